Context: an optimization exercise on an open-source flow, tuned for small area, a short achievable clock period and few clock cycles per item. The choices shown serve that exercise and are no tape-out recipe.
RTL that was checked went through simulation tests only; none was proved equivalent to the original.
Runs are listed by start time; runs that overlapped did not see each other's results, and the first one shown may already differ from the original design.
Not every run is shown, and edits may drop behaviour that the tests do not exercise.
Only the layout flow was run in runs 3 to 8; the RTL was not checked for function there.

==> design/flow/design.v <==
module crc64_nvme_byte (
    input  wire [63:0] crc_in,
    input  wire [7:0]  data,
    output wire [63:0] crc_out
);
    localparam [63:0] POLY_R = 64'h9A6C9329AC4BC9B5;
    reg [63:0] c;
    integer i;
    always @(*) begin
        c = crc_in ^ {56'd0, data};
        for (i = 0; i < 8; i = i + 1)
            c = c[0] ? ((c >> 1) ^ POLY_R) : (c >> 1);
    end
    assign crc_out = c;
endmodule
module frame_encoder (
    input  wire        clk,
    input  wire        rst,           
    input  wire        cmd_valid,
    output wire        cmd_ready,
    input  wire [63:0] cmd_content_len,
    input  wire [63:0] cmd_seg_size,
    input  wire [63:0] cmd_flags,
    output reg         rsp_valid,
    output reg  [7:0]  rsp_status,
    output reg  [7:0]  rsp_cause,
    output reg  [63:0] rsp_msg_len,
    input  wire        in_valid,
    output wire        in_ready,
    input  wire [7:0]  in_data,
    output wire        out_valid,
    input  wire        out_ready,
    output wire [7:0]  out_data,
    output wire        done
);
    localparam [7:0] ST_OK       = 8'd0;
    localparam [7:0] ST_FORMAT   = 8'd1;
    localparam [7:0] ST_ARGUMENT = 8'd4;
    localparam [7:0] C_BAD_FLAGS            = 8'h13;
    localparam [7:0] C_SEGMENT_SIZE         = 8'h40;
    localparam [7:0] C_CONTENT_LENGTH_RANGE = 8'h41;
    localparam [7:0] C_SEGMENT_COUNT_RANGE  = 8'h42;
    localparam [7:0] C_MESSAGE_LENGTH_RANGE = 8'h43;
    localparam [3:0] S_IDLE = 4'd0;    
    localparam [3:0] S_DIV  = 4'd1;    
    localparam [3:0] S_FIN  = 4'd2;    
    localparam [3:0] S_MHDR = 4'd3;    
    localparam [3:0] S_SHDR = 4'd4;    
    localparam [3:0] S_CONT = 4'd5;    
    localparam [3:0] S_SFTR = 4'd6;    
    localparam [3:0] S_MFTR = 4'd7;    
    localparam [3:0] S_DONE = 4'd8;    
    reg [3:0]  state;
    reg [63:0] content_len;
    reg [63:0] seg_size;
    reg        crc_on;
    reg [15:0] num_segs;
    reg [63:0] msg_len;
    reg [63:0] div_rem;
    reg [63:0] div_quo;
    reg [6:0]  div_cnt;
    reg [3:0]  ridx;
    reg [15:0] seg_num;
    reg [63:0] seg_len;
    reg [63:0] seg_off;
    reg [63:0] consumed;
    reg [63:0] seg_crc;
    reg [63:0] msg_crc;
    wire [64:0] div_trial = {div_rem, div_quo[63]};
    wire        div_ge    = div_trial >= {1'b0, seg_size};
    wire [63:0] div_diff  = div_trial[63:0] - seg_size;
    wire [64:0] n_full   = {1'b0, div_quo} + {64'd0, (div_rem != 64'd0)};
    wire [64:0] n_segs   = (n_full == 65'd0) ? 65'd1 : n_full;
    wire        n_too_big = n_segs > 65'd65535;
    wire [64:0] per_seg  = crc_on ? 65'd18 : 65'd10;
    wire [64:0] fixed    = crc_on ? 65'd21 : 65'd13;
    wire [64:0] m_calc   = {1'b0, content_len} + n_segs[15:0] * per_seg + fixed;
    wire        m_too_big = m_calc[64] | m_calc[63];
    reg [7:0] frame_byte;
    always @(*) begin
        frame_byte = 8'h00;
        case (state)
            S_MHDR: case (ridx)
                4'd0:  frame_byte = 8'h01;
                4'd1:  frame_byte = msg_len[7:0];
                4'd2:  frame_byte = msg_len[15:8];
                4'd3:  frame_byte = msg_len[23:16];
                4'd4:  frame_byte = msg_len[31:24];
                4'd5:  frame_byte = msg_len[39:32];
                4'd6:  frame_byte = msg_len[47:40];
                4'd7:  frame_byte = msg_len[55:48];
                4'd8:  frame_byte = msg_len[63:56];
                4'd9:  frame_byte = {7'd0, crc_on};
                4'd10: frame_byte = 8'h00;
                4'd11: frame_byte = num_segs[7:0];
                4'd12: frame_byte = num_segs[15:8];
                default: frame_byte = 8'h00;
            endcase
            S_SHDR: case (ridx)
                4'd0:  frame_byte = seg_num[7:0];
                4'd1:  frame_byte = seg_num[15:8];
                4'd2:  frame_byte = seg_len[7:0];
                4'd3:  frame_byte = seg_len[15:8];
                4'd4:  frame_byte = seg_len[23:16];
                4'd5:  frame_byte = seg_len[31:24];
                4'd6:  frame_byte = seg_len[39:32];
                4'd7:  frame_byte = seg_len[47:40];
                4'd8:  frame_byte = seg_len[55:48];
                4'd9:  frame_byte = seg_len[63:56];
                default: frame_byte = 8'h00;
            endcase
            S_SFTR: frame_byte = ~seg_crc[ridx[2:0]*8 +: 8];
            S_MFTR: frame_byte = ~msg_crc[ridx[2:0]*8 +: 8];
            default: frame_byte = 8'h00;
        endcase
    end
    wire in_content = (state == S_CONT);
    wire framing    = (state == S_MHDR) || (state == S_SHDR) ||
                      (state == S_SFTR) || (state == S_MFTR);
    assign out_valid = framing || (in_content && in_valid);
    assign out_data  = in_content ? in_data : frame_byte;
    assign in_ready  = in_content && out_ready;
    assign cmd_ready = (state != S_DIV) && (state != S_FIN);
    assign done      = (state == S_DONE);
    wire xfer      = out_valid && out_ready;
    wire cmd_fire  = cmd_valid && cmd_ready;
    wire [63:0] seg_crc_next, msg_crc_next;
    crc64_nvme_byte u_seg_crc (.crc_in(seg_crc), .data(in_data), .crc_out(seg_crc_next));
    crc64_nvme_byte u_msg_crc (.crc_in(msg_crc), .data(in_data), .crc_out(msg_crc_next));
    wire [63:0] content_left = content_len - consumed;
    wire [63:0] next_seg_len = (content_left > seg_size) ? seg_size : content_left;
    wire        last_seg     = (seg_num == num_segs);
    always @(posedge clk) begin
        rsp_valid <= 1'b0;
        if (rst) begin
            state    <= S_IDLE;
            ridx     <= 4'd0;
        end else if (cmd_fire) begin
            rsp_msg_len <= 64'd0;
            state       <= S_IDLE;
            if (cmd_seg_size == 64'd0) begin
                rsp_valid  <= 1'b1;
                rsp_status <= ST_ARGUMENT;
                rsp_cause  <= C_SEGMENT_SIZE;
            end else if (cmd_flags > 64'd1) begin
                rsp_valid  <= 1'b1;
                rsp_status <= ST_FORMAT;
                rsp_cause  <= C_BAD_FLAGS;
            end else if (cmd_content_len[63]) begin
                rsp_valid  <= 1'b1;
                rsp_status <= ST_ARGUMENT;
                rsp_cause  <= C_CONTENT_LENGTH_RANGE;
            end else begin
                content_len <= cmd_content_len;
                seg_size    <= cmd_seg_size;
                crc_on      <= cmd_flags[0];
                div_rem     <= 64'd0;
                div_quo     <= cmd_content_len;
                div_cnt     <= 7'd0;
                state       <= S_DIV;
            end
        end else begin
            case (state)
                S_DIV: begin
                    if (div_ge) div_rem <= div_diff;
                    else        div_rem <= div_trial[63:0];
                    div_quo <= {div_quo[62:0], div_ge};
                    div_cnt <= div_cnt + 7'd1;
                    if (div_cnt == 7'd63) state <= S_FIN;
                end
                S_FIN: begin
                    rsp_valid <= 1'b1;
                    if (n_too_big) begin
                        rsp_status <= ST_ARGUMENT;
                        rsp_cause  <= C_SEGMENT_COUNT_RANGE;
                        state      <= S_IDLE;
                    end else if (m_too_big) begin
                        rsp_status <= ST_ARGUMENT;
                        rsp_cause  <= C_MESSAGE_LENGTH_RANGE;
                        state      <= S_IDLE;
                    end else begin
                        rsp_status  <= ST_OK;
                        rsp_cause   <= 8'd0;
                        rsp_msg_len <= m_calc[63:0];
                        num_segs    <= n_segs[15:0];
                        msg_len     <= m_calc[63:0];
                        ridx        <= 4'd0;
                        seg_num     <= 16'd0;
                        seg_len     <= 64'd0;
                        seg_off     <= 64'd0;
                        consumed    <= 64'd0;
                        msg_crc     <= {64{1'b1}};
                        state       <= S_MHDR;
                    end
                end
                S_MHDR: if (xfer) begin
                    if (ridx == 4'd12) begin
                        seg_num <= 16'd1;
                        seg_len <= next_seg_len;
                        seg_off <= 64'd0;
                        seg_crc <= {64{1'b1}};
                        ridx    <= 4'd0;
                        state   <= S_SHDR;
                    end else begin
                        ridx <= ridx + 4'd1;
                    end
                end
                S_SHDR: if (xfer) begin
                    if (ridx == 4'd9) begin
                        ridx <= 4'd0;
                        if (seg_len != 64'd0)
                            state <= S_CONT;
                        else if (crc_on)
                            state <= S_SFTR;
                        else
                            state <= S_DONE;    
                    end else begin
                        ridx <= ridx + 4'd1;
                    end
                end
                S_CONT: if (xfer) begin
                    seg_off  <= seg_off + 64'd1;
                    consumed <= consumed + 64'd1;
                    if (crc_on) begin
                        seg_crc <= seg_crc_next;
                        msg_crc <= msg_crc_next;
                    end
                    if (seg_off + 64'd1 == seg_len) begin
                        ridx <= 4'd0;
                        if (crc_on) begin
                            state <= S_SFTR;
                        end else if (last_seg) begin
                            state <= S_DONE;
                        end else begin
                            seg_num <= seg_num + 16'd1;
                            seg_len <= (content_len - consumed - 64'd1 > seg_size) ?
                                       seg_size : content_len - consumed - 64'd1;
                            seg_off <= 64'd0;
                            seg_crc <= {64{1'b1}};
                            state   <= S_SHDR;
                        end
                    end
                end
                S_SFTR: if (xfer) begin
                    if (ridx == 4'd7) begin
                        ridx <= 4'd0;
                        if (last_seg) begin
                            state <= S_MFTR;
                        end else begin
                            seg_num <= seg_num + 16'd1;
                            seg_len <= next_seg_len;
                            seg_off <= 64'd0;
                            seg_crc <= {64{1'b1}};
                            state   <= S_SHDR;
                        end
                    end else begin
                        ridx <= ridx + 4'd1;
                    end
                end
                S_MFTR: if (xfer) begin
                    if (ridx == 4'd7) begin
                        ridx  <= 4'd0;
                        state <= S_DONE;
                    end else begin
                        ridx <= ridx + 4'd1;
                    end
                end
                default: ;
            endcase
        end
    end
endmodule
==> design/flow/run.sh <==
#!/bin/bash
# synth_recipe.tcl (not shown) runs the flow's synth.tcl, then flattens the netlist and writes it again
# the make line also repeats each setting of config.mk as NAME=value (left out here)
make -C /OpenROAD-flow-scripts/flow DESIGN_CONFIG=/design/flow/config.mk WORK_HOME=/design/flow/orfs CLKGATE_MAP_FILE= SYNTH_SCRIPT=/design/flow/synth_recipe.tcl finish
==> design/flow/config.mk <==
export PLATFORM = sky130hd
export DESIGN_NAME = frame_encoder
export DESIGN_NICKNAME = frame_encoder
export VERILOG_FILES = /design/flow/design.v
export SDC_FILE = /design/flow/constraint.sdc
export NUM_CORES = 4
export LEC_CHECK = 0
export CAP_MARGIN = 20
export CORE_MARGIN = 2
export CORE_UTILIZATION = 40
export SLEW_MARGIN = 20
==> design/flow/constraint.sdc <==
create_clock -name core_clock -period 11.0 [get_ports {clk}]
set_input_delay 2.2000 -clock core_clock [delete_from_list [all_inputs] [get_ports {clk}]]
set_output_delay 2.2000 -clock core_clock [all_outputs]
set_load 0.01 [all_outputs]
==> metrics.md, run 1 <==
| Metric | Value |
|---|---|
| Fin Clk Skew | `roughly 0.053 ns` |
| Routability cong. | `slightly below 1` |
| Slew Viols, Final | `0` |
| Startpoint types | `flip-flop` |
| Worst-case clock buffer depth | `3` |
| Syn. warnings | `2` |
| Post-Syn Instances | `~5800` |
| First-pass GRT wire length | `around 290 mm` |
| Unrepaired setup endpoints after global routing | `false` |
| Via/cell ratio | `around 6` |
| I/O Buffers | `~290` |
| Unique cell type count in the Yosys netlist | `just over 100` |
| Post-synth ARST share | `0` |
| Gr usage total | `0.271` |
| DR WL/cell | `25.0 µm` |
| Share of the clock period used by the worst path | `0.930` |
| CTS tree | `done` |
| Core area | `about 140000 µm²` |
| Syn_area_per_cell | `9.56 µm²` |
| Pre-CTS setup slack | `slightly below 0.7 ns` |
| Post-synthesis xor/xnor area fraction | `0.115` |
| Critical path's largest stage delay | `approximately 0.8 ns` |
| Slowest cell on crit path | `or4_1` |
| Post-synthesis sequential area ratio | `0.407` |
| Clock Tree Root | `clkbuf_16` |
| Reg2reg start | `div_rem[21]` |
| Number of CTS-inserted buffers | `91` |
| Vias in the first global route | `around 45000` |
| Ports | `298` |
| Slew margin rel. | `0.243` |
| Clock sinks | `between 700 and 800` |
| Tightest Pin Transition | `~1.1 ns` |
| DRT antenna net count | `0` |
| Commonest non-fill, non-tap cell in the layout | `edfxtp_1` |
| Pin count of the biggest net entering global routing | `92` |
| Outcome | `timing/DRC/antenna clean` |
| Min Hold Slack | `approximately 0.57 ns` |
| Most common cell on crit path | `ha_1` |
| Clk pin slew, worst setup/hold paths | `approximately 0.060 ns` |
| Max frequency | `between 90 and 100 MHz` |
| Fillers | `around 13000` |
| Final Util | `0.462` |
| Routed wire length | `197 mm` |
| Layout area overhead | `14.5%` |
| Post-synthesis adder-cell area fraction | `0.0847` |
| Via count | `approximately 47000` |
| Crit Path Max Fanout | `24` |
| Drt drc | `0` |
| Worst skew pair latency | `0.73 ns` |
| Fraction of layout cells with a size suffix above 1 | `0.0538` |
| Post-CTS Hold Fix Bufs | `0` |
| Worst setup path end | `seg_off[48]` |
| Setup Viol. Count Final | `0` |
| Final net count | `between 6000 and 7000` |
| Total congestion overflow | `0` |
| Largest family of logic cells by synthesized area | `simple AND/OR/NAND/NOR gates` |
| Initial Util | `0.404` |
| Most frequent cells in the layout | `748 x edfxtp_1, 722 x nand2_1, 456 x xnor2_1` |
| Die H | `between 300 and 400 µm` |
| CP endpoint kind | `flip-flop` |
| Crit path time final | `around 10 ns` |
| Post-synthesis simple-gate area fraction | `0.190` |
| Crit path kind | `reg -> reg` |
| Max_cap viols | `0` |
| Dominant synthesized flop cell | `edfxtp_1` |
| PnR worst setup slack | `roughly 0.77 ns` |
| H-tree depth | `3` |
| FF+latch count, synth | `approximately 760` |
| Core Rows | `136` |
| Pre-Repair DR Iteration Count | `7` |
| Initial DRC Count | `5394` |
| Complex-gate fraction of the synthesized area | `0.143` |
| Die Width | `roughly 380 µm` |
| Post-Syn Area | `between 50000 and 60000 µm²` |
| FF-to-FF setup slack | `around 0.77 ns` |
| Reg-to-reg endpoint | `seg_off[48]` |
| EDFF count, synth | `748` |
| Initial antenna violation count | `6` |
| Setup TNS | `0 ns` |
| Post-DP HPWL | `152 mm` |
| Required time worst endpoint | `11.38 ns` |
| Mux share of post-synthesis cell area | `0.0249` |
| Die ar. | `142000 µm²` |
| Reg2Reg Depth | `37` |
| Hold crit path type | `reg -> reg` |
| Final Hold Vio Count | `0` |
| CP startpoint | `div_rem[21]` |
| Crit path arrival time | `10.61 ns` |
==> Yosys cell counts, drive strengths merged (23+ instances only) <==
library cell / count / area, µm²
edfxtp: 748 / 22500
nand2: 726 / 2730
xnor2: 462 / 4080
nor2: 448 / 1680
ha: 336 / 4200
a21oi: 326 / 1630
inv: 255 / 957
xor2: 247 / 2170
clkbuf: 225 / 845
o21ai: 201 / 1010
nand3: 189 / 946
a21o: 140 / 1050
nor4: 137 / 937
nand4: 131 / 820
and2: 121 / 757
nor3: 118 / 591
and3: 68 / 427
o22ai: 68 / 425
mux2i: 63 / 631
a31oi: 50 / 313
a221oi: 41 / 377
a22o: 41 / 359
or3: 41 / 258
a211oi: 38 / 285
a22oi: 36 / 270
o21bai: 35 / 263
buf: 34 / 178
and4: 32 / 280
mux4: 32 / 721
nand2b: 32 / 200
nor2b: 32 / 200
o21a: 32 / 240
o31ai: 26 / 200
fa: 25 / 500
o211ai: 23 / 173
or4: 23 / 181
==> cell families after synthesis <==
kind of cell / count (synthesis)
xor+xnor: 714
simple gates: 2166
mux: 98
flops: 757
buf+inv: 514
other cells: 2
fa+ha+maj: 361
compound gates: 1203
==> critical path, delay by kind of cell, from the launching register on <==
family,cells,cell delay [ns]
adders and majority gates,6,2.07
and+or+nand+nor,14,3.53
buffers and inverters,6,0.98
DFF,1,0.42
AOI/OAI and AO/OA,11,2.83
==> what timing repair did <==
item	in CTS	in global routing
endpoints found under the setup margin	0	107
endpoints found under the hold margin	0	0
setup buffers	0	0
resized for setup	0	3
==> area by class of cell <==
cell class	count	area (µm²)	area share
Multi-Input combinational cell	4559	31200	0.490
Sequential cell	757	22600	0.356
Timing Repair Buffer	358	3510	0.0551
Clock buffer	116	2440	0.0384
Tap cell	1794	2240	0.0353
Inverter	255	957	0.0150
Clock inverter	54	619	0.00974
Antenna cell	3	7.51	0.000118
==> registers in the layout, summed over array words and instances, names as in the netlist, 4 cells and up <==
name	count
msg_len	64
content_len	63
rsp_msg_len	64
ridx	4
seg_len	64
msg_crc	64
consumed	64
div_cnt	7
seg_crc	64
seg_size	64
seg_off	64
div_quo	64
state	4
num_segs	16
div_rem	64
seg_num	16
rsp_cause	4
==> how the worst min path moves through the flow <==
stage | startpoint | to | slack, ns | cells past startpoint
after floorplan | ridx[3] | ridx[3] | 0.52 | 2
after global placement | msg_crc[14] | msg_crc[6] | 0.56 | 2
after detailed placement | msg_crc[48] | msg_crc[40] | 0.57 | 2
after CTS | msg_crc[50] | msg_crc[42] | 0.56 | 2
after global routing | msg_crc[32] | msg_crc[24] | 0.60 | 2
final | msg_crc[50] | msg_crc[42] | 0.57 | 2
==> layer usage <==
layer / wire length [µm] / track usage / vias to the layer above
met1: 82200 / 0.365 / 23000
met2: 90100 / 0.430 / 2086
met5: 0 / 0 / -
li1: - / - / 21800
met3: 16500 / 0.0469 / 360
met4: 8460 / 0.112 / 0
==> per-stage QoR <==
step	cell area, µm²	cells
final	63600	7896
after CTS	63600	7893
after global routing	63600	7894
after global placement	60500	7723
after detailed placement	60500	7723
after floorplan	55600	5830
Testbench counts, summed over its fixed seeds: cycles 98,343, items 87,783.
Power of run 1 is not shown: the default activity estimate is doubtful for this run.
==> run 2: changes to the inputs <==
==> design/flow/design.v (replaced) <==
module crc64_nvme_byte (
    input  wire [63:0] crc_in,
    input  wire [7:0]  data,
    output wire [63:0] crc_out
);
    localparam [63:0] POLY_R = 64'h9A6C9329AC4BC9B5;
    reg [63:0] c;
    integer i;
    always @(*) begin
        c = crc_in ^ {56'd0, data};
        for (i = 0; i < 8; i = i + 1)
            c = c[0] ? ((c >> 1) ^ POLY_R) : (c >> 1);
    end
    assign crc_out = c;
endmodule
module frame_encoder (
    input  wire        clk,
    input  wire        rst,           
    input  wire        cmd_valid,
    output wire        cmd_ready,
    input  wire [63:0] cmd_content_len,
    input  wire [63:0] cmd_seg_size,
    input  wire [63:0] cmd_flags,
    output reg         rsp_valid,
    output reg  [7:0]  rsp_status,
    output reg  [7:0]  rsp_cause,
    output wire [63:0] rsp_msg_len,
    input  wire        in_valid,
    output wire        in_ready,
    input  wire [7:0]  in_data,
    output wire        out_valid,
    input  wire        out_ready,
    output wire [7:0]  out_data,
    output wire        done
);
    localparam [3:0] S_IDLE = 4'd0;    
    localparam [3:0] S_DIV  = 4'd1;    
    localparam [3:0] S_FIN1 = 4'd2;    
    localparam [3:0] S_FIN2 = 4'd3;    
    localparam [3:0] S_RESP = 4'd4;    
    localparam [3:0] S_MHDR = 4'd5;    
    localparam [3:0] S_SHDR = 4'd6;    
    localparam [3:0] S_CONT = 4'd7;    
    localparam [3:0] S_SFTR = 4'd8;    
    localparam [3:0] S_MFTR = 4'd9;    
    reg [3:0]  state;
    reg [4:0]  cnt;         
    reg [63:0] seg_size;    
    reg [63:0] x;           
    reg [63:0] rem;         
    reg [16:0] q;           
    reg [15:0] seg_num;
    reg        crc_on;
    reg        bad_flags;
    reg        len_big;
    reg        last_is_s;   
    reg [63:0] seg_crc;
    reg [63:0] msg_crc;
    reg        cmd_rdy;
    reg        active;      
    reg        ib_v, is_v, in_rdy;
    reg [7:0]  ib_d, is_d;
    reg        ob_v, ob_last, done_r;
    reg [7:0]  ob_d;
    assign cmd_ready   = cmd_rdy;
    assign in_ready    = in_rdy;
    assign out_valid   = ob_v;
    assign out_data    = ob_d;
    assign done        = done_r;
    assign rsp_msg_len = x;
    wire cmd_fire = cmd_valid & cmd_rdy;
    wire flush    = rst | cmd_fire;
    wire in_fire  = in_valid & in_rdy;
    wire [64:0] div_trial = {rem, q[16]};
    wire [65:0] div_diff  = {1'b0, div_trial} - {2'b0, seg_size};
    wire        div_ge    = ~div_diff[65];
    wire        rem_nz = |rem;
    wire [16:0] n_inc  = {1'b0, q[15:0]} + {16'd0, rem_nz};
    wire [15:0] n_segs = (n_inc[15:0] == 16'd0) ? 16'd1 : n_inc[15:0];
    wire [21:0] per_seg = crc_on ? ({2'b0, q[15:0], 4'b0} + {5'b0, q[15:0], 1'b0} + 22'd21)
                                 : ({3'b0, q[15:0], 3'b0} + {5'b0, q[15:0], 1'b0} + 22'd13);
    wire [63:0] m_calc  = x + {42'd0, per_seg};
    wire        last_seg = (seg_num == q[15:0]);
    wire [2:0]  bsel     = cnt[2:0] - 3'd1;
    wire [7:0]  x_byte   = x[bsel*8 +: 8];
    wire        x_one    = (x[63:1] == 63'd0) & x[0];
    wire        x_zero   = (x == 64'd0);
    reg [7:0] frame_byte;
    always @(*) begin
        frame_byte = 8'h00;
        case (state)
            S_RESP: frame_byte = 8'h01;
            S_MHDR: case (cnt[3:0])
                4'd9:    frame_byte = {7'd0, crc_on};
                4'd10:   frame_byte = 8'h00;
                4'd11:   frame_byte = q[7:0];
                4'd12:   frame_byte = q[15:8];
                default: frame_byte = x_byte;
            endcase
            S_SHDR: case (cnt[3:0])
                4'd15:   frame_byte = seg_num[7:0];
                4'd0:    frame_byte = seg_num[15:8];
                default: frame_byte = x_byte;
            endcase
            S_CONT: frame_byte = ib_d;
            S_SFTR: frame_byte = ~seg_crc[bsel*8 +: 8];
            S_MFTR: frame_byte = ~msg_crc[bsel*8 +: 8];
            default: frame_byte = 8'h00;
        endcase
    end
    wire s_zero = (seg_size == 64'd0);
    wire rsp_ok = ~s_zero & ~bad_flags & ~len_big & ~q[16] & ~x[63];
    wire can_push = ~ob_v | out_ready;
    wire streaming = (state == S_MHDR) | (state == S_SHDR) | (state == S_SFTR) |
                     (state == S_MFTR) | ((state == S_CONT) & ib_v);
    wire push     = can_push & (streaming | ((state == S_RESP) & rsp_ok));
    wire pop      = can_push & (state == S_CONT) & ib_v;
    wire msg_end  = ((state == S_MFTR) & (cnt[3:0] == 4'd8)) |
                    ((state == S_CONT) & x_one & ~crc_on & last_seg) |
                    ((state == S_SHDR) & (cnt[3:0] == 4'd8) & x_zero & ~crc_on);
    wire [63:0] seg_crc_next, msg_crc_next;
    crc64_nvme_byte u_seg_crc (.crc_in(seg_crc), .data(ib_d), .crc_out(seg_crc_next));
    crc64_nvme_byte u_msg_crc (.crc_in(msg_crc), .data(ib_d), .crc_out(msg_crc_next));
    always @(posedge clk) begin
        if (rst) begin
            state <= S_IDLE;
        end else if (cmd_fire) begin
            state <= S_DIV;
            cnt   <= 5'd0;
        end else begin
            case (state)
                S_DIV: begin
                    cnt <= cnt + 5'd1;
                    if (cnt == 5'd16) state <= S_FIN1;
                end
                S_FIN1: state <= S_FIN2;
                S_FIN2: state <= S_RESP;
                S_RESP: begin
                    cnt   <= 5'd1;
                    state <= rsp_ok ? S_MHDR : S_IDLE;
                end
                S_MHDR: if (push) begin
                    if (cnt[3:0] == 4'd12) begin
                        cnt   <= 5'd15;
                        state <= S_SHDR;
                    end else
                        cnt <= cnt + 5'd1;
                end
                S_SHDR: if (push) begin
                    if (cnt[3:0] == 4'd8) begin
                        cnt <= 5'd1;
                        if (!x_zero)     state <= S_CONT;
                        else if (crc_on) state <= S_SFTR;
                        else             state <= S_IDLE;
                    end else
                        cnt <= {1'b0, cnt[3:0] + 4'd1};
                end
                S_CONT: if (push && x_one) begin
                    cnt <= crc_on ? 5'd1 : 5'd15;
                    if (crc_on)        state <= S_SFTR;
                    else if (last_seg) state <= S_IDLE;
                    else               state <= S_SHDR;
                end
                S_SFTR: if (push) begin
                    if (cnt[3:0] == 4'd8) begin
                        cnt   <= last_seg ? 5'd1 : 5'd15;
                        state <= last_seg ? S_MFTR : S_SHDR;
                    end else
                        cnt <= cnt + 5'd1;
                end
                S_MFTR: if (push) begin
                    if (cnt[3:0] == 4'd8) state <= S_IDLE;
                    else                  cnt <= cnt + 5'd1;
                end
                default: ;
            endcase
        end
    end
    always @(posedge clk) begin
        if (cmd_fire) begin
            seg_size  <= cmd_seg_size;
            x         <= cmd_content_len;
            rem       <= {17'd0, cmd_content_len[63:17]};
            q         <= cmd_content_len[16:0];
            crc_on    <= cmd_flags[0];
            bad_flags <= |cmd_flags[63:1];
            len_big   <= cmd_content_len[63];
        end else begin
            case (state)
                S_DIV: begin
                    rem <= div_ge ? div_diff[63:0] : div_trial[63:0];
                    q   <= {q[15:0], div_ge};
                end
                S_FIN1: begin
                    q         <= {q[16] | n_inc[16], n_segs};
                    last_is_s <= ~rem_nz & (q[15:0] != 16'd0);
                end
                S_FIN2: x <= m_calc;
                S_MHDR: if (push && cnt[3:0] == 4'd12) seg_num <= 16'd1;
                S_SHDR: if (push && cnt[3:0] == 4'd0)
                    x <= (last_seg && !last_is_s) ? rem : seg_size;
                S_CONT: if (pop) x <= x - 64'd1;
                default: ;
            endcase
            if (((state == S_CONT) && push && x_one && !crc_on && !last_seg) ||
                ((state == S_SFTR) && push && cnt[3:0] == 4'd8 && !last_seg))
                seg_num <= seg_num + 16'd1;
        end
    end
    always @(posedge clk) begin
        if (state == S_MHDR)
            msg_crc <= {64{1'b1}};
        else if (pop)
            msg_crc <= msg_crc_next;
        if (state == S_SHDR)
            seg_crc <= {64{1'b1}};
        else if (pop)
            seg_crc <= seg_crc_next;
    end
    always @(posedge clk) begin
        rsp_valid <= 1'b0;
        if (rst) begin
            cmd_rdy <= 1'b1;
            done_r  <= 1'b0;
            active  <= 1'b0;
        end else begin
            if (cmd_fire) begin
                cmd_rdy <= 1'b0;
                done_r  <= 1'b0;
                active  <= 1'b0;
            end else begin
                if (ob_v && out_ready && ob_last) done_r <= 1'b1;
                if (state == S_RESP) begin
                    cmd_rdy   <= 1'b1;
                    rsp_valid <= 1'b1;
                    active    <= rsp_ok;
                    if (s_zero) begin
                        rsp_status <= 8'd4; rsp_cause <= 8'h40;
                    end else if (bad_flags) begin
                        rsp_status <= 8'd1; rsp_cause <= 8'h13;
                    end else if (len_big) begin
                        rsp_status <= 8'd4; rsp_cause <= 8'h41;
                    end else if (q[16]) begin
                        rsp_status <= 8'd4; rsp_cause <= 8'h42;
                    end else if (x[63]) begin
                        rsp_status <= 8'd4; rsp_cause <= 8'h43;
                    end else begin
                        rsp_status <= 8'd0; rsp_cause <= 8'h00;
                    end
                end
                if (push && msg_end) active <= 1'b0;
            end
        end
    end
    reg ib_v_n, is_v_n;
    always @(*) begin
        ib_v_n = ib_v;
        is_v_n = is_v;
        if (flush) begin
            ib_v_n = 1'b0;
            is_v_n = 1'b0;
        end else if (!ib_v || pop) begin
            ib_v_n = is_v | in_fire;
            is_v_n = 1'b0;
        end else if (in_fire) begin
            is_v_n = 1'b1;
        end
    end
    wire active_n = ~flush & (((state == S_RESP) & rsp_ok) |
                              (active & ~(push & msg_end)));
    always @(posedge clk) begin
        ib_v   <= ib_v_n;
        is_v   <= is_v_n;
        in_rdy <= active_n & ~is_v_n;
        if (!ib_v || pop)
            ib_d <= is_v ? is_d : in_data;
        if (in_fire && ib_v && !pop)
            is_d <= in_data;
    end
    always @(posedge clk) begin
        if (flush) begin
            ob_v <= 1'b0;
        end else if (can_push) begin
            ob_v    <= push;
            ob_d    <= frame_byte;
            ob_last <= msg_end;
        end
    end
endmodule
==> run 2 against run 1 <==
  * Register-to-register slack gained 2.8 ns
  * Final area is 42% lower
  * Non-clock buffer count is 36 lower
  * Clock skew decreased by 0.020 ns
  * Global-route usage is 0.45 points higher
  * Cell count down 39%
  * Sequential share of layout area is 7.2 points lower
  * Die area fell by 43%
  * Critical path depth fell by 12
  * Hold slack lost 0.058 ns
  * Area after synthesis decreased by 43%
==> metrics.md, run 2 <==
| Metric | Value |
|---|---|
| Outcome | `timing/DRC/antenna clean` |
| Area of the multi-input gates | `20000 µm²` |
| Via/cell ratio | `6.01` |
| Post-CTS Hold Fix Bufs | `0` |
| CP endpoint kind | `flip-flop` |
| Gr usage total | `0.275` |
| Syn. warnings | `2` |
| Commonest non-fill, non-tap cell in the layout | `nand2_1` |
| Initial antenna violation count | `5` |
| Drt drc | `0` |
| Hold crit path type | `reg -> reg` |
| Most common cell on crit path | `o21ai_0` |
| Share of the clock period used by the worst path | `0.679` |
| Post-synth ARST share | `0` |
| Required time worst endpoint | `about 11 ns` |
| Total congestion overflow | `0` |
| Die H | `285 µm` |
| Yosys top cell area share | `0.234` |
| Hold Crit Start | `seg_crc[46]` |
| Pin count of the biggest net entering global routing | `96` |
| Post-Syn Area | `about 32000 µm²` |
| Die Width | `around 290 µm` |
| Crit path arrival time | `between 7 and 8 ns` |
| Initial DRC Count | `between 3000 and 4000` |
| EDFF count, synth | `~250` |
| Setup TNS | `0 ns` |
| Worst skew pair latency | `around 0.64 ns` |
| Pre-Repair DR Iteration Count | `6` |
| Die ar. | `81400 µm²` |
| Final Util | `0.472` |
| Reg2reg start | `q[4]` |
| Crit path buffers/inverters | `0` |
| Worst-case clock buffer depth | `3` |
| Initial Util | `0.402` |
| Slew Viols, Final | `0` |
| Crit path kind | `reg -> reg` |
| CP startpoint | `q[4]` |
| Core area | `roughly 79000 µm²` |
| Startpoint types | `flip-flop` |
| Crit path time final | `7.47 ns` |
| Post-synthesis sequential area ratio | `0.333` |
| Clock sinks | `roughly 400` |
| Crit Path Max Fanout | `12` |
| H-tree depth | `2` |
| Layout area overhead | `17.3%` |
| CTS tree | `done` |
| Max_cap viols | `0` |
| Vias in the first global route | `~27000` |
| First-pass GRT wire length | `about 170 mm` |
| Core Rows | `between 100 and 150` |
| Routability cong. | `about 0.97` |
| Post-DP HPWL | `87.7 mm` |
| Syn_area_per_cell | `8.90 µm²` |
| Final Hold Vio Count | `0` |
| DR WL/cell | `24.0 µm` |
| Unique cell type count in the Yosys netlist | `76` |
| Routed wire length | `116 mm` |
| Number of CTS-inserted buffers | `50` |
| Ports | `between 200 and 300` |
| Fin Clk Skew | `between 0.03 and 0.04 ns` |
| DRT antenna net count | `0` |
| Postcts setup bufs | `0` |
| FF+latch count, synth | `around 400` |
| I/O Buffers | `between 200 and 300` |
| Tightest Pin Transition | `around 1.1 ns` |
| Most frequent cells in the layout | `396 x nand2_1, 303 x a21oi_1, 287 x clkdlybuf4s50_1` |
| Min Hold Slack | `around 0.51 ns` |
| Largest area contributor in the netlist | `edfxtp_1` |
| Final net count | `around 4100` |
| Sequential cell area | `around 11000 µm²` |
| Synth top area cells | `edfxtp_1 23%, dfxtp_1 9.9%, ha_1 7.5%` |
| Via count | `29000` |
| Post-Syn Instances | `around 3600` |
| Unrepaired setup endpoints after global routing | `false` |
| Critical path's largest stage delay | `just over 0.7 ns` |
| Clock Tree Root | `clkbuf_16` |
| Slowest cell on crit path | `edfxtp_1` |
| Fraction of layout cells with a size suffix above 1 | `0.0658` |
| Max frequency | `about 130 MHz` |
| CP top delay family | `compound AO/OA/AOI/OAI gates` |
| Slew margin rel. | `0.279` |
| Clk pin slew, worst setup/hold paths | `0.06 ns` |
| Synth cell count leaders | `398 x nand2_1, 303 x a21oi_1, 267 x nor2_1` |
| Setup Viol. Count Final | `0` |
| Dominant synthesized flop cell | `edfxtp_1` |
| Most frequent cell after synthesis | `nand2_1` |
| Fillers | `7580` |
| # resized after CTS | `0` |
[run 2: changes by cell type in the layout (fill, tap and decap cells not counted), sizes merged, moves of 84 or more]
cell	delta
edfxtp	-501
nand2	-328
xnor2	-209
nor2	-181
dfxtp	+148
ha	-146
inv	-144
o211ai	+134
and2	-114
nand3	-114
nand4	-84
[run 2: worst min-delay path, cell delays in order, from the launching register on]
cell and delay, ns:
dfxtp_1 0.32, nand2_1 0.06, o211ai_1 0.08
[run 2: cells by family after synthesis]
logic type / share of synthesized area
compound gates: 0.206
simple gates: 0.148
mux: 0.0610
other cells: 0.000118
fa+ha+maj: 0.0770
buf+inv: 0.0407
xor+xnor: 0.134
flops: 0.333
[run 2: per-layer routing]
| layer | up-vias | global-route usage | share of wire |
|---|---|---|---|
| met3 | 181 | 0.0366 | 0.082 |
| met4 | 6 | 0.0709 | 0.027 |
| li1 | 13400 | - | - |
| met1 | 14000 | 0.408 | 0.45 |
| met5 | - | 0 | 0.00032 |
| met2 | 1350 | 0.421 | 0.44 |
[run 2: worst paths after layout]
kind / endpoint / slack (ns) / cells after the start
max: x[59] / 3.53 / 25
min: seg_crc[46] / 0.51 / 2
max reg2reg: x[59] / 3.53 / 25
min reg2reg: seg_crc[46] / 0.51 / 2
[run 2: through the flow]
| stage | std cells | worst slack [ns] | cell area [µm²] |
|---|---|---|---|
| 3_3_place_gp | 4724 | 4.00 | 35400 |
| 6_report | 4818 | 3.53 | 37200 |
| 3_5_place_dp | 4724 | 3.83 | 35400 |
| 2_1_floorplan | 3569 | 0.885 | 31700 |
| 5_1_grt | 4817 | 3.17 | 37200 |
| 4_1_cts | 4817 | 3.77 | 37200 |
[run 2: area by class of cell]
type	instances	share of cell area
clock buffer	68	0.0386
timing repair buffer	322	0.0844
sequential	404	0.284
inverter	113	0.0115
antenna	1	0.0000673
multi-input combinational	2835	0.537
tap	1050	0.0354
clock inverter	25	0.00892
Testbench counts for the RTL of run 2, summed over its fixed seeds: cycles 91,143, items 87,783.
Power of run 2 is not shown: the default activity estimate is doubtful for this run.
==> run 3: changes to the inputs <==
--- a/design/flow/design.v
+++ b/design/flow/design.v
@@ -36,7 +36,7 @@
     localparam [3:0] S_IDLE = 4'd0;    
     localparam [3:0] S_DIV  = 4'd1;    
     localparam [3:0] S_FIN1 = 4'd2;    
-    localparam [3:0] S_FIN2 = 4'd3;    
+    localparam [3:0] S_MADD = 4'd3;    
     localparam [3:0] S_RESP = 4'd4;    
     localparam [3:0] S_MHDR = 4'd5;    
     localparam [3:0] S_SHDR = 4'd6;    
@@ -54,6 +54,7 @@
     reg        bad_flags;
     reg        len_big;
     reg        last_is_s;   
+    reg        madd_c;      
     reg [63:0] seg_crc;
     reg [63:0] msg_crc;
     reg        cmd_rdy;
@@ -77,12 +78,23 @@
     wire        rem_nz = |rem;
     wire [16:0] n_inc  = {1'b0, q[15:0]} + {16'd0, rem_nz};
     wire [15:0] n_segs = (n_inc[15:0] == 16'd0) ? 16'd1 : n_inc[15:0];
-    wire [21:0] per_seg = crc_on ? ({2'b0, q[15:0], 4'b0} + {5'b0, q[15:0], 1'b0} + 22'd21)
-                                 : ({3'b0, q[15:0], 3'b0} + {5'b0, q[15:0], 1'b0} + 22'd13);
-    wire [63:0] m_calc  = x + {42'd0, per_seg};
+    wire [21:0] n_term = crc_on ? ({2'b0, q[15:0], 4'b0} + {5'b0, q[15:0], 1'b0} + 22'd21)
+                                : ({3'b0, q[15:0], 3'b0} + {5'b0, q[15:0], 1'b0} + 22'd13);
+    reg  [7:0]  t_byte;
+    always @(*) begin
+        case (cnt[1:0])
+            2'd0:    t_byte = n_term[7:0];
+            2'd1:    t_byte = n_term[15:8];
+            2'd2:    t_byte = {2'b0, n_term[21:16]};
+            default: t_byte = 8'd0;
+        endcase
+        if (state != S_MADD || cnt[2]) t_byte = 8'd0;
+    end
+    wire [8:0]  x_lo_sum = {1'b0, x[7:0]} + {1'b0, t_byte} + {8'd0, madd_c};
+    wire [63:0] x_rot    = {x_lo_sum[7:0], x[63:8]};
     wire        last_seg = (seg_num == q[15:0]);
     wire [2:0]  bsel     = cnt[2:0] - 3'd1;
-    wire [7:0]  x_byte   = x[bsel*8 +: 8];
+    wire [7:0]  x_byte   = x[7:0];
     wire        x_one    = (x[63:1] == 63'd0) & x[0];
     wire        x_zero   = (x == 64'd0);
     reg [7:0] frame_byte;
@@ -133,8 +145,14 @@
                     cnt <= cnt + 5'd1;
                     if (cnt == 5'd16) state <= S_FIN1;
                 end
-                S_FIN1: state <= S_FIN2;
-                S_FIN2: state <= S_RESP;
+                S_FIN1: begin
+                    cnt   <= 5'd0;
+                    state <= S_MADD;
+                end
+                S_MADD: begin
+                    cnt <= cnt + 5'd1;
+                    if (cnt[2:0] == 3'd7) state <= S_RESP;
+                end
                 S_RESP: begin
                     cnt   <= 5'd1;
                     state <= rsp_ok ? S_MHDR : S_IDLE;
@@ -194,11 +212,22 @@
                 S_FIN1: begin
                     q         <= {q[16] | n_inc[16], n_segs};
                     last_is_s <= ~rem_nz & (q[15:0] != 16'd0);
+                    madd_c    <= 1'b0;
+                end
+                S_MADD: begin
+                    x      <= x_rot;
+                    madd_c <= x_lo_sum[8];
+                end
+                S_MHDR: if (push) begin
+                    if (cnt[3:0] == 4'd12) seg_num <= 16'd1;
+                    if (cnt[3:0] <= 4'd8) x <= x_rot;
+                end
+                S_SHDR: if (push) begin
+                    if (cnt[3:0] == 4'd0)
+                        x <= (last_seg && !last_is_s) ? rem : seg_size;
+                    else if (cnt[3:0] != 4'd15)
+                        x <= x_rot;
                 end
-                S_FIN2: x <= m_calc;
-                S_MHDR: if (push && cnt[3:0] == 4'd12) seg_num <= 16'd1;
-                S_SHDR: if (push && cnt[3:0] == 4'd0)
-                    x <= (last_seg && !last_is_s) ? rem : seg_size;
                 S_CONT: if (pop) x <= x - 64'd1;
                 default: ;
             endcase
--- a/design/flow/config.mk
+++ b/design/flow/config.mk
@@ -5,7 +5,9 @@
 export SDC_FILE = /design/flow/constraint.sdc
 export NUM_CORES = 4
 export LEC_CHECK = 0
+export ABC_CLOCK_PERIOD_IN_PS = 3000
 export CAP_MARGIN = 20
 export CORE_MARGIN = 2
 export CORE_UTILIZATION = 40
+export SETUP_SLACK_MARGIN = 5
 export SLEW_MARGIN = 20
==> run 3 against run 2 <==
  * Register-to-register slack improved by 2.0 ns
  * Global-route usage increased by 1.4 points
  * Via count decreased by 1.2%
  * Core utilization increased by 0.59 points
  * Largest cell class unchanged
  * First-iteration DRC count decreased by 1.3%
  * Highest routed layer is now met4
  * Hold slack got worse by 0.024 ns
==> metrics.md, run 3 <==
| Metric | Value |
|---|---|
| Reg2Reg Depth | `26` |
| Crit path time final | `about 5.4 ns` |
| I/O Buffers | `about 290` |
| Unique cell type count in the Yosys netlist | `between 90 and 100` |
| Initial Util | `0.404` |
| Hold EP | `active` |
| Clock Tree Root | `clkbuf_16` |
| Commonest non-fill, non-tap cell in the layout | `nand2_1` |
| Die ar. | `roughly 78000 µm²` |
| Hold crit path type | `reg -> reg` |
| H-tree depth | `2` |
| First-pass GRT wire length | `172 mm` |
| Largest area contributor in the netlist | `edfxtp_1` |
| Gr usage total | `0.290` |
| Yosys top cell area share | `0.247` |
| Post-CTS Hold Fix Bufs | `0` |
| Synth cell count leaders | `523 x nand2_1, 290 x a21oi_1, 270 x nor2_1` |
| Required time worst endpoint | `approximately 11 ns` |
| Core Rows | `100` |
| Postcts setup bufs | `0` |
| Dominant synthesized flop cell | `edfxtp_1` |
| Met1 Usage GRT | `0.413` |
| Slew Viols, Final | `0` |
| Post-synth ARST share | `0` |
| Startpoint types | `flip-flop` |
| Core area | `~75000 µm²` |
| Die Width | `279 µm` |
| Clock sinks | `slightly above 400` |
| Hold Path Depth | `2` |
| Placed Cells | `approximately 4600` |
| Most frequent cells in the layout | `519 x nand2_1, 290 x a21oi_1, 287 x clkdlybuf4s50_1` |
| GRT busiest layer | `met2` |
| Worst-case clock buffer depth | `3` |
| Routed wire length | `115 mm` |
| FF-to-FF setup slack | `around 5.6 ns` |
| Vias in the first global route | `26900` |
| Via count | `28600` |
| Die H | `roughly 280 µm` |
| Unrepaired setup endpoints after global routing | `false` |
| Pre-Repair DR Iteration Count | `6` |
| Number of CTS-inserted buffers | `48` |
| Reg2reg start | `q[2]` |
| Met3 GRT Util | `0.0772` |
| Tightest Pin Transition | `1.15 ns` |
| Share of the clock period used by the worst path | `0.494` |
| Syn. warnings | `2` |
| GR Util met2 | `0.424` |
| Slew margin rel. | `0.226` |
| Hold Crit Start | `active` |
| Initial antenna violation count | `2` |
| Via/cell ratio | `6.09` |
| Worst skew pair latency | `~0.61 ns` |
| Initial DRC Count | `3457` |
| Pin count of the biggest net entering global routing | `128` |
| Post-DP HPWL | `approximately 84 mm` |
| Drt drc | `0` |
| Clk pin slew, worst setup/hold paths | `around 0.060 ns` |
| Post-synthesis sequential area ratio | `0.351` |
| Crit path kind | `reg -> reg` |
| Synth top area cells | `edfxtp_1 25%, dfxtp_1 10%, xnor2_1 6.8%` |
| Most frequent cell after synthesis | `nand2_1` |
| DRT antenna net count | `0` |
| Total congestion overflow | `0` |
| DR WL/cell | `24.5 µm` |
| CP endpoint kind | `flip-flop` |
| Final Hold Vio Count | `0` |
| Fraction of layout cells with a size suffix above 1 | `0.0647` |
| Outcome | `timing/DRC/antenna clean` |
| Finished Layout Cells | `between 4000 and 5000` |
| Reg-to-reg endpoint | `x[63]` |
| EDFF count, synth | `248` |
| Layout area overhead | `18.1%` |
| Max frequency | `184 MHz` |
| Max_cap viols | `0` |
| FF+latch count, synth | `about 410` |
| Syn_area_per_cell | `between 8 and 9 µm²` |
| Final net count | `4033` |
| Crit path arrival time | `approximately 6 ns` |
| Fin Clk Skew | `roughly 0.022 ns` |
| Routability cong. | `around 0.96` |
| CTS tree | `done` |
| # resized after CTS | `0` |
| Setup Viol. Count Final | `0` |
| Setup TNS | `0 ns` |
| Min Hold Slack | `between 0.4 and 0.5 ns` |
| Post-Syn Area | `between 30000 and 40000 µm²` |
| Post-Syn Instances | `3511` |
| Crit Path Max Fanout | `10` |
| Ports | `298` |
-- run 3: cell types whose count changed after synthesis, sizes merged, moves of 18 or more --
cell    before  now
nand2      398  524
mux4        55   33
o21ai      220  194
a31oi       58   76
ha         190  137
a21o        88   31
o21bai      34   15
mux2i       48   23
-- run 3: final cells by class --
cell class / count / area (µm²)
timing repair buffer: 340 / 3280
antenna: 2 / 5.00
tap: 969 / 1210
clock inverter: 16 / 145
multi-input combinational: 2780 / 18400
sequential: 405 / 10600
clock buffer: 74 / 1580
inverter: 112 / 425
fill: 7307 / 38900
-- run 3: critical path, cell delays in order, from the launching register on --
cell      delay [ns]
edfxtp_1        0.58
inv_1           0.10
ha_1            0.30
inv_1           0.04
ha_1            0.21
fa_1            0.41
a21o_1          0.20
a21o_1          0.20
a21oi_1         0.20
o21ai_0         0.15
a211oi_1        0.37
a21oi_1         0.17
xnor2_1         0.22
mux2i_1         0.09
o21ai_0         0.25
a21oi_1         0.11
ha_1            0.28
nor2b_1         0.13
o21ai_0         0.15
nand2b_1        0.10
a21o_1          0.20
nand2_1         0.06
a21oi_1         0.07
xor2_1          0.19
nor2_1          0.08
a311o_1         0.34
a21oi_1         0.11
-- run 3: kinds of logic after synthesis --
group / count (synthesis) / synth area share
and+or+nand+nor: 1169 / 0.176
AOI/OAI and AO/OA: 948 / 0.199
xor gates and xnor gates: 443 / 0.134
DFF: 405 / 0.351
buffers and inverters: 335 / 0.0434
adders and majority gates: 141 / 0.0595
muxes: 69 / 0.0371
other: 1 / 0.000124
-- run 3: stage by stage --
stage / utilization / instance area, µm² / worst slack (ns)
6_report: 0.478 / 35600 / 5.56
5_1_grt: 0.478 / 35600 / 5.08
4_1_cts: 0.477 / 35600 / 5.54
3_5_place_dp: 0.454 / 33900 / 5.53
3_3_place_gp: 0.454 / 33900 / 5.63
2_1_floorplan: - / 30200 / 5.76
-- run 3: worst max-delay path by stage --
stage | from | to | slack (ns) | depth (start not counted)
floorplan | cmd_valid | last_is_s | 5.76 | 5
global placement | out_ready | msg_crc[35] | 5.63 | 6
detailed placement | out_ready | msg_crc[41] | 5.53 | 6
CTS | q[2] | x[63] | 5.54 | 26
global route | q[2] | x[63] | 5.08 | 26
finish | q[2] | x[63] | 5.56 | 26
-- run 3: layer usage --
metal	vias up	share of wire
met5	-	0
met4	0	0.033
met3	217	0.12
met2	1535	0.42
met1	13700	0.43
li1	13100	-
Power of run 3 is not shown: the default activity estimate is doubtful for this run.
==> run 4: changes to the inputs <==
--- a/design/flow/config.mk
+++ b/design/flow/config.mk
@@ -9,5 +9,4 @@
 export CAP_MARGIN = 20
 export CORE_MARGIN = 2
 export CORE_UTILIZATION = 40
-export SETUP_SLACK_MARGIN = 5
 export SLEW_MARGIN = 20
==> run 4 against run 3 <==
  * Still clean on timing, DRC and antenna
  * Register-to-register slack gained 0.05 ns
  * Cell count down 0.17%
  * Maximum frequency up 0.97%
  * Sequential share of layout area is 0.057 points higher
  * Worst setup slack improved by 0.052 ns
  * Clock skew increased by 0.0036 ns
  * Count of clock-buffer cells in the layout shrank 9
==> metrics.md, run 4 <==
| Metric | Value |
|---|---|
| Reg2reg start | `q[7]` |
| CP top delay family | `compound AO/OA/AOI/OAI gates` |
| CP endpoint kind | `flip-flop` |
| Vias in the first global route | `between 20000 and 30000` |
| Final net count | `about 4000` |
| Clock Tree Root | `clkbuf_16` |
| Yosys top cell area share | `0.247` |
| Fillers | `7222` |
| Setup TNS | `0 ns` |
| DRT antenna net count | `0` |
| Startpoint types | `flip-flop` |
| Sequential cell area | `roughly 11000 µm²` |
| Crit path arrival time | `5.75 ns` |
| Largest area contributor in the netlist | `edfxtp_1` |
| Crit path kind | `reg -> reg` |
| FF-to-FF setup slack | `around 5.6 ns` |
| Area of the multi-input gates | `roughly 18000 µm²` |
| Clk pin slew, worst setup/hold paths | `about 0.060 ns` |
| Critical path's largest stage delay | `0.74 ns` |
| Initial DRC Count | `approximately 3600` |
| First-pass GRT wire length | `about 170 mm` |
| Via/cell ratio | `just over 6` |
| Worst-case clock buffer depth | `3` |
| Gr usage total | `0.290` |
| Reg2Reg Depth | `22` |
| Routability cong. | `~0.97` |
| Number of CTS-inserted buffers | `50` |
| Die H | `279 µm` |
| Hold Crit Start | `active` |
| Dominant synthesized flop cell | `edfxtp_1` |
| Most frequent cell after synthesis | `nand2_1` |
| Drt drc | `0` |
| Reg-to-reg endpoint | `x[62]` |
| Hold Path Depth | `2` |
| Clock sinks | `just over 400` |
| Final Hold Vio Count | `0` |
| Initial antenna violation count | `1` |
| Synth cell count leaders | `523 x nand2_1, 290 x a21oi_1, 270 x nor2_1` |
| Fin Clk Skew | `0.0261 ns` |
| Unrepaired setup endpoints after global routing | `false` |
| Hold crit path type | `reg -> reg` |
| Unique cell type count in the Yosys netlist | `91` |
| Post-synth ARST share | `0` |
| Required time worst endpoint | `around 11 ns` |
| Postcts setup bufs | `0` |
| Commonest non-fill, non-tap cell in the layout | `nand2_1` |
| Worst skew pair latency | `~0.62 ns` |
| Tightest Pin Transition | `1.28 ns` |
| Pin count of the biggest net entering global routing | `99` |
| Max_cap viols | `0` |
| DR WL/cell | `~25 µm` |
| Cell Area, Placed | `33800 µm²` |
| Syn_area_per_cell | `around 8.6 µm²` |
| Crit path time final | `around 5.4 ns` |
| FF+latch count, synth | `between 400 and 500` |
| Total congestion overflow | `0` |
| Syn. warnings | `2` |
| Pre-CTS setup slack | `5.52 ns` |
| Routed wire length | `around 120 mm` |
| Post-Layout Inst Area | `35600 µm²` |
| Post-DP HPWL | `around 85 mm` |
| WP depth | `22` |
| Inserted Diodes | `0` |
| Min Hold Slack | `between 0.4 and 0.5 ns` |
| Ports | `between 200 and 300` |
| I/O Buffers | `roughly 290` |
| Setup Viol. Count Final | `0` |
| Share of the clock period used by the worst path | `0.490` |
| Max frequency | `about 190 MHz` |
| Via count | `roughly 29000` |
| # resized after CTS | `0` |
| Core Rows | `100` |
| Post-Syn Instances | `3511` |
| Initial Util | `0.404` |
| Synth top area cells | `edfxtp_1 25%, dfxtp_1 10%, xnor2_1 6.8%` |
| Hold EP | `active` |
| EDFF count, synth | `around 250` |
| Core area | `approximately 75000 µm²` |
| H-tree depth | `2` |
| Critical-path cell list | `ha_1 > ha_1 > a21o_1 > a21o_1 > a221oi_1 > o31ai_1 > o21ai_0 > nand3_1 > o21ai_0 > a221oi_1 > or2_2 > fa_1 > fa_1 > nor2b_1 > o21ai_0 > nand2b_1 > a21o_1 > a21oi_1 > xnor2_1 > nand2_1 > o221a_1 > o21ai_2` |
| Pre-Repair DR Iteration Count | `7` |
| Post-Syn Area | `around 30000 µm²` |
| Crit Path Max Fanout | `13` |
| Post-synthesis sequential area ratio | `0.351` |
| Slew Viols, Final | `0` |
| Die Width | `279 µm` |
| Slew margin rel. | `0.136` |
| CTS tree | `done` |
| Crit path buffers/inverters | `0` |
| Fraction of layout cells with a size suffix above 1 | `0.0634` |
| Outcome | `timing/DRC/antenna clean` |
| PnR worst setup slack | `about 5.6 ns` |
| Post-CTS Hold Fix Bufs | `0` |
| Slowest cell on crit path | `edfxtp_1` |
| Die ar. | `77600 µm²` |
| Most frequent cells in the layout | `518 x nand2_1, 290 x a21oi_1, 287 x clkdlybuf4s50_1` |
| Layout area overhead | `17.9%` |
run 4: cell families (layout without fill, tap and decap cells):
family | after synthesis | count (layout) | synth area share
AOI/OAI and AO/OA | 948 | 948 | 0.199
xor gates and xnor gates | 443 | 443 | 0.134
adders and majority gates | 141 | 141 | 0.0595
buffers and inverters | 335 | 536 | 0.0434
DFF | 405 | 405 | 0.351
muxes | 69 | 69 | 0.0371
other | 1 | 10 | 0.000124
and+or+nand+nor | 1169 | 1169 | 0.176
run 4: worst max-delay path by stage:
stage                     startpoint    end  slack (ns)
after floorplan            out_ready   x[0]        3.05
after global placement     cmd_valid  x[48]        5.59
after detailed placement   cmd_valid  x[46]        5.52
after CTS                       q[7]  x[62]        5.62
after global routing            q[2]  x[63]        5.21
final                           q[7]  x[62]        5.61
run 4: metrics by stage:
step	utilization	cells
CTS	0.477	4690
floorplan	-	3520
global placement	0.453	4597
finish	0.477	4690
detailed placement	0.454	4597
global route	0.477	4690
run 4: final cells by class:
class | count | share of cell area
Timing Repair Buffer | 331 | 0.0901
Multi-Input combinational cell | 2780 | 0.518
Tap cell | 969 | 0.0341
Sequential cell | 405 | 0.298
Clock buffer | 65 | 0.0394
Clock inverter | 28 | 0.00897
Inverter | 112 | 0.0120
run 4: tightest hold or removal path, stage by stage, from the launching register on:
cell and delay (ns):
dfxtp_1 0.31, nand2_1 0.05, a221oi_1 0.06
run 4: routing by layer:
metal,track usage,part of all wire
met2,0.428,0.42
met3,0.0729,0.11
met5,0,0
met1,0.415,0.43
met4,0.0884,0.032
Power of run 4 is not shown: the default activity estimate is doubtful for this run.
==> run 5: changes to the inputs <==
==> design/flow/flow/run.sh (new file) <==
#!/bin/bash
# Standard ORFS layout (standard.sh, unchanged synthesis), asking
# repair_timing for extra setup slack so the design is sized for speed.
set -euo pipefail
cd "$(dirname "$0")/.."
bash standard.sh SETUP_SLACK_MARGIN=7 finish > flow_standard.log 2>&1
==> design/flow/standard.sh (new file) <==
#!/bin/bash
# synth_recipe.tcl (not shown) runs the flow's synth.tcl, then flattens the netlist and writes it again
# the make line also repeats each setting of config.mk as NAME=value (left out here)
make -C /OpenROAD-flow-scripts/flow DESIGN_CONFIG=/design/flow/config.mk WORK_HOME=/design/flow/orfs CLKGATE_MAP_FILE= SYNTH_SCRIPT=/design/flow/synth_recipe.tcl "${@:-finish}"
--- a/design/flow/config.mk
+++ b/design/flow/config.mk
@@ -5,7 +5,6 @@
 export SDC_FILE = /design/flow/constraint.sdc
 export NUM_CORES = 4
 export LEC_CHECK = 0
-export ABC_CLOCK_PERIOD_IN_PS = 3000
 export CAP_MARGIN = 20
 export CORE_MARGIN = 2
 export CORE_UTILIZATION = 40
removed: design/flow/run.sh
==> run 5 against run 4 <==
  * Maximum frequency rose by 14%
  * Critical path depth rose by 2
  * Routed wire length rose by 3.2%
  * Die area did not move
  * Still clean on timing, DRC and antenna
  * Area after synthesis did not move
  * Sequential cell count did not move
  * Global-route usage rose by 0.60 points
  * Core utilization rose by 2.5 points
  * Via count rose by 2.5%
  * Final area rose by 5.3%
  * Critical endpoint unchanged
  * Clock skew rose by 0.0093 ns
==> metrics.md, run 5 <==
| Metric | Value |
|---|---|
| Outcome | `timing/DRC/antenna clean` |
| Slowest cell on crit path | `edfxtp_1` |
| First-pass GRT wire length | `175 mm` |
| Routability cong. | `0.972` |
| Final Hold Vio Count | `0` |
| CP top delay family | `compound AO/OA/AOI/OAI gates` |
| Share of the clock period used by the worst path | `0.428` |
| Ports | `between 200 and 300` |
| Synth cell count leaders | `523 x nand2_1, 290 x a21oi_1, 270 x nor2_1` |
| Routed wire length | `roughly 120 mm` |
| Post-DP HPWL | `84.9 mm` |
| M1 wire length | `approximately 50 mm` |
| Reg2reg start | `q[3]` |
| Crit path arrival time | `just over 5 ns` |
| Crit path kind | `reg -> reg` |
| Clock Tree Root | `clkbuf_16` |
| Unique cell type count in the Yosys netlist | `91` |
| Fraction of layout cells with a size suffix above 1 | `0.126` |
| Core Rows | `100` |
| Die ar. | `slightly below 80000 µm²` |
| Die Width | `around 280 µm` |
| Pin count of the biggest net entering global routing | `approximately 110` |
| FF+latch count, synth | `between 400 and 500` |
| Fin Clk Skew | `roughly 0.035 ns` |
| Via count | `around 30000` |
| Commonest non-fill, non-tap cell in the layout | `nand2_1` |
| Setup Viol. Count Final | `0` |
| Most frequent cell after synthesis | `nand2_1` |
| DRT antenna net count | `0` |
| Most common cell on crit path | `o21ai_2` |
| DR top layer | `met5` |
| Final net count | `about 4200` |
| Max_cap viols | `0` |
| Placed Cells | `roughly 4600` |
| Vias in the first global route | `about 27000` |
| Slew margin rel. | `0.245` |
| DR WL/cell | `about 25 µm` |
| Slew Viols, Final | `0` |
| Post-Syn Area | `~30000 µm²` |
| Worst skew pair latency | `0.63 ns` |
| Yosys top cell area share | `0.247` |
| CTS tree | `done` |
| Unrepaired setup endpoints after global routing | `true` |
| Initial antenna violation count | `3` |
| H-tree depth | `2` |
| Pre-Repair DR Iteration Count | `8` |
| Post-CTS Hold Fix Bufs | `0` |
| Crit path buffers/inverters | `1` |
| Startpoint types | `flip-flop` |
| Number of CTS-inserted buffers | `around 50` |
| Post-Syn Instances | `between 3000 and 4000` |
| Met3 wire len | `between 10 and 15 mm` |
| Post-synthesis sequential area ratio | `0.351` |
| Total congestion overflow | `0` |
| Hold Crit Start | `active` |
| FF-to-FF setup slack | `around 6.3 ns` |
| EDFF count, synth | `248` |
| Dominant synthesized flop cell | `edfxtp_1` |
| Syn. warnings | `2` |
| Crit Path Max Fanout | `5` |
| Critical path's largest stage delay | `around 0.52 ns` |
| Clk pin slew, worst setup/hold paths | `~0.060 ns` |
| Tightest Pin Transition | `approximately 1.1 ns` |
| Most frequent cells in the layout | `515 x nand2_1, 283 x clkdlybuf4s50_1, 271 x a21oi_1` |
| Hold crit path type | `reg -> reg` |
| Finished Layout Cells | `slightly below 5000` |
| Die H | `around 280 µm` |
| Critical-path cell list | `ha_4 > buf_6 > ha_4 > a211oi_4 > o21ai_2 > a21oi_2 > o21ai_2 > a221o_1 > nor2_1 > xor2_1 > o21ai_2 > a221oi_2 > or2_4 > fa_2 > fa_2 > nor2b_1 > o21ai_1 > nand2b_1 > a21o_1 > a21oi_2 > xnor2_1 > nand2_1 > o221a_1 > o21ai_2` |
| CP endpoint kind | `flip-flop` |
| Via/cell ratio | `between 6 and 7` |
| Setup TNS | `0 ns` |
| Worst-case clock buffer depth | `3` |
| Core area | `approximately 75000 µm²` |
| Met2 WL post-DR | `a little over 50 mm` |
| Synth top area cells | `edfxtp_1 25%, dfxtp_1 10%, xnor2_1 6.8%` |
| Syn_area_per_cell | `8.59 µm²` |
| Drt drc | `0` |
| Clock sinks | `~410` |
| Largest area contributor in the netlist | `edfxtp_1` |
| Initial DRC Count | `3962` |
| I/O Buffers | `287` |
| Layout area overhead | `24.1%` |
| Required time worst endpoint | `11.38 ns` |
| Initial Util | `0.404` |
| CP startpoint | `q[3]` |
| Gr usage total | `0.296` |
| Max frequency | `~210 MHz` |
| Post-synth ARST share | `0` |
| PnR worst setup slack | `around 6.3 ns` |
| Crit path time final | `around 4.7 ns` |
| Pre-CTS setup slack | `~5.4 ns` |
## run 5: cell type report
type	count	area (µm²)
fillers	7115	37100
multi-input cells	2782	19200
flip-flops and latches	405	10600
repair buffers	474	4370
clock buffers	64	1320
well taps	969	1210
inverters	112	449
clock inverters	23	284
diodes	2	5.00
## run 5: worst min-delay path, stage by stage, from the launching register on
cell and delay [ns]:
dfxtp_1 0.31, nand2_1 0.05, a221oi_1 0.06
## run 5: cells by family after synthesis
group,share of synthesized area
XOR/XNOR,0.134
buffers and inverters,0.0434
AND/OR/NAND/NOR,0.176
AO/OA/AOI/OAI,0.199
adder cells (fa/ha/maj),0.0595
flip-flops,0.351
other,0.000124
multiplexers,0.0371
## run 5: path summary, 6_finish.rpt
check	end	cells after the start
setup / recovery	x[62]	24
hold reg to reg	active	2
setup reg to reg	x[62]	24
hold / removal	active	2
## run 5: what timing repair did
item                       CTS  global route
pin swaps                   45            40
setup buffers              103            38
setup endpoints to repair  444           397
cloned                       0             2
resized for setup           92            67
## run 5: metrics by stage
step           area (µm²)   util  hold slack (ns)
6_report            37400  0.502            0.473
2_1_floorplan       30400      -            0.441
3_3_place_gp        34000  0.455            0.456
5_1_grt             37400  0.502            0.494
3_5_place_dp        34000  0.455            0.462
4_1_cts             36800  0.493            0.471
## run 5: per-layer routing
| layer | track usage | vias to the layer above |
|---|---|---|
| met1 | 0.423 | 14200 |
| li1 | - | 13400 |
| met3 | 0.0746 | 246 |
| met5 | 0 | - |
| met2 | 0.438 | 1794 |
| met4 | 0.0871 | 2 |
Power of run 5 is not shown: the default activity estimate is doubtful for this run.
==> run 6: changes to the inputs <==
--- a/design/flow/design.v
+++ b/design/flow/design.v
@@ -54,7 +54,9 @@
     reg        bad_flags;
     reg        len_big;
     reg        last_is_s;   
-    reg        madd_c;      
+    reg [1:0]  madd_c;      
+    reg        s_zero;      
+    reg        early_err;   
     reg [63:0] seg_crc;
     reg [63:0] msg_crc;
     reg        cmd_rdy;
@@ -78,19 +80,25 @@
     wire        rem_nz = |rem;
     wire [16:0] n_inc  = {1'b0, q[15:0]} + {16'd0, rem_nz};
     wire [15:0] n_segs = (n_inc[15:0] == 16'd0) ? 16'd1 : n_inc[15:0];
-    wire [21:0] n_term = crc_on ? ({2'b0, q[15:0], 4'b0} + {5'b0, q[15:0], 1'b0} + 22'd21)
-                                : ({3'b0, q[15:0], 3'b0} + {5'b0, q[15:0], 1'b0} + 22'd13);
-    reg  [7:0]  t_byte;
+    wire [23:0] n_x2  = {7'd0, q[15:0], 1'b0};
+    wire [23:0] n_x8  = crc_on ? {4'd0, q[15:0], 4'd0} : {5'd0, q[15:0], 3'd0};
+    reg  [7:0]  a_byte, b_byte, k_byte;
     always @(*) begin
         case (cnt[1:0])
-            2'd0:    t_byte = n_term[7:0];
-            2'd1:    t_byte = n_term[15:8];
-            2'd2:    t_byte = {2'b0, n_term[21:16]};
-            default: t_byte = 8'd0;
+            2'd0:    begin a_byte = n_x2[7:0];   b_byte = n_x8[7:0];   end
+            2'd1:    begin a_byte = n_x2[15:8];  b_byte = n_x8[15:8];  end
+            default: begin a_byte = n_x2[23:16]; b_byte = n_x8[23:16]; end
         endcase
-        if (state != S_MADD || cnt[2]) t_byte = 8'd0;
+        k_byte = crc_on ? 8'd21 : 8'd13;
+        if (cnt[1:0] == 2'd3 || cnt[2] || state != S_MADD) begin
+            a_byte = 8'd0;
+            b_byte = 8'd0;
+        end
+        if (cnt[2:0] != 3'd0 || state != S_MADD)
+            k_byte = 8'd0;
     end
-    wire [8:0]  x_lo_sum = {1'b0, x[7:0]} + {1'b0, t_byte} + {8'd0, madd_c};
+    wire [9:0]  x_lo_sum = {2'b0, x[7:0]} + {2'b0, a_byte} + {2'b0, b_byte} +
+                           {2'b0, k_byte} + {8'd0, madd_c};
     wire [63:0] x_rot    = {x_lo_sum[7:0], x[63:8]};
     wire        last_seg = (seg_num == q[15:0]);
     wire [2:0]  bsel     = cnt[2:0] - 3'd1;
@@ -120,8 +128,7 @@
             default: frame_byte = 8'h00;
         endcase
     end
-    wire s_zero = (seg_size == 64'd0);
-    wire rsp_ok = ~s_zero & ~bad_flags & ~len_big & ~q[16] & ~x[63];
+    wire rsp_ok = ~early_err & ~x[63];
     wire can_push = ~ob_v | out_ready;
     wire streaming = (state == S_MHDR) | (state == S_SHDR) | (state == S_SFTR) |
                      (state == S_MFTR) | ((state == S_CONT) & ib_v);
@@ -206,17 +213,19 @@
         end else begin
             case (state)
                 S_DIV: begin
+                    s_zero <= (seg_size == 64'd0);
                     rem <= div_ge ? div_diff[63:0] : div_trial[63:0];
                     q   <= {q[15:0], div_ge};
                 end
                 S_FIN1: begin
                     q         <= {q[16] | n_inc[16], n_segs};
                     last_is_s <= ~rem_nz & (q[15:0] != 16'd0);
-                    madd_c    <= 1'b0;
+                    madd_c    <= 2'd0;
                 end
                 S_MADD: begin
                     x      <= x_rot;
-                    madd_c <= x_lo_sum[8];
+                    madd_c <= x_lo_sum[9:8];
+                    early_err <= s_zero | bad_flags | len_big | q[16];
                 end
                 S_MHDR: if (push) begin
                     if (cnt[3:0] == 4'd12) seg_num <= 16'd1;
==> design/flow/flow/run.sh (replaced) <==
#!/bin/bash
# Standard ORFS layout (standard.sh, unchanged synthesis), asking
# repair_timing for extra setup slack so the design is sized for speed.
set -euo pipefail
cd "$(dirname "$0")/.."
bash standard.sh SETUP_SLACK_MARGIN=7.5 finish > flow_standard.log 2>&1
==> run 6 against run 5 <==
  * Still clean on timing, DRC and antenna
  * Worst setup slack better by 0.68 ns
  * Area after synthesis shrank 2.2%
  * Cell count down 2.3%
  * Core utilization up 2.7 points
  * First-iteration DRC count shrank 4.8%
  * Final area rose by 3.1%
  * Maximum frequency grew 17%
  * Hold slack better by 0.019 ns
  * Highest routed layer is now met4
==> metrics.md, run 6 <==
| Metric | Value |
|---|---|
| CP top delay family | `adder cells` |
| Clock sinks | `between 400 and 500` |
| Clock Tree Root | `clkbuf_16` |
| EDFF count, synth | `251` |
| Total congestion overflow | `0` |
| First-pass GRT wire length | `173 mm` |
| Crit path buffers/inverters | `5` |
| DRT antenna net count | `0` |
| WP depth | `20` |
| Unrepaired setup endpoints after global routing | `true` |
| CTS tree | `done` |
| Worst-case clock buffer depth | `3` |
| Reg-to-reg endpoint | `x[63]` |
| Fin Clk Skew | `between 0.03 and 0.04 ns` |
| PnR worst setup slack | `6.97 ns` |
| Most frequent cell after synthesis | `nand2_1` |
| Pre-CTS setup slack | `5.72 ns` |
| Unique cell type count in the Yosys netlist | `93` |
| Via count | `a little under 30000` |
| Slowest cell on crit path | `fa_1` |
| Setup Viol. Count Final | `0` |
| Slew margin rel. | `0.206` |
| Routed wire length | `120 mm` |
| Ports | `just under 300` |
| Post-Syn Area | `29500 µm²` |
| Crit path time final | `4.03 ns` |
| Core area | `around 73000 µm²` |
| Reg2reg start | `cnt[0]` |
| CP endpoint kind | `flip-flop` |
| Syn. warnings | `2` |
| Yosys top cell area share | `0.256` |
| Pin count of the biggest net entering global routing | `around 120` |
| Critical-path cell list | `buf_6 > ha_4 > buf_6 > nor3b_4 > a21oi_2 > a21oi_2 > nand2_1 > fa_1 > inv_2 > fa_1 > inv_1 > fa_2 > inv_2 > a21oi_4 > o21bai_4 > a21oi_2 > o21bai_2 > xor2_1 > a221oi_2 > nor2_1` |
| I/O Buffers | `~290` |
| Clk pin slew, worst setup/hold paths | `0.07 ns` |
| Setup TNS | `0 ns` |
| Max_cap viols | `0` |
| Critical path's largest stage delay | `around 0.50 ns` |
| Reg2Reg Depth | `20` |
| Final Hold Vio Count | `0` |
| FF+latch count, synth | `~400` |
| Die H | `around 280 µm` |
| Tightest Pin Transition | `around 1.2 ns` |
| Most common cell on crit path | `a21oi_2` |
| H-tree depth | `2` |
| Commonest non-fill, non-tap cell in the layout | `nand2_1` |
| Inserted Diodes | `0` |
| Initial Util | `0.404` |
| Crit path kind | `reg -> reg` |
| Routability cong. | `0.947` |
| Gr usage total | `0.302` |
| Worst skew pair latency | `0.64 ns` |
| Pre-Repair DR Iteration Count | `6` |
| Dominant synthesized flop cell | `edfxtp_1` |
| Outcome | `timing/DRC/antenna clean` |
| Initial antenna violation count | `1` |
| Crit Path Max Fanout | `6` |
| Required time worst endpoint | `11.36 ns` |
| Post-CTS Hold Fix Bufs | `0` |
| Core Rows | `just under 100` |
| Max frequency | `about 250 MHz` |
| Hold crit path type | `reg -> reg` |
| Post-synthesis sequential area ratio | `0.362` |
| Min Hold Slack | `just under 0.5 ns` |
| Final Util | `0.529` |
| Fraction of layout cells with a size suffix above 1 | `0.204` |
| Die Width | `between 200 and 300 µm` |
| Synth cell count leaders | `371 x nand2_1, 276 x nor2_1, 269 x a21oi_1` |
| Synth top area cells | `edfxtp_1 26%, dfxtp_1 11%, xnor2_1 6.7%` |
| CP startpoint | `cnt[0]` |
| Post-Syn Instances | `3293` |
| Slew Viols, Final | `0` |
| Share of the clock period used by the worst path | `0.366` |
| Layout area overhead | `30.8%` |
| FF-to-FF setup slack | `between 6 and 7 ns` |
| Most frequent cells in the layout | `363 x nand2_1, 258 x nor2_1, 251 x edfxtp_1` |
| Initial DRC Count | `3772` |
| Die ar. | `approximately 76000 µm²` |
| Post-synth ARST share | `0` |
| Final net count | `slightly above 4000` |
| DR WL/cell | `roughly 25 µm` |
| Syn_area_per_cell | `8.96 µm²` |
| Via/cell ratio | `approximately 6.1` |
| Post-DP HPWL | `between 70 and 80 mm` |
| Crit path arrival time | `4.39 ns` |
| Drt drc | `0` |
| Vias in the first global route | `about 27000` |
| Startpoint types | `flip-flop` |
| Worst setup path end | `x[63]` |
| Fillers | `about 6700` |
| Number of CTS-inserted buffers | `slightly above 50` |
| Largest area contributor in the netlist | `edfxtp_1` |
[run 6: how the worst min path moves through the flow]
stage | from | endpoint | cells after the start
2_1_floorplan | active | in_rdy | 2
3_3_place_gp | active | in_rdy | 2
3_5_place_dp | active | in_rdy | 2
4_1_cts | active | in_rdy | 2
5_1_grt | active | in_rdy | 2
6_report | done_r | done_r | 2
[run 6: metrics by stage]
step | cells | cell area [µm²]
after global routing | 4722 | 38600
after floorplan | 3302 | 29800
final | 4722 | 38600
after CTS | 4644 | 37300
after detailed placement | 4358 | 33200
after global placement | 4358 | 33200
[run 6: tightest hold or removal path: stages (launching register included)]
cell and delay (ns):
dfxtp_1 0.34, a31oi_1 0.05, nor2_1 0.07
[run 6: routing by layer]
layer | global-route usage | wire, µm
met5 | 0 | 0
met4 | 0.111 | 5050
met3 | 0.0668 | 15100
met2 | 0.449 | 51600
met1 | 0.428 | 48600
[run 6: timing repair]
item,CTS,global route
pin swaps,53,65
setup buffers,176,73
setup endpoints to repair,558,252
resized for setup,436,171
gates cloned,14,5
[run 6: kinds of logic (layout without fill, tap and decap cells)]
kind of cell / count (synthesis) / after routing / synth area share
DFF: 408 / 408 / 0.362
buffers and inverters: 357 / 815 / 0.0493
adders and majority gates: 101 / 101 / 0.0467
xor gates and xnor gates: 422 / 422 / 0.133
muxes: 138 / 138 / 0.0610
AOI/OAI and AO/OA: 880 / 880 / 0.193
other: 1 / 10 / 0.000127
and+or+nand+nor: 986 / 989 / 0.154
[run 6: layout make-up]
| type | count | area [µm²] | share of cell area |
|---|---|---|---|
| Clock buffer | 65 | 1390 | 0.0360 |
| Multi-Input combinational cell | 2540 | 18900 | 0.490 |
| Sequential cell | 408 | 10700 | 0.277 |
| Timing Repair Buffer | 591 | 5590 | 0.145 |
| Clock inverter | 31 | 305 | 0.00791 |
| Inverter | 127 | 503 | 0.0130 |
| Timing Repair inverter | 1 | 8.76 | 0.000227 |
| Tap cell | 959 | 1200 | 0.0311 |
Power of run 6 is not shown: the default activity estimate is doubtful for this run.
==> run 7: changes to the inputs <==
==> design/flow/flow/run.sh (replaced) <==
#!/bin/bash
# The standard ORFS layout (standard.sh, synthesis unchanged) with:
#  - repair_timing asked for extra setup slack, so gates are sized for speed;
#  - port buffers made of sky130_fd_sc_hd__buf_1 instead of the default delay-cell buffer.
# Each step's full output goes to flow_standard.log (and orfs/logs/).
set -euo pipefail
bash standard.sh SETUP_SLACK_MARGIN=7.5 "BUFFER_PORTS_ARGS=-buffer_cell sky130_fd_sc_hd__buf_1" finish > flow_standard.log 2>&1
--- a/design/flow/config.mk
+++ b/design/flow/config.mk
@@ -7,5 +7,5 @@
 export LEC_CHECK = 0
 export CAP_MARGIN = 20
 export CORE_MARGIN = 2
-export CORE_UTILIZATION = 40
+export CORE_UTILIZATION = 60
 export SLEW_MARGIN = 20
==> run 7 against run 6 <==
  * Still clean on timing, DRC and antenna
  * Register-to-register slack worse by 0.20 ns
  * Core utilization increased by 22 points
  * First-iteration DRC count increased by 39%
  * Synthesized cell count is the same
  * Die area is 33% lower
  * Sequential cell count stayed put
  * Maximum frequency decreased by 4.7%
  * Cell count decreased by 6.8%
  * Sequential share of layout area rose by 1.5 points
  * Worst setup slack worse by 0.20 ns
  * Highest routed layer is now met5
==> metrics.md, run 7 <==
| Metric | Value |
|---|---|
| Outcome | `timing/DRC/antenna clean` |
| EDFF count, synth | `251` |
| Slowest cell on crit path | `fa_1` |
| Routed wire length | `about 120 mm` |
| Startpoint types | `flip-flop` |
| Synth cell count leaders | `371 x nand2_1, 276 x nor2_1, 269 x a21oi_1` |
| Drt drc | `0` |
| Syn_area_per_cell | `8.96 µm²` |
| Fin Clk Skew | `approximately 0.020 ns` |
| CP top delay family | `adder cells` |
| Most frequent cells in the layout | `363 x nand2_1, 252 x buf_1, 251 x a21oi_1, 251 x edfxtp_1, 246 x nor2_1` |
| Clock sinks | `408` |
| Post-Syn Instances | `roughly 3300` |
| Crit path time final | `about 4.2 ns` |
| Pin count of the biggest net entering global routing | `116` |
| Unrepaired setup endpoints after global routing | `true` |
| Via count | `between 30000 and 40000` |
| Die Width | `between 200 and 250 µm` |
| Routability cong. | `~0.97` |
| Tightest Pin Transition | `between 1 and 1.5 ns` |
| Dominant synthesized flop cell | `edfxtp_1` |
| Core area | `roughly 49000 µm²` |
| Final net count | `roughly 4000` |
| Most frequent cell after synthesis | `nand2_1` |
| DR WL/cell | `between 20 and 30 µm` |
| Largest area contributor in the netlist | `edfxtp_1` |
| Clock Tree Root | `clkbuf_16` |
| Post-synthesis sequential area ratio | `0.362` |
| Core Rows | `81` |
| First-pass GRT wire length | `169 mm` |
| Required time worst endpoint | `~11 ns` |
| Ports | `approximately 300` |
| Critical path's largest stage delay | `approximately 0.5 ns` |
| Synth top area cells | `edfxtp_1 26%, dfxtp_1 11%, xnor2_1 6.7%` |
| Vias in the first global route | `between 20000 and 30000` |
| Commonest non-fill, non-tap cell in the layout | `nand2_1` |
| FF+latch count, synth | `just over 400` |
| Unique cell type count in the Yosys netlist | `93` |
| Clk pin slew, worst setup/hold paths | `about 0.070 ns` |
| DRT antenna net count | `0` |
| Post-CTS Hold Fix Bufs | `0` |
| Layout area overhead | `23.9%` |
| Setup TNS | `0 ns` |
| Fraction of layout cells with a size suffix above 1 | `0.195` |
| CTS tree | `done` |
| Initial DRC Count | `about 5200` |
| Initial antenna violation count | `3` |
| Critical-path cell list | `buf_12 > ha_4 > buf_6 > nor3b_2 > a211oi_1 > a21oi_1 > nand2_1 > fa_1 > inv_1 > fa_1 > inv_1 > fa_2 > inv_2 > a21oi_2 > o21bai_1 > a21oi_1 > o21bai_1 > xor2_1 > a221oi_1 > nor2_1` |
| Final Hold Vio Count | `0` |
| Via/cell ratio | `6.86` |
| Post-synth ARST share | `0` |
| Worst-case clock buffer depth | `3` |
| Crit path buffers/inverters | `5` |
| Pre-Repair DR Iteration Count | `8` |
| Number of CTS-inserted buffers | `between 40 and 50` |
| CP endpoint kind | `flip-flop` |
| Crit path arrival time | `between 4 and 5 ns` |
| Slew margin rel. | `0.204` |
| Hold crit path type | `reg -> reg` |
| Syn. warnings | `2` |
| Total congestion overflow | `0` |
| Setup Viol. Count Final | `0` |
| Worst skew pair latency | `0.64 ns` |
| Gr usage total | `0.439` |
| Crit Path Max Fanout | `6` |
| H-tree depth | `2` |
| Max frequency | `approximately 240 MHz` |
| Crit path kind | `reg -> reg` |
| I/O Buffers | `287` |
| Max_cap viols | `0` |
| Post-Syn Area | `slightly below 30000 µm²` |
| Share of the clock period used by the worst path | `0.384` |
| Initial Util | `0.605` |
| Die H | `roughly 230 µm` |
| Post-DP HPWL | `about 78 mm` |
| Yosys top cell area share | `0.256` |
| Slew Viols, Final | `0` |
| Die ar. | `roughly 51000 µm²` |
-- run 7: cell counts after synthesis --
Identical to the previous run, type by type.
-- run 7: final cells by class --
type,count,area (µm²)
multi-input combinational,2544,19000
fill,3433,12200
sequential,408,10700
timing repair buffer,566,3840
clock buffer,58,1330
tap,664,831
inverter,127,513
clock inverter,30,285
timing repair inverter,1,8.76
antenna,2,5.00
-- run 7: kinds of logic after synthesis --
| logic type | count (synthesis) | share of synthesized area |
|---|---|---|
| multiplexers | 138 | 0.0610 |
| other | 1 | 0.000127 |
| AND/OR/NAND/NOR | 986 | 0.154 |
| adder cells (fa/ha/maj) | 101 | 0.0467 |
| buffers and inverters | 357 | 0.0493 |
| XOR/XNOR | 422 | 0.133 |
| flip-flops | 408 | 0.362 |
| AO/OA/AOI/OAI | 880 | 0.193 |
-- run 7: what timing repair did --
action	4_1_cts	5_1_grt
gates resized for setup	211	175
pin swaps	57	64
setup endpoints to repair	566	250
cloned	12	10
setup buffers	139	95
-- run 7: routing by layer --
layer	GRT usage	part of all wire	up-vias
li1	-	-	12800
met1	0.593	0.37	14300
met2	0.648	0.42	2542
met3	0.127	0.15	538
met4	0.208	0.060	6
met5	0	0.00040	-
-- run 7: metrics by stage --
step,util,instance area (µm²),worst slack (ns),instances,hold WS [ns]
finish,0.750,36600,6.77,4400,0.467
global route,0.750,36600,6.59,4400,0.498
CTS,0.714,34800,6.91,4293,0.472
detailed placement,0.635,31000,5.77,4054,0.459
global placement,0.635,31000,5.91,4054,0.450
floorplan,-,29800,6.73,3302,0.455
-- run 7: worst paths after layout --
kind              cells after the start  slack (ns)      to    from
setup / recovery                     20        6.77   x[63]  cnt[0]
hold / removal                        2        0.47  done_r  done_r
setup reg to reg                     20        6.77   x[63]  cnt[0]
hold reg to reg                       2        0.47  done_r  done_r
-- run 7: worst min-delay path: cells and delay by family (launching register included) --
family             cells  cell delay [ns]
AOI/OAI and AO/OA      1             0.04
and+or+nand+nor        1             0.07
DFF                    1             0.32
Power of run 7 is not shown: the default activity estimate is doubtful for this run.
==> run 8: changes to the inputs <==
--- a/design/flow/config.mk
+++ b/design/flow/config.mk
@@ -7,5 +7,5 @@
 export LEC_CHECK = 0
 export CAP_MARGIN = 20
 export CORE_MARGIN = 2
-export CORE_UTILIZATION = 60
+export CORE_UTILIZATION = 40
 export SLEW_MARGIN = 20
==> run 8 against run 7 <==
  * Maximum frequency up 0.69%
  * Clock skew is 0.0093 ns higher
  * Die area grew 49%
  * Critical path type unchanged
  * Highest routed layer unchanged
  * Synthesized cell count is the same
  * Worst setup slack better by 0.029 ns
  * Core utilization is 25 points lower
  * First-iteration DRC count fell by 30%
  * Final area hardly changed
  * Via count is 6.0% lower
  * Sequential cell count is the same
  * Register-to-register slack improved by 0.03 ns
==> metrics.md, run 8 <==
| Metric | Value |
|---|---|
| Outcome | `timing/DRC/antenna clean` |
| Syn_area_per_cell | `about 9 µm²` |
| Post-synth ARST share | `0` |
| Clk pin slew, worst setup/hold paths | `around 0.060 ns` |
| Max_cap viols | `0` |
| Post-synthesis sequential area ratio | `0.362` |
| Largest family of logic cells by synthesized area | `compound AO/OA/AOI/OAI gates` |
| Fraction of layout cells with a size suffix above 1 | `0.181` |
| Via/cell ratio | `between 6 and 7` |
| DRT antenna net count | `0` |
| Mux share of post-synthesis cell area | `0.0610` |
| Fillers | `6863` |
| Dominant synthesized flop cell | `edfxtp_1` |
| Ports | `roughly 300` |
| Share of the clock period used by the worst path | `0.381` |
| Gr usage total | `0.289` |
| Unique cell type count in the Yosys netlist | `just over 90` |
| Finished Layout Cells | `4680` |
| Met3 wire len | `approximately 13 mm` |
| Slew Viols, Final | `0` |
| Post-Layout Inst Area | `about 37000 µm²` |
| Pre-Repair DR Iteration Count | `10` |
| Met2 WL post-DR | `between 40 and 50 mm` |
| Drt drc | `0` |
| Worst skew pair latency | `0.62 ns` |
| Cell Area, Placed | `approximately 31000 µm²` |
| Crit path arrival time | `approximately 4.6 ns` |
| M1 wire length | `roughly 50 mm` |
| Crit path kind | `reg -> reg` |
| Unrepaired setup endpoints after global routing | `true` |
| CTS tree | `done` |
| Die ar. | `~76000 µm²` |
| Clock sinks | `roughly 410` |
| Yosys top cell area share | `0.256` |
| Max frequency | `approximately 240 MHz` |
| EDFF count, synth | `between 200 and 300` |
| Syn. warnings | `2` |
| FF+latch count, synth | `408` |
| Initial Util | `0.404` |
| Most frequent cell after synthesis | `nand2_1` |
| Core area | `around 73000 µm²` |
| Number of CTS-inserted buffers | `50` |
| Post-CTS Hold Fix Bufs | `0` |
| Layout area overhead | `24.0%` |
| Post-synthesis simple-gate area fraction | `0.154` |
| Crit Path Max Fanout | `6` |
| I/O Buffers | `287` |
| H-tree depth | `2` |
| Routability cong. | `0.990` |
| Fin Clk Skew | `0.0291 ns` |
| Die Width | `approximately 280 µm` |
| Setup Viol. Count Final | `0` |
| Clock Tree Root | `clkbuf_16` |
| Tightest Pin Transition | `1.30 ns` |
| Setup TNS | `0 ns` |
| Post-synthesis xor/xnor area fraction | `0.133` |
| DR WL/cell | `between 20 and 25 µm` |
| Slew margin rel. | `0.127` |
| Final Hold Vio Count | `0` |
| Die H | `276 µm` |
| Required time worst endpoint | `about 11 ns` |
| Initial antenna violation count | `1` |
| First-pass GRT wire length | `about 170 mm` |
| Routed wire length | `about 120 mm` |
| Synth top area cells | `edfxtp_1 26%, dfxtp_1 11%, xnor2_1 6.7%` |
| Synth cell count leaders | `371 x nand2_1, 276 x nor2_1, 269 x a21oi_1` |
| Core Rows | `between 90 and 100` |
| Complex-gate fraction of the synthesized area | `0.193` |
| Final net count | `around 4000` |
| Worst-case clock buffer depth | `3` |
| Post-DP HPWL | `between 70 and 80 mm` |
| DR top layer | `met5` |
| Crit path time final | `roughly 4.2 ns` |
| Initial DRC Count | `around 3700` |
| Min Hold Slack | `~0.51 ns` |
| Largest area contributor in the netlist | `edfxtp_1` |
| Via count | `28400` |
| Post-Syn Area | `between 20000 and 30000 µm²` |
| Commonest non-fill, non-tap cell in the layout | `nand2_1` |
| CP endpoint kind | `flip-flop` |
| Post-synthesis adder-cell area fraction | `0.0467` |
| Startpoint types | `flip-flop` |
| Post-Syn Instances | `3293` |
| Hold crit path type | `reg -> reg` |
| Total congestion overflow | `0` |
| Pin count of the biggest net entering global routing | `107` |
| Most frequent cells in the layout | `362 x nand2_1, 266 x buf_1, 254 x nor2_1` |
| Placed Cells | `between 4000 and 5000` |
| Vias in the first global route | `25600` |
run 8: cell count changes in the layout (fill, tap and decap cells not counted), moves of 8 or more:
cell,before,now
nor2_1,246,254
buf_2,21,6
ha_1,42,54
buf_4,230,213
nor2_4,25,12
buf_1,252,266
run 8: repair_timing:
action / in CTS / in global routing
setup buffers: 144 / 75
gates resized for setup: 176 / 167
cloned: 5 / 5
pin swaps: 45 / 54
endpoints found under the setup margin: 429 / 267
run 8: kinds of logic (layout without fill, tap and decap cells):
family	count (synthesis)	after routing
adders and majority gates	101	101
muxes	138	138
DFF	408	408
xor gates and xnor gates	422	422
AOI/OAI and AO/OA	880	880
other	1	12
and+or+nand+nor	986	988
buffers and inverters	357	772
run 8: worst max-delay path, stage by stage (launching register included):
cell and delay (ns):
edfxtp_1 0.47, buf_12 0.18, ha_4 0.19, nor3b_4 0.24
a21oi_4 0.06, a21oi_2 0.18, nand2_2 0.06, fa_1 0.49
inv_1 0.05, fa_1 0.53, inv_2 0.05, fa_2 0.39
inv_2 0.07, a21oi_2 0.05, o21bai_1 0.19, a21oi_1 0.10
o21bai_1 0.21, xor2_1 0.11, a221oi_1 0.27, nor2_1 0.06
run 8: stage by stage:
stage	setup WS, ns	utilization
3_5_place_dp	5.90	0.430
5_1_grt	6.69	0.501
4_1_cts	6.94	0.481
2_1_floorplan	6.73	-
6_report	6.80	0.501
3_3_place_gp	5.92	0.430
run 8: area by class of cell:
cell class,count,area [µm²],share of cell area
multi-input cells,2539,18900,0.515
flip-flops and latches,408,10700,0.292
repair buffers,551,3640,0.0995
clock buffers,70,1470,0.0402
well taps,959,1200,0.0328
inverters,127,499,0.0136
clock inverters,24,225,0.00616
diodes,2,5.00,0.000137
run 8: path summary, 6_finish.rpt:
path,startpoint,to,slack [ns],depth (start not counted)
worst max-delay path,cnt[0],x[63],6.80,19
worst min-delay path,seg_crc[13],seg_crc[13],0.51,2
worst max register to register,cnt[0],x[63],6.80,19
worst min register to register,seg_crc[13],seg_crc[13],0.51,2
run 8: layer usage:
layer  vias to the layer above  global-route usage
met5                         -                   0
met4                         2               0.117
met3                       286              0.0564
met2                      1698               0.415
met1                     13600               0.423
li1                      12800                   -
Power of run 8 is not shown: the default activity estimate is doubtful for this run.
==> run 9: changes to the inputs <==
--- a/design/flow/design.v
+++ b/design/flow/design.v
@@ -57,6 +57,10 @@
     reg [1:0]  madd_c;      
     reg        s_zero;      
     reg        early_err;   
+    reg        empty;       
+    reg        last_r;      
+    reg        x_one_r;     
+    reg [3:0]  n_prev;      
     reg [63:0] seg_crc;
     reg [63:0] msg_crc;
     reg        cmd_rdy;
@@ -80,31 +84,17 @@
     wire        rem_nz = |rem;
     wire [16:0] n_inc  = {1'b0, q[15:0]} + {16'd0, rem_nz};
     wire [15:0] n_segs = (n_inc[15:0] == 16'd0) ? 16'd1 : n_inc[15:0];
-    wire [23:0] n_x2  = {7'd0, q[15:0], 1'b0};
-    wire [23:0] n_x8  = crc_on ? {4'd0, q[15:0], 4'd0} : {5'd0, q[15:0], 3'd0};
-    reg  [7:0]  a_byte, b_byte, k_byte;
-    always @(*) begin
-        case (cnt[1:0])
-            2'd0:    begin a_byte = n_x2[7:0];   b_byte = n_x8[7:0];   end
-            2'd1:    begin a_byte = n_x2[15:8];  b_byte = n_x8[15:8];  end
-            default: begin a_byte = n_x2[23:16]; b_byte = n_x8[23:16]; end
-        endcase
-        k_byte = crc_on ? 8'd21 : 8'd13;
-        if (cnt[1:0] == 2'd3 || cnt[2] || state != S_MADD) begin
-            a_byte = 8'd0;
-            b_byte = 8'd0;
-        end
-        if (cnt[2:0] != 3'd0 || state != S_MADD)
-            k_byte = 8'd0;
-    end
-    wire [9:0]  x_lo_sum = {2'b0, x[7:0]} + {2'b0, a_byte} + {2'b0, b_byte} +
-                           {2'b0, k_byte} + {8'd0, madd_c};
-    wire [63:0] x_rot    = {x_lo_sum[7:0], x[63:8]};
-    wire        last_seg = (seg_num == q[15:0]);
+    wire [7:0]  a_byte = {seg_num[6:0], n_prev[3]};
+    wire [7:0]  b_byte = crc_on ? {seg_num[3:0], n_prev[3:0]} : {seg_num[4:0], n_prev[3:1]};
+    wire [4:0]  k_byte = (cnt[2:0] == 3'd0) ? (crc_on ? 5'd21 : 5'd13) : {3'd0, madd_c};
+    wire [9:0]  x_lo_sum = {2'b0, x[7:0]} + {2'b0, a_byte} + {2'b0, b_byte} + {5'd0, k_byte};
+    wire [63:0] x_rot    = {(state == S_MADD) ? x_lo_sum[7:0] : x[7:0], x[63:8]};
+    wire        last_seg = last_r;
     wire [2:0]  bsel     = cnt[2:0] - 3'd1;
     wire [7:0]  x_byte   = x[7:0];
-    wire        x_one    = (x[63:1] == 63'd0) & x[0];
-    wire        x_zero   = (x == 64'd0);
+    wire        x_one    = x_one_r;
+    wire        x_zero   = empty;
+    wire        x_hi_z   = (x[63:2] == 62'd0);
     reg [7:0] frame_byte;
     always @(*) begin
         frame_byte = 8'h00;
@@ -219,12 +209,16 @@
                 end
                 S_FIN1: begin
                     q         <= {q[16] | n_inc[16], n_segs};
+                    seg_num   <= n_segs;
+                    n_prev    <= 4'd0;
                     last_is_s <= ~rem_nz & (q[15:0] != 16'd0);
-                    madd_c    <= 2'd0;
+                    empty     <= ~rem_nz & (q[15:0] == 16'd0);
                 end
                 S_MADD: begin
-                    x      <= x_rot;
-                    madd_c <= x_lo_sum[9:8];
+                    x         <= x_rot;
+                    madd_c    <= x_lo_sum[9:8];
+                    seg_num   <= {8'd0, seg_num[15:8]};
+                    n_prev    <= seg_num[7:4];
                     early_err <= s_zero | bad_flags | len_big | q[16];
                 end
                 S_MHDR: if (push) begin
@@ -236,10 +230,16 @@
                         x <= (last_seg && !last_is_s) ? rem : seg_size;
                     else if (cnt[3:0] != 4'd15)
                         x <= x_rot;
+                    if (cnt[3:0] == 4'd1)
+                        x_one_r <= x_hi_z & (x[1:0] == 2'd1);
+                end
+                S_CONT: if (pop) begin
+                    x       <= x - 64'd1;
+                    x_one_r <= x_hi_z & (x[1:0] == 2'd2);
                 end
-                S_CONT: if (pop) x <= x - 64'd1;
                 default: ;
             endcase
+            last_r <= (seg_num == q[15:0]);
             if (((state == S_CONT) && push && x_one && !crc_on && !last_seg) ||
                 ((state == S_SFTR) && push && cnt[3:0] == 4'd8 && !last_seg))
                 seg_num <= seg_num + 16'd1;
==> design/flow/flow/run.sh (replaced) <==
#!/bin/bash
# The standard ORFS layout (standard.sh, synthesis unchanged) with:
#  - repair_timing asked for extra setup slack, so gates are sized for speed;
#  - port buffers made of sky130_fd_sc_hd__buf_1 instead of the default delay-cell buffer.
# Each step's full output goes to flow_standard.log (and orfs/logs/).
set -euo pipefail
bash standard.sh SETUP_SLACK_MARGIN=7 "BUFFER_PORTS_ARGS=-buffer_cell sky130_fd_sc_hd__buf_1" finish > flow_standard.log 2>&1
==> run 9 against run 8 <==
  * Die area is 2.9% lower
  * Maximum frequency is 5.0% higher
  * Synthesized cell count is 3.4% lower
  * Area after synthesis is 3.0% lower
  * Critical path depth is 5 lower
  * Count of clock-buffer cells in the layout is 6 higher
  * Via count is 8.0% lower
  * Final area is 11% lower
==> metrics.md, run 9 <==
| Metric | Value |
|---|---|
| Clock Tree Root | `clkbuf_16` |
| Outcome | `timing/DRC/antenna clean` |
| CP endpoint kind | `flip-flop` |
| Crit Path Max Fanout | `4` |
| I/O Buffers | `roughly 290` |
| Met3 GRT Util | `0.0535` |
| DRT antenna net count | `0` |
| Max frequency | `around 250 MHz` |
| Syn. warnings | `2` |
| Initial DRC Count | `3162` |
| Ports | `just under 300` |
| Initial antenna violation count | `2` |
| Share of the clock period used by the worst path | `0.363` |
| PnR worst setup slack | `between 7 and 8 ns` |
| Initial Util | `0.402` |
| GRT busiest layer | `met2` |
| Post-DP HPWL | `around 76 mm` |
| Worst skew pair latency | `0.64 ns` |
| Core Rows | `between 90 and 100` |
| Number of CTS-inserted buffers | `~50` |
| Synth cell count leaders | `365 x nand2_1, 298 x a21oi_1, 258 x edfxtp_1` |
| Slew margin rel. | `0.148` |
| Layout area overhead | `14.1%` |
| Syn_area_per_cell | `9.00 µm²` |
| Crit path arrival time | `4.36 ns` |
| Vias in the first global route | `23800` |
| Post-Syn Area | `around 29000 µm²` |
| Required time worst endpoint | `roughly 11 ns` |
| Die H | `about 270 µm` |
| Slew Viols, Final | `0` |
| FF-to-FF setup slack | `between 7 and 8 ns` |
| DR WL/cell | `~24 µm` |
| Yosys top cell area share | `0.271` |
| Sequential cell area | `10900 µm²` |
| GR Util met2 | `0.408` |
| Largest area contributor in the netlist | `edfxtp_1` |
| Via count | `around 26000` |
| Dominant synthesized flop cell | `edfxtp_1` |
| FF+latch count, synth | `around 420` |
| Finished Layout Cells | `roughly 4400` |
| Pin count of the biggest net entering global routing | `96` |
| Max_cap viols | `0` |
| Hold crit path type | `reg -> reg` |
| Setup TNS | `0 ns` |
| Placed Cells | `~4300` |
| Fraction of layout cells with a size suffix above 1 | `0.0804` |
| Total congestion overflow | `0` |
| First-pass GRT wire length | `154 mm` |
| Synth top area cells | `edfxtp_1 27%, dfxtp_1 11%, xnor2_1 7.7%` |
| Unique cell type count in the Yosys netlist | `75` |
| Clk pin slew, worst setup/hold paths | `around 0.060 ns` |
| Clock sinks | `between 400 and 500` |
| Die Width | `about 270 µm` |
| Post-Syn Instances | `~3200` |
| Final Hold Vio Count | `0` |
| EDFF count, synth | `approximately 260` |
| Fin Clk Skew | `between 0.04 and 0.05 ns` |
| Startpoint types | `flip-flop` |
| Pre-CTS setup slack | `around 5.4 ns` |
| Drt drc | `0` |
| Routed wire length | `between 100 and 150 mm` |
| Commonest non-fill, non-tap cell in the layout | `nand2_1` |
| Core area | `approximately 71000 µm²` |
| CTS tree | `done` |
| Pre-Repair DR Iteration Count | `9` |
| Fillers | `between 6000 and 7000` |
| Final net count | `about 3700` |
| Unrepaired setup endpoints after global routing | `true` |
| Met1 Usage GRT | `0.396` |
| Setup Viol. Count Final | `0` |
| Gr usage total | `0.272` |
| Die ar. | `73700 µm²` |
| Worst-case clock buffer depth | `3` |
| Via/cell ratio | `approximately 6.0` |
| Post-synthesis sequential area ratio | `0.381` |
| Area of the multi-input gates | `16900 µm²` |
| Routability cong. | `~0.97` |
| Crit path time final | `between 3 and 4 ns` |
| Most frequent cells in the layout | `361 x nand2_1, 294 x a21oi_1, 287 x buf_1` |
| Tightest Pin Transition | `between 1 and 1.5 ns` |
| H-tree depth | `2` |
| Most frequent cell after synthesis | `nand2_1` |
| Post-synth ARST share | `0` |
| Crit path kind | `reg -> reg` |
-- run 9: changes by cell type after synthesis, sizes merged, moves of 25 or more --
cell	previous run	this run
a21oi	269	298
o21ai	158	206
xnor2	243	268
o211ai	152	121
nor2	278	251
mux2i	91	25
-- run 9: cell families after synthesis --
logic type               Yosys count  synth area share
AND/OR/NAND/NOR                  959             0.153
XOR/XNOR                         433             0.143
flip-flops                       415             0.381
multiplexers                      75            0.0442
other                              1          0.000131
buffers and inverters            322            0.0442
adder cells (fa/ha/maj)          101            0.0478
AO/OA/AOI/OAI                    875             0.187
-- run 9: layout make-up --
type,instances,share of cell area
sequential,415,0.334
tap,950,0.0364
clock inverter,17,0.00690
inverter,112,0.0132
antenna,1,0.0000766
multi-input combinational,2456,0.517
clock buffer,76,0.0450
timing repair buffer,346,0.0480
-- run 9: path summary, 6_finish.rpt --
check / startpoint / to / depth (start not counted)
worst max-delay path: crc_on / x[63] / 14
worst min-delay path: msg_crc[2] / msg_crc[2] / 2
worst max register to register: crc_on / x[63] / 14
worst min register to register: msg_crc[2] / msg_crc[2] / 2
-- run 9: repair_timing --
action / 4_1_cts / 5_1_grt
hold endpoints to repair: 0 / 0
gates resized for setup: 25 / 33
pin swaps: 4 / 5
cloned: 1 / 2
endpoints found under the setup margin: 310 / 287
hold buffers: 0 / 0
setup buffers: 8 / 17
-- run 9: critical path: stages, from the launching register on --
cell and delay, ns:
edfxtp_1 0.45, buf_4 0.19, mux2_4 0.30, fa_1 0.39, fa_1 0.49, ha_2 0.22
fa_2 0.35, a21o_1 0.16, a21o_1 0.20, a21o_1 0.20, a21oi_2 0.16, xor2_1 0.17
o21ai_1 0.12, a221oi_2 0.30, nor2_1 0.06
-- run 9: per-stage QoR --
stage | hold WS [ns] | util | cell area (µm²)
global route | 0.530 | 0.459 | 32700
CTS | 0.506 | 0.455 | 32400
global placement | 0.492 | 0.428 | 30400
floorplan | 0.473 | - | 28700
finish | 0.509 | 0.459 | 32700
detailed placement | 0.491 | 0.428 | 30500
-- run 9: layer usage --
metal,wire (µm),up-vias
li1,-,12000
met1,45800,12600
met2,45200,1329
met3,10400,192
met4,3350,2
met5,10,-
Testbench counts for the RTL of run 9, summed over its fixed seeds: cycles 92,263, items 87,783.
Power of run 9 is not shown: the default activity estimate is doubtful for this run.
==> run 10: changes to the inputs <==
==> design/flow/flow/run.sh (replaced) <==
#!/bin/bash
# The standard ORFS layout (standard.sh, synthesis unchanged) with:
#  - repair_timing asked for extra setup slack, so gates are sized for speed;
#  - port buffers made of sky130_fd_sc_hd__buf_1 instead of the default delay-cell buffer.
# Each step's full output goes to flow_standard.log (and orfs/logs/).
set -euo pipefail
bash standard.sh SETUP_SLACK_MARGIN=7.5 "BUFFER_PORTS_ARGS=-buffer_cell sky130_fd_sc_hd__buf_1" finish > flow_standard.log 2>&1
--- a/design/flow/config.mk
+++ b/design/flow/config.mk
@@ -7,5 +7,5 @@
 export LEC_CHECK = 0
 export CAP_MARGIN = 20
 export CORE_MARGIN = 2
-export CORE_UTILIZATION = 40
+export CORE_UTILIZATION = 60
 export SLEW_MARGIN = 20
==> run 10 against run 9 <==
  * Still clean
  * Non-clock buffer count up 129
  * Final area up 5.2%
  * Register-to-register slack better by 0.07 ns
  * Clock skew down 0.012 ns
  * Critical path depth up 3
  * Die area down 33%
  * Highest routed layer is now met4
==> metrics.md, run 10 <==
| Metric | Value |
|---|---|
| Via/cell ratio | `around 6.7` |
| Total congestion overflow | `0` |
| Crit path kind | `reg -> reg` |
| Crit path arrival time | `roughly 4.3 ns` |
| Fin Clk Skew | `approximately 0.035 ns` |
| Required time worst endpoint | `about 11 ns` |
| Post-Syn Area | `28600 µm²` |
| Post-synth ARST share | `0` |
| Yosys top cell area share | `0.271` |
| Gr usage total | `0.419` |
| Complex-gate fraction of the synthesized area | `0.187` |
| Syn_area_per_cell | `approximately 9.0 µm²` |
| Max_cap viols | `0` |
| Post-Syn Instances | `between 3000 and 4000` |
| Post-DP HPWL | `between 70 and 80 mm` |
| Post-synthesis sequential area ratio | `0.381` |
| Setup TNS | `0 ns` |
| Commonest non-fill, non-tap cell in the layout | `nand2_1` |
| Pre-Repair DR Iteration Count | `9` |
| CTS tree | `done` |
| Setup Viol. Count Final | `0` |
| Clock Tree Root | `clkbuf_16` |
| Initial DRC Count | `4463` |
| FF+latch count, synth | `between 400 and 500` |
| Crit Path Max Fanout | `6` |
| Drt drc | `0` |
| M1 wire length | `39.3 mm` |
| Hold crit path type | `reg -> reg` |
| Initial antenna violation count | `1` |
| Core Rows | `80` |
| Share of the clock period used by the worst path | `0.357` |
| Post-synthesis simple-gate area fraction | `0.153` |
| Pin count of the biggest net entering global routing | `about 150` |
| Post-CTS Hold Fix Bufs | `0` |
| Synth cell count leaders | `365 x nand2_1, 298 x a21oi_1, 258 x edfxtp_1` |
| Die H | `around 220 µm` |
| I/O Buffers | `roughly 290` |
| Layout area overhead | `20.1%` |
| Vias in the first global route | `26100` |
| Crit path time final | `just under 4 ns` |
| Unique cell type count in the Yosys netlist | `75` |
| Most common cell on crit path | `a21o_1` |
| DR WL/cell | `around 26 µm` |
| Fraction of layout cells with a size suffix above 1 | `0.152` |
| Max frequency | `between 200 and 300 MHz` |
| Worst skew pair latency | `around 0.65 ns` |
| Unrepaired setup endpoints after global routing | `true` |
| First-pass GRT wire length | `~160 mm` |
| H-tree depth | `2` |
| Post-synthesis xor/xnor area fraction | `0.143` |
| Critical path's largest stage delay | `between 0.4 and 0.5 ns` |
| Slew Viols, Final | `0` |
| Startpoint types | `flip-flop` |
| Tightest Pin Transition | `~1.0 ns` |
| EDFF count, synth | `around 260` |
| Worst-case clock buffer depth | `3` |
| Initial Util | `0.603` |
| Synth top area cells | `edfxtp_1 27%, dfxtp_1 11%, xnor2_1 7.7%` |
| Largest area contributor in the netlist | `edfxtp_1` |
| Slew margin rel. | `0.304` |
| Routed wire length | `around 110 mm` |
| Critical-path cell list | `buf_12 > inv_8 > ha_4 > nor2b_4 > inv_2 > and2_4 > fa_1 > ha_2 > fa_2 > a21o_1 > a21o_1 > a21o_1 > a21oi_2 > xor2_1 > o21ai_2 > a221oi_2 > nor2_1` |
| Clock sinks | `415` |
| DRT antenna net count | `0` |
| CP endpoint kind | `flip-flop` |
| Via count | `between 20000 and 30000` |
| Clk pin slew, worst setup/hold paths | `0.06 ns` |
| Post-synthesis adder-cell area fraction | `0.0478` |
| Core area | `about 47000 µm²` |
| Final Hold Vio Count | `0` |
| DR top layer | `met4` |
| Most frequent cell after synthesis | `nand2_1` |
| Mux share of post-synthesis cell area | `0.0442` |
| Die ar. | `slightly below 50000 µm²` |
| Ports | `about 300` |
| Dominant synthesized flop cell | `edfxtp_1` |
| Outcome | `timing/DRC/antenna clean` |
| Slowest cell on crit path | `fa_1` |
| Met2 WL post-DR | `about 47 mm` |
| Number of CTS-inserted buffers | `47` |
| Most frequent cells in the layout | `356 x nand2_1, 285 x a21oi_1, 258 x edfxtp_1` |
| Final net count | `between 3000 and 4000` |
| Met3 wire len | `between 10 and 15 mm` |
| Largest family of logic cells by synthesized area | `compound AO/OA/AOI/OAI gates` |
| Die Width | `between 200 and 250 µm` |
| Routability cong. | `a little over 1` |
| Syn. warnings | `2` |
[run 10: critical path: cells and delay by family (launching register included)]
kind,cells,cell delay (ns)
AOI/OAI and AO/OA,6,1.06
xor gates and xnor gates,1,0.22
adders and majority gates,4,1.18
buffers and inverters,3,0.32
DFF,1,0.44
and+or+nand+nor,3,0.46
[run 10: layer usage]
metal	global-route usage	vias to the layer above
met3	0.118	422
met1	0.547	13200
met2	0.631	2200
met5	0	-
met4	0.232	0
li1	-	12200
[run 10: layout make-up]
cell class / instances / area (µm²)
clock inverter: 28 / 387
antenna: 1 / 2.50
inverter: 112 / 447
timing repair buffer: 475 / 2930
sequential: 415 / 10900
fill: 3591 / 13100
multi-input combinational: 2458 / 17700
clock buffer: 60 / 1240
tap: 615 / 769
timing repair inverter: 1 / 7.51
[run 10: repair_timing]
| item | 4_1_cts | 5_1_grt |
|---|---|---|
| endpoints found under the setup margin | 470 | 220 |
| setup buffers | 118 | 38 |
| pin swaps | 40 | 33 |
| gates resized for setup | 149 | 127 |
| gates cloned | 10 | 3 |
[run 10: cells by family after synthesis]
kind of cell | after synthesis
DFF | 415
other | 1
muxes | 75
buffers and inverters | 322
AOI/OAI and AO/OA | 875
adders and majority gates | 101
xor gates and xnor gates | 433
and+or+nand+nor | 959
[run 10: worst paths after layout]
path	from	end	slack, ns	cells after the start
setup / recovery	cnt[0]	x[63]	7.07	17
setup reg to reg	cnt[0]	x[63]	7.07	17
hold reg to reg	done_r	done_r	0.49	2
hold / removal	done_r	done_r	0.49	2
[run 10: through the flow]
step	cells	hold slack (ns)	cell area (µm²)	utilization	worst slack (ns)
3_5_place_dp	3907	0.477	30100	0.634	5.23
6_report	4165	0.488	34400	0.724	7.07
3_3_place_gp	3906	0.453	30000	0.633	5.30
5_1_grt	4164	0.533	34400	0.724	6.95
2_1_floorplan	3190	0.473	28900	-	7.25
4_1_cts	4123	0.490	33500	0.706	7.07
Power of run 10 is not shown: the default activity estimate is doubtful for this run.
==> run 11: changes to the inputs <==
--- a/design/flow/design.v
+++ b/design/flow/design.v
@@ -36,6 +36,7 @@
     localparam [3:0] S_IDLE = 4'd0;    
     localparam [3:0] S_DIV  = 4'd1;    
     localparam [3:0] S_FIN1 = 4'd2;    
+    localparam [3:0] S_FIN0 = 4'd10;   
     localparam [3:0] S_MADD = 4'd3;    
     localparam [3:0] S_RESP = 4'd4;    
     localparam [3:0] S_MHDR = 4'd5;    
@@ -55,6 +56,10 @@
     reg        len_big;
     reg        last_is_s;   
     reg [1:0]  madd_c;      
+    reg        madd_c2;     
+    reg [7:0]  t_byte;      
+    reg        rem_nz_r;    
+    reg        q_zero_r;    
     reg        s_zero;      
     reg        early_err;   
     reg        empty;       
@@ -81,13 +86,13 @@
     wire [64:0] div_trial = {rem, q[16]};
     wire [65:0] div_diff  = {1'b0, div_trial} - {2'b0, seg_size};
     wire        div_ge    = ~div_diff[65];
-    wire        rem_nz = |rem;
-    wire [16:0] n_inc  = {1'b0, q[15:0]} + {16'd0, rem_nz};
-    wire [15:0] n_segs = (n_inc[15:0] == 16'd0) ? 16'd1 : n_inc[15:0];
+    wire [16:0] n_inc  = {1'b0, q[15:0]} + {16'd0, rem_nz_r | q_zero_r};
+    wire [15:0] n_segs = n_inc[15:0];
     wire [7:0]  a_byte = {seg_num[6:0], n_prev[3]};
     wire [7:0]  b_byte = crc_on ? {seg_num[3:0], n_prev[3:0]} : {seg_num[4:0], n_prev[3:1]};
-    wire [4:0]  k_byte = (cnt[2:0] == 3'd0) ? (crc_on ? 5'd21 : 5'd13) : {3'd0, madd_c};
-    wire [9:0]  x_lo_sum = {2'b0, x[7:0]} + {2'b0, a_byte} + {2'b0, b_byte} + {5'd0, k_byte};
+    wire [4:0]  k_byte = (cnt[3:0] == 4'd0) ? (crc_on ? 5'd21 : 5'd13) : {3'd0, madd_c};
+    wire [9:0]  t_sum    = {2'b0, a_byte} + {2'b0, b_byte} + {5'd0, k_byte};
+    wire [8:0]  x_lo_sum = {1'b0, x[7:0]} + {1'b0, t_byte} + {8'd0, madd_c2};
     wire [63:0] x_rot    = {(state == S_MADD) ? x_lo_sum[7:0] : x[7:0], x[63:8]};
     wire        last_seg = last_r;
     wire [2:0]  bsel     = cnt[2:0] - 3'd1;
@@ -140,15 +145,16 @@
             case (state)
                 S_DIV: begin
                     cnt <= cnt + 5'd1;
-                    if (cnt == 5'd16) state <= S_FIN1;
+                    if (cnt == 5'd16) state <= S_FIN0;
                 end
+                S_FIN0: state <= S_FIN1;
                 S_FIN1: begin
                     cnt   <= 5'd0;
                     state <= S_MADD;
                 end
                 S_MADD: begin
                     cnt <= cnt + 5'd1;
-                    if (cnt[2:0] == 3'd7) state <= S_RESP;
+                    if (cnt[3:0] == 4'd8) state <= S_RESP;
                 end
                 S_RESP: begin
                     cnt   <= 5'd1;
@@ -207,18 +213,27 @@
                     rem <= div_ge ? div_diff[63:0] : div_trial[63:0];
                     q   <= {q[15:0], div_ge};
                 end
+                S_FIN0: begin
+                    rem_nz_r  <= |rem;
+                    q_zero_r  <= (q[15:0] == 16'd0);
+                end
                 S_FIN1: begin
                     q         <= {q[16] | n_inc[16], n_segs};
                     seg_num   <= n_segs;
                     n_prev    <= 4'd0;
-                    last_is_s <= ~rem_nz & (q[15:0] != 16'd0);
-                    empty     <= ~rem_nz & (q[15:0] == 16'd0);
+                    madd_c2   <= 1'b0;
+                    last_is_s <= ~rem_nz_r & ~q_zero_r;
+                    empty     <= ~rem_nz_r & q_zero_r;
                 end
                 S_MADD: begin
-                    x         <= x_rot;
-                    madd_c    <= x_lo_sum[9:8];
+                    t_byte    <= t_sum[7:0];
+                    madd_c    <= t_sum[9:8];
                     seg_num   <= {8'd0, seg_num[15:8]};
                     n_prev    <= seg_num[7:4];
+                    if (cnt[3:0] != 4'd0) begin
+                        x       <= x_rot;
+                        madd_c2 <= x_lo_sum[8];
+                    end
                     early_err <= s_zero | bad_flags | len_big | q[16];
                 end
                 S_MHDR: if (push) begin
==> design/flow/flow/run.sh (replaced) <==
#!/bin/bash
# The standard ORFS layout (standard.sh, synthesis unchanged) with:
#  - repair_timing asked for extra setup slack, so gates are sized for speed;
#  - port buffers made of sky130_fd_sc_hd__buf_1 instead of the default delay-cell buffer.
# Each step's full output goes to flow_standard.log (and orfs/logs/).
set -euo pipefail
bash standard.sh SETUP_SLACK_MARGIN=7 "BUFFER_PORTS_ARGS=-buffer_cell sky130_fd_sc_hd__buf_1" finish > flow_standard.log 2>&1
--- a/design/flow/config.mk
+++ b/design/flow/config.mk
@@ -7,5 +7,5 @@
 export LEC_CHECK = 0
 export CAP_MARGIN = 20
 export CORE_MARGIN = 2
-export CORE_UTILIZATION = 60
+export CORE_UTILIZATION = 40
 export SLEW_MARGIN = 20
==> run 11 against run 10 <==
  * Worst setup slack got worse by 0.053 ns
  * Global-route usage decreased by 14 points
  * Clock skew increased by 0.0012 ns
  * Area after synthesis increased by 1.8%
  * Count of clock-buffer cells in the layout increased by 8
  * Maximum frequency decreased by 1.3%
  * Critical endpoint is now rem[37]
  * Largest cell class unchanged
==> metrics.md, run 11 <==
| Metric | Value |
|---|---|
| Required time worst endpoint | `11.46 ns` |
| I/O Buffers | `between 200 and 300` |
| Final Hold Vio Count | `0` |
| Crit path arrival time | `approximately 4.4 ns` |
| Vias in the first global route | `between 20000 and 25000` |
| CP endpoint kind | `flip-flop` |
| Outcome | `timing/DRC/antenna clean` |
| Pin count of the biggest net entering global routing | `between 100 and 150` |
| Worst-case clock buffer depth | `3` |
| Reg2Reg Depth | `13` |
| Core Rows | `98` |
| Syn_area_per_cell | `about 9 µm²` |
| Syn. warnings | `2` |
| Fillers | `just over 7000` |
| Worst skew pair latency | `0.65 ns` |
| Min Hold Slack | `a little under 0.5 ns` |
| Slew Viols, Final | `0` |
| Post-DP HPWL | `slightly below 80 mm` |
| Largest area contributor in the netlist | `edfxtp_1` |
| Area of the multi-input gates | `17000 µm²` |
| Initial Util | `0.406` |
| Post-Syn Area | `between 20000 and 30000 µm²` |
| Die H | `between 200 and 300 µm` |
| Clk pin slew, worst setup/hold paths | `about 0.06 ns` |
| Total congestion overflow | `0` |
| Commonest non-fill, non-tap cell in the layout | `nand2_1` |
| FF+latch count, synth | `about 430` |
| Pre-CTS setup slack | `between 5 and 6 ns` |
| Setup Viol. Count Final | `0` |
| Number of CTS-inserted buffers | `50` |
| Hold Path Depth | `2` |
| Crit path kind | `reg -> reg` |
| Core area | `approximately 72000 µm²` |
| Startpoint types | `flip-flop` |
| H-tree depth | `2` |
| Unrepaired setup endpoints after global routing | `true` |
| Cell Area, Placed | `31000 µm²` |
| Most frequent cell after synthesis | `nand2_1` |
| Routed wire length | `108 mm` |
| Die ar. | `75000 µm²` |
| Post-Syn Instances | `between 3000 and 4000` |
| EDFF count, synth | `~270` |
| Crit Path Max Fanout | `between 40 and 50` |
| Post-Layout Inst Area | `roughly 33000 µm²` |
| Sequential cell area | `11200 µm²` |
| Initial DRC Count | `approximately 3500` |
| Ports | `298` |
| Setup TNS | `0 ns` |
| Fin Clk Skew | `about 0.037 ns` |
| Fraction of layout cells with a size suffix above 1 | `0.0802` |
| DR WL/cell | `24.4 µm` |
| Synth cell count leaders | `343 x nand2_1, 308 x a21oi_1, 275 x nor2_1` |
| Yosys top cell area share | `0.277` |
| Max_cap viols | `0` |
| Clock Tree Root | `clkbuf_16` |
| Initial antenna violation count | `4` |
| Most frequent cells in the layout | `338 x nand2_1, 307 x a21oi_1, 287 x buf_1` |
| Share of the clock period used by the worst path | `0.362` |
| Synth top area cells | `edfxtp_1 28%, dfxtp_1 11%, xnor2_1 7.5%` |
| Reg-to-reg endpoint | `rem[37]` |
| FF-to-FF setup slack | `about 7.0 ns` |
| Routability cong. | `approximately 0.99` |
| Hold Crit Start | `active` |
| Post-synth ARST share | `0` |
| PnR worst setup slack | `between 7 and 8 ns` |
| Clock sinks | `approximately 430` |
| Max frequency | `251 MHz` |
| DRT antenna net count | `0` |
| Slew margin rel. | `0.150` |
| Via count | `26400` |
| Drt drc | `0` |
| Layout area overhead | `13.4%` |
| Hold crit path type | `reg -> reg` |
| Post-synthesis sequential area ratio | `0.385` |
| Crit path time final | `3.98 ns` |
| Gr usage total | `0.279` |
| Die Width | `about 270 µm` |
| Dominant synthesized flop cell | `edfxtp_1` |
| First-pass GRT wire length | `~160 mm` |
| Via/cell ratio | `around 6` |
| Tightest Pin Transition | `1.26 ns` |
| Final net count | `approximately 3700` |
| Reg2reg start | `seg_size[6]` |
| Pre-Repair DR Iteration Count | `9` |
| Unique cell type count in the Yosys netlist | `78` |
| CTS tree | `done` |
| Hold EP | `in_rdy` |
-- run 11: timing repair --
action | 4_1_cts | 5_1_grt
setup buffers | 6 | 12
hold buffers | 0 | 0
gates cloned | 4 | 0
endpoints found under the setup margin | 282 | 183
pin swaps | 3 | 4
resized for setup | 34 | 20
-- run 11: how the worst max path moves through the flow --
stage | startpoint | end | cells past startpoint
finish | seg_size[6] | rem[37] | 13
global placement | out_ready | x[36] | 8
CTS | seg_size[0] | rem[48] | 12
detailed placement | out_ready | x[33] | 8
global route | seg_size[6] | rem[37] | 13
floorplan | out_ready | x[0] | 7
-- run 11: layer usage --
| layer | part of all wire | wire length, µm | global-route usage |
|---|---|---|---|
| met1 | 0.43 | 46700 | 0.403 |
| met2 | 0.42 | 45500 | 0.407 |
| met3 | 0.10 | 11300 | 0.0618 |
| met4 | 0.038 | 4090 | 0.104 |
| met5 | 0.00047 | 51 | 0 |
-- run 11: cells by family (layout without fill, tap and decap cells) --
| family | Yosys count | after routing | share of synthesized area |
|---|---|---|---|
| AO/OA/AOI/OAI | 905 | 905 | 0.196 |
| other | 1 | 12 | 0.000129 |
| buffers and inverters | 339 | 558 | 0.0453 |
| multiplexers | 72 | 72 | 0.0427 |
| XOR/XNOR | 440 | 440 | 0.139 |
| flip-flops | 426 | 426 | 0.385 |
| AND/OR/NAND/NOR | 940 | 944 | 0.147 |
| adder cells (fa/ha/maj) | 99 | 99 | 0.0448 |
-- run 11: metrics by stage --
step           utilization  instances
2_1_floorplan            -       3231
3_3_place_gp         0.431       4287
3_5_place_dp         0.431       4287
4_1_cts              0.456       4391
5_1_grt              0.460       4404
6_report             0.460       4406
-- run 11: final cells by class --
cell class | count | share of cell area
antenna | 2 | 0.000151
clock buffer | 68 | 0.0411
clock inverter | 26 | 0.00791
inverter | 122 | 0.0144
multi-input combinational | 2470 | 0.514
sequential | 426 | 0.340
tap | 950 | 0.0360
timing repair buffer | 342 | 0.0471
-- run 11: critical path, cell delays in order, from the launching register on --
cell      delay (ns)
edfxtp_1        0.56
inv_1           0.08
ha_1            0.37
a211oi_1        0.32
o21ai_0         0.16
o211ai_1        0.23
a21oi_1         0.20
o21ai_1         0.48
a31oi_4         0.31
nor2_4          0.18
buf_6           0.35
nor3_1          0.08
mux2_2          0.28
a211oi_1        0.19
Testbench counts for the RTL of run 11, summed over its fixed seeds: cycles 92,583, items 87,783.
Power of run 11 is not shown: the default activity estimate is doubtful for this run.
==> run 12: changes to the inputs <==
--- a/design/flow/design.v
+++ b/design/flow/design.v
@@ -3,15 +3,71 @@
     input  wire [7:0]  data,
     output wire [63:0] crc_out
 );
-    localparam [63:0] POLY_R = 64'h9A6C9329AC4BC9B5;
-    reg [63:0] c;
-    integer i;
-    always @(*) begin
-        c = crc_in ^ {56'd0, data};
-        for (i = 0; i < 8; i = i + 1)
-            c = c[0] ? ((c >> 1) ^ POLY_R) : (c >> 1);
-    end
-    assign crc_out = c;
+    wire [7:0] e = crc_in[7:0] ^ data;
+    assign crc_out[0] = e[0] ^ e[2] ^ e[3] ^ e[4] ^ e[6] ^ e[7] ^ crc_in[8];
+    assign crc_out[1] = e[1] ^ e[2] ^ e[5] ^ e[6] ^ crc_in[9];
+    assign crc_out[2] = e[2] ^ e[3] ^ e[6] ^ e[7] ^ crc_in[10];
+    assign crc_out[3] = e[0] ^ e[2] ^ e[6] ^ crc_in[11];
+    assign crc_out[4] = e[0] ^ e[1] ^ e[3] ^ e[7] ^ crc_in[12];
+    assign crc_out[5] = e[0] ^ e[1] ^ e[3] ^ e[6] ^ e[7] ^ crc_in[13];
+    assign crc_out[6] = e[0] ^ e[1] ^ e[3] ^ e[6] ^ crc_in[14];
+    assign crc_out[7] = e[1] ^ e[2] ^ e[4] ^ e[7] ^ crc_in[15];
+    assign crc_out[8] = e[0] ^ e[4] ^ e[5] ^ e[6] ^ e[7] ^ crc_in[16];
+    assign crc_out[9] = e[1] ^ e[2] ^ e[3] ^ e[4] ^ e[5] ^ crc_in[17];
+    assign crc_out[10] = e[2] ^ e[3] ^ e[4] ^ e[5] ^ e[6] ^ crc_in[18];
+    assign crc_out[11] = e[0] ^ e[3] ^ e[4] ^ e[5] ^ e[6] ^ e[7] ^ crc_in[19];
+    assign crc_out[12] = e[1] ^ e[2] ^ e[3] ^ e[5] ^ crc_in[20];
+    assign crc_out[13] = e[2] ^ e[3] ^ e[4] ^ e[6] ^ crc_in[21];
+    assign crc_out[14] = e[3] ^ e[4] ^ e[5] ^ e[7] ^ crc_in[22];
+    assign crc_out[15] = e[0] ^ e[2] ^ e[3] ^ e[5] ^ e[7] ^ crc_in[23];
+    assign crc_out[16] = e[0] ^ e[1] ^ e[2] ^ e[7] ^ crc_in[24];
+    assign crc_out[17] = e[1] ^ e[4] ^ e[6] ^ e[7] ^ crc_in[25];
+    assign crc_out[18] = e[0] ^ e[3] ^ e[4] ^ e[5] ^ e[6] ^ crc_in[26];
+    assign crc_out[19] = e[1] ^ e[4] ^ e[5] ^ e[6] ^ e[7] ^ crc_in[27];
+    assign crc_out[20] = e[0] ^ e[3] ^ e[4] ^ e[5] ^ crc_in[28];
+    assign crc_out[21] = e[0] ^ e[1] ^ e[4] ^ e[5] ^ e[6] ^ crc_in[29];
+    assign crc_out[22] = e[1] ^ e[2] ^ e[5] ^ e[6] ^ e[7] ^ crc_in[30];
+    assign crc_out[23] = e[4] ^ crc_in[31];
+    assign crc_out[24] = e[5] ^ crc_in[32];
+    assign crc_out[25] = e[6] ^ crc_in[33];
+    assign crc_out[26] = e[7] ^ crc_in[34];
+    assign crc_out[27] = e[2] ^ e[3] ^ e[4] ^ e[6] ^ e[7] ^ crc_in[35];
+    assign crc_out[28] = e[0] ^ e[2] ^ e[5] ^ e[6] ^ crc_in[36];
+    assign crc_out[29] = e[0] ^ e[1] ^ e[3] ^ e[6] ^ e[7] ^ crc_in[37];
+    assign crc_out[30] = e[1] ^ e[3] ^ e[6] ^ crc_in[38];
+    assign crc_out[31] = e[2] ^ e[4] ^ e[7] ^ crc_in[39];
+    assign crc_out[32] = e[2] ^ e[4] ^ e[5] ^ e[6] ^ e[7] ^ crc_in[40];
+    assign crc_out[33] = e[2] ^ e[4] ^ e[5] ^ crc_in[41];
+    assign crc_out[34] = e[3] ^ e[5] ^ e[6] ^ crc_in[42];
+    assign crc_out[35] = e[0] ^ e[4] ^ e[6] ^ e[7] ^ crc_in[43];
+    assign crc_out[36] = e[1] ^ e[2] ^ e[3] ^ e[4] ^ e[5] ^ e[6] ^ crc_in[44];
+    assign crc_out[37] = e[2] ^ e[3] ^ e[4] ^ e[5] ^ e[6] ^ e[7] ^ crc_in[45];
+    assign crc_out[38] = e[0] ^ e[2] ^ e[5] ^ crc_in[46];
+    assign crc_out[39] = e[0] ^ e[1] ^ e[3] ^ e[6] ^ crc_in[47];
+    assign crc_out[40] = e[1] ^ e[2] ^ e[4] ^ e[7] ^ crc_in[48];
+    assign crc_out[41] = e[4] ^ e[5] ^ e[6] ^ e[7] ^ crc_in[49];
+    assign crc_out[42] = e[2] ^ e[3] ^ e[4] ^ e[5] ^ crc_in[50];
+    assign crc_out[43] = e[3] ^ e[4] ^ e[5] ^ e[6] ^ crc_in[51];
+    assign crc_out[44] = e[0] ^ e[4] ^ e[5] ^ e[6] ^ e[7] ^ crc_in[52];
+    assign crc_out[45] = e[0] ^ e[1] ^ e[2] ^ e[3] ^ e[4] ^ e[5] ^ crc_in[53];
+    assign crc_out[46] = e[0] ^ e[1] ^ e[2] ^ e[3] ^ e[4] ^ e[5] ^ e[6] ^ crc_in[54];
+    assign crc_out[47] = e[0] ^ e[1] ^ e[2] ^ e[3] ^ e[4] ^ e[5] ^ e[6] ^ e[7] ^ crc_in[55];
+    assign crc_out[48] = e[1] ^ e[5] ^ crc_in[56];
+    assign crc_out[49] = e[0] ^ e[2] ^ e[6] ^ crc_in[57];
+    assign crc_out[50] = e[0] ^ e[1] ^ e[3] ^ e[7] ^ crc_in[58];
+    assign crc_out[51] = e[0] ^ e[1] ^ e[3] ^ e[6] ^ e[7] ^ crc_in[59];
+    assign crc_out[52] = e[1] ^ e[3] ^ e[6] ^ crc_in[60];
+    assign crc_out[53] = e[0] ^ e[2] ^ e[4] ^ e[7] ^ crc_in[61];
+    assign crc_out[54] = e[0] ^ e[1] ^ e[2] ^ e[4] ^ e[5] ^ e[6] ^ e[7] ^ crc_in[62];
+    assign crc_out[55] = e[1] ^ e[4] ^ e[5] ^ crc_in[63];
+    assign crc_out[56] = e[0] ^ e[2] ^ e[5] ^ e[6];
+    assign crc_out[57] = e[0] ^ e[1] ^ e[3] ^ e[6] ^ e[7];
+    assign crc_out[58] = e[0] ^ e[1] ^ e[3] ^ e[6];
+    assign crc_out[59] = e[0] ^ e[1] ^ e[2] ^ e[4] ^ e[7];
+    assign crc_out[60] = e[0] ^ e[1] ^ e[4] ^ e[5] ^ e[6] ^ e[7];
+    assign crc_out[61] = e[0] ^ e[1] ^ e[3] ^ e[4] ^ e[5];
+    assign crc_out[62] = e[0] ^ e[1] ^ e[2] ^ e[4] ^ e[5] ^ e[6];
+    assign crc_out[63] = e[1] ^ e[2] ^ e[3] ^ e[5] ^ e[6] ^ e[7];
 endmodule
 module frame_encoder (
     input  wire        clk,
@@ -59,6 +115,7 @@
     reg        madd_c2;     
     reg [7:0]  t_byte;      
     reg        rem_nz_r;    
+    reg [7:1]  x_borrow;    
     reg        q_zero_r;    
     reg        s_zero;      
     reg        early_err;   
@@ -197,6 +254,13 @@
             endcase
         end
     end
+    wire [7:0] x_dec_en = {x_borrow, pop};
+    integer i;
+    always @(posedge clk) begin
+        for (i = 1; i < 8; i = i + 1)
+            x_borrow[i] <= ~cmd_fire & (state == S_CONT) & x_dec_en[i-1] &
+                           (x[(i-1)*8 +: 8] == 8'd0);
+    end
     always @(posedge clk) begin
         if (cmd_fire) begin
             seg_size  <= cmd_seg_size;
@@ -248,9 +312,10 @@
                     if (cnt[3:0] == 4'd1)
                         x_one_r <= x_hi_z & (x[1:0] == 2'd1);
                 end
-                S_CONT: if (pop) begin
-                    x       <= x - 64'd1;
-                    x_one_r <= x_hi_z & (x[1:0] == 2'd2);
+                S_CONT: begin
+                    for (i = 0; i < 8; i = i + 1)
+                        if (x_dec_en[i]) x[i*8 +: 8] <= x[i*8 +: 8] - 8'd1;
+                    if (pop) x_one_r <= x_hi_z & (x[1:0] == 2'd2);
                 end
                 default: ;
             endcase
--- a/design/flow/config.mk
+++ b/design/flow/config.mk
@@ -8,4 +8,5 @@
 export CAP_MARGIN = 20
 export CORE_MARGIN = 2
 export CORE_UTILIZATION = 40
+export CTS_BUF_LIST = sky130_fd_sc_hd__clkbuf_8
 export SLEW_MARGIN = 20
==> run 12 against run 11 <==
  * Still clean
  * First-iteration DRC count grew 2.6%
  * Sequential cell count grew 7
  * Routed wire length grew 0.80%
  * Die area grew 0.12%
  * Via count grew 1.5%
  * Worst setup slack lost 0.015 ns
  * Hold slack gained 0.0065 ns
  * Area after synthesis grew 0.12%
  * Critical path depth grew 1
  * Non-clock buffer count grew 6
==> metrics.md, run 12 <==
| Metric | Value |
|---|---|
| Vias in the first global route | `between 20000 and 25000` |
| GRT busiest layer | `met2` |
| Initial DRC Count | `3612` |
| Required time worst endpoint | `approximately 11 ns` |
| First-pass GRT wire length | `159 mm` |
| Fraction of layout cells with a size suffix above 1 | `0.0851` |
| Dominant synthesized flop cell | `edfxtp_1` |
| Die Width | `274 µm` |
| Fin Clk Skew | `0.0437 ns` |
| Unrepaired setup endpoints after global routing | `true` |
| CP endpoint kind | `flip-flop` |
| Gr usage total | `0.280` |
| Startpoint types | `flip-flop` |
| Hold EP | `done_r` |
| Crit path kind | `reg -> reg` |
| Post-synthesis sequential area ratio | `0.389` |
| Slew Viols, Final | `0` |
| Initial antenna violation count | `8` |
| Crit path arrival time | `4.42 ns` |
| Number of CTS-inserted buffers | `85` |
| EDFF count, synth | `~270` |
| Sequential cell area | `11400 µm²` |
| Worst-case clock buffer depth | `3` |
| Tightest Pin Transition | `roughly 1 ns` |
| Clock sinks | `between 400 and 500` |
| Post-Syn Instances | `roughly 3200` |
| Hold Path Depth | `2` |
| Final net count | `3777` |
| Syn. warnings | `1` |
| Finished Layout Cells | `around 4500` |
| Layout area overhead | `13.7%` |
| Slowest cell on crit path | `or4_4` |
| Setup Viol. Count Final | `0` |
| Routability cong. | `0.973` |
| Final Util | `0.457` |
| DR WL/cell | `between 20 and 25 µm` |
| Critical-path cell list | `inv_1 > ha_4 > and4_4 > nand2_1 > or4_4 > a211oi_4 > o31ai_2 > a211o_1 > a2111oi_4 > buf_6 > nor2_4 > buf_12 > nor4_2 > nor4_2` |
| Fillers | `7229` |
| CP startpoint | `seg_size[14]` |
| Pin count of the biggest net entering global routing | `96` |
| Syn_area_per_cell | `about 9 µm²` |
| Placed Cells | `between 4000 and 5000` |
| Clock Tree Root | `clkbuf_8` |
| Most frequent cells in the layout | `392 x nand2_1, 287 x buf_1, 277 x xnor2_1` |
| Area of the multi-input gates | `between 15000 and 20000 µm²` |
| Post-Syn Area | `a little under 30000 µm²` |
| Met3 GRT Util | `0.0580` |
| CTS tree | `done` |
| Drt drc | `0` |
| Post-synth ARST share | `0` |
| Max_cap viols | `0` |
| Max frequency | `about 250 MHz` |
| Critical path's largest stage delay | `~0.43 ns` |
| Unique cell type count in the Yosys netlist | `75` |
| Largest area contributor in the netlist | `edfxtp_1` |
| Post-CTS Hold Fix Bufs | `0` |
| Via count | `26800` |
| Ports | `298` |
| Commonest non-fill, non-tap cell in the layout | `nand2_1` |
| GR Util met2 | `0.409` |
| H-tree depth | `3` |
| Synth top area cells | `edfxtp_1 28%, dfxtp_1 11%, xnor2_1 8.3%` |
| FF-to-FF setup slack | `around 7 ns` |
| Die H | `roughly 270 µm` |
| Core Rows | `~100` |
| Final Hold Vio Count | `0` |
| Via/cell ratio | `5.98` |
| Most common cell on crit path | `nor4_2` |
| Yosys top cell area share | `0.277` |
| FF+latch count, synth | `433` |
| Share of the clock period used by the worst path | `0.363` |
| Die ar. | `roughly 75000 µm²` |
| Hold crit path type | `reg -> reg` |
| Total congestion overflow | `0` |
| Most frequent cell after synthesis | `nand2_1` |
| Routed wire length | `approximately 110 mm` |
| Reg-to-reg endpoint | `rem[44]` |
| I/O Buffers | `about 290` |
| DRT antenna net count | `0` |
| Slew margin rel. | `0.309` |
| Reg2reg start | `seg_size[14]` |
| Outcome | `timing/DRC/antenna clean` |
| Clk pin slew, worst setup/hold paths | `approximately 0.06 ns` |
| Setup TNS | `0 ns` |
| Post-DP HPWL | `79.5 mm` |
| Core area | `72600 µm²` |
| Worst skew pair latency | `~0.7 ns` |
| Synth cell count leaders | `396 x nand2_1, 277 x xnor2_1, 273 x a21oi_1` |
| Pre-Repair DR Iteration Count | `7` |
| Met1 Usage GRT | `0.406` |
| Initial Util | `0.402` |
| Reg2Reg Depth | `14` |
| Crit path time final | `between 3 and 4 ns` |
| Hold Crit Start | `ob_last` |
| Crit Path Max Fanout | `50` |
## run 12: how the worst max path moves through the flow
stage / endpoint / slack (ns) / cells past startpoint
after detailed placement: msg_crc[2] / 5.49 / 8
after CTS: rem[44] / 6.94 / 13
final: rem[44] / 7.00 / 14
after global routing: rem[44] / 6.89 / 14
after global placement: msg_crc[2] / 5.53 / 8
after floorplan: rem[0] / 6.91 / 4
## run 12: layout make-up
| class | count | area share |
|---|---|---|
| inverters | 130 | 0.0150 |
| clock buffers | 93 | 0.0386 |
| well taps | 959 | 0.0362 |
| repair buffers | 348 | 0.0490 |
| multi-input cells | 2461 | 0.508 |
| clock inverters | 59 | 0.0109 |
| flip-flops and latches | 433 | 0.343 |
| diodes | 2 | 0.000151 |
## run 12: per-stage QoR
| step | worst slack (ns) | area [µm²] | hold WS, ns |
|---|---|---|---|
| after floorplan | 6.91 | 29200 | 0.453 |
| after global placement | 5.53 | 31000 | 0.495 |
| after detailed placement | 5.49 | 31000 | 0.492 |
| after CTS | 6.94 | 32800 | 0.494 |
| after global routing | 6.89 | 33200 | 0.506 |
| final | 7.00 | 33200 | 0.496 |
## run 12: per-layer routing
layer / vias up / routed length [µm]
met3: 219 / 11600
met2: 1487 / 45600
met1: 12900 / 47100
met5: - / 53
li1: 12200 / -
met4: 8 / 4030
## run 12: worst max-delay path, delay by kind of cell (launching register included)
| family | cells | cell delay [ns] |
|---|---|---|
| AOI/OAI and AO/OA | 4 | 1.28 |
| buffers and inverters | 3 | 0.51 |
| adders and majority gates | 1 | 0.33 |
| and+or+nand+nor | 6 | 1.15 |
| DFF | 1 | 0.41 |
## run 12: logic make-up after synthesis
group	share of synthesized area
AO/OA/AOI/OAI	0.190
XOR/XNOR	0.130
adder cells (fa/ha/maj)	0.0511
buffers and inverters	0.0482
flip-flops	0.389
multiplexers	0.0426
other	0.000129
AND/OR/NAND/NOR	0.149
## run 12: timing repair
item,CTS,global route
gates resized for setup,30,53
setup buffers,3,13
pin swaps,3,4
cloned,1,1
endpoints found under the setup margin,216,183
Testbench counts for the RTL of run 12, summed over its fixed seeds: cycles 92,583, items 87,783.
Power of run 12 is not shown: the default activity estimate is doubtful for this run.
==> run 13: changes to the inputs <==
==> design/flow/design.v: back to that of run 11 <==
==> run 13 against run 12 <==
  * Maximum frequency rose by 2.0%
  * Still clean on timing, DRC and antenna
  * Critical path depth fell by 4
  * Core utilization rose by 0.14 points
  * Non-clock buffer count fell by 10
  * Die area fell by 0.12%
==> metrics.md, run 13 <==
| Metric | Value |
|---|---|
| Outcome | `timing/DRC/antenna clean` |
| Slew margin rel. | `0.171` |
| Initial Util | `0.406` |
| Startpoint types | `flip-flop` |
| Worst-case clock buffer depth | `3` |
| Critical path's largest stage delay | `around 0.56 ns` |
| Post-Syn Area | `between 20000 and 30000 µm²` |
| Die ar. | `75000 µm²` |
| Drt drc | `0` |
| Crit Path Max Fanout | `4` |
| Post-CTS Hold Fix Bufs | `0` |
| Gr usage total | `0.281` |
| Post-synth ARST share | `0` |
| Die Width | `~270 µm` |
| Number of CTS-inserted buffers | `80` |
| Post-DP HPWL | `78.7 mm` |
| Worst skew pair latency | `a little over 0.7 ns` |
| Initial DRC Count | `roughly 3400` |
| H-tree depth | `3` |
| Clock sinks | `426` |
| Unrepaired setup endpoints after global routing | `true` |
| Crit path time final | `approximately 3.9 ns` |
| Setup Viol. Count Final | `0` |
| Core area | `between 70000 and 80000 µm²` |
| Setup TNS | `0 ns` |
| Max frequency | `roughly 260 MHz` |
| Layout area overhead | `13.0%` |
| Routed wire length | `108 mm` |
| Unique cell type count in the Yosys netlist | `78` |
| CP endpoint kind | `flip-flop` |
| Most common cell on crit path | `or4_4` |
| Complex-gate fraction of the synthesized area | `0.196` |
| Post-synthesis xor/xnor area fraction | `0.139` |
| Slew Viols, Final | `0` |
| Vias in the first global route | `between 20000 and 30000` |
| Ports | `between 200 and 300` |
| Post-Syn Instances | `3222` |
| Post-synthesis simple-gate area fraction | `0.147` |
| Fin Clk Skew | `roughly 0.069 ns` |
| Initial antenna violation count | `7` |
| Max_cap viols | `0` |
| Largest family of logic cells by synthesized area | `compound AO/OA/AOI/OAI gates` |
| Via count | `about 27000` |
| Syn. warnings | `2` |
| Hold crit path type | `reg -> reg` |
| Post-synthesis adder-cell area fraction | `0.0448` |
| Fraction of layout cells with a size suffix above 1 | `0.0874` |
| Most frequent cells in the layout | `338 x nand2_1, 307 x a21oi_1, 287 x buf_1` |
| CTS tree | `done` |
| Clock Tree Root | `clkbuf_8` |
| DRT antenna net count | `0` |
| Tightest Pin Transition | `between 1 and 1.5 ns` |
| Routability cong. | `0.986` |
| Share of the clock period used by the worst path | `0.356` |
| Synth top area cells | `edfxtp_1 28%, dfxtp_1 11%, xnor2_1 7.5%` |
| Final Hold Vio Count | `0` |
| FF+latch count, synth | `around 430` |
| EDFF count, synth | `around 270` |
| Clk pin slew, worst setup/hold paths | `approximately 0.06 ns` |
| Sequential cell area | `11200 µm²` |
| Pin count of the biggest net entering global routing | `about 120` |
| Slowest cell on crit path | `or4_4` |
| DR WL/cell | `24.3 µm` |
| Final net count | `between 3000 and 4000` |
| Core Rows | `a little under 100` |
| I/O Buffers | `about 290` |
| Yosys top cell area share | `0.277` |
| Dominant synthesized flop cell | `edfxtp_1` |
| Required time worst endpoint | `around 11 ns` |
| Post-synthesis sequential area ratio | `0.385` |
| Crit path kind | `reg -> reg` |
| Via/cell ratio | `~6` |
| Syn_area_per_cell | `between 9 and 10 µm²` |
| Mux share of post-synthesis cell area | `0.0427` |
| Critical-path cell list | `or4_4 > or4_4 > or4_4 > or4_4 > or2_4 > or3_4 > nor3_2 > xnor2_1 > o221ai_1 > o22a_2` |
| Die H | `between 200 and 300 µm` |
| Fillers | `7144` |
| Total congestion overflow | `0` |
| Area of the multi-input gates | `approximately 17000 µm²` |
| Synth cell count leaders | `343 x nand2_1, 308 x a21oi_1, 275 x nor2_1` |
| Largest area contributor in the netlist | `edfxtp_1` |
| Most frequent cell after synthesis | `nand2_1` |
| First-pass GRT wire length | `159 mm` |
| Commonest non-fill, non-tap cell in the layout | `nand2_1` |
| Pre-Repair DR Iteration Count | `9` |
| Crit path arrival time | `4.38 ns` |
==> run 13: changes by cell type in the layout (fill, tap and decap cells not counted), sizes merged, moves of 15 or more <==
| cell | change |
|---|---|
| nand2 | -52 |
| a31oi | -42 |
| nor3 | +16 |
| nand3 | +15 |
| nor2 | +15 |
| inv | -21 |
| clkinv | +17 |
| o21ai | +19 |
| a21oi | +35 |
==> run 13: final timing paths <==
check | startpoint | endpoint | slack (ns) | cells past startpoint
worst max register to register | x[48] | x[63] | 7.08 | 10
worst max-delay path | x[48] | x[63] | 7.08 | 10
worst min-delay path | active | in_rdy | 0.49 | 2
worst min register to register | active | in_rdy | 0.49 | 2
==> run 13: worst max-delay path: cells and delay by family, from the launching register on <==
| family | cells | cell delay [ns] |
|---|---|---|
| xor gates and xnor gates | 1 | 0.16 |
| and+or+nand+nor | 7 | 2.76 |
| DFF | 1 | 0.40 |
| AOI/OAI and AO/OA | 2 | 0.36 |
==> run 13: what timing repair did <==
action | in CTS | in global routing
pin swaps | 3 | 1
endpoints found under the setup margin | 253 | 171
setup buffers | 7 | 7
cloned | 4 | 0
gates resized for setup | 31 | 22
==> run 13: layout make-up <==
class                      count  area share
multi-input combinational   2470       0.515
sequential                   426       0.341
timing repair buffer         338      0.0464
tap                          950      0.0361
clock buffer                  86      0.0359
inverter                     122      0.0143
clock inverter                61      0.0115
antenna                        2    0.000152
==> run 13: metal layers <==
layer / vias to the layer above / track usage / wire, µm
met5: - / 0 / 63
met4: 10 / 0.108 / 4070
met3: 216 / 0.0687 / 11500
met2: 1509 / 0.407 / 45800
met1: 12900 / 0.402 / 47000
li1: 12200 / - / -
==> run 13: kinds of logic (layout without fill, tap and decap cells) <==
logic type      after synthesis  after routing
other cells                   1             12
mux                          72             72
compound gates              905            905
buf+inv                     339            607
flops                       426            426
xor+xnor                    440            440
fa+ha+maj                    99             99
simple gates                940            944
==> run 13: through the flow <==
step                instances  hold WS (ns)  area (µm²)  utilization  setup WS (ns)
floorplan                3231         0.441       29200            -           5.64
global placement         4287         0.473       31000        0.431           5.30
detailed placement       4287         0.466       31000        0.431           5.30
CTS                      4445         0.485       32700        0.456           7.00
global route             4454         0.508       32900        0.458           6.98
finish                   4455         0.493       32900        0.458           7.08
Testbench counts for the RTL of run 13, summed over its fixed seeds: cycles 92,583, items 87,783.
Power of run 13 is not shown: the default activity estimate is doubtful for this run.
==> run 14: changes to the inputs <==
--- a/design/flow/design.v
+++ b/design/flow/design.v
@@ -3,15 +3,71 @@
     input  wire [7:0]  data,
     output wire [63:0] crc_out
 );
-    localparam [63:0] POLY_R = 64'h9A6C9329AC4BC9B5;
-    reg [63:0] c;
-    integer i;
-    always @(*) begin
-        c = crc_in ^ {56'd0, data};
-        for (i = 0; i < 8; i = i + 1)
-            c = c[0] ? ((c >> 1) ^ POLY_R) : (c >> 1);
-    end
-    assign crc_out = c;
+    wire [7:0] e = crc_in[7:0] ^ data;
+    assign crc_out[0] = e[0] ^ e[2] ^ e[3] ^ e[4] ^ e[6] ^ e[7] ^ crc_in[8];
+    assign crc_out[1] = e[1] ^ e[2] ^ e[5] ^ e[6] ^ crc_in[9];
+    assign crc_out[2] = e[2] ^ e[3] ^ e[6] ^ e[7] ^ crc_in[10];
+    assign crc_out[3] = e[0] ^ e[2] ^ e[6] ^ crc_in[11];
+    assign crc_out[4] = e[0] ^ e[1] ^ e[3] ^ e[7] ^ crc_in[12];
+    assign crc_out[5] = e[0] ^ e[1] ^ e[3] ^ e[6] ^ e[7] ^ crc_in[13];
+    assign crc_out[6] = e[0] ^ e[1] ^ e[3] ^ e[6] ^ crc_in[14];
+    assign crc_out[7] = e[1] ^ e[2] ^ e[4] ^ e[7] ^ crc_in[15];
+    assign crc_out[8] = e[0] ^ e[4] ^ e[5] ^ e[6] ^ e[7] ^ crc_in[16];
+    assign crc_out[9] = e[1] ^ e[2] ^ e[3] ^ e[4] ^ e[5] ^ crc_in[17];
+    assign crc_out[10] = e[2] ^ e[3] ^ e[4] ^ e[5] ^ e[6] ^ crc_in[18];
+    assign crc_out[11] = e[0] ^ e[3] ^ e[4] ^ e[5] ^ e[6] ^ e[7] ^ crc_in[19];
+    assign crc_out[12] = e[1] ^ e[2] ^ e[3] ^ e[5] ^ crc_in[20];
+    assign crc_out[13] = e[2] ^ e[3] ^ e[4] ^ e[6] ^ crc_in[21];
+    assign crc_out[14] = e[3] ^ e[4] ^ e[5] ^ e[7] ^ crc_in[22];
+    assign crc_out[15] = e[0] ^ e[2] ^ e[3] ^ e[5] ^ e[7] ^ crc_in[23];
+    assign crc_out[16] = e[0] ^ e[1] ^ e[2] ^ e[7] ^ crc_in[24];
+    assign crc_out[17] = e[1] ^ e[4] ^ e[6] ^ e[7] ^ crc_in[25];
+    assign crc_out[18] = e[0] ^ e[3] ^ e[4] ^ e[5] ^ e[6] ^ crc_in[26];
+    assign crc_out[19] = e[1] ^ e[4] ^ e[5] ^ e[6] ^ e[7] ^ crc_in[27];
+    assign crc_out[20] = e[0] ^ e[3] ^ e[4] ^ e[5] ^ crc_in[28];
+    assign crc_out[21] = e[0] ^ e[1] ^ e[4] ^ e[5] ^ e[6] ^ crc_in[29];
+    assign crc_out[22] = e[1] ^ e[2] ^ e[5] ^ e[6] ^ e[7] ^ crc_in[30];
+    assign crc_out[23] = e[4] ^ crc_in[31];
+    assign crc_out[24] = e[5] ^ crc_in[32];
+    assign crc_out[25] = e[6] ^ crc_in[33];
+    assign crc_out[26] = e[7] ^ crc_in[34];
+    assign crc_out[27] = e[2] ^ e[3] ^ e[4] ^ e[6] ^ e[7] ^ crc_in[35];
+    assign crc_out[28] = e[0] ^ e[2] ^ e[5] ^ e[6] ^ crc_in[36];
+    assign crc_out[29] = e[0] ^ e[1] ^ e[3] ^ e[6] ^ e[7] ^ crc_in[37];
+    assign crc_out[30] = e[1] ^ e[3] ^ e[6] ^ crc_in[38];
+    assign crc_out[31] = e[2] ^ e[4] ^ e[7] ^ crc_in[39];
+    assign crc_out[32] = e[2] ^ e[4] ^ e[5] ^ e[6] ^ e[7] ^ crc_in[40];
+    assign crc_out[33] = e[2] ^ e[4] ^ e[5] ^ crc_in[41];
+    assign crc_out[34] = e[3] ^ e[5] ^ e[6] ^ crc_in[42];
+    assign crc_out[35] = e[0] ^ e[4] ^ e[6] ^ e[7] ^ crc_in[43];
+    assign crc_out[36] = e[1] ^ e[2] ^ e[3] ^ e[4] ^ e[5] ^ e[6] ^ crc_in[44];
+    assign crc_out[37] = e[2] ^ e[3] ^ e[4] ^ e[5] ^ e[6] ^ e[7] ^ crc_in[45];
+    assign crc_out[38] = e[0] ^ e[2] ^ e[5] ^ crc_in[46];
+    assign crc_out[39] = e[0] ^ e[1] ^ e[3] ^ e[6] ^ crc_in[47];
+    assign crc_out[40] = e[1] ^ e[2] ^ e[4] ^ e[7] ^ crc_in[48];
+    assign crc_out[41] = e[4] ^ e[5] ^ e[6] ^ e[7] ^ crc_in[49];
+    assign crc_out[42] = e[2] ^ e[3] ^ e[4] ^ e[5] ^ crc_in[50];
+    assign crc_out[43] = e[3] ^ e[4] ^ e[5] ^ e[6] ^ crc_in[51];
+    assign crc_out[44] = e[0] ^ e[4] ^ e[5] ^ e[6] ^ e[7] ^ crc_in[52];
+    assign crc_out[45] = e[0] ^ e[1] ^ e[2] ^ e[3] ^ e[4] ^ e[5] ^ crc_in[53];
+    assign crc_out[46] = e[0] ^ e[1] ^ e[2] ^ e[3] ^ e[4] ^ e[5] ^ e[6] ^ crc_in[54];
+    assign crc_out[47] = e[0] ^ e[1] ^ e[2] ^ e[3] ^ e[4] ^ e[5] ^ e[6] ^ e[7] ^ crc_in[55];
+    assign crc_out[48] = e[1] ^ e[5] ^ crc_in[56];
+    assign crc_out[49] = e[0] ^ e[2] ^ e[6] ^ crc_in[57];
+    assign crc_out[50] = e[0] ^ e[1] ^ e[3] ^ e[7] ^ crc_in[58];
+    assign crc_out[51] = e[0] ^ e[1] ^ e[3] ^ e[6] ^ e[7] ^ crc_in[59];
+    assign crc_out[52] = e[1] ^ e[3] ^ e[6] ^ crc_in[60];
+    assign crc_out[53] = e[0] ^ e[2] ^ e[4] ^ e[7] ^ crc_in[61];
+    assign crc_out[54] = e[0] ^ e[1] ^ e[2] ^ e[4] ^ e[5] ^ e[6] ^ e[7] ^ crc_in[62];
+    assign crc_out[55] = e[1] ^ e[4] ^ e[5] ^ crc_in[63];
+    assign crc_out[56] = e[0] ^ e[2] ^ e[5] ^ e[6];
+    assign crc_out[57] = e[0] ^ e[1] ^ e[3] ^ e[6] ^ e[7];
+    assign crc_out[58] = e[0] ^ e[1] ^ e[3] ^ e[6];
+    assign crc_out[59] = e[0] ^ e[1] ^ e[2] ^ e[4] ^ e[7];
+    assign crc_out[60] = e[0] ^ e[1] ^ e[4] ^ e[5] ^ e[6] ^ e[7];
+    assign crc_out[61] = e[0] ^ e[1] ^ e[3] ^ e[4] ^ e[5];
+    assign crc_out[62] = e[0] ^ e[1] ^ e[2] ^ e[4] ^ e[5] ^ e[6];
+    assign crc_out[63] = e[1] ^ e[2] ^ e[3] ^ e[5] ^ e[6] ^ e[7];
 endmodule
 module frame_encoder (
     input  wire        clk,
@@ -36,7 +92,6 @@
     localparam [3:0] S_IDLE = 4'd0;    
     localparam [3:0] S_DIV  = 4'd1;    
     localparam [3:0] S_FIN1 = 4'd2;    
-    localparam [3:0] S_FIN0 = 4'd10;   
     localparam [3:0] S_MADD = 4'd3;    
     localparam [3:0] S_RESP = 4'd4;    
     localparam [3:0] S_MHDR = 4'd5;    
@@ -56,10 +111,6 @@
     reg        len_big;
     reg        last_is_s;   
     reg [1:0]  madd_c;      
-    reg        madd_c2;     
-    reg [7:0]  t_byte;      
-    reg        rem_nz_r;    
-    reg        q_zero_r;    
     reg        s_zero;      
     reg        early_err;   
     reg        empty;       
@@ -86,16 +137,15 @@
     wire [64:0] div_trial = {rem, q[16]};
     wire [65:0] div_diff  = {1'b0, div_trial} - {2'b0, seg_size};
     wire        div_ge    = ~div_diff[65];
-    wire [16:0] n_inc  = {1'b0, q[15:0]} + {16'd0, rem_nz_r | q_zero_r};
-    wire [15:0] n_segs = n_inc[15:0];
+    wire        rem_nz = |rem;
+    wire [16:0] n_inc  = {1'b0, q[15:0]} + {16'd0, rem_nz};
+    wire [15:0] n_segs = (n_inc[15:0] == 16'd0) ? 16'd1 : n_inc[15:0];
     wire [7:0]  a_byte = {seg_num[6:0], n_prev[3]};
     wire [7:0]  b_byte = crc_on ? {seg_num[3:0], n_prev[3:0]} : {seg_num[4:0], n_prev[3:1]};
-    wire [4:0]  k_byte = (cnt[3:0] == 4'd0) ? (crc_on ? 5'd21 : 5'd13) : {3'd0, madd_c};
-    wire [9:0]  t_sum    = {2'b0, a_byte} + {2'b0, b_byte} + {5'd0, k_byte};
-    wire [8:0]  x_lo_sum = {1'b0, x[7:0]} + {1'b0, t_byte} + {8'd0, madd_c2};
+    wire [4:0]  k_byte = (cnt[2:0] == 3'd0) ? (crc_on ? 5'd21 : 5'd13) : {3'd0, madd_c};
+    wire [9:0]  x_lo_sum = {2'b0, x[7:0]} + {2'b0, a_byte} + {2'b0, b_byte} + {5'd0, k_byte};
     wire [63:0] x_rot    = {(state == S_MADD) ? x_lo_sum[7:0] : x[7:0], x[63:8]};
     wire        last_seg = last_r;
-    wire [2:0]  bsel     = cnt[2:0] - 3'd1;
     wire [7:0]  x_byte   = x[7:0];
     wire        x_one    = x_one_r;
     wire        x_zero   = empty;
@@ -118,8 +168,8 @@
                 default: frame_byte = x_byte;
             endcase
             S_CONT: frame_byte = ib_d;
-            S_SFTR: frame_byte = ~seg_crc[bsel*8 +: 8];
-            S_MFTR: frame_byte = ~msg_crc[bsel*8 +: 8];
+            S_SFTR: frame_byte = ~seg_crc[7:0];
+            S_MFTR: frame_byte = ~msg_crc[7:0];
             default: frame_byte = 8'h00;
         endcase
     end
@@ -145,16 +195,15 @@
             case (state)
                 S_DIV: begin
                     cnt <= cnt + 5'd1;
-                    if (cnt == 5'd16) state <= S_FIN0;
+                    if (cnt == 5'd16) state <= S_FIN1;
                 end
-                S_FIN0: state <= S_FIN1;
                 S_FIN1: begin
                     cnt   <= 5'd0;
                     state <= S_MADD;
                 end
                 S_MADD: begin
                     cnt <= cnt + 5'd1;
-                    if (cnt[3:0] == 4'd8) state <= S_RESP;
+                    if (cnt[2:0] == 3'd7) state <= S_RESP;
                 end
                 S_RESP: begin
                     cnt   <= 5'd1;
@@ -213,27 +262,18 @@
                     rem <= div_ge ? div_diff[63:0] : div_trial[63:0];
                     q   <= {q[15:0], div_ge};
                 end
-                S_FIN0: begin
-                    rem_nz_r  <= |rem;
-                    q_zero_r  <= (q[15:0] == 16'd0);
-                end
                 S_FIN1: begin
                     q         <= {q[16] | n_inc[16], n_segs};
                     seg_num   <= n_segs;
                     n_prev    <= 4'd0;
-                    madd_c2   <= 1'b0;
-                    last_is_s <= ~rem_nz_r & ~q_zero_r;
-                    empty     <= ~rem_nz_r & q_zero_r;
+                    last_is_s <= ~rem_nz & (q[15:0] != 16'd0);
+                    empty     <= ~rem_nz & (q[15:0] == 16'd0);
                 end
                 S_MADD: begin
-                    t_byte    <= t_sum[7:0];
-                    madd_c    <= t_sum[9:8];
+                    x         <= x_rot;
+                    madd_c    <= x_lo_sum[9:8];
                     seg_num   <= {8'd0, seg_num[15:8]};
                     n_prev    <= seg_num[7:4];
-                    if (cnt[3:0] != 4'd0) begin
-                        x       <= x_rot;
-                        madd_c2 <= x_lo_sum[8];
-                    end
                     early_err <= s_zero | bad_flags | len_big | q[16];
                 end
                 S_MHDR: if (push) begin
@@ -261,14 +301,14 @@
         end
     end
     always @(posedge clk) begin
-        if (state == S_MHDR)
-            msg_crc <= {64{1'b1}};
-        else if (pop)
+        if (pop)
             msg_crc <= msg_crc_next;
-        if (state == S_SHDR)
-            seg_crc <= {64{1'b1}};
-        else if (pop)
+        else if (push && (state == S_MHDR || state == S_MFTR))
+            msg_crc <= {8'hFF, msg_crc[63:8]};
+        if (pop)
             seg_crc <= seg_crc_next;
+        else if (push && (state == S_MHDR || state == S_SFTR))
+            seg_crc <= {8'hFF, seg_crc[63:8]};
     end
     always @(posedge clk) begin
         rsp_valid <= 1'b0;
==> run 14 against run 13 <==
  * Synthesized cell count decreased by 9.3%
  * Critical path type is now in -> reg
  * Worst setup slack got worse by 0.20 ns
  * Critical path depth decreased by 2
  * Non-clock buffer count increased by 23
  * Critical endpoint is now x[29]
  * First-iteration DRC count decreased by 11%
==> metrics.md, run 14 <==
| Metric | Value |
|---|---|
| H-tree depth | `3` |
| Slew Viols, Final | `0` |
| Vias in the first global route | `approximately 23000` |
| Unrepaired setup endpoints after global routing | `true` |
| Yosys top cell area share | `0.420` |
| Final net count | `approximately 3500` |
| Dominant synthesized flop cell | `edfxtp_1` |
| CTS tree | `done` |
| Setup Viol. Count Final | `0` |
| Via/cell ratio | `around 5.9` |
| Drt drc | `0` |
| Required time worst endpoint | `11.45 ns` |
| Pre-Repair DR Iteration Count | `7` |
| Largest family of logic cells by synthesized area | `compound AO/OA/AOI/OAI gates` |
| Core Rows | `96` |
| Largest area contributor in the netlist | `edfxtp_1` |
| Finished Layout Cells | `~4200` |
| Placed Cells | `3974` |
| Synth top area cells | `edfxtp_1 42%, xnor2_1 9.5%, a21oi_1 5.4%` |
| FF+latch count, synth | `about 420` |
| Post-synthesis adder-cell area fraction | `0.0495` |
| DR WL/cell | `23.6 µm` |
| Via count | `roughly 24000` |
| Pre-CTS setup slack | `5.40 ns` |
| Post-Syn Instances | `roughly 3000` |
| Worst skew pair latency | `around 0.7 ns` |
| Die ar. | `~71000 µm²` |
| Max frequency | `about 240 MHz` |
| Initial Util | `0.403` |
| Gr usage total | `0.270` |
| Routability cong. | `about 0.97` |
| Crit path arrival time | `4.57 ns` |
| Syn. warnings | `1` |
| Synth cell count leaders | `386 x edfxtp_1, 315 x nand2_1, 298 x a21oi_1, 298 x xnor2_1, 279 x nor2_1` |
| Clock Tree Root | `clkbuf_8` |
| Final Hold Vio Count | `0` |
| Crit path time final | `4.11 ns` |
| Initial DRC Count | `around 3000` |
| Post-Syn Area | `approximately 28000 µm²` |
| Setup TNS | `0 ns` |
| Die Width | `roughly 270 µm` |
| Commonest non-fill, non-tap cell in the layout | `edfxtp_1` |
| Worst-case clock buffer depth | `3` |
| Clock sinks | `415` |
| Layout area overhead | `15.5%` |
| Final Util | `0.466` |
| Post-synthesis simple-gate area fraction | `0.156` |
| Tightest Pin Transition | `around 1.1 ns` |
| Die H | `~270 µm` |
| Complex-gate fraction of the synthesized area | `0.158` |
| Most frequent cell after synthesis | `edfxtp_1` |
| Post-synth ARST share | `0` |
| CP endpoint kind | `flip-flop` |
| Syn_area_per_cell | `9.45 µm²` |
| Ports | `roughly 300` |
| Post-DP HPWL | `roughly 70 mm` |
| Fin Clk Skew | `between 0.04 and 0.05 ns` |
| Initial antenna violation count | `9` |
| Unique cell type count in the Yosys netlist | `86` |
| DRT antenna net count | `0` |
| Hold crit path type | `reg -> reg` |
| Post-synthesis xor/xnor area fraction | `0.139` |
| Core area | `about 68000 µm²` |
| Slew margin rel. | `0.231` |
| Max_cap viols | `0` |
| Crit path kind | `in -> reg` |
| First-pass GRT wire length | `around 140 mm` |
| PnR worst setup slack | `6.89 ns` |
| Clk pin slew, worst setup/hold paths | `0.06 ns` |
| Post-synthesis sequential area ratio | `0.441` |
| Number of CTS-inserted buffers | `78` |
| Mux share of post-synthesis cell area | `0.0162` |
| Crit Path Max Fanout | `94` |
| Startpoint types | `input pin` |
| Share of the clock period used by the worst path | `0.374` |
| EDFF count, synth | `between 300 and 400` |
| Fraction of layout cells with a size suffix above 1 | `0.0909` |
| Total congestion overflow | `0` |
| Routed wire length | `98.3 mm` |
| I/O Buffers | `approximately 290` |
| Pin count of the biggest net entering global routing | `95` |
| Outcome | `timing/DRC/antenna clean` |
| Most frequent cells in the layout | `386 x edfxtp_1, 312 x nand2_1, 297 x xnor2_1` |
-- run 14: final timing paths --
kind / from / to / slack [ns] / cells after the start
setup reg to reg: rem[35] / q[0] / 7.03 / 15
hold / removal: done_r / done_r / 0.49 / 2
setup / recovery: cmd_valid / x[29] / 6.89 / 8
hold reg to reg: done_r / done_r / 0.49 / 2
-- run 14: kinds of logic (layout without fill, tap and decap cells) --
kind of cell	after synthesis	in the layout
simple gates	930	933
compound gates	727	727
xor+xnor	427	427
flops	415	415
buf+inv	278	622
fa+ha+maj	101	101
mux	43	43
other cells	1	12
-- run 14: final cells by class --
class | count | area, µm²
Clock buffer | 79 | 1090
Sequential cell | 415 | 12200
Timing Repair inverter | 1 | 7.51
Antenna cell | 2 | 5.00
Clock inverter | 64 | 467
Fill cell | 6662 | 36600
Inverter | 117 | 453
Timing Repair Buffer | 361 | 1740
Tap cell | 882 | 1100
Multi-Input combinational cell | 2241 | 14900
-- run 14: routing by layer --
metal | GRT usage | up-vias | part of all wire
met3 | 0.0547 | 223 | 0.095
li1 | - | 11100 | -
met5 | 0 | - | 0.00075
met1 | 0.379 | 11800 | 0.43
met4 | 0.107 | 12 | 0.042
met2 | 0.408 | 1285 | 0.43
-- run 14: timing repair --
item	in CTS	in global routing
cloned	5	0
pin swaps	9	20
endpoints found under the setup margin	504	306
hold buffers	0	0
gates resized for setup	44	45
setup buffers	17	21
endpoints found under the hold margin	0	0
-- run 14: stage by stage --
| stage | area, µm² | hold WS [ns] |
|---|---|---|
| CTS | 31500 | 0.491 |
| global placement | 29500 | 0.462 |
| finish | 31900 | 0.490 |
| global route | 31900 | 0.522 |
| floorplan | 27800 | 0.473 |
| detailed placement | 29500 | 0.468 |
-- run 14: critical path: stages --
cell,delay [ns]
buf_1,0.12
and2_4,0.18
buf_6,0.20
inv_8,0.45
buf_6,0.52
o21ai_0,0.23
a221oi_1,0.28
nor2_1,0.07
Testbench counts for the RTL of run 14, summed over its fixed seeds: cycles 92,263, items 87,783.
Power of run 14 is not shown: the default activity estimate is doubtful for this run.
==> run 15: changes to the inputs <==
--- a/design/flow/config.mk
+++ b/design/flow/config.mk
@@ -7,6 +7,6 @@
 export LEC_CHECK = 0
 export CAP_MARGIN = 20
 export CORE_MARGIN = 2
-export CORE_UTILIZATION = 40
+export CORE_UTILIZATION = 55
 export CTS_BUF_LIST = sky130_fd_sc_hd__clkbuf_8
 export SLEW_MARGIN = 20
==> run 15 against run 14 <==
  * Synthesized cell count did not move
  * Die area shrank 27%
  * Critical path depth rose by 7
  * Maximum frequency barely moved
  * Register-to-register slack worse by 0.15 ns
  * Critical endpoint is now q[0]
  * Highest routed layer is now met4
==> metrics.md, run 15 <==
| Metric | Value |
|---|---|
| Outcome | `timing/DRC/antenna clean` |
| Critical path's largest stage delay | `between 0.5 and 0.6 ns` |
| Initial DRC Count | `approximately 3000` |
| H-tree depth | `3` |
| Initial antenna violation count | `4` |
| Startpoint types | `flip-flop` |
| Gr usage total | `0.362` |
| Clock sinks | `415` |
| Largest area contributor in the netlist | `edfxtp_1` |
| Drt drc | `0` |
| Via count | `24700` |
| Synth cell count leaders | `386 x edfxtp_1, 315 x nand2_1, 298 x a21oi_1, 298 x xnor2_1, 279 x nor2_1` |
| Core Rows | `82` |
| Most frequent cells in the layout | `386 x edfxtp_1, 311 x nand2_1, 297 x xnor2_1` |
| Reg2Reg Depth | `15` |
| Most frequent cell after synthesis | `edfxtp_1` |
| Pin count of the biggest net entering global routing | `98` |
| Clock Tree Root | `clkbuf_8` |
| FF+latch count, synth | `approximately 420` |
| Unique cell type count in the Yosys netlist | `86` |
| Slew margin rel. | `0.276` |
| Vias in the first global route | `23200` |
| Slowest cell on crit path | `or4_1` |
| Final Hold Vio Count | `0` |
| Tightest Pin Transition | `~1.1 ns` |
| EDFF count, synth | `386` |
| Hold Crit Start | `done_r` |
| Total congestion overflow | `0` |
| Layout area overhead | `13.4%` |
| Core area | `approximately 50000 µm²` |
| Pre-Repair DR Iteration Count | `6` |
| Die H | `between 200 and 250 µm` |
| Max frequency | `243 MHz` |
| Post-synthesis sequential area ratio | `0.441` |
| Worst skew pair latency | `between 0.7 and 0.8 ns` |
| Crit Path Max Fanout | `4` |
| Fraction of layout cells with a size suffix above 1 | `0.0844` |
| CP endpoint kind | `flip-flop` |
| Clk pin slew, worst setup/hold paths | `0.06 ns` |
| Complex-gate fraction of the synthesized area | `0.158` |
| Fillers | `between 4000 and 5000` |
| Crit path kind | `reg -> reg` |
| Hold Path Depth | `2` |
| Mux share of post-synthesis cell area | `0.0162` |
| Synth top area cells | `edfxtp_1 42%, xnor2_1 9.5%, a21oi_1 5.4%` |
| Die ar. | `~52000 µm²` |
| Post-synthesis adder-cell area fraction | `0.0495` |
| Post-synthesis xor/xnor area fraction | `0.139` |
| Ports | `approximately 300` |
| FF-to-FF setup slack | `around 6.9 ns` |
| Reg-to-reg endpoint | `q[0]` |
| Final Util | `0.628` |
| Critical-path cell list | `buf_4 > nor4_4 > nand4_1 > nor2_4 > nand2_2 > ha_1 > ha_1 > or4_1 > nor3_2 > nand4_1 > nor3_2 > a41oi_2 > nor2_2 > a21oi_2 > o21ai_1` |
| Fin Clk Skew | `about 0.061 ns` |
| Post-Syn Instances | `roughly 3000` |
| Hold crit path type | `reg -> reg` |
| Crit path arrival time | `between 4 and 5 ns` |
| Die Width | `between 200 and 250 µm` |
| Number of CTS-inserted buffers | `76` |
| Unrepaired setup endpoints after global routing | `true` |
| Slew Viols, Final | `0` |
| Final net count | `3502` |
| Syn. warnings | `1` |
| Yosys top cell area share | `0.420` |
| Reg2reg start | `rem[6]` |
| Post-synth ARST share | `0` |
| Setup Viol. Count Final | `0` |
| Required time worst endpoint | `between 10 and 15 ns` |
| Syn_area_per_cell | `between 9 and 10 µm²` |
| Max_cap viols | `0` |
| Worst-case clock buffer depth | `3` |
| Commonest non-fill, non-tap cell in the layout | `edfxtp_1` |
| Share of the clock period used by the worst path | `0.374` |
| Routability cong. | `0.953` |
| Largest family of logic cells by synthesized area | `compound AO/OA/AOI/OAI gates` |
| Hold EP | `done_r` |
| Post-Syn Area | `roughly 28000 µm²` |
| First-pass GRT wire length | `approximately 140 mm` |
| I/O Buffers | `287` |
| Post-DP HPWL | `around 70 mm` |
| CTS tree | `done` |
| Post-synthesis simple-gate area fraction | `0.156` |
| Routed wire length | `97.4 mm` |
| Initial Util | `0.554` |
| DRT antenna net count | `0` |
| DR WL/cell | `~25 µm` |
| Setup TNS | `0 ns` |
| Via/cell ratio | `between 6 and 7` |
| Dominant synthesized flop cell | `edfxtp_1` |
| Crit path time final | `4.12 ns` |
[run 15: cell type report]
cell class / instances / area, µm² / share of cell area
Timing Repair Buffer: 346 / 1650 / 0.0527
Clock inverter: 59 / 365 / 0.0117
Timing Repair inverter: 2 / 12.5 / 0.000399
Multi-Input combinational cell: 2239 / 14700 / 0.471
Antenna cell: 2 / 5.00 / 0.000160
Inverter: 117 / 449 / 0.0143
Clock buffer: 79 / 1090 / 0.0347
Tap cell: 672 / 841 / 0.0268
Sequential cell: 415 / 12200 / 0.389
[run 15: routing by layer]
| metal | global-route usage | up-vias | part of all wire |
|---|---|---|---|
| met3 | 0.0943 | 197 | 0.11 |
| li1 | - | 11100 | - |
| met2 | 0.559 | 1448 | 0.45 |
| met1 | 0.499 | 12000 | 0.41 |
| met5 | 0 | - | 0 |
| met4 | 0.118 | 0 | 0.035 |
[run 15: timing repair]
| action | CTS | global route |
|---|---|---|
| hold buffers | 0 | 0 |
| gates cloned | 4 | 3 |
| endpoints found under the setup margin | 301 | 229 |
| pin swaps | 5 | 14 |
| resized for setup | 33 | 42 |
| setup buffers | 12 | 17 |
[run 15: logic make-up (layout without fill, tap and decap cells)]
family	after synthesis	after routing
other	1	12
adder cells (fa/ha/maj)	101	101
flip-flops	415	415
AO/OA/AOI/OAI	727	727
AND/OR/NAND/NOR	930	931
buffers and inverters	278	603
multiplexers	43	43
XOR/XNOR	427	427
[run 15: worst max-delay path by stage]
stage / start / to / slack (ns) / depth (start not counted)
final: rem[6] / q[0] / 6.88 / 15
after global routing: rem[6] / q[0] / 6.73 / 16
after CTS: rem[44] / q[0] / 6.84 / 14
after global placement: out_ready / seg_num[14] / 5.96 / 6
after floorplan: cmd_valid / x[0] / 6.56 / 7
after detailed placement: out_ready / seg_num[13] / 5.92 / 6
[run 15: stage by stage]
| step | instances | setup WS (ns) | hold slack [ns] | instance area (µm²) |
|---|---|---|---|---|
| finish | 3931 | 6.88 | 0.485 | 31300 |
| global placement | 3755 | 5.96 | 0.455 | 29200 |
| detailed placement | 3755 | 5.92 | 0.466 | 29200 |
| CTS | 3909 | 6.84 | 0.487 | 30900 |
| floorplan | 2931 | 6.56 | 0.473 | 27800 |
| global route | 3929 | 6.73 | 0.528 | 31300 |
[run 15: critical path: cells and delay by family (launching register included)]
family | cells | cell delay, ns
AOI/OAI and AO/OA | 3 | 0.47
adders and majority gates | 2 | 0.60
buffers and inverters | 1 | 0.21
DFF | 1 | 0.38
and+or+nand+nor | 9 | 2.32
Power of run 15 is not shown: the default activity estimate is doubtful for this run.
==> run 16: changes to the inputs <==
--- a/design/flow/config.mk
+++ b/design/flow/config.mk
@@ -7,6 +7,8 @@
 export LEC_CHECK = 0
 export CAP_MARGIN = 20
 export CORE_MARGIN = 2
-export CORE_UTILIZATION = 55
-export CTS_BUF_LIST = sky130_fd_sc_hd__clkbuf_8
+export CORE_UTILIZATION = 40
+export CTS_BUF_LIST = sky130_fd_sc_hd__clkbuf_16
+export CTS_CLUSTER_DIAMETER = 60
+export CTS_CLUSTER_SIZE = 20
 export SLEW_MARGIN = 20
==> run 16 against run 15 <==
  * Still clean on timing, DRC and antenna
  * Count of clock-buffer cells in the layout decreased by 34
  * Area after synthesis unchanged
  * Sequential cell count stayed put
  * Maximum frequency increased by 3.0%
  * Final area up 2.2%
  * Cell count increased by 4.4%
  * Sequential share of layout area decreased by 0.85 points
  * Hold slack better by 0.0070 ns
  * Synthesized cell count unchanged
  * Non-clock buffer count increased by 16
  * Core utilization fell by 16 points
==> metrics.md, run 16 <==
| Metric | Value |
|---|---|
| Slowest cell on crit path | `inv_8` |
| I/O Buffers | `roughly 290` |
| Final Hold Vio Count | `0` |
| Worst-case clock buffer depth | `3` |
| H-tree depth | `2` |
| Ports | `298` |
| Critical-path cell list | `buf_1 > and2_4 > buf_8 > inv_8 > buf_8 > o21ai_0 > a221oi_1 > nor2_1` |
| Die H | `between 200 and 300 µm` |
| Mux share of post-synthesis cell area | `0.0162` |
| Synth top area cells | `edfxtp_1 42%, xnor2_1 9.5%, a21oi_1 5.4%` |
| Pin count of the biggest net entering global routing | `95` |
| Fin Clk Skew | `slightly below 0.04 ns` |
| Crit path time final | `4.00 ns` |
| Setup Viol. Count Final | `0` |
| Gr usage total | `0.268` |
| Die Width | `between 200 and 300 µm` |
| DR WL/cell | `between 20 and 25 µm` |
| Initial Util | `0.403` |
| Die ar. | `about 70000 µm²` |
| Most common cell on crit path | `buf_8` |
| Post-synthesis xor/xnor area fraction | `0.139` |
| Outcome | `timing/DRC/antenna clean` |
| Reg2Reg Depth | `17` |
| CP startpoint | `cmd_valid` |
| Share of the clock period used by the worst path | `0.363` |
| Initial DRC Count | `roughly 2900` |
| Unrepaired setup endpoints after global routing | `true` |
| Max_cap viols | `0` |
| Post-synthesis simple-gate area fraction | `0.156` |
| Hold crit path type | `reg -> reg` |
| Tightest Pin Transition | `~1.1 ns` |
| Complex-gate fraction of the synthesized area | `0.158` |
| Post-Syn Area | `around 28000 µm²` |
| Hold Path Depth | `2` |
| Syn. warnings | `1` |
| Drt drc | `0` |
| Most frequent cells in the layout | `386 x edfxtp_1, 313 x nand2_1, 297 x xnor2_1` |
| Total congestion overflow | `0` |
| Largest area contributor in the netlist | `edfxtp_1` |
| EDFF count, synth | `between 300 and 400` |
| Sequential cell area | `between 10000 and 15000 µm²` |
| Crit Path Max Fanout | `94` |
| Startpoint types | `input pin` |
| Routed wire length | `97.8 mm` |
| Hold Crit Start | `done_r` |
| Largest family of logic cells by synthesized area | `compound AO/OA/AOI/OAI gates` |
| Number of CTS-inserted buffers | `45` |
| Setup TNS | `0 ns` |
| First-pass GRT wire length | `between 100 and 150 mm` |
| Slew Viols, Final | `0` |
| Core area | `a little under 70000 µm²` |
| Max frequency | `about 250 MHz` |
| Clock Tree Root | `clkbuf_16` |
| Worst skew pair latency | `roughly 0.63 ns` |
| Unique cell type count in the Yosys netlist | `86` |
| Post-synthesis adder-cell area fraction | `0.0495` |
| Via count | `roughly 24000` |
| Finished Layout Cells | `4104` |
| Synth cell count leaders | `386 x edfxtp_1, 315 x nand2_1, 298 x a21oi_1, 298 x xnor2_1, 279 x nor2_1` |
| Reg2reg start | `crc_on` |
| Final net count | `3489` |
| Commonest non-fill, non-tap cell in the layout | `edfxtp_1` |
| Yosys top cell area share | `0.420` |
| Crit path arrival time | `4.36 ns` |
| Critical path's largest stage delay | `0.53 ns` |
| Clock sinks | `a little over 400` |
| Crit path kind | `in -> reg` |
| Hold EP | `done_r` |
| Fillers | `6602` |
| Slew margin rel. | `0.270` |
| Core Rows | `96` |
| Clk pin slew, worst setup/hold paths | `0.08 ns` |
| Post-DP HPWL | `about 70 mm` |
| Cell Area, Placed | `about 30000 µm²` |
| Post-Syn Instances | `approximately 2900` |
| Post-synthesis sequential area ratio | `0.441` |
| Layout area overhead | `16.0%` |
| CTS tree | `done` |
| Post-Layout Inst Area | `32000 µm²` |
| Min Hold Slack | `0.492 ns` |
| Post-synth ARST share | `0` |
| Area of the multi-input gates | `roughly 15000 µm²` |
| Routability cong. | `0.974` |
| Fraction of layout cells with a size suffix above 1 | `0.0863` |
| Initial antenna violation count | `7` |
| FF+latch count, synth | `415` |
| FF-to-FF setup slack | `7.03 ns` |
| Syn_area_per_cell | `9.45 µm²` |
| Most frequent cell after synthesis | `edfxtp_1` |
| Dominant synthesized flop cell | `edfxtp_1` |
| Pre-Repair DR Iteration Count | `8` |
| DRT antenna net count | `0` |
| CP endpoint kind | `flip-flop` |
| Via/cell ratio | `just under 6` |
| Placed Cells | `approximately 4000` |
| Vias in the first global route | `between 20000 and 25000` |
| Reg-to-reg endpoint | `x[63]` |
| Required time worst endpoint | `roughly 11 ns` |
-- run 16: critical path: cells and delay by family --
kind | cells | cell delay [ns]
AO/OA/AOI/OAI | 2 | 0.46
buffers and inverters | 4 | 1.27
AND/OR/NAND/NOR | 2 | 0.25
-- run 16: worst max-delay path by stage --
stage | end | cells after the start | slack, ns
floorplan | x[0] | 7 | 6.56
global placement | x[28] | 8 | 5.41
detailed placement | x[28] | 8 | 5.40
CTS | q[4] | 5 | 6.91
global route | q[0] | 15 | 6.85
finish | x[26] | 8 | 7.00
-- run 16: area by class of cell --
type                    instances  area share
repair buffers                362      0.0551
clock buffers                  45      0.0352
well taps                     882      0.0345
multi-input cells            2241       0.464
diodes                          1   0.0000782
clock inverters                39      0.0160
repair inverters                2    0.000391
inverters                     117      0.0143
flip-flops and latches        415       0.380
-- run 16: repair_timing --
action,in CTS,in global routing
hold buffers,0,0
gates cloned,4,2
pin swaps,9,13
endpoints found under the setup margin,519,292
setup buffers,20,19
gates resized for setup,48,47
-- run 16: per-stage QoR --
step	worst slack, ns	util
2_1_floorplan	6.56	-
3_3_place_gp	5.41	0.431
3_5_place_dp	5.40	0.431
4_1_cts	6.91	0.461
5_1_grt	6.85	0.468
6_report	7.00	0.468
-- run 16: cells by family (layout without fill, tap and decap cells) --
family	Yosys count	after routing
and+or+nand+nor	930	933
other	1	11
adders and majority gates	101	101
xor gates and xnor gates	427	427
buffers and inverters	278	565
AOI/OAI and AO/OA	727	727
DFF	415	415
muxes	43	43
-- run 16: layer usage --
metal	GRT usage	vias to the layer above	routed length (µm)
met1	0.377	11700	41600
met3	0.0540	206	9700
met5	0	-	73
li1	-	11100	-
met4	0.0990	12	3860
met2	0.405	1247	42600
Power of run 16 is not shown: the default activity estimate is doubtful for this run.
==> run 17: changes to the inputs <==
--- a/design/flow/config.mk
+++ b/design/flow/config.mk
@@ -7,8 +7,8 @@
 export LEC_CHECK = 0
 export CAP_MARGIN = 20
 export CORE_MARGIN = 2
-export CORE_UTILIZATION = 40
+export CORE_UTILIZATION = 55
 export CTS_BUF_LIST = sky130_fd_sc_hd__clkbuf_16
-export CTS_CLUSTER_DIAMETER = 60
-export CTS_CLUSTER_SIZE = 20
+export CTS_CLUSTER_DIAMETER = 100
+export CTS_CLUSTER_SIZE = 24
 export SLEW_MARGIN = 20
==> run 17 against run 16 <==
  * Routed wire length decreased by 1.5%
  * Maximum frequency decreased by 2.6%
  * Non-clock buffer count decreased by 3
  * Count of clock-buffer cells in the layout decreased by 19
  * Register-to-register slack got worse by 0.13 ns
  * Critical path depth increased by 8
  * Cell count decreased by 6.2%
  * Area after synthesis unchanged
  * Worst setup slack got worse by 0.11 ns
  * Critical path type is now reg -> reg
  * Critical endpoint is now q[0]
  * Largest cell class unchanged
==> metrics.md, run 17 <==
| Metric | Value |
|---|---|
| Worst skew pair latency | `just over 0.6 ns` |
| Sequential cell area | `roughly 12000 µm²` |
| Required time worst endpoint | `roughly 11 ns` |
| Outcome | `timing/DRC/antenna clean` |
| Core Rows | `82` |
| Via count | `between 20000 and 25000` |
| Startpoint types | `flip-flop` |
| Initial Util | `0.554` |
| Clock Tree Root | `clkbuf_16` |
| First-pass GRT wire length | `~140 mm` |
| Synth cell count leaders | `386 x edfxtp_1, 315 x nand2_1, 298 x a21oi_1, 298 x xnor2_1, 279 x nor2_1` |
| Post-Syn Area | `~28000 µm²` |
| Share of the clock period used by the worst path | `0.373` |
| Die Width | `~230 µm` |
| Unique cell type count in the Yosys netlist | `86` |
| Routability cong. | `around 0.95` |
| Mux share of post-synthesis cell area | `0.0162` |
| Drt drc | `0` |
| Max frequency | `about 240 MHz` |
| Hold Path Depth | `2` |
| PnR worst setup slack | `roughly 7 ns` |
| Commonest non-fill, non-tap cell in the layout | `edfxtp_1` |
| Complex-gate fraction of the synthesized area | `0.158` |
| Final Hold Vio Count | `0` |
| EDFF count, synth | `386` |
| Post-Syn Instances | `2922` |
| Unrepaired setup endpoints after global routing | `true` |
| Post-synth ARST share | `0` |
| Die ar. | `about 52000 µm²` |
| Fin Clk Skew | `0.0437 ns` |
| CP endpoint kind | `flip-flop` |
| DRT antenna net count | `0` |
| Total congestion overflow | `0` |
| Slew Viols, Final | `0` |
| Number of CTS-inserted buffers | `24` |
| Reg2Reg Depth | `16` |
| Gr usage total | `0.355` |
| Post-synthesis xor/xnor area fraction | `0.139` |
| Crit path kind | `reg -> reg` |
| Pre-Repair DR Iteration Count | `6` |
| Vias in the first global route | `roughly 23000` |
| Pin count of the biggest net entering global routing | `98` |
| Ports | `between 200 and 300` |
| I/O Buffers | `between 200 and 300` |
| Dominant synthesized flop cell | `edfxtp_1` |
| Finished Layout Cells | `around 3800` |
| Clk pin slew, worst setup/hold paths | `about 0.1 ns` |
| Layout area overhead | `12.0%` |
| DR WL/cell | `approximately 25 µm` |
| Post-synthesis adder-cell area fraction | `0.0495` |
| Syn. warnings | `1` |
| Die H | `approximately 230 µm` |
| Worst-case clock buffer depth | `3` |
| Largest area contributor in the netlist | `edfxtp_1` |
| Final net count | `3464` |
| Fillers | `between 4000 and 5000` |
| Placed Cells | `3755` |
| Crit path arrival time | `between 4 and 5 ns` |
| Hold crit path type | `reg -> reg` |
| Post-CTS Hold Fix Bufs | `0` |
| Most frequent cell after synthesis | `edfxtp_1` |
| Area of the multi-input gates | `~15000 µm²` |
| Via/cell ratio | `6.36` |
| Setup Viol. Count Final | `0` |
| Core area | `49900 µm²` |
| Largest family of logic cells by synthesized area | `compound AO/OA/AOI/OAI gates` |
| Slew margin rel. | `0.263` |
| Syn_area_per_cell | `9.45 µm²` |
| FF+latch count, synth | `415` |
| Most frequent cells in the layout | `386 x edfxtp_1, 311 x nand2_1, 297 x xnor2_1` |
| Yosys top cell area share | `0.420` |
| Max_cap viols | `0` |
| Inserted Diodes | `0` |
| Synth top area cells | `edfxtp_1 42%, xnor2_1 9.5%, a21oi_1 5.4%` |
| Clock sinks | `around 420` |
| Fraction of layout cells with a size suffix above 1 | `0.0737` |
| Post-synthesis sequential area ratio | `0.441` |
| Crit path time final | `4.10 ns` |
| Setup TNS | `0 ns` |
| Post-DP HPWL | `just over 70 mm` |
| Routed wire length | `~96 mm` |
| Tightest Pin Transition | `about 1.1 ns` |
| H-tree depth | `1` |
| Pre-CTS setup slack | `around 5.9 ns` |
| Crit Path Max Fanout | `4` |
| Post-synthesis simple-gate area fraction | `0.156` |
| Initial DRC Count | `2949` |
| Initial antenna violation count | `1` |
| CTS tree | `done` |
-- run 17: repair_timing --
action                     CTS  global route
setup endpoints to repair  322           411
cloned                       3             3
gates resized for setup     36            62
setup buffers               14            30
pin swaps                    5            20
hold endpoints to repair     0             0
-- run 17: metrics by stage --
step                      area, µm²   util  hold slack (ns)
final                         30900  0.620            0.493
after global routing          30900  0.620            0.534
after CTS                     30300  0.608            0.493
after detailed placement      29200  0.585            0.466
after global placement        29200  0.585            0.455
after floorplan               27800      -            0.473
-- run 17: cell families after synthesis --
logic type      after synthesis
compound gates              727
xor+xnor                    427
fa+ha+maj                   101
buf+inv                     278
flops                       415
mux                          43
other cells                   1
simple gates                930
-- run 17: area by class of cell --
class | instances | area share
repair buffers | 359 | 0.0564
repair inverters | 3 | 0.000728
multi-input cells | 2239 | 0.482
flip-flops and latches | 415 | 0.393
clock inverters | 18 | 0.00514
inverters | 117 | 0.0146
clock buffers | 26 | 0.0210
well taps | 672 | 0.0272
-- run 17: per-layer routing --
layer,vias to the layer above,routed length [µm],share of wire,global-route usage
met1,11900,39700,0.41,0.506
met2,1369,43300,0.45,0.556
met4,0,3390,0.035,0.106
met3,192,10000,0.10,0.0605
met5,-,0,0,0
li1,11000,-,-,-
-- run 17: worst paths after layout --
check | end | start | slack [ns]
worst max-delay path | q[0] | rem[6] | 6.90
worst min register to register | done_r | done_r | 0.49
worst max register to register | q[0] | rem[6] | 6.90
worst min-delay path | done_r | done_r | 0.49
-- run 17: worst max-delay path, stage by stage (launching register included) --
cell and delay (ns):
edfxtp_1 0.42, buf_6 0.17, nor4_4 0.46, nand4_1 0.24
nor2_4 0.23, nand2_4 0.09, ha_4 0.20, ha_4 0.17
xor2_2 0.17, or4_4 0.55, nor3_4 0.13, nand4_1 0.13
nor3_2 0.20, a41oi_2 0.22, nor2_2 0.27, a21oi_2 0.09
o21ai_1 0.16
Power of run 17 is not shown: the default activity estimate is doubtful for this run.
==> run 18: changes to the inputs <==
--- a/design/flow/design.v
+++ b/design/flow/design.v
@@ -99,6 +99,7 @@
     localparam [3:0] S_CONT = 4'd7;    
     localparam [3:0] S_SFTR = 4'd8;    
     localparam [3:0] S_MFTR = 4'd9;    
+    localparam [3:0] S_LOAD = 4'd10;   
     reg [3:0]  state;
     reg [4:0]  cnt;         
     reg [63:0] seg_size;    
@@ -189,10 +190,13 @@
         if (rst) begin
             state <= S_IDLE;
         end else if (cmd_fire) begin
-            state <= S_DIV;
-            cnt   <= 5'd0;
+            state <= S_LOAD;
         end else begin
             case (state)
+                S_LOAD: begin
+                    cnt   <= 5'd0;
+                    state <= S_DIV;
+                end
                 S_DIV: begin
                     cnt <= cnt + 5'd1;
                     if (cnt == 5'd16) state <= S_FIN1;
@@ -250,13 +254,15 @@
         if (cmd_fire) begin
             seg_size  <= cmd_seg_size;
             x         <= cmd_content_len;
-            rem       <= {17'd0, cmd_content_len[63:17]};
-            q         <= cmd_content_len[16:0];
             crc_on    <= cmd_flags[0];
             bad_flags <= |cmd_flags[63:1];
             len_big   <= cmd_content_len[63];
         end else begin
             case (state)
+                S_LOAD: begin
+                    rem <= {17'd0, x[63:17]};
+                    q   <= x[16:0];
+                end
                 S_DIV: begin
                     s_zero <= (seg_size == 64'd0);
                     rem <= div_ge ? div_diff[63:0] : div_trial[63:0];
==> run 18 against run 17 <==
  * Largest cell class unchanged
  * Sequential share of layout area is 0.37 points higher
  * Critical path type unchanged
  * Core utilization is 1.2 points lower
  * Global-route usage is 0.86 points higher
  * Clock skew is 0.018 ns lower
  * Register-to-register slack better by 0.09 ns
==> metrics.md, run 18 <==
| Metric | Value |
|---|---|
| Outcome | `timing/DRC/antenna clean` |
| Layout area overhead | `10.0%` |
| Critical-path cell list | `nor4_1 > nand4_1 > nor4_4 > inv_1 > ha_1 > nand2_1 > nor3_1 > xnor2_1 > or4_1 > nor3_1 > a31oi_1 > a21oi_1 > a2bb2oi_1` |
| Reg-to-reg endpoint | `seg_num[0]` |
| Crit path buffers/inverters | `1` |
| Required time worst endpoint | `between 10 and 15 ns` |
| Slew margin rel. | `0.242` |
| Unrepaired setup endpoints after global routing | `true` |
| Crit path kind | `reg -> reg` |
| Die ar. | `between 50000 and 60000 µm²` |
| Drt drc | `0` |
| Via count | `roughly 25000` |
| Synth top area cells | `edfxtp_1 43%, xnor2_1 9.0%, nand2_1 5.7%` |
| Worst-case clock buffer depth | `3` |
| Pin count of the biggest net entering global routing | `101` |
| WP depth | `13` |
| Post-DP HPWL | `between 70 and 80 mm` |
| Crit path arrival time | `approximately 4.5 ns` |
| Syn_area_per_cell | `roughly 9.3 µm²` |
| Clock Tree Root | `clkbuf_16` |
| Max frequency | `249 MHz` |
| Synth cell count leaders | `429 x nand2_1, 403 x edfxtp_1, 290 x xnor2_1` |
| DRT antenna net count | `0` |
| FF-to-FF setup slack | `roughly 7.0 ns` |
| Core Rows | `83` |
| CP endpoint kind | `flip-flop` |
| Most frequent cells in the layout | `424 x nand2_1, 403 x edfxtp_1, 287 x xnor2_1, 287 x buf_1, 261 x a21oi_1` |
| Final Util | `0.608` |
| Complex-gate fraction of the synthesized area | `0.161` |
| Post-synthesis simple-gate area fraction | `0.163` |
| Final net count | `about 3500` |
| CP startpoint | `rem[12]` |
| DR top layer | `met5` |
| Critical path's largest stage delay | `between 0.5 and 0.6 ns` |
| Post-synthesis xor/xnor area fraction | `0.134` |
| Unique cell type count in the Yosys netlist | `80` |
| Most frequent cell after synthesis | `nand2_1` |
| Crit path time final | `4.01 ns` |
| Max_cap viols | `0` |
| Tightest Pin Transition | `approximately 1.1 ns` |
| CP top delay family | `simple AND/OR/NAND/NOR gates` |
| Final Hold Vio Count | `0` |
| Largest family of logic cells by synthesized area | `simple AND/OR/NAND/NOR gates` |
| Gr usage total | `0.363` |
| Pre-Repair DR Iteration Count | `7` |
| Dominant synthesized flop cell | `edfxtp_1` |
| Initial DRC Count | `around 3600` |
| Via/cell ratio | `~6.5` |
| Most common cell on crit path | `nor3_1` |
| Fin Clk Skew | `approximately 0.026 ns` |
| Number of CTS-inserted buffers | `22` |
| FF+latch count, synth | `approximately 420` |
| Total congestion overflow | `0` |
| Fillers | `around 4500` |
| First-pass GRT wire length | `~150 mm` |
| Post-synthesis sequential area ratio | `0.437` |
| Met2 WL post-DR | `between 40 and 50 mm` |
| Post-Syn Area | `28200 µm²` |
| Routed wire length | `about 100 mm` |
| Commonest non-fill, non-tap cell in the layout | `nand2_1` |
| Worst skew pair latency | `0.60 ns` |
| Post-synth ARST share | `0` |
| Crit Path Max Fanout | `5` |
| DR WL/cell | `between 20 and 30 µm` |
| Syn. warnings | `1` |
| Initial Util | `0.553` |
| Worst setup path end | `seg_num[0]` |
| M1 wire length | `approximately 42 mm` |
| Startpoint types | `flip-flop` |
| CTS tree | `done` |
| Vias in the first global route | `~24000` |
| Min Hold Slack | `slightly above 0.5 ns` |
| Met3 wire len | `between 10 and 15 mm` |
| Die Width | `231 µm` |
| H-tree depth | `1` |
| Mux share of post-synthesis cell area | `0.0121` |
| Post-Syn Instances | `slightly above 3000` |
| Routability cong. | `between 1 and 1.5` |
| Share of the clock period used by the worst path | `0.365` |
| Reg2Reg Depth | `13` |
| Core area | `approximately 51000 µm²` |
| I/O Buffers | `between 200 and 300` |
| Slew Viols, Final | `0` |
| Clk pin slew, worst setup/hold paths | `about 0.10 ns` |
| Clock sinks | `415` |
| Die H | `~230 µm` |
| Slowest cell on crit path | `nor4_1` |
| Yosys top cell area share | `0.428` |
| EDFF count, synth | `approximately 400` |
| Setup TNS | `0 ns` |
| Fraction of layout cells with a size suffix above 1 | `0.0607` |
| Initial antenna violation count | `3` |
| Post-synthesis adder-cell area fraction | `0.0480` |
| Setup Viol. Count Final | `0` |
| Largest area contributor in the netlist | `edfxtp_1` |
| Ports | `around 300` |
| Hold crit path type | `reg -> reg` |
| Reg2reg start | `rem[12]` |
-- run 18: changes by cell type in the layout (fill, tap and decap cells not counted), sizes merged, moves of 11 or more --
cell,change
a21oi,-31
a221oi,+22
a22oi,+17
a31oi,+14
dfxtp,-17
edfxtp,+17
nand2,+113
nor2,-53
o211ai,+18
o21ai,-11
o22ai,-21
xnor2,-14
xor2,+19
-- run 18: layer usage --
metal,up-vias,GRT usage
met5,-,0
met4,2,0.128
met3,242,0.0763
met2,1670,0.526
met1,12200,0.538
li1,11300,-
-- run 18: layout make-up --
| type | instances | area, µm² | share of cell area |
|---|---|---|---|
| Inverter | 119 | 449 | 0.0145 |
| Clock inverter | 17 | 129 | 0.00415 |
| Sequential cell | 415 | 12300 | 0.397 |
| Antenna cell | 2 | 5.00 | 0.000161 |
| Timing Repair Buffer | 363 | 1700 | 0.0546 |
| Clock buffer | 22 | 551 | 0.0177 |
| Tap cell | 680 | 851 | 0.0274 |
| Multi-Input combinational cell | 2311 | 15100 | 0.484 |
-- run 18: stage by stage --
step / setup WS (ns) / instance area, µm² / std cells
3_3_place_gp: 6.23 / 29900 / 3854
4_1_cts: 6.86 / 30800 / 3904
6_report: 6.99 / 31100 / 3929
5_1_grt: 6.82 / 31100 / 3927
2_1_floorplan: 6.25 / 28400 / 3038
3_5_place_dp: 6.15 / 29900 / 3854
-- run 18: cells by family after synthesis --
kind of cell,after synthesis
other,1
AND/OR/NAND/NOR,999
XOR/XNOR,432
buffers and inverters,312
AO/OA/AOI/OAI,737
flip-flops,415
multiplexers,33
adder cells (fa/ha/maj),100
-- run 18: how the worst min path moves through the flow --
| stage | start | endpoint | cells after the start |
|---|---|---|---|
| 6_report | done_r | done_r | 2 |
| 2_1_floorplan | ob_last | done_r | 2 |
| 4_1_cts | done_r | done_r | 2 |
| 3_5_place_dp | done_r | done_r | 2 |
| 5_1_grt | done_r | done_r | 2 |
| 3_3_place_gp | done_r | done_r | 2 |
-- run 18: repair_timing --
action,in CTS,in global routing
hold buffers,0,0
hold endpoints to repair,0,0
setup buffers,11,21
pin swaps,2,5
setup endpoints to repair,166,206
cloned,0,1
resized for setup,26,28
-- run 18: worst register-to-register path, delay by kind of cell (launching register included) --
family / cells / cell delay, ns
buffers and inverters: 1 / 0.16
AO/OA/AOI/OAI: 3 / 0.51
flip-flops: 1 / 0.55
XOR/XNOR: 1 / 0.18
AND/OR/NAND/NOR: 7 / 2.20
adder cells (fa/ha/maj): 1 / 0.27
Testbench counts for the RTL of run 18, summed over its fixed seeds: cycles 92,423, items 87,783.
Power of run 18 is not shown: the default activity estimate is doubtful for this run.
==> run 19: changes to the inputs <==
==> design/flow/flow/run.sh (replaced) <==
#!/bin/bash
# The standard ORFS layout (standard.sh, synthesis unchanged) with:
#  - repair_timing asked for extra setup slack, so gates are sized for speed;
#  - port buffers made of sky130_fd_sc_hd__buf_1 instead of the default delay-cell buffer.
# Each step's full output goes to flow_standard.log (and orfs/logs/).
set -euo pipefail
bash standard.sh SETUP_SLACK_MARGIN=7.3 "BUFFER_PORTS_ARGS=-buffer_cell sky130_fd_sc_hd__buf_1" finish > flow_standard.log 2>&1
==> run 19 against run 18 <==
  * Maximum frequency is 3.1% lower
  * Critical endpoint is now madd_c[1]
  * Via count is 3.5% higher
  * Area after synthesis stayed put
  * Highest routed layer is now met4
==> metrics.md, run 19 <==
| Metric | Value |
|---|---|
| Post-Layout Inst Area | `roughly 33000 µm²` |
| Routability cong. | `just over 1` |
| Pin count of the biggest net entering global routing | `between 90 and 100` |
| Tightest Pin Transition | `between 1 and 1.5 ns` |
| Drt drc | `0` |
| Initial DRC Count | `around 3800` |
| Worst skew pair latency | `roughly 0.62 ns` |
| Critical path's largest stage delay | `0.58 ns` |
| FF+latch count, synth | `415` |
| Unrepaired setup endpoints after global routing | `true` |
| Pre-CTS setup slack | `slightly above 6 ns` |
| Hold EP | `done_r` |
| Crit path kind | `reg -> reg` |
| Slew margin rel. | `0.159` |
| Fin Clk Skew | `0.0433 ns` |
| DRT antenna net count | `0` |
| Post-DP HPWL | `roughly 75 mm` |
| Ports | `about 300` |
| Most frequent cells in the layout | `419 x nand2_1, 403 x edfxtp_1, 286 x buf_1` |
| Cell Area, Placed | `~30000 µm²` |
| Unique cell type count in the Yosys netlist | `80` |
| Slowest cell on crit path | `fa_1` |
| I/O Buffers | `about 290` |
| Required time worst endpoint | `11.38 ns` |
| Min Hold Slack | `0.527 ns` |
| Max_cap viols | `0` |
| Outcome | `timing/DRC/antenna clean` |
| Yosys top cell area share | `0.428` |
| Core area | `around 51000 µm²` |
| Crit path time final | `4.14 ns` |
| Total congestion overflow | `0` |
| Vias in the first global route | `roughly 24000` |
| Most frequent cell after synthesis | `nand2_1` |
| Syn. warnings | `1` |
| Max frequency | `roughly 240 MHz` |
| Sequential cell area | `about 12000 µm²` |
| Initial antenna violation count | `3` |
| Reg2reg start | `x[1]` |
| Die H | `231 µm` |
| Post-CTS Hold Fix Bufs | `0` |
| Worst-case clock buffer depth | `3` |
| Number of CTS-inserted buffers | `25` |
| Routed wire length | `106 mm` |
| Clk pin slew, worst setup/hold paths | `around 0.11 ns` |
| CP endpoint kind | `flip-flop` |
| Post-synthesis sequential area ratio | `0.437` |
| Die Width | `approximately 230 µm` |
| Share of the clock period used by the worst path | `0.376` |
| Clock Tree Root | `clkbuf_16` |
| Gr usage total | `0.383` |
| Fraction of layout cells with a size suffix above 1 | `0.133` |
| Via count | `between 20000 and 30000` |
| DR WL/cell | `~26 µm` |
| EDFF count, synth | `around 400` |
| Post-Syn Area | `around 28000 µm²` |
| Area of the multi-input gates | `about 16000 µm²` |
| CP top delay family | `adder cells` |
| Core Rows | `83` |
| Crit path arrival time | `approximately 4.5 ns` |
| Synth cell count leaders | `429 x nand2_1, 403 x edfxtp_1, 290 x xnor2_1` |
| Reg-to-reg endpoint | `madd_c[1]` |
| Synth top area cells | `edfxtp_1 43%, xnor2_1 9.0%, nand2_1 5.7%` |
| Critical-path cell list | `inv_1 > fa_1 > inv_1 > fa_1 > ha_2 > fa_2 > a21o_1 > a21o_1 > a21o_1 > a21oi_2 > buf_4 > buf_6 > buf_6 > buf_6 > buf_6 > buf_6 > buf_6 > nor2b_4 > o21ai_2 > nand2b_1` |
| Hold Path Depth | `2` |
| Most common cell on crit path | `buf_6` |
| Crit path buffers/inverters | `9` |
| First-pass GRT wire length | `around 150 mm` |
| H-tree depth | `1` |
| Reg2Reg Depth | `20` |
| Final net count | `between 3000 and 4000` |
| Startpoint types | `flip-flop` |
| CTS tree | `done` |
| Die ar. | `53200 µm²` |
| FF-to-FF setup slack | `approximately 6.9 ns` |
| Post-synth ARST share | `0` |
| Slew Viols, Final | `0` |
| Setup TNS | `0 ns` |
| Final Hold Vio Count | `0` |
| Initial Util | `0.553` |
| Syn_area_per_cell | `9.33 µm²` |
| Largest area contributor in the netlist | `edfxtp_1` |
| Fillers | `4253` |
| Hold Crit Start | `done_r` |
| PnR worst setup slack | `~6.9 ns` |
| Hold crit path type | `reg -> reg` |
| Post-Syn Instances | `approximately 3000` |
| Setup Viol. Count Final | `0` |
| Clock sinks | `approximately 420` |
| Commonest non-fill, non-tap cell in the layout | `nand2_1` |
| Pre-Repair DR Iteration Count | `9` |
| Crit Path Max Fanout | `3` |
| Dominant synthesized flop cell | `edfxtp_1` |
| Layout area overhead | `17.9%` |
| Via/cell ratio | `around 6.5` |
[run 19: cell counts after synthesis]
Identical to the previous run, type by type.
[run 19: how the worst max path moves through the flow]
stage               cells after the start       from  slack (ns)   endpoint
floorplan                               3  cmd_valid        6.25       q[0]
global placement                       11     rem[9]        6.23    rem[36]
detailed placement                     11     rem[9]        6.09    rem[36]
CTS                                    16     crc_on        6.96      x[63]
global route                           16     crc_on        6.71      x[63]
finish                                 20       x[1]        6.86  madd_c[1]
[run 19: timing repair]
action | in CTS | in global routing
hold endpoints to repair | 0 | 0
setup endpoints to repair | 304 | 218
gates cloned | 5 | 5
setup buffers | 76 | 64
gates resized for setup | 110 | 169
pin swaps | 26 | 62
[run 19: per-layer routing]
| layer | global-route usage | routed length [µm] |
|---|---|---|
| met1 | 0.571 | 43100 |
| met4 | 0.139 | 4840 |
| met3 | 0.0703 | 14000 |
| met2 | 0.557 | 44300 |
| met5 | 0 | 0 |
[run 19: worst register-to-register path: stages, from the launching register on]
cell and delay [ns]:
edfxtp_1 0.47, inv_1 0.20, fa_1 0.58, inv_1 0.05
fa_1 0.43, ha_2 0.21, fa_2 0.34, a21o_1 0.17
a21o_1 0.19, a21o_1 0.18, a21oi_2 0.20, buf_4 0.16
buf_6 0.09, buf_6 0.08, buf_6 0.08, buf_6 0.08
buf_6 0.08, buf_6 0.09, nor2b_4 0.03, o21ai_2 0.11
nand2b_1 0.07
[run 19: cell type report]
cell class                 instances  share of cell area
sequential                       415               0.371
antenna                            3            0.000225
inverter                         119              0.0136
tap                              680              0.0256
clock buffer                      25              0.0188
clock inverter                    20             0.00522
timing repair buffer             480              0.0868
multi-input combinational       2313               0.479
[run 19: cells by family (layout without fill, tap and decap cells)]
| group | after synthesis | after routing | share of synthesized area |
|---|---|---|---|
| AO/OA/AOI/OAI | 737 | 739 | 0.161 |
| XOR/XNOR | 432 | 432 | 0.134 |
| adder cells (fa/ha/maj) | 100 | 100 | 0.0480 |
| buffers and inverters | 312 | 644 | 0.0438 |
| flip-flops | 415 | 415 | 0.437 |
| multiplexers | 33 | 33 | 0.0121 |
| other | 1 | 13 | 0.000133 |
| AND/OR/NAND/NOR | 999 | 999 | 0.163 |
[run 19: stage by stage]
step                      utilization  std cells
final                           0.652       4055
after global routing            0.652       4052
after CTS                       0.626       3983
after detailed placement        0.586       3857
after global placement          0.586       3857
after floorplan                     -       3038
Power of run 19 is not shown: the default activity estimate is doubtful for this run.
==> run 20: changes to the inputs <==
==> design/flow/flow/run.sh (replaced) <==
#!/bin/bash
# The standard ORFS layout (standard.sh, synthesis unchanged) with:
#  - repair_timing asked for extra setup slack, so gates are sized for speed;
#  - port buffers made of sky130_fd_sc_hd__buf_1 instead of the default delay-cell buffer.
# Each step's full output goes to flow_standard.log (and orfs/logs/).
set -euo pipefail
bash standard.sh SETUP_SLACK_MARGIN=6.8 "BUFFER_PORTS_ARGS=-buffer_cell sky130_fd_sc_hd__buf_1" finish > flow_standard.log 2>&1
==> run 20 against run 19 <==
  * Still clean
  * First-iteration DRC count fell by 3.4%
  * Sequential cell count unchanged
  * Register-to-register slack worse by 0.05 ns
  * Worst setup slack got worse by 0.048 ns
  * Die area stayed put
  * Critical path depth is 4 lower
  * Count of clock-buffer cells in the layout grew 1
  * Hold slack better by 0.015 ns
  * Non-clock buffer count fell by 134
  * Critical path type unchanged
  * Critical endpoint is now x[63]
==> metrics.md, run 20 <==
| Metric | Value |
|---|---|
| Syn_area_per_cell | `between 9 and 10 µm²` |
| CP startpoint | `crc_on` |
| Gr usage total | `0.370` |
| Unique cell type count in the Yosys netlist | `80` |
| Share of the clock period used by the worst path | `0.381` |
| Initial DRC Count | `roughly 3700` |
| Post-synthesis sequential area ratio | `0.437` |
| Clock Tree Root | `clkbuf_16` |
| Hold Crit Start | `done_r` |
| Hold Path Depth | `2` |
| Setup TNS | `0 ns` |
| Initial Util | `0.553` |
| Reg2reg start | `crc_on` |
| Synth cell count leaders | `429 x nand2_1, 403 x edfxtp_1, 290 x xnor2_1` |
| Via/cell ratio | `~6.4` |
| Initial antenna violation count | `2` |
| Core Rows | `between 80 and 90` |
| DR WL/cell | `between 20 and 30 µm` |
| EDFF count, synth | `around 400` |
| Die Width | `around 230 µm` |
| Post-synth ARST share | `0` |
| Most frequent cells in the layout | `425 x nand2_1, 403 x edfxtp_1, 289 x xnor2_1` |
| Post-CTS Hold Fix Bufs | `0` |
| Layout area overhead | `9.85%` |
| Total congestion overflow | `0` |
| Required time worst endpoint | `11.37 ns` |
| Final Hold Vio Count | `0` |
| Clk pin slew, worst setup/hold paths | `between 0.1 and 0.15 ns` |
| Tightest Pin Transition | `roughly 1.1 ns` |
| Fin Clk Skew | `approximately 0.049 ns` |
| I/O Buffers | `roughly 290` |
| Die H | `231 µm` |
| Syn. warnings | `1` |
| Vias in the first global route | `approximately 24000` |
| Pin count of the biggest net entering global routing | `99` |
| Yosys top cell area share | `0.428` |
| Post-Syn Area | `28200 µm²` |
| Clock sinks | `around 420` |
| Pre-Repair DR Iteration Count | `8` |
| Routed wire length | `101 mm` |
| Slew margin rel. | `0.257` |
| CTS tree | `done` |
| Post-Syn Instances | `around 3000` |
| FF+latch count, synth | `415` |
| Die ar. | `around 53000 µm²` |
| Slew Viols, Final | `0` |
| Core area | `a little over 50000 µm²` |
| H-tree depth | `1` |
| Max_cap viols | `0` |
| First-pass GRT wire length | `~150 mm` |
| Setup Viol. Count Final | `0` |
| Reg2Reg Depth | `16` |
| Routability cong. | `just under 1` |
| DRT antenna net count | `0` |
| Hold crit path type | `reg -> reg` |
| Max frequency | `roughly 240 MHz` |
| Final net count | `between 3000 and 4000` |
| Largest area contributor in the netlist | `edfxtp_1` |
| Outcome | `timing/DRC/antenna clean` |
| Unrepaired setup endpoints after global routing | `true` |
| Crit path time final | `around 4.2 ns` |
| CP endpoint kind | `flip-flop` |
| Drt drc | `0` |
| Via count | `between 20000 and 30000` |
| Worst-case clock buffer depth | `3` |
| Startpoint types | `flip-flop` |
| Dominant synthesized flop cell | `edfxtp_1` |
| Worst skew pair latency | `between 0.6 and 0.7 ns` |
| Post-DP HPWL | `between 70 and 80 mm` |
| Crit path arrival time | `roughly 4.6 ns` |
| Fraction of layout cells with a size suffix above 1 | `0.0565` |
| Ports | `a little under 300` |
| Crit path kind | `reg -> reg` |
| Commonest non-fill, non-tap cell in the layout | `nand2_1` |
| Synth top area cells | `edfxtp_1 43%, xnor2_1 9.0%, nand2_1 5.7%` |
| Most frequent cell after synthesis | `nand2_1` |
| Crit Path Max Fanout | `6` |
| Number of CTS-inserted buffers | `25` |
-- run 20: worst paths after layout --
kind            end  slack, ns
max           x[63]       6.81
min          done_r       0.54
max reg2reg   x[63]       6.81
min reg2reg  done_r       0.54
-- run 20: layer usage --
metal | part of all wire | wire (µm) | GRT usage
met2 | 0.43 | 43100 | 0.550
met5 | 0 | 0 | 0
met3 | 0.12 | 12200 | 0.0741
met4 | 0.037 | 3690 | 0.121
met1 | 0.41 | 41600 | 0.543
-- run 20: repair_timing --
item / in CTS / in global routing
pin swaps: 1 / 14
endpoints found under the setup margin: 31 / 155
setup buffers: 7 / 11
resized for setup: 15 / 29
-- run 20: cell type report --
| cell class | count | area [µm²] |
|---|---|---|
| diodes | 2 | 5.00 |
| clock inverters | 20 | 189 |
| flip-flops and latches | 415 | 12300 |
| multi-input cells | 2311 | 15000 |
| inverters | 119 | 449 |
| repair buffers | 346 | 1550 |
| fillers | 4511 | 20100 |
| well taps | 680 | 851 |
| clock buffers | 26 | 651 |
-- run 20: critical path: stages (launching register included) --
cell      delay [ns]
edfxtp_1        0.56
mux2i_1         0.31
fa_1            0.46
inv_1           0.08
fa_1            0.42
ha_2            0.21
fa_2            0.40
a21o_1          0.17
a21o_1          0.17
a21o_1          0.18
a21oi_2         0.17
xor2_1          0.18
o21ai_1         0.11
o21ai_1         0.16
o31ai_2         0.12
a21oi_1         0.18
a21oi_1         0.08
-- run 20: through the flow --
| step | instances | utilization | area (µm²) | hold slack [ns] | setup slack (ns) |
|---|---|---|---|---|---|
| global route | 3918 | 0.607 | 31000 | 0.561 | 6.60 |
| global placement | 3853 | 0.585 | 29900 | 0.489 | 5.89 |
| floorplan | 3038 | - | 28400 | 0.473 | 6.25 |
| detailed placement | 3853 | 0.585 | 29900 | 0.497 | 5.78 |
| finish | 3919 | 0.607 | 31000 | 0.542 | 6.81 |
| CTS | 3906 | 0.603 | 30800 | 0.530 | 6.74 |
-- run 20: cells by family after synthesis --
logic type | synth area share
adder cells (fa/ha/maj) | 0.0480
AND/OR/NAND/NOR | 0.163
XOR/XNOR | 0.134
buffers and inverters | 0.0438
multiplexers | 0.0121
flip-flops | 0.437
AO/OA/AOI/OAI | 0.161
other | 0.000133
Power of run 20 is not shown: the default activity estimate is doubtful for this run.

[separate check: timing with driven ports]
How much do the figures lean on ideal ports? The routed layouts below were timed once more, with nothing changed but the port constraints. Step 1, drivers: a clkbuf_16 drives clk and a buf_2 each remaining input, both assumed. Step 2 also shifts input and output timing later by t, the mid clock arrival at the registers, as if the neighbouring blocks saw the same clock. Slacks: ideal / step 1 / step 2; pairs: ideal / step 1.
run	shift t [ns]	setup slack, ns	worst hold slack (ns)	latest minus earliest clock arrival (ns)	slew at the worst register clock pin (ns)
run 1	0.779	0.766 / 0.766 / 0.766	0.566 / 0.566 / 0.566	0.053 / 0.054	0.07 / 0.07
run 2	0.686	3.528 / 3.528 / 3.528	0.508 / 0.508 / 0.508	0.033 / 0.033	0.07 / 0.07
run 3	0.665	5.561 / 5.561 / 5.561	0.484 / 0.484 / 0.484	0.023 / 0.024	0.07 / 0.07
run 4	0.672	5.614 / 5.614 / 5.415	0.484 / 0.484 / 0.484	0.026 / 0.026	0.07 / 0.07
run 5	0.676	6.291 / 6.291 / 6.291	0.473 / 0.473 / 0.473	0.036 / 0.037	0.07 / 0.07
run 6	0.690	6.974 / 6.974 / 6.887	0.492 / 0.492 / 0.492	0.036 / 0.036	0.07 / 0.07
run 7	0.689	6.775 / 6.775 / 6.775	0.467 / 0.467 / 0.467	0.019 / 0.020	0.07 / 0.07
run 8	0.674	6.804 / 6.804 / 6.799	0.508 / 0.508 / 0.508	0.029 / 0.029	0.07 / 0.07
run 9	0.680	7.004 / 6.987 / 6.492	0.509 / 0.509 / 0.509	0.051 / 0.052	0.07 / 0.07
run 10	0.684	7.071 / 7.071 / 6.873	0.488 / 0.488 / 0.488	0.037 / 0.037	0.07 / 0.07
run 11	0.691	7.017 / 7.017 / 6.436	0.490 / 0.490 / 0.490	0.045 / 0.044	0.06 / 0.06
run 12	0.762	7.003 / 7.003 / 6.312	0.496 / 0.496 / 0.496	0.044 / 0.044	0.07 / 0.07
run 13	0.754	7.081 / 7.039 / 6.462	0.493 / 0.493 / 0.493	0.069 / 0.069	0.07 / 0.07
run 14	0.746	6.885 / 6.924 / 6.177	0.490 / 0.490 / 0.490	0.043 / 0.043	0.07 / 0.07
run 15	0.752	6.884 / 6.884 / 6.262	0.485 / 0.485 / 0.485	0.061 / 0.061	0.07 / 0.07
run 16	0.674	7.003 / 7.031 / 6.371	0.492 / 0.492 / 0.492	0.046 / 0.046	0.08 / 0.08
run 17	0.663	6.896 / 6.896 / 6.405	0.493 / 0.493 / 0.493	0.044 / 0.044	0.11 / 0.11
run 18	0.647	6.988 / 6.988 / 6.501	0.510 / 0.510 / 0.510	0.026 / 0.026	0.11 / 0.11
run 19	0.663	6.860 / 6.860 / 6.695	0.527 / 0.527 / 0.527	0.043 / 0.044	0.11 / 0.11
run 20	0.669	6.812 / 6.812 / 6.270	0.542 / 0.542 / 0.542	0.049 / 0.049	0.11 / 0.11
After both steps every run listed still meets setup and hold. For run 14, which loses most, drivers alone change the setup slack by +0.039 ns; drivers and shift together by -0.708 ns.
